Background: an optimization exercise with open tools, aiming at small area, a short achievable clock period and few clock cycles per item. Do not read the settings as production practice. Function was checked by simulation only, so behaviour that the tests miss may differ from the original. Order is by start time. A run may have started before the one above it ended, and the first run may already hold edits. Not every run is shown, and edits may drop behaviour that the tests do not exercise.

[flow/design.v]
module fp64_round #(
    parameter N = 64
) (
    input  wire              sign,
    input  wire signed [13:0] e,
    input  wire [N-1:0]      m,
    output wire [63:0]       result
);
    wire        tiny   = (e < 14'sd1);
    wire [13:0] rshamt = 14'sd1 - e;
    wire [7:0]  sh     = (rshamt > 14'd127) ? 8'd127 : rshamt[7:0];
    wire [N-1:0] m_sh;
    wire         lost;
    wire [N+127:0] wide = {m, 128'd0} >> (tiny ? sh : 8'd0);
    assign m_sh = wide[N+127:128];
    assign lost = |wide[127:0];
    wire [12:0] e_m1 = tiny ? 13'd0 : e[12:0] - 13'd1;
    wire [52:0] sig    = m_sh[N-1:N-53];
    wire        guard  = m_sh[N-54];
    wire        sticky = (|m_sh[N-55:0]) | lost;
    wire        inc    = guard & (sticky | sig[0]);
    wire [65:0] pk = {e_m1, 52'd0} + {13'd0, sig} + {65'd0, inc};
    wire        ovf    = (pk[64:52] >= 13'd2047);
    assign result = ovf ? {sign, 11'h7FF, 52'd0} : {sign, pk[62:0]};
endmodule
module fp64_mul (
    input  wire [63:0] a,
    input  wire [63:0] b,
    output wire [63:0] y
);
    wire        sa = a[63], sb = b[63];
    wire [10:0] ea = a[62:52], eb = b[62:52];
    wire [51:0] fa = a[51:0],  fb = b[51:0];
    wire a_nan  = (ea == 11'h7FF) && (fa != 0);
    wire b_nan  = (eb == 11'h7FF) && (fb != 0);
    wire a_inf  = (ea == 11'h7FF) && (fa == 0);
    wire b_inf  = (eb == 11'h7FF) && (fb == 0);
    wire a_zero = (ea == 11'd0) && (fa == 0);
    wire b_zero = (eb == 11'd0) && (fb == 0);
    wire sy = sa ^ sb;
    wire [52:0] ma = {ea != 0, fa};
    wire [52:0] mb = {eb != 0, fb};
    wire [10:0] xa = (ea == 0) ? 11'd1 : ea;
    wire [10:0] xb = (eb == 0) ? 11'd1 : eb;
    wire [105:0] p = ma * mb;
    reg [6:0] lz;
    integer i;
    always @(*) begin
        lz = 7'd106;
        for (i = 0; i < 106; i = i + 1)
            if (p[i]) lz = 7'd105 - i[6:0];
    end
    wire [105:0] pn = p << lz;
    wire signed [13:0] e = $signed({3'd0, xa}) + $signed({3'd0, xb})
                           - 14'sd1022 - $signed({7'd0, lz});
    wire [63:0] rounded;
    fp64_round #(.N(106)) u_round (.sign(sy), .e(e), .m(pn), .result(rounded));
    assign y = (a_nan || b_nan || (a_inf && b_zero) || (b_inf && a_zero)) ? 64'h7FF8000000000000 :
               (a_inf || b_inf)   ? {sy, 11'h7FF, 52'd0} :
               (a_zero || b_zero) ? {sy, 63'd0} :
               rounded;
endmodule
module fp64_add (
    input  wire [63:0] a,
    input  wire [63:0] b,
    input  wire        sub,
    output wire [63:0] y
);
    wire        sa = a[63], sb = b[63] ^ sub;
    wire [10:0] ea = a[62:52], eb = b[62:52];
    wire [51:0] fa = a[51:0],  fb = b[51:0];
    wire a_nan = (ea == 11'h7FF) && (fa != 0);
    wire b_nan = (eb == 11'h7FF) && (fb != 0);
    wire a_inf = (ea == 11'h7FF) && (fa == 0);
    wire b_inf = (eb == 11'h7FF) && (fb == 0);
    wire swap = {eb, fb} > {ea, fa};
    wire        s_big = swap ? sb : sa;
    wire        s_sml = swap ? sa : sb;
    wire [10:0] e_big = swap ? eb : ea;
    wire [10:0] e_sml = swap ? ea : eb;
    wire [51:0] f_big = swap ? fb : fa;
    wire [51:0] f_sml = swap ? fa : fb;
    wire [10:0] x_big = (e_big == 0) ? 11'd1 : e_big;
    wire [10:0] x_sml = (e_sml == 0) ? 11'd1 : e_sml;
    wire [10:0] d     = x_big - x_sml;
    wire [55:0] m_big = {e_big != 0, f_big, 3'b000};
    wire [55:0] m_sml = {e_sml != 0, f_sml, 3'b000};
    wire [7:0]   dsh   = (d > 11'd63) ? 8'd63 : d[7:0];
    wire [119:0] al    = {m_sml, 64'd0} >> dsh;
    wire [55:0]  m_al  = {al[119:65], al[64] | (|al[63:0])};
    wire        do_sub = s_big ^ s_sml;
    wire [56:0] sum    = do_sub ? {1'b0, m_big} - {1'b0, m_al}
                                : {1'b0, m_big} + {1'b0, m_al};
    reg [5:0] lz;
    integer i;
    always @(*) begin
        lz = 6'd57;
        for (i = 0; i < 57; i = i + 1)
            if (sum[i]) lz = 6'd56 - i[5:0];
    end
    wire [56:0] sn = sum << lz;
    wire signed [13:0] e = $signed({3'd0, x_big}) + 14'sd1 - $signed({8'd0, lz});
    wire [63:0] rounded;
    fp64_round #(.N(57)) u_round (.sign(s_big), .e(e), .m(sn), .result(rounded));
    assign y = (a_nan || b_nan || (a_inf && b_inf && (sa != sb))) ? 64'h7FF8000000000000 :
               a_inf ? {sa, 11'h7FF, 52'd0} :
               b_inf ? {sb, 11'h7FF, 52'd0} :
               (sum == 0) ? {sa & sb, 63'd0} :
               rounded;
endmodule
module kwf (
    input  wire        clk,
    input  wire        rst,
    input  wire        cfg_we,
    input  wire [2:0]  cfg_addr,
    input  wire [63:0] cfg_wdata,
    input  wire        clr,
    input  wire        in_valid,
    output wire        in_ready,
    input  wire [1:0]  in_ch,
    input  wire [63:0] in_x,
    output reg         out_valid,
    output reg  [1:0]  out_ch,
    output reg  [63:0] out_y
);
    localparam NCH = 4;
    reg [63:0] hp_alpha, bq_b0, bq_b1, bq_b2, bq_a1, bq_a2;
    reg [63:0] x1 [0:NCH-1];
    reg [63:0] y1 [0:NCH-1];
    reg [63:0] s1 [0:NCH-1];
    reg [63:0] s2 [0:NCH-1];
    reg [1:0]  ch;
    reg [63:0] x, t, ya, y, p, q;
    reg [3:0] step;
    assign in_ready = (step == 4'd0);
    reg  [63:0] mul_a, mul_b, add_a, add_b;
    reg         add_sub;
    wire [63:0] mul_y, add_y;
    fp64_mul u_mul (.a(mul_a), .b(mul_b), .y(mul_y));
    fp64_add u_add (.a(add_a), .b(add_b), .sub(add_sub), .y(add_y));
    always @(*) begin
        mul_a   = hp_alpha;
        mul_b   = t;
        add_a   = y1[ch];
        add_b   = x;
        add_sub = 1'b0;
        case (step)
            4'd1:  begin add_a = y1[ch]; add_b = x;      add_sub = 1'b0; end
            4'd2:  begin add_a = t;      add_b = x1[ch]; add_sub = 1'b1; end
            4'd3:  begin mul_a = hp_alpha; mul_b = t;  end
            4'd4:  begin mul_a = bq_b0;    mul_b = ya; end
            4'd5:  begin add_a = p;      add_b = s1[ch]; add_sub = 1'b0; end
            4'd6:  begin mul_a = bq_b1;    mul_b = ya; end
            4'd7:  begin mul_a = bq_a1;    mul_b = y;  end
            4'd8:  begin add_a = p;      add_b = q;      add_sub = 1'b1; end
            4'd9:  begin add_a = t;      add_b = s2[ch]; add_sub = 1'b0; end
            4'd10: begin mul_a = bq_b2;    mul_b = ya; end
            4'd11: begin mul_a = bq_a2;    mul_b = y;  end
            4'd12: begin add_a = p;      add_b = q;      add_sub = 1'b1; end
            default: ;
        endcase
    end
    integer k;
    always @(posedge clk) begin
        if (rst) begin
            step      <= 4'd0;
            out_valid <= 1'b0;
            hp_alpha  <= 64'd0;
            bq_b0     <= 64'd0;
            bq_b1     <= 64'd0;
            bq_b2     <= 64'd0;
            bq_a1     <= 64'd0;
            bq_a2     <= 64'd0;
            for (k = 0; k < NCH; k = k + 1) begin
                x1[k] <= 64'd0;
                y1[k] <= 64'd0;
                s1[k] <= 64'd0;
                s2[k] <= 64'd0;
            end
        end else begin
            out_valid <= 1'b0;
            if (cfg_we) begin
                case (cfg_addr)
                    3'd0: hp_alpha <= cfg_wdata;
                    3'd1: bq_b0    <= cfg_wdata;
                    3'd2: bq_b1    <= cfg_wdata;
                    3'd3: bq_b2    <= cfg_wdata;
                    3'd4: bq_a1    <= cfg_wdata;
                    3'd5: bq_a2    <= cfg_wdata;
                    default: ;
                endcase
            end
            if (clr) begin
                for (k = 0; k < NCH; k = k + 1) begin
                    x1[k] <= 64'd0;
                    y1[k] <= 64'd0;
                    s1[k] <= 64'd0;
                    s2[k] <= 64'd0;
                end
            end
            case (step)
                4'd0: if (in_valid) begin
                    ch   <= in_ch;
                    x    <= in_x;
                    step <= 4'd1;
                end
                4'd1:  begin t <= add_y; step <= 4'd2; end
                4'd2:  begin t <= add_y; step <= 4'd3; end
                4'd3:  begin
                    ya     <= mul_y;
                    y1[ch] <= mul_y;
                    x1[ch] <= x;
                    step   <= 4'd4;
                end
                4'd4:  begin p <= mul_y; step <= 4'd5; end
                4'd5:  begin y <= add_y; step <= 4'd6; end
                4'd6:  begin p <= mul_y; step <= 4'd7; end
                4'd7:  begin q <= mul_y; step <= 4'd8; end
                4'd8:  begin t <= add_y; step <= 4'd9; end
                4'd9:  begin s1[ch] <= add_y; step <= 4'd10; end
                4'd10: begin p <= mul_y; step <= 4'd11; end
                4'd11: begin q <= mul_y; step <= 4'd12; end
                4'd12: begin
                    s2[ch]    <= add_y;
                    out_valid <= 1'b1;
                    out_ch    <= ch;
                    out_y     <= y;
                    step      <= 4'd0;
                end
                default: step <= 4'd0;
            endcase
        end
    end
endmodule
[flow/run.sh]
#!/bin/bash
# synth_recipe.tcl (not shown) runs the flow's synth.tcl, then flattens the netlist and writes it again
# the make line also repeats each setting of config.mk as NAME=value (left out here)
make -C /OpenROAD-flow-scripts/flow DESIGN_CONFIG=/design/flow/config.mk WORK_HOME=/design/flow/orfs CLKGATE_MAP_FILE= SYNTH_SCRIPT=/design/flow/synth_recipe.tcl finish
[flow/config.mk]
export PLATFORM = sky130hd
export DESIGN_NAME = kwf
export DESIGN_NICKNAME = kwf
export VERILOG_FILES = /design/flow/design.v
export SDC_FILE = /design/flow/constraint.sdc
export NUM_CORES = 8
export LEC_CHECK = 0
export CAP_MARGIN = 20
export CORE_MARGIN = 2
export CORE_UTILIZATION = 40
export SLEW_MARGIN = 20
[flow/constraint.sdc]
create_clock -name core_clock -period 30.0 [get_ports {clk}]
set_input_delay 6.0000 -clock core_clock [delete_from_list [all_inputs] [get_ports {clk}]]
set_output_delay 6.0000 -clock core_clock [all_outputs]
set_load 0.01 [all_outputs]
==> key figures, run 1 <==
Run status
  • Status: complete, no violations

Clock tree
  • Max H-tree Level: 4
  • Clock Tree Root: clkbuf_16
  • CTS resizes: 0
  • Post-CTS setup buffer count: 0
  • Cts-stage hold buffer count: 0
  • Num CTS Buffers: between 150 and 200
  • Skew-Pair Late Insertion Delay: about 980 ps
  • Clock buffer depth: 4
  • Reg clk slew, reported paths: roughly 70 ps
  • Sink Count: about 1900
  • CTS tree: done

Layout
  • Multi-input gate area: 155000 um2
  • Fin util: between 40 and 50%
  • NumNets Final: 29000
  • Register area: ~52000 um2
  • # fillers: ~54000
  • Area Growth Syn to Fin: 11.4%
  • Share of cells above drive strength 1: between 10% and 20%

STA
  • Count of final setup violators: 0
  • Worst Clk Skew: around 93 ps
  • Final hold vios: 0
  • Part of the cycle the worst path needs: around 95%
  • RSZ-0062 raised after global routing: no
  • Slew of the pin with the lowest slew margin: around 1400 ps
  • Slew headroom: under 10%
  • Post-Route Setup TNS: 0 ps
  • Max Clk Rate: roughly 0.035 GHz
  • Tmin final: 28610 ps
  • Final slew viol count: 0

Synth
  • Count of flip-flops with a built-in enable after synthesis: about 1500
  • Mapped Cells: ~25000
  • Synth warn: 3
  • Synthesized area per cell: around 8.7 um2
  • Top-count cell post-synth: nor2_1
  • Top_reg_cell synth: edfxtp_1
  • Cell Area, Synth: ~220000 um2
  • Yosys top cell by area: fa_1
  • Fraction of registers with async set/reset: 0%
  • Register area share after synthesis: a little under a quarter
  • Count of unique library cells instantiated by Yosys: 134
  • Synth Register Bits: around 1900
  • Commonest cells in the netlist: 3760 x nor2_1, 2766 x nand2_1, 2607 x fa_1, 2581 x inv_1, 1476 x edfxtp_1
  • Post-synth top area share: a little under a quarter
  • Top cells by area, synth: fa_1 24%, edfxtp_1 20%, nor2_1 6.4%

Setup path
  • CP Class: flip-flop to flip-flop
  • WP depth: 105
  • CP max-delay cell: a211o_4
  • Critical path endpoint category: flip-flop
  • Startpoint types: flip-flop
  • Required @ worst endpoint: between 30000 and 40000 ps
  • CP top delay family: compound AO/OA/AOI/OAI gates
  • Worst path max stage delay: roughly 740 ps
  • Buf/Inv on CP: 18
  • Critical Path AT: slightly below 30000 ps
  • Largest fanout on the critical path: 73
  • Critical Path Most Common Cell: buf_4
  • Cells on worst reg2reg path: between 100 and 150

Global routing
  • Vias in the first global route: around 210k
  • Gr usage total: 41.6%
  • Pin count of the biggest net entering global routing: 132
  • First-pass GRT wire length: 1650 mm
  • GRT Residual Overflow: 0
  • Initial antenna violation count: ~120

Routing
  • DR pass1 iterations: 9
  • 1st-iter DRT viols: 30100
  • DR DRC count: 0
  • Routed vias: about 220k
  • Wire length per cell: roughly 36 um
  • Post-Route WL: ~1200 mm
  • DRT antenna net count: 0
  • Via/cell ratio: about 6.5

Die
  • # IOs: around 200
  • Die Y: ~750 um
  • Starting density of the core: 40.1%
  • Core area: ~550000 um2
  • DIE AREA: approximately 560000 um2
  • Die X: ~750 um
  • Row count: between 200 and 300

Worst hold path
  • Hold crit path type: flip-flop to flip-flop
  • Worst hold path depth: 2

Place
  • IO Port Bufs: between 200 and 250
  • HPWL reported at the end of detailed placement: about 950 mm
  • GPL Wtd Cong: 1.10

Flow run
  • Max_cap viols: 0
## metal layers
metal	vias up	share of wire (%)	GRT usage, %
li1	88200	-	-
met1	109000	37	53.0
met2	14700	42	60.3
met3	3218	12	11.5
met4	62	9.2	30.7
met5	-	0.034	0
## area by class of cell
class,instances,share of cell area [%]
Sequential cell,1867,21.1
Tap cell,7287,3.69
Timing Repair Buffer,1661,5.80
Clock inverter,105,0.471
Clock buffer,252,2.11
Antenna cell,66,0.0669
Inverter,2595,3.95
Multi-Input combinational cell,19200,62.8
## worst min-delay path: stages (launching register included)
cell,delay (ps)
dfxtp_1,310
nand2_1,50
a21oi_1,50
## layout by cell type (no fill, tap or decap), types with 103 or more instances in the layout
master / netlist / routed
nor2_1: 3760 / 3734
nand2_1: 2766 / 2743
fa_1: 2607 / 2606
inv_1: 2581 / 2575
edfxtp_1: 1476 / 1476
a21oi_1: 1418 / 1361
buf_4: 28 / 1345
o21ai_0: 769 / 756
ha_1: 710 / 709
nor3_1: 682 / 671
nand3_1: 594 / 591
dfxtp_1: 391 / 388
and3_1: 352 / 346
a22oi_1: 282 / 282
o211ai_1: 276 / 276
mux4_2: 269 / 269
a211oi_1: 269 / 263
mux2i_1: 249 / 244
xnor2_1: 224 / 224
and2_1: 226 / 222
o22ai_1: 222 / 221
nand4_1: 208 / 208
clkdlybuf4s50_1: 0 / 204
nor4_1: 212 / 200
clkbuf_16: 0 / 196
a31oi_1: 193 / 192
a21o_1: 181 / 178
nand2b_1: 172 / 172
a221oi_1: 179 / 141
xor2_1: 124 / 124
a22o_1: 113 / 113
o21a_1: 124 / 108
buf_12: 0 / 103
## stage by stage
step	std cells	cell area, um2	hold slack (ps)	worst slack, ps
floorplan	25400	222000	427	3010
global placement	32600	240000	440	1500
detailed placement	32600	240000	444	1500
CTS	32900	246000	452	1310
global route	33000	247000	467	129
finish	33000	247000	454	1390
## final timing paths
kind,start,slack [ps],to
worst max-delay path,step[3],1390,y[59]
worst min register to register,bq_b1[56],450,bq_b1[56]
worst min-delay path,bq_b1[56],450,bq_b1[56]
worst max register to register,step[3],1390,y[59]
## state kept, by name, indices dropped and copies added, names as in the netlist, 256 cells and up, named ones only
name	cells
s1	256
s2	256
x1	256
y1	256
## cell families after synthesis
family          Yosys count  share of synthesized area (%)
fa+ha+maj              3317                           27.6
buf+inv                4358                           7.63
mux                     576                           4.16
simple gates           9526                           19.1
xor+xnor                348                           1.38
flops                  1867                           23.5
compound gates         5412                           16.6
Testbench counts, summed over its fixed seeds: cycles 62,406, items 4,800.
Power of run 1 is left out: the tool's default activity adds up to more than one toggle a clock period on the data nets, which glitch-free logic cannot reach.
## Run 2: large edit since run 1, in outline
flow/design.v: 234 -> 4591 lines; modules unchanged: 0
  mul53_tree: new, 4279 lines, shown in part
  fp64_mul: edited, 37 -> 91 lines
  fp64_add: edited, 48 -> 78 lines
  kwf: edited, 124 -> 143 lines
  removed: fp64_round
==> module mul53_tree as of run 2, first 52 of 4279 lines <==
module mul53_tree (
    input  wire [52:0]  a,
    input  wire [52:0]  b,
    output wire [105:0] s,
    output wire [105:0] c
);
  wire [55:0] bx = {2'b00, b, 1'b0};
  wire [54:0] ax = {1'b0, a, 1'b0};
  wire [26:0] on, tw, ng;
  wire [53:0] pp0;
  wire [53:0] pp1;
  wire [53:0] pp2;
  wire [53:0] pp3;
  wire [53:0] pp4;
  wire [53:0] pp5;
  wire [53:0] pp6;
  wire [53:0] pp7;
  wire [53:0] pp8;
  wire [53:0] pp9;
  wire [53:0] pp10;
  wire [53:0] pp11;
  wire [53:0] pp12;
  wire [53:0] pp13;
  wire [53:0] pp14;
  wire [53:0] pp15;
  wire [53:0] pp16;
  wire [53:0] pp17;
  wire [53:0] pp18;
  wire [53:0] pp19;
  wire [53:0] pp20;
  wire [53:0] pp21;
  wire [53:0] pp22;
  wire [53:0] pp23;
  wire [53:0] pp24;
  wire [53:0] pp25;
  wire [53:0] pp26;
  genvar gi;
  generate for (gi = 0; gi < 27; gi = gi + 1) begin : g_booth
    wire b2 = bx[2*gi+2], b1 = bx[2*gi+1], b0 = bx[2*gi];
    assign on[gi] = b1 ^ b0;
    assign tw[gi] = (b2 & ~b1 & ~b0) | (~b2 & b1 & b0);
    assign ng[gi] = (gi == 26) ? 1'b0 : b2;
  end endgenerate
  assign pp0 = (({54{on[0]}} & ax[54:1]) | ({54{tw[0]}} & ax[53:0])) ^ {54{ng[0]}};
  assign pp1 = (({54{on[1]}} & ax[54:1]) | ({54{tw[1]}} & ax[53:0])) ^ {54{ng[1]}};
  assign pp2 = (({54{on[2]}} & ax[54:1]) | ({54{tw[2]}} & ax[53:0])) ^ {54{ng[2]}};
  assign pp3 = (({54{on[3]}} & ax[54:1]) | ({54{tw[3]}} & ax[53:0])) ^ {54{ng[3]}};
  assign pp4 = (({54{on[4]}} & ax[54:1]) | ({54{tw[4]}} & ax[53:0])) ^ {54{ng[4]}};
  assign pp5 = (({54{on[5]}} & ax[54:1]) | ({54{tw[5]}} & ax[53:0])) ^ {54{ng[5]}};
  assign pp6 = (({54{on[6]}} & ax[54:1]) | ({54{tw[6]}} & ax[53:0])) ^ {54{ng[6]}};
  assign pp7 = (({54{on[7]}} & ax[54:1]) | ({54{tw[7]}} & ax[53:0])) ^ {54{ng[7]}};
  assign pp8 = (({54{on[8]}} & ax[54:1]) | ({54{tw[8]}} & ax[53:0])) ^ {54{ng[8]}};
==> module fp64_mul as of run 2 <==
module fp64_mul (
    input  wire        clk,
    input  wire [63:0] a,
    input  wire [63:0] b,
    output reg  [63:0] y
);
    wire        sa = a[63], sb = b[63];
    wire [10:0] ea = a[62:52], eb = b[62:52];
    wire [51:0] fa = a[51:0],  fb = b[51:0];
    wire a_e0 = (ea == 11'd0), b_e0 = (eb == 11'd0);
    wire a_e1 = (ea == 11'h7FF), b_e1 = (eb == 11'h7FF);
    wire a_f0 = (fa == 52'd0), b_f0 = (fb == 52'd0);
    wire a_nan  = a_e1 & ~a_f0, b_nan  = b_e1 & ~b_f0;
    wire a_inf  = a_e1 &  a_f0, b_inf  = b_e1 &  b_f0;
    wire a_zero = a_e0 &  a_f0, b_zero = b_e0 &  b_f0;
    wire r_nan  = a_nan | b_nan | (a_inf & b_zero) | (b_inf & a_zero);
    wire r_inf  = a_inf | b_inf;
    wire r_zero = a_zero | b_zero;
    wire [52:0] ma = {~a_e0, fa};
    wire [52:0] mb = {~b_e0, fb};
    wire [12:0] xa = {2'b00, ea[10:1], ea[0] | a_e0};
    wire [12:0] xb = {2'b00, eb[10:1], eb[0] | b_e0};
    wire [12:0] k1 = xa + xb - 13'd1023;
    reg [5:0] tza, tzb;
    integer i;
    always @(*) begin
        tza = 6'd53;
        tzb = 6'd53;
        for (i = 52; i >= 0; i = i - 1) begin
            if (ma[i]) tza = i[5:0];
            if (mb[i]) tzb = i[5:0];
        end
    end
    wire [105:0] ts, tc;
    mul53_tree u_tree (.a(ma), .b(mb), .s(ts), .c(tc));
    reg [105:0] s2_s, s2_c;
    reg [12:0]  s2_k;
    reg [6:0]   s2_tz;
    reg         s2_sy, s2_nan, s2_inf, s2_zero;
    always @(posedge clk) begin
        s2_s    <= ts;
        s2_c    <= tc;
        s2_k    <= k1;
        s2_tz   <= {1'b0, tza} + {1'b0, tzb};
        s2_sy   <= sa ^ sb;
        s2_nan  <= r_nan;
        s2_inf  <= r_inf;
        s2_zero <= r_zero;
    end
    wire [105:0] p = s2_s + s2_c;
    reg [5:0] lz;
    always @(*) begin
        lz = 6'd55;
        for (i = 51; i <= 105; i = i + 1)
            if (p[i]) lz = 6'd105 - i[5:0];
    end
    wire        k_neg  = s2_k[12];
    wire        k_ge   = ~k_neg & (s2_k >= {7'd0, lz});
    wire [12:0] e_m1   = k_ge ? s2_k - {7'd0, lz} : 13'd0;
    wire        k_far  = k_neg & (s2_k < 13'h1FC8);        
    wire [7:0]  sh     = k_ge ? {2'b00, lz} : k_far ? 8'hC8 : s2_k[7:0];
    wire [7:0]  stpos  = 8'd52 - sh;                       
    wire        sticky = ~stpos[7] & ({1'b0, s2_tz} < stpos);
    wire [6:0]  rsh    = 7'd54 - sh[6:0];                  
    reg [105:0] s3_p;
    reg [6:0]   s3_rsh;
    reg [12:0]  s3_e;
    reg         s3_st, s3_sy, s3_nan, s3_inf, s3_zero;
    always @(posedge clk) begin
        s3_p    <= p;
        s3_rsh  <= rsh;
        s3_e    <= e_m1;
        s3_st   <= sticky;
        s3_sy   <= s2_sy;
        s3_nan  <= s2_nan;
        s3_inf  <= s2_inf;
        s3_zero <= s2_zero;
    end
    wire [107:0] fun = {s3_p, 2'b00} >> s3_rsh;
    wire [52:0]  sig   = fun[53:1];
    wire         guard = fun[0];
    wire         inc   = guard & (s3_st | sig[0]);
    wire [65:0] pk  = {s3_e, 52'd0} + {13'd0, sig} + {65'd0, inc};
    wire        ovf = (pk[64:52] >= 13'd2047);
    always @(posedge clk)
        y <= s3_nan  ? 64'h7FF8000000000000 :
             s3_inf  ? {s3_sy, 11'h7FF, 52'd0} :
             s3_zero ? {s3_sy, 63'd0} :
             ovf     ? {s3_sy, 11'h7FF, 52'd0} :
                       {s3_sy, pk[62:0]};
endmodule
==> module fp64_add as of run 2 <==
module fp64_add (
    input  wire        clk,
    input  wire [63:0] a,
    input  wire [63:0] b,
    input  wire        sub,
    output reg  [63:0] y
);
    wire        sa = a[63], sb = b[63] ^ sub;
    wire [10:0] ea = a[62:52], eb = b[62:52];
    wire [51:0] fa = a[51:0],  fb = b[51:0];
    wire a_e1 = (ea == 11'h7FF), b_e1 = (eb == 11'h7FF);
    wire a_f0 = (fa == 52'd0),   b_f0 = (fb == 52'd0);
    wire a_nan = a_e1 & ~a_f0, b_nan = b_e1 & ~b_f0;
    wire a_inf = a_e1 &  a_f0, b_inf = b_e1 &  b_f0;
    wire r_nan = a_nan | b_nan | (a_inf & b_inf & (sa ^ sb));
    wire r_inf = a_inf | b_inf;
    wire r_isg = a_inf ? sa : sb;
    wire swap = {eb, fb} > {ea, fa};
    wire        s_big = swap ? sb : sa;
    wire        s_sml = swap ? sa : sb;
    wire [10:0] e_big = swap ? eb : ea;
    wire [10:0] e_sml = swap ? ea : eb;
    wire [51:0] f_big = swap ? fb : fa;
    wire [51:0] f_sml = swap ? fa : fb;
    wire [10:0] x_big = {e_big[10:1], e_big[0] | (e_big == 11'd0)};
    wire [10:0] x_sml = {e_sml[10:1], e_sml[0] | (e_sml == 11'd0)};
    wire [10:0] d     = x_big - x_sml;
    wire [52:0] h_sml = {e_sml != 11'd0, f_sml};
    reg [5:0] tz;
    integer i;
    always @(*) begin
        tz = 6'd63;
        for (i = 52; i >= 0; i = i - 1)
            if (h_sml[i]) tz = i[5:0];
    end
    wire [55:0] m_big = {e_big != 11'd0, f_big, 3'b000};
    wire [5:0]  dsh   = (d > 11'd63) ? 6'd63 : d[5:0];
    wire [55:0] sh_sml = {h_sml, 3'b000} >> dsh;
    wire        lost  = (e_sml != 11'd0 || f_sml != 52'd0) && (({5'd0, tz} + 11'd3) < d);
    wire [55:0] m_al  = {sh_sml[55:1], sh_sml[0] | lost};
    wire        do_sub = s_big ^ s_sml;
    wire [56:0] sum    = do_sub ? {1'b0, m_big} - {1'b0, m_al}
                                : {1'b0, m_big} + {1'b0, m_al};
    reg [56:0] s2_sum;
    reg [10:0] s2_x;
    reg        s2_s, s2_nan, s2_inf, s2_isg, s2_zs;
    always @(posedge clk) begin
        s2_sum <= sum;
        s2_x   <= x_big;
        s2_s   <= s_big;
        s2_nan <= r_nan;
        s2_inf <= r_inf;
        s2_isg <= r_isg;
        s2_zs  <= sa & sb;
    end
    reg [5:0] lz;
    always @(*) begin
        lz = 6'd57;
        for (i = 0; i < 57; i = i + 1)
            if (s2_sum[i]) lz = 6'd56 - i[5:0];
    end
    wire        lz_le = ({5'd0, lz} <= s2_x);
    wire [5:0]  lsh   = lz_le ? lz : s2_x[5:0];
    wire [12:0] e_m1  = {2'b00, s2_x} - {7'd0, lsh};
    wire [56:0] sn    = s2_sum << lsh;
    wire [52:0] sig    = sn[56:4];
    wire        guard  = sn[3];
    wire        sticky = |sn[2:0];
    wire        inc    = guard & (sticky | sig[0]);
    wire [65:0] pk  = {e_m1, 52'd0} + {13'd0, sig} + {65'd0, inc};
    wire        ovf = (pk[64:52] >= 13'd2047);
    always @(posedge clk)
        y <= s2_nan ? 64'h7FF8000000000000 :
             s2_inf ? {s2_isg, 11'h7FF, 52'd0} :
             (s2_sum == 57'd0) ? {s2_zs, 63'd0} :
             ovf    ? {s2_s, 11'h7FF, 52'd0} :
                      {s2_s, pk[62:0]};
endmodule
==> module kwf as of run 2 <==
module kwf (
    input  wire        clk,
    input  wire        rst,
    input  wire        cfg_we,
    input  wire [2:0]  cfg_addr,
    input  wire [63:0] cfg_wdata,
    input  wire        clr,
    input  wire        in_valid,
    output reg         in_ready,
    input  wire [1:0]  in_ch,
    input  wire [63:0] in_x,
    output reg         out_valid,
    output reg  [1:0]  out_ch,
    output reg  [63:0] out_y
);
    localparam NCH = 4;
    reg [63:0] hp_alpha, bq_b0, bq_b1, bq_b2, bq_a1, bq_a2;
    reg [63:0] x1 [0:NCH-1];
    reg [63:0] y1 [0:NCH-1];
    reg [63:0] s1 [0:NCH-1];
    reg [63:0] s2 [0:NCH-1];
    reg rst_q, clr_q;
    always @(posedge clk) begin
        rst_q <= rst;
        clr_q <= clr;
    end
    reg [1:0] ph;
    wire ph0 = (ph == 2'd0), ph1 = (ph == 2'd1), ph2 = (ph == 2'd2);
    always @(posedge clk)
        if (rst || ph2) ph <= 2'd0;
        else            ph <= ph + 2'd1;
    reg        ib_v;
    reg [1:0]  ib_ch;
    reg [63:0] ib_x;
    reg        st0;             
    reg [6:1] rec_v;
    reg [1:0] rec_ch [1:6];
    wire haz = (rec_v[1] && rec_ch[1] == ib_ch) ||
               (rec_v[2] && rec_ch[2] == ib_ch) ||
               (rec_v[3] && rec_ch[3] == ib_ch);
    wire start = ph0 && ib_v && !haz;
    integer k;
    always @(posedge clk) begin
        if (in_ready) begin
            ib_x  <= in_x;
            ib_ch <= in_ch;
        end
        if (rst) begin
            ib_v     <= 1'b0;
            st0      <= 1'b0;
            rec_v    <= 6'd0;
            in_ready <= 1'b0;
        end else begin
            if (ph0) st0 <= start;
            in_ready <= ph1 && (!ib_v || st0);
            if (in_ready)      ib_v <= in_valid;
            else if (ph2 && st0) ib_v <= 1'b0;
            if (ph2) begin
                rec_v <= {rec_v[5:1], st0};
                if (clr_q) rec_v <= 6'd0;
            end else if (clr_q) rec_v <= 6'd0;
            if (clr_q) st0 <= 1'b0;
        end
        if (ph2) begin
            rec_ch[1] <= ib_ch;
            for (k = 2; k <= 6; k = k + 1) rec_ch[k] <= rec_ch[k-1];
        end
    end
    reg  [63:0] m1_a, m1_b, m2_a, m2_b, a1_a, a1_b, a2_a, a2_b;
    reg         a1_sub, a2_sub;
    wire [63:0] m1_y, m2_y, a1_y, a2_y;
    fp64_mul u_m1 (.clk(clk), .a(m1_a), .b(m1_b), .y(m1_y));
    fp64_mul u_m2 (.clk(clk), .a(m2_a), .b(m2_b), .y(m2_y));
    fp64_add u_a1 (.clk(clk), .a(a1_a), .b(a1_b), .sub(a1_sub), .y(a1_y));
    fp64_add u_a2 (.clk(clk), .a(a2_a), .b(a2_b), .sub(a2_sub), .y(a2_y));
    reg [63:0] hp1, hp2, hq2;
    always @(posedge clk) begin
        if (ph2) begin hp1 <= m1_y; hp2 <= m2_y; end
        if (ph0) hq2 <= m2_y;
    end
    wire [63:0] y1_r = y1[rec_ch[3]];
    always @(*) begin
        case (ph)
            2'd0: begin
                m1_a = bq_a1;    m1_b = a1_y;
                m2_a = bq_a2;    m2_b = a1_y;
                a1_a = y1[ib_ch]; a1_b = ib_x;          a1_sub = 1'b0;
                a2_a = hp1;      a2_b = m1_y;           a2_sub = 1'b1;
            end
            2'd1: begin
                m1_a = hp_alpha; m1_b = a1_y;
                m2_a = bq_b0;    m2_b = m1_y;
                a1_a = m2_y;     a1_b = s1[rec_ch[3]];  a1_sub = 1'b0;
                a2_a = hp2;      a2_b = hq2;            a2_sub = 1'b1;
            end
            default: begin
                m1_a = bq_b1;    m1_b = y1_r;
                m2_a = bq_b2;    m2_b = y1_r;
                a1_a = a1_y;     a1_b = x1[ib_ch];      a1_sub = 1'b1;
                a2_a = a2_y;     a2_b = s2[rec_ch[5]];  a2_sub = 1'b0;
            end
        endcase
    end
    always @(posedge clk) begin
        if (cfg_we) begin
            case (cfg_addr)
                3'd0: hp_alpha <= cfg_wdata;
                3'd1: bq_b0    <= cfg_wdata;
                3'd2: bq_b1    <= cfg_wdata;
                3'd3: bq_b2    <= cfg_wdata;
                3'd4: bq_a1    <= cfg_wdata;
                3'd5: bq_a2    <= cfg_wdata;
                default: ;
            endcase
        end else if (rst_q) begin
            hp_alpha <= 64'd0;
            bq_b0    <= 64'd0;
            bq_b1    <= 64'd0;
            bq_b2    <= 64'd0;
            bq_a1    <= 64'd0;
            bq_a2    <= 64'd0;
        end
        for (k = 0; k < NCH; k = k + 1) begin
            if (rst_q || clr_q) begin
                x1[k] <= 64'd0;
                y1[k] <= 64'd0;
                s1[k] <= 64'd0;
                s2[k] <= 64'd0;
            end else begin
                if (ph2 && st0 && ib_ch == k)          x1[k] <= ib_x;
                if (ph1 && rec_v[2] && rec_ch[2] == k) y1[k] <= m1_y;
                if (ph0 && rec_v[6] && rec_ch[6] == k) s2[k] <= a2_y;
                if (ph1 && rec_v[6] && rec_ch[6] == k) s1[k] <= a2_y;
            end
        end
    end
    always @(posedge clk) begin
        out_y  <= a1_y;
        out_ch <= rec_ch[4];
        if (rst) out_valid <= 1'b0;
        else     out_valid <= ph0 && rec_v[4];
    end
endmodule
--- a/flow/config.mk
+++ b/flow/config.mk
@@ -5,6 +5,7 @@
 export SDC_FILE = /design/flow/constraint.sdc
 export NUM_CORES = 8
 export LEC_CHECK = 0
+export ABC_AREA = 1
 export CAP_MARGIN = 20
 export CORE_MARGIN = 2
 export CORE_UTILIZATION = 40
==> key figures, run 2 <==
Routing
  • DR DRC count: 0 (unchanged)
  • 1st-iter DRT viols: 41600 (+38%)
  • DR pass1 iterations: 15 (+6)
  • Wire length per cell: 34.5 um (-4.9%)
  • Via/cell ratio: 6.34 (-2.8%)
  • Routed vias: 290000 (+35%)
  • Post-Route WL: 1570 mm (+32%)
  • DRT antenna net count: 0 (unchanged)

Layout
  • Register area: 64500 um2 (+24%)
  • Most frequent cells in the layout: 7045 x nand2_1, 4391 x inv_1, 3198 x xor2_1, 2875 x o22ai_1, 2580 x fa_1
  • # fillers: 71400 (+32%)
  • Multi-input gate area: 195000 um2 (+26%)
  • NumNets Final: 39500 (+37%)
  • Most common cell after layout, fill and taps aside: nand2_1
  • Area Growth Syn to Fin: 9.43%
  • Share of cells above drive strength 1: 6.56% (-3.7 points)

Setup path
  • Required @ worst endpoint: 31010 ps (+380 ps)
  • CP max-delay cell: a311oi_1
  • Critical Path Most Common Cell: nand2_1
  • Cells on worst reg2reg path: 93 (-11%)
  • Largest fanout on the critical path: 72 (-1.4%)
  • CP Class: flip-flop to flip-flop
  • Critical Path AT: 20650 ps (-8590 ps)
  • Worst path max stage delay: 840 ps (+100 ps)
  • Critical path endpoint category: flip-flop
  • Startpoint types: flip-flop

Worst hold path
  • Worst hold path depth: 0 (-2)
  • Hold crit path type: flip-flop to flip-flop

Global routing
  • First-pass GRT wire length: 2160 mm (+30%)
  • Pin count of the biggest net entering global routing: 202 (+53%)
  • Gr usage total: 42.1% (+0.51 points)
  • Vias in the first global route: 280000 (+34%)
  • Initial antenna violation count: 138 (+14%)
  • GRT Residual Overflow: 0 (unchanged)

Synth
  • Post-synth top area share: 18.2% (-5.4 points)
  • Commonest cells in the netlist: 7130 x nand2_1, 4424 x inv_1, 3214 x xor2_1, 2875 x o22ai_1, 2580 x fa_1
  • Register area share after synthesis: 22.7% (-0.84 points)
  • Yosys top cell by area: fa_1
  • Count of unique library cells instantiated by Yosys: 94 (-30%)
  • Synth warn: 9 (+6)
  • Top-count cell post-synth: nand2_1
  • Top cells by area, synth: fa_1 18%, dfxtp_1 16%, xor2_1 9.9%
  • Synthesized area per cell: 7.65 um2 (-12%)
  • Synth Register Bits: 2892 (+55%)
  • Mapped Cells: 37100 (+46%)
  • Count of flip-flops with a built-in enable after synthesis: 654 (-56%)
  • Fraction of registers with async set/reset: 0% (unchanged)
  • Cell Area, Synth: 284000 um2 (+28%)
  • Top_reg_cell synth: dfxtp_1

Clock tree
  • CTS tree: done
  • Cts-stage hold buffer count: 0 (unchanged)
  • Reg clk slew, reported paths: 60 ps (about the same)
  • Num CTS Buffers: 350 (+79%)
  • Clock buffer depth: 4 (unchanged)
  • Post-CTS setup buffer count: 0 (unchanged)
  • CTS resizes: 0 (unchanged)
  • Max H-tree Level: 5 (+1)
  • Sink Count: 2892 (+55%)
  • Clock Tree Root: clkbuf_16
  • Skew-Pair Late Insertion Delay: 1190 ps (+210 ps)

Place
  • GPL Wtd Cong: 1.05 (-4.6%)
  • IO Port Bufs: 205 (unchanged)
  • HPWL reported at the end of detailed placement: 1120 mm (+18%)

Die
  • Core area: 708000 um2 (+28%)
  • Row count: 309 (+13%)
  • Starting density of the core: 40.1% (about the same)
  • DIE AREA: 716000 um2 (+28%)
  • Die X: 846 um (+13%)
  • Die Y: 846 um (+13%)
  • # IOs: 206 (unchanged)

Flow run
  • Max_cap viols: 2 (+2)

STA
  • Post-Route Setup TNS: 0 ps (unchanged)
  • Final slew viol count: 3 (+3)
  • RSZ-0062 raised after global routing: no
  • Worst Clk Skew: 118 ps (+24.7 ps)
  • Final hold vios: 0 (unchanged)
  • Part of the cycle the worst path needs: 65.5% (-30 points)
  • Slew of the pin with the lowest slew margin: 1500 ps (+136 ps)
  • Max Clk Rate: 0.0509 GHz (+46%)
  • Slew headroom: -0.896% (-9.8 points)
  • Count of final setup violators: 0 (unchanged)
  • Tmin final: 19640 ps (-8970 ps)

Run status
  • Status: failed layout checks
  • Fail Reasons: capacitance limit, slew limit
==> run 2: worst paths after layout <==
check | startpoint | slack, ps | endpoint
max | ib_ch[1] | 10360 | u_a1.s2_sum[54]
min reg2reg | u_m1.s2_nan | 320 | u_m1.s3_nan
min | u_m1.s2_nan | 320 | u_m1.s3_nan
max reg2reg | ib_ch[1] | 10360 | u_a1.s2_sum[54]
==> run 2: routing by layer <==
metal / up-vias / part of all wire (%) / GRT usage [%]
met5: - / 0.21 / 2.68
met4: 122 / 9.6 / 30.9
met3: 7177 / 13 / 16.1
met2: 22600 / 41 / 61.1
met1: 140000 / 36 / 50.4
li1: 120000 / - / -
==> run 2: through the flow <==
step           util [%]  instance area [um2]  instances  setup WS, ps  hold slack, ps
6_report           43.9               311000      45700         10360             322
5_1_grt            43.9               310000      45600          9020             333
4_1_cts            43.8               310000      45600         10660             324
3_5_place_dp       42.1               298000      44900         10730             312
3_3_place_gp       42.1               298000      44900         10410             311
2_1_floorplan         -               284000      37100         14220             310
==> run 2: area by class of cell <==
type                    instances  share of cell area, %
multi-input cells           26900                   62.7
inverters                    4516                   5.47
well taps                    9330                   3.76
clock inverters               192                  0.750
diodes                        117                 0.0943
repair buffers               1264                   3.29
clock buffers                 462                   3.16
flip-flops and latches       2892                   20.8
==> run 2: cells by family after synthesis <==
family	count (synthesis)	synth area share, %
AOI/OAI and AO/OA	9139	19.0
xor gates and xnor gates	3403	10.5
adders and majority gates	3443	22.0
buffers and inverters	7276	9.80
DFF	2892	22.7
muxes	233	0.823
and+or+nand+nor	10700	15.1
==> run 2: critical path: cells and delay by family (launching register included) <==
| kind | cells | cell delay (ps) |
|---|---|---|
| buffers and inverters | 15 | 4120 |
| xor gates and xnor gates | 2 | 330 |
| and+or+nand+nor | 48 | 7840 |
| DFF | 1 | 360 |
| AOI/OAI and AO/OA | 24 | 5420 |
| adders and majority gates | 4 | 1260 |
Testbench counts for the RTL of run 2, summed over its fixed seeds: cycles 14,476, items 4,800.
Power of run 2 is left out for the same reason.
==> run 3: changes to the inputs <==
--- a/flow/design.v
+++ b/flow/design.v
@@ -4283,9 +4283,14 @@
     input  wire [63:0] b,
     output reg  [63:0] y
 );
-    wire        sa = a[63], sb = b[63];
-    wire [10:0] ea = a[62:52], eb = b[62:52];
-    wire [51:0] fa = a[51:0],  fb = b[51:0];
+    reg [63:0] ra, rb;
+    always @(posedge clk) begin
+        ra <= a;
+        rb <= b;
+    end
+    wire        sa = ra[63], sb = rb[63];
+    wire [10:0] ea = ra[62:52], eb = rb[62:52];
+    wire [51:0] fa = ra[51:0],  fb = rb[51:0];
     wire a_e0 = (ea == 11'd0), b_e0 = (eb == 11'd0);
     wire a_e1 = (ea == 11'h7FF), b_e1 = (eb == 11'h7FF);
     wire a_f0 = (fa == 52'd0), b_f0 = (fb == 52'd0);
@@ -4300,73 +4305,85 @@
     wire [12:0] xa = {2'b00, ea[10:1], ea[0] | a_e0};
     wire [12:0] xb = {2'b00, eb[10:1], eb[0] | b_e0};
     wire [12:0] k1 = xa + xb - 13'd1023;
-    reg [5:0] tza, tzb;
-    integer i;
-    always @(*) begin
-        tza = 6'd53;
-        tzb = 6'd53;
-        for (i = 52; i >= 0; i = i - 1) begin
-            if (ma[i]) tza = i[5:0];
-            if (mb[i]) tzb = i[5:0];
-        end
-    end
+    wire [5:0] za, zb, tza, tzb;
+    wire       za_z, zb_z, tza_z, tzb_z;
+    lzc64 u_za (.x({ma, 11'd0}), .cnt(za), .zero(za_z));
+    lzc64 u_zb (.x({mb, 11'd0}), .cnt(zb), .zero(zb_z));
+    lzc64 u_tza (.x({ma[0], ma[1], ma[2], ma[3], ma[4], ma[5], ma[6], ma[7], ma[8], ma[9],
+                     ma[10], ma[11], ma[12], ma[13], ma[14], ma[15], ma[16], ma[17], ma[18], ma[19],
+                     ma[20], ma[21], ma[22], ma[23], ma[24], ma[25], ma[26], ma[27], ma[28], ma[29],
+                     ma[30], ma[31], ma[32], ma[33], ma[34], ma[35], ma[36], ma[37], ma[38], ma[39],
+                     ma[40], ma[41], ma[42], ma[43], ma[44], ma[45], ma[46], ma[47], ma[48], ma[49],
+                     ma[50], ma[51], ma[52], 11'd0}), .cnt(tza), .zero(tza_z));
+    lzc64 u_tzb (.x({mb[0], mb[1], mb[2], mb[3], mb[4], mb[5], mb[6], mb[7], mb[8], mb[9],
+                     mb[10], mb[11], mb[12], mb[13], mb[14], mb[15], mb[16], mb[17], mb[18], mb[19],
+                     mb[20], mb[21], mb[22], mb[23], mb[24], mb[25], mb[26], mb[27], mb[28], mb[29],
+                     mb[30], mb[31], mb[32], mb[33], mb[34], mb[35], mb[36], mb[37], mb[38], mb[39],
+                     mb[40], mb[41], mb[42], mb[43], mb[44], mb[45], mb[46], mb[47], mb[48], mb[49],
+                     mb[50], mb[51], mb[52], 11'd0}), .cnt(tzb), .zero(tzb_z));
+    wire [12:0] z    = {7'd0, za} + {7'd0, zb};
+    wire [6:0]  tz   = {1'b0, tza} + {1'b0, tzb};
+    wire        k_neg = k1[12];
+    wire        k_ge  = ~k_neg & (k1 >= z);                  
+    wire        k_gt  = ~k_neg & (k1 > z);                   
+    wire        k_far = k_neg & (k1 < 13'h1FC8);             
+    wire [7:0]  sh0   = k_ge ? z[7:0] : k_far ? 8'hC8 : k1[7:0];
+    wire [12:0] e0    = k_ge ? k1 - z : 13'd0;
+    wire [7:0]  stp0  = 8'd52 - sh0;
+    wire [7:0]  stp1  = 8'd51 - sh0;
+    wire        st0   = ~stp0[7] & ({1'b0, tz} < stp0);
+    wire        st1   = ~stp1[7] & ({1'b0, tz} < stp1);
     wire [105:0] ts, tc;
     mul53_tree u_tree (.a(ma), .b(mb), .s(ts), .c(tc));
     reg [105:0] s2_s, s2_c;
-    reg [12:0]  s2_k;
-    reg [6:0]   s2_tz;
-    reg         s2_sy, s2_nan, s2_inf, s2_zero;
+    reg [6:0]   s2_rsh;
+    reg [12:0]  s2_e;
+    reg         s2_gt, s2_st0, s2_st1, s2_sy, s2_nan, s2_inf, s2_zero;
     always @(posedge clk) begin
         s2_s    <= ts;
         s2_c    <= tc;
-        s2_k    <= k1;
-        s2_tz   <= {1'b0, tza} + {1'b0, tzb};
+        s2_rsh  <= 7'd54 - sh0[6:0];                        
+        s2_e    <= e0;
+        s2_gt   <= k_gt;
+        s2_st0  <= st0;
+        s2_st1  <= st1;
         s2_sy   <= sa ^ sb;
         s2_nan  <= r_nan;
         s2_inf  <= r_inf;
         s2_zero <= r_zero;
     end
-    wire [105:0] p = s2_s + s2_c;
-    reg [5:0] lz;
-    always @(*) begin
-        lz = 6'd55;
-        for (i = 51; i <= 105; i = i + 1)
-            if (p[i]) lz = 6'd105 - i[5:0];
-    end
-    wire        k_neg  = s2_k[12];
-    wire        k_ge   = ~k_neg & (s2_k >= {7'd0, lz});
-    wire [12:0] e_m1   = k_ge ? s2_k - {7'd0, lz} : 13'd0;
-    wire        k_far  = k_neg & (s2_k < 13'h1FC8);        
-    wire [7:0]  sh     = k_ge ? {2'b00, lz} : k_far ? 8'hC8 : s2_k[7:0];
-    wire [7:0]  stpos  = 8'd52 - sh;                       
-    wire        sticky = ~stpos[7] & ({1'b0, s2_tz} < stpos);
-    wire [6:0]  rsh    = 7'd54 - sh[6:0];                  
-    reg [105:0] s3_p;
-    reg [6:0]   s3_rsh;
-    reg [12:0]  s3_e;
-    reg         s3_st, s3_sy, s3_nan, s3_inf, s3_zero;
+    wire [105:0] p   = s2_s + s2_c;
+    wire [108:0] fun = {p, 3'b000} >> s2_rsh;
+    reg [54:0] s3_w;
+    reg [12:0] s3_e;
+    reg        s3_gt, s3_st0, s3_st1, s3_sy, s3_nan, s3_inf, s3_zero;
     always @(posedge clk) begin
-        s3_p    <= p;
-        s3_rsh  <= rsh;
-        s3_e    <= e_m1;
-        s3_st   <= sticky;
+        s3_w    <= fun[54:0];
+        s3_e    <= s2_e;
+        s3_gt   <= s2_gt;
+        s3_st0  <= s2_st0;
+        s3_st1  <= s2_st1;
         s3_sy   <= s2_sy;
         s3_nan  <= s2_nan;
         s3_inf  <= s2_inf;
         s3_zero <= s2_zero;
     end
-    wire [107:0] fun = {s3_p, 2'b00} >> s3_rsh;
-    wire [52:0]  sig   = fun[53:1];
-    wire         guard = fun[0];
-    wire         inc   = guard & (s3_st | sig[0]);
-    wire [65:0] pk  = {s3_e, 52'd0} + {13'd0, sig} + {65'd0, inc};
-    wire        ovf = (pk[64:52] >= 13'd2047);
+    wire        ext    = ~s3_w[54] & s3_gt;
+    wire [52:0] sig    = ext ? s3_w[53:1] : s3_w[54:2];
+    wire        guard  = ext ? s3_w[0] : s3_w[1];
+    wire        sticky = ext ? s3_st1 : (s3_st0 | s3_w[0]);
+    wire        inc    = guard & (sticky | sig[0]);
+    wire [53:0] sr;
+    inc53 u_inc (.a(sig), .ci(inc), .y(sr));
+    wire [12:0] e_m1 = s3_e - {12'd0, ext};
+    wire [12:0] ex   = e_m1 + {11'd0, sr[53:52]};
+    wire        ovf  = (ex >= 13'd2047);
     always @(posedge clk)
         y <= s3_nan  ? 64'h7FF8000000000000 :
              s3_inf  ? {s3_sy, 11'h7FF, 52'd0} :
              s3_zero ? {s3_sy, 63'd0} :
              ovf     ? {s3_sy, 11'h7FF, 52'd0} :
-                       {s3_sy, pk[62:0]};
+                       {s3_sy, ex[10:0], sr[51:0]};
 endmodule
 module fp64_add (
     input  wire        clk,
@@ -4378,6 +4395,7 @@
     wire        sa = a[63], sb = b[63] ^ sub;
     wire [10:0] ea = a[62:52], eb = b[62:52];
     wire [51:0] fa = a[51:0],  fb = b[51:0];
+    wire a_e0 = (ea == 11'd0),   b_e0 = (eb == 11'd0);
     wire a_e1 = (ea == 11'h7FF), b_e1 = (eb == 11'h7FF);
     wire a_f0 = (fa == 52'd0),   b_f0 = (fb == 52'd0);
     wire a_nan = a_e1 & ~a_f0, b_nan = b_e1 & ~b_f0;
@@ -4385,66 +4403,166 @@
     wire r_nan = a_nan | b_nan | (a_inf & b_inf & (sa ^ sb));
     wire r_inf = a_inf | b_inf;
     wire r_isg = a_inf ? sa : sb;
-    wire swap = {eb, fb} > {ea, fa};
-    wire        s_big = swap ? sb : sa;
-    wire        s_sml = swap ? sa : sb;
-    wire [10:0] e_big = swap ? eb : ea;
-    wire [10:0] e_sml = swap ? ea : eb;
-    wire [51:0] f_big = swap ? fb : fa;
-    wire [51:0] f_sml = swap ? fa : fb;
-    wire [10:0] x_big = {e_big[10:1], e_big[0] | (e_big == 11'd0)};
-    wire [10:0] x_sml = {e_sml[10:1], e_sml[0] | (e_sml == 11'd0)};
-    wire [10:0] d     = x_big - x_sml;
-    wire [52:0] h_sml = {e_sml != 11'd0, f_sml};
-    reg [5:0] tz;
-    integer i;
-    always @(*) begin
-        tz = 6'd63;
-        for (i = 52; i >= 0; i = i - 1)
-            if (h_sml[i]) tz = i[5:0];
-    end
-    wire [55:0] m_big = {e_big != 11'd0, f_big, 3'b000};
-    wire [5:0]  dsh   = (d > 11'd63) ? 6'd63 : d[5:0];
-    wire [55:0] sh_sml = {h_sml, 3'b000} >> dsh;
-    wire        lost  = (e_sml != 11'd0 || f_sml != 52'd0) && (({5'd0, tz} + 11'd3) < d);
-    wire [55:0] m_al  = {sh_sml[55:1], sh_sml[0] | lost};
-    wire        do_sub = s_big ^ s_sml;
-    wire [56:0] sum    = do_sub ? {1'b0, m_big} - {1'b0, m_al}
-                                : {1'b0, m_big} + {1'b0, m_al};
-    reg [56:0] s2_sum;
+    wire [10:0] xa = {ea[10:1], ea[0] | a_e0};
+    wire [10:0] xb = {eb[10:1], eb[0] | b_e0};
+    wire [52:0] ha = {~a_e0, fa};
+    wire [52:0] hb = {~b_e0, fb};
+    wire [11:0] dab = {1'b0, xa} - {1'b0, xb};
+    wire [11:0] dba = {1'b0, xb} - {1'b0, xa};
+    wire        e_swap = dab[11];                   
+    wire        do_sub = sa ^ sb;
+    wire [10:0] d      = e_swap ? dba[10:0] : dab[10:0];
+    wire        d0     = (dab == 12'd0);
+    wire        d1     = (dab == 12'd1) | (dba == 12'd1);
+    wire [52:0] h_big = e_swap ? hb : ha;
+    wire [52:0] h_sml = e_swap ? ha : hb;
+    wire [10:0] x_big = e_swap ? xb : xa;
+    wire [5:0] tza, tzb;
+    wire       za, zb;
+    lzc64 u_tza (.x({ha[0], ha[1], ha[2], ha[3], ha[4], ha[5], ha[6], ha[7], ha[8], ha[9],
+                     ha[10], ha[11], ha[12], ha[13], ha[14], ha[15], ha[16], ha[17], ha[18], ha[19],
+                     ha[20], ha[21], ha[22], ha[23], ha[24], ha[25], ha[26], ha[27], ha[28], ha[29],
+                     ha[30], ha[31], ha[32], ha[33], ha[34], ha[35], ha[36], ha[37], ha[38], ha[39],
+                     ha[40], ha[41], ha[42], ha[43], ha[44], ha[45], ha[46], ha[47], ha[48], ha[49],
+                     ha[50], ha[51], ha[52], 11'd0}), .cnt(tza), .zero(za));
+    lzc64 u_tzb (.x({hb[0], hb[1], hb[2], hb[3], hb[4], hb[5], hb[6], hb[7], hb[8], hb[9],
+                     hb[10], hb[11], hb[12], hb[13], hb[14], hb[15], hb[16], hb[17], hb[18], hb[19],
+                     hb[20], hb[21], hb[22], hb[23], hb[24], hb[25], hb[26], hb[27], hb[28], hb[29],
+                     hb[30], hb[31], hb[32], hb[33], hb[34], hb[35], hb[36], hb[37], hb[38], hb[39],
+                     hb[40], hb[41], hb[42], hb[43], hb[44], hb[45], hb[46], hb[47], hb[48], hb[49],
+                     hb[50], hb[51], hb[52], 11'd0}), .cnt(tzb), .zero(zb));
+    wire [5:0]  tz_sml = e_swap ? tza : tzb;
+    wire        z_sml  = e_swap ? za : zb;
+    wire        lost   = ~z_sml & (({5'd0, tz_sml} + 11'd3) < d);
+    wire        d_big = |d[10:6];
+    wire [55:0] al    = ({h_sml, 3'b000} >> d[5:0]) & {56{~d_big}};
+    wire [55:0] m_al  = {al[55:1], al[0] | lost};
+    wire [54:0] n0ab = {1'b0, ha, 1'b0} - {1'b0, hb, 1'b0};
+    wire [54:0] n0ba = {1'b0, hb, 1'b0} - {1'b0, ha, 1'b0};
+    wire [53:0] n1a  = {ha, 1'b0} - {1'b0, hb};
+    wire [53:0] n1b  = {hb, 1'b0} - {1'b0, ha};
+    wire [53:0] n1   = e_swap ? n1b : n1a;
+    wire        n0neg = n0ab[54];
+    wire [53:0] nr   = d0 ? (n0neg ? n0ba[53:0] : n0ab[53:0]) : n1;
+    wire        n_s  = d0 ? (n0neg ? sb : sa) : (e_swap ? sb : sa);
+    wire        near = do_sub & (d0 | (d1 & ~n1[53]));
+    reg [52:0] s2_hb;
+    reg [55:0] s2_al;
+    reg [53:0] s2_nr;
     reg [10:0] s2_x;
-    reg        s2_s, s2_nan, s2_inf, s2_isg, s2_zs;
+    reg        s2_sub, s2_near, s2_fs, s2_ns, s2_nan, s2_inf, s2_isg, s2_zs;
+    reg        s2_x1, s2_x46, s2_x45;
+    reg [10:0] s2_xm2, s2_xm1, s2_xp1, s2_xp2;
     always @(posedge clk) begin
-        s2_sum <= sum;
-        s2_x   <= x_big;
-        s2_s   <= s_big;
-        s2_nan <= r_nan;
-        s2_inf <= r_inf;
-        s2_isg <= r_isg;
-        s2_zs  <= sa & sb;
-    end
-    reg [5:0] lz;
-    always @(*) begin
-        lz = 6'd57;
-        for (i = 0; i < 57; i = i + 1)
-            if (s2_sum[i]) lz = 6'd56 - i[5:0];
-    end
-    wire        lz_le = ({5'd0, lz} <= s2_x);
-    wire [5:0]  lsh   = lz_le ? lz : s2_x[5:0];
-    wire [12:0] e_m1  = {2'b00, s2_x} - {7'd0, lsh};
-    wire [56:0] sn    = s2_sum << lsh;
+        s2_hb   <= h_big;
+        s2_al   <= m_al;
+        s2_nr   <= nr;
+        s2_x    <= x_big;
+        s2_sub  <= do_sub;
+        s2_near <= near;
+        s2_fs   <= e_swap ? sb : sa;
+        s2_ns   <= n_s;
+        s2_nan  <= r_nan;
+        s2_inf  <= r_inf;
+        s2_isg  <= r_isg;
+        s2_zs   <= sa & sb;
+        s2_x1   <= (x_big == 11'd1);
+        s2_x46  <= (x_big == 11'd2046);
+        s2_x45  <= (x_big == 11'd2045);
+        s2_xm2  <= x_big - 11'd2;
+        s2_xm1  <= x_big - 11'd1;
+        s2_xp1  <= x_big + 11'd1;
+        s2_xp2  <= x_big + 11'd2;
+    end
+    wire [56:0] sum = s2_sub ? {1'b0, s2_hb, 3'b000} - {1'b0, s2_al}
+                             : {1'b0, s2_hb, 3'b000} + {1'b0, s2_al};
+    wire        l0  = sum[56];
+    wire        l1  = ~sum[56] & (sum[55] | s2_x1);
+    wire        l2  = ~l0 & ~l1;
+    wire [56:0] sn  = ({57{l0}} & sum) | ({57{l1}} & {sum[55:0], 1'b0}) |
+                      ({57{l2}} & {sum[54:0], 2'b00});
     wire [52:0] sig    = sn[56:4];
     wire        guard  = sn[3];
     wire        sticky = |sn[2:0];
     wire        inc    = guard & (sticky | sig[0]);
-    wire [65:0] pk  = {e_m1, 52'd0} + {13'd0, sig} + {65'd0, inc};
-    wire        ovf = (pk[64:52] >= 13'd2047);
+    wire [53:0] sr;
+    inc53 u_inc (.a(sig), .ci(inc), .y(sr));
+    wire [1:0]  lsh  = {l2, l1};
+    wire [1:0]  cup  = sr[53:52];
+    wire [10:0] f_ex = (lsh == 2'd0) ? ((cup == 2'd0) ? s2_x   : (cup == 2'd1) ? s2_xp1 : s2_xp2) :
+                       (lsh == 2'd1) ? ((cup == 2'd0) ? s2_xm1 : (cup == 2'd1) ? s2_x   : s2_xp1) :
+                                       ((cup == 2'd0) ? s2_xm2 : (cup == 2'd1) ? s2_xm1 : s2_x);
+    wire        f_ovf = s2_x46 & (l0 | (l1 & sr[53])) | s2_x45 & l0 & sr[53];
+    wire        f_zero = (sum == 57'd0);
+    wire [5:0]  nlz;
+    wire        nlz_z;
+    lzc64 u_nlz (.x({s2_nr, 10'b1000000000}), .cnt(nlz), .zero(nlz_z));
+    wire [10:0] x_m1 = s2_x - 11'd1;
+    wire        n_le = ({5'd0, nlz} <= x_m1);
+    wire [5:0]  nsh  = n_le ? nlz : x_m1[5:0];
+    wire [53:0] nn   = s2_nr << nsh;
+    wire [10:0] n_m1 = n_le ? x_m1 - {5'd0, nlz} : 11'd0;
+    wire [10:0] n_p1 = n_le ? s2_x - {5'd0, nlz} : 11'd1;
+    wire [10:0] n_ex = nn[53] ? n_p1 : n_m1;
+    wire        n_zero = (s2_nr == 54'd0);
     always @(posedge clk)
         y <= s2_nan ? 64'h7FF8000000000000 :
              s2_inf ? {s2_isg, 11'h7FF, 52'd0} :
-             (s2_sum == 57'd0) ? {s2_zs, 63'd0} :
-             ovf    ? {s2_s, 11'h7FF, 52'd0} :
-                      {s2_s, pk[62:0]};
+             s2_near ? (n_zero ? 64'd0 : {s2_ns, n_ex, nn[52:1]}) :
+             f_zero ? {s2_zs, 63'd0} :
+             f_ovf  ? {s2_fs, 11'h7FF, 52'd0} :
+                      {s2_fs, f_ex, sr[51:0]};
+endmodule
+module lzc64 (
+    input  wire [63:0] x,
+    output wire [5:0]  cnt,
+    output wire        zero
+);
+    wire [63:0] v0 = x;
+    wire [31:0] v1;  wire [31:0] c1;
+    wire [15:0] v2;  wire [31:0] c2;
+    wire [7:0]  v3;  wire [23:0] c3;
+    wire [3:0]  v4;  wire [15:0] c4;
+    wire [1:0]  v5;  wire [9:0]  c5;
+    genvar i;
+    generate
+        for (i = 0; i < 32; i = i + 1) begin : l1
+            assign v1[i] = v0[2*i+1] | v0[2*i];
+            assign c1[i] = ~v0[2*i+1];
+        end
+        for (i = 0; i < 16; i = i + 1) begin : l2
+            assign v2[i] = v1[2*i+1] | v1[2*i];
+            assign c2[2*i+1 -: 2] = v1[2*i+1] ? {1'b0, c1[2*i+1]} : {1'b1, c1[2*i]};
+        end
+        for (i = 0; i < 8; i = i + 1) begin : l3
+            assign v3[i] = v2[2*i+1] | v2[2*i];
+            assign c3[3*i+2 -: 3] = v2[2*i+1] ? {1'b0, c2[4*i+3 -: 2]} : {1'b1, c2[4*i+1 -: 2]};
+        end
+        for (i = 0; i < 4; i = i + 1) begin : l4
+            assign v4[i] = v3[2*i+1] | v3[2*i];
+            assign c4[4*i+3 -: 4] = v3[2*i+1] ? {1'b0, c3[6*i+5 -: 3]} : {1'b1, c3[6*i+2 -: 3]};
+        end
+        for (i = 0; i < 2; i = i + 1) begin : l5
+            assign v5[i] = v4[2*i+1] | v4[2*i];
+            assign c5[5*i+4 -: 5] = v4[2*i+1] ? {1'b0, c4[8*i+7 -: 4]} : {1'b1, c4[8*i+3 -: 4]};
+        end
+    endgenerate
+    assign zero = ~(v5[1] | v5[0]);
+    assign cnt  = v5[1] ? {1'b0, c5[9:5]} : {1'b1, c5[4:0]};
+endmodule
+module inc53 (
+    input  wire [52:0] a,
+    input  wire        ci,
+    output wire [53:0] y
+);
+    wire [53:0] p0 = {a, ci};
+    wire [53:0] p1 = p0 & {p0[52:0], 1'b1};
+    wire [53:0] p2 = p1 & {p1[51:0], 2'b11};
+    wire [53:0] p3 = p2 & {p2[49:0], 4'hF};
+    wire [53:0] p4 = p3 & {p3[45:0], 8'hFF};
+    wire [53:0] p5 = p4 & {p4[37:0], 16'hFFFF};
+    wire [53:0] p6 = p5 & {p5[21:0], 32'hFFFFFFFF};
+    assign y = {1'b0, a} ^ {p6[53:1] & 53'h1FFFFFFFFFFFFF, ci} ;
 endmodule
 module kwf (
     input  wire        clk,
@@ -4472,17 +4590,17 @@
         rst_q <= rst;
         clr_q <= clr;
     end
-    reg [1:0] ph;
-    wire ph0 = (ph == 2'd0), ph1 = (ph == 2'd1), ph2 = (ph == 2'd2);
+    reg [2:0] ph;
+    wire ph0 = ph[0], ph1 = ph[1], ph2 = ph[2];
     always @(posedge clk)
-        if (rst || ph2) ph <= 2'd0;
-        else            ph <= ph + 2'd1;
+        if (rst) ph <= 3'b001;
+        else     ph <= {ph[1:0], ph[2]};
     reg        ib_v;
     reg [1:0]  ib_ch;
     reg [63:0] ib_x;
     reg        st0;             
-    reg [6:1] rec_v;
-    reg [1:0] rec_ch [1:6];
+    reg [7:1] rec_v;
+    reg [1:0] rec_ch [1:7];
     wire haz = (rec_v[1] && rec_ch[1] == ib_ch) ||
                (rec_v[2] && rec_ch[2] == ib_ch) ||
                (rec_v[3] && rec_ch[3] == ib_ch);
@@ -4496,7 +4614,7 @@
         if (rst) begin
             ib_v     <= 1'b0;
             st0      <= 1'b0;
-            rec_v    <= 6'd0;
+            rec_v    <= 7'd0;
             in_ready <= 1'b0;
         end else begin
             if (ph0) st0 <= start;
@@ -4504,14 +4622,14 @@
             if (in_ready)      ib_v <= in_valid;
             else if (ph2 && st0) ib_v <= 1'b0;
             if (ph2) begin
-                rec_v <= {rec_v[5:1], st0};
-                if (clr_q) rec_v <= 6'd0;
-            end else if (clr_q) rec_v <= 6'd0;
+                rec_v <= {rec_v[6:1], st0};
+                if (clr_q) rec_v <= 7'd0;
+            end else if (clr_q) rec_v <= 7'd0;
             if (clr_q) st0 <= 1'b0;
         end
         if (ph2) begin
             rec_ch[1] <= ib_ch;
-            for (k = 2; k <= 6; k = k + 1) rec_ch[k] <= rec_ch[k-1];
+            for (k = 2; k <= 7; k = k + 1) rec_ch[k] <= rec_ch[k-1];
         end
     end
     reg  [63:0] m1_a, m1_b, m2_a, m2_b, a1_a, a1_b, a2_a, a2_b;
@@ -4521,52 +4639,52 @@
     fp64_mul u_m2 (.clk(clk), .a(m2_a), .b(m2_b), .y(m2_y));
     fp64_add u_a1 (.clk(clk), .a(a1_a), .b(a1_b), .sub(a1_sub), .y(a1_y));
     fp64_add u_a2 (.clk(clk), .a(a2_a), .b(a2_b), .sub(a2_sub), .y(a2_y));
-    reg [63:0] hp1, hp2, hq2;
-    always @(posedge clk) begin
-        if (ph2) begin hp1 <= m1_y; hp2 <= m2_y; end
-        if (ph0) hq2 <= m2_y;
-    end
-    wire [63:0] y1_r = y1[rec_ch[3]];
+    reg [63:0] hp1, hp2;
+    always @(posedge clk)
+        if (ph0) begin hp1 <= m1_y; hp2 <= m2_y; end
+    wire [63:0] y1_r = y1[ph0 ? rec_ch[3] : rec_ch[4]];
+    wire [63:0] y1_i = y1[ib_ch];
+    wire [63:0] x1_r = x1[ib_ch];
+    wire [63:0] s1_r = s1[rec_ch[4]];
+    wire [63:0] s2_r = s2[rec_ch[7]];
     always @(*) begin
-        case (ph)
-            2'd0: begin
-                m1_a = bq_a1;    m1_b = a1_y;
-                m2_a = bq_a2;    m2_b = a1_y;
-                a1_a = y1[ib_ch]; a1_b = ib_x;          a1_sub = 1'b0;
-                a2_a = hp1;      a2_b = m1_y;           a2_sub = 1'b1;
-            end
-            2'd1: begin
-                m1_a = hp_alpha; m1_b = a1_y;
-                m2_a = bq_b0;    m2_b = m1_y;
-                a1_a = m2_y;     a1_b = s1[rec_ch[3]];  a1_sub = 1'b0;
-                a2_a = hp2;      a2_b = hq2;            a2_sub = 1'b1;
-            end
-            default: begin
-                m1_a = bq_b1;    m1_b = y1_r;
-                m2_a = bq_b2;    m2_b = y1_r;
-                a1_a = a1_y;     a1_b = x1[ib_ch];      a1_sub = 1'b1;
-                a2_a = a2_y;     a2_b = s2[rec_ch[5]];  a2_sub = 1'b0;
-            end
-        endcase
+        m1_a   = ({64{ph0}} & bq_a1) | ({64{ph1}} & hp_alpha) | ({64{ph2}} & bq_b1);
+        m1_b   = ph2 ? y1_r : a1_y;
+        m2_a   = ({64{ph0}} & bq_b0) | ({64{ph1}} & bq_a2) | ({64{ph2}} & bq_b2);
+        m2_b   = ph1 ? out_y : y1_r;
+        a1_a   = ({64{ph0}} & y1_i) | ({64{ph1}} & m2_y) | ({64{ph2}} & a1_y);
+        a1_b   = ({64{ph0}} & ib_x) | ({64{ph1}} & s1_r) | ({64{ph2}} & x1_r);
+        a1_sub = ph2;
+        a2_a   = ({64{ph0}} & a2_y) | ({64{ph1}} & hp1) | ({64{ph2}} & hp2);
+        a2_b   = ({64{ph0}} & s2_r) | ({64{ph1}} & m1_y) | ({64{ph2}} & m2_y);
+        a2_sub = ~ph0;
+    end
+    reg        cfg_we_q;
+    reg [2:0]  cfg_addr_q;
+    reg [63:0] cfg_wdata_q;
+    always @(posedge clk) begin
+        cfg_we_q    <= cfg_we;
+        cfg_addr_q  <= cfg_addr;
+        cfg_wdata_q <= cfg_wdata;
     end
     always @(posedge clk) begin
-        if (cfg_we) begin
-            case (cfg_addr)
-                3'd0: hp_alpha <= cfg_wdata;
-                3'd1: bq_b0    <= cfg_wdata;
-                3'd2: bq_b1    <= cfg_wdata;
-                3'd3: bq_b2    <= cfg_wdata;
-                3'd4: bq_a1    <= cfg_wdata;
-                3'd5: bq_a2    <= cfg_wdata;
-                default: ;
-            endcase
-        end else if (rst_q) begin
+        if (rst_q) begin
             hp_alpha <= 64'd0;
             bq_b0    <= 64'd0;
             bq_b1    <= 64'd0;
             bq_b2    <= 64'd0;
             bq_a1    <= 64'd0;
             bq_a2    <= 64'd0;
+        end else if (cfg_we_q) begin
+            case (cfg_addr_q)
+                3'd0: hp_alpha <= cfg_wdata_q;
+                3'd1: bq_b0    <= cfg_wdata_q;
+                3'd2: bq_b1    <= cfg_wdata_q;
+                3'd3: bq_b2    <= cfg_wdata_q;
+                3'd4: bq_a1    <= cfg_wdata_q;
+                3'd5: bq_a2    <= cfg_wdata_q;
+                default: ;
+            endcase
         end
         for (k = 0; k < NCH; k = k + 1) begin
             if (rst_q || clr_q) begin
@@ -4576,16 +4694,16 @@
                 s2[k] <= 64'd0;
             end else begin
                 if (ph2 && st0 && ib_ch == k)          x1[k] <= ib_x;
-                if (ph1 && rec_v[2] && rec_ch[2] == k) y1[k] <= m1_y;
-                if (ph0 && rec_v[6] && rec_ch[6] == k) s2[k] <= a2_y;
-                if (ph1 && rec_v[6] && rec_ch[6] == k) s1[k] <= a2_y;
+                if (ph2 && rec_v[2] && rec_ch[2] == k) y1[k] <= m1_y;
+                if (ph1 && rec_v[7] && rec_ch[7] == k) s2[k] <= a2_y;
+                if (ph2 && rec_v[7] && rec_ch[7] == k) s1[k] <= a2_y;
             end
         end
     end
     always @(posedge clk) begin
         out_y  <= a1_y;
-        out_ch <= rec_ch[4];
+        out_ch <= rec_ch[5];
         if (rst) out_valid <= 1'b0;
-        else     out_valid <= ph0 && rec_v[4];
+        else     out_valid <= ph0 && rec_v[5];
     end
 endmodule
==> flow/flow/run.sh (new file) <==
#!/bin/bash
# Standard layout (standard.sh), with timing repair asked to aim
# for a much larger setup slack than the 30 ns clock needs, and ABC's
# buffers removed so that the resizer rebuffers the netlist.
set -e
cat >> config.mk <<'CFG'
export SETUP_SLACK_MARGIN = 23
export REMOVE_ABC_BUFFERS = 1
CFG
bash standard.sh > standard.log 2>&1
==> flow/standard.sh (new file) <==
#!/bin/bash
# synth_recipe.tcl (not shown) runs the flow's synth.tcl, then flattens the netlist and writes it again
# the make line also repeats each setting of config.mk as NAME=value (left out here)
make -C /OpenROAD-flow-scripts/flow DESIGN_CONFIG=/design/flow/config.mk WORK_HOME=/design/flow/orfs CLKGATE_MAP_FILE= SYNTH_SCRIPT=/design/flow/synth_recipe.tcl "${@:-finish}"
==> flow/config.mk (replaced) <==
export PLATFORM = sky130hd
export DESIGN_NAME = kwf
export DESIGN_NICKNAME = kwf
export VERILOG_FILES = /design/flow/design.v
export SDC_FILE = /design/flow/constraint.sdc
export NUM_CORES = 8
export LEC_CHECK = 0
export CAP_MARGIN = 30
export CORE_MARGIN = 2
export CORE_UTILIZATION = 40
export SLEW_MARGIN = 30
export SETUP_SLACK_MARGIN = 23
export REMOVE_ABC_BUFFERS = 1
removed: flow/run.sh
==> key figures, run 3 <==
Setup path
  • Largest fanout on the critical path: 2 (-97%)
  • Critical path endpoint category: output pin
  • CP max-delay cell: dfxtp_4
  • Cell Chain, Critical Path: buf_6
  • CP top delay family: flip-flops
  • Buf/Inv on CP: 1 (-14)
  • Startpoint types: flip-flop
  • Required @ worst endpoint: 24000 ps (-7010 ps)
  • Worst path max stage delay: 500 ps (-340 ps)
  • CP Class: flip-flop to output pin
  • Critical Path AT: 1840 ps (-18810 ps)

STA
  • Count of final setup violators: 0 (unchanged)
  • Worst Clk Skew: 164 ps (+46.8 ps)
  • Final slew viol count: 0 (-3)
  • Slew headroom: 17.1% (+18 points)
  • Setup ws final: 22160 ps (+11800 ps)
  • Max Clk Rate: 0.128 GHz (+150%)
  • RSZ-0062 raised after global routing: yes
  • Slew of the pin with the lowest slew margin: 1240 ps (-259 ps)
  • Part of the cycle the worst path needs: 26.1% (-39 points)
  • Tmin final: 7840 ps (-11800 ps)
  • Post-Route Setup TNS: 0 ps (unchanged)
  • Final hold vios: 0 (unchanged)
  • Hold WS: 230 ps (-92.0 ps)

Global routing
  • First-pass GRT wire length: 2380 mm (+10%)
  • Vias in the first global route: 316000 (+13%)
  • Initial antenna violation count: 196 (+42%)
  • Pin count of the biggest net entering global routing: 253 (+25%)
  • GRT Residual Overflow: 0 (unchanged)
  • Gr usage total: 39.0% (-3.1 points)

Synth
  • Yosys top cell by area: dfxtp_1
  • Fraction of registers with async set/reset: 0% (unchanged)
  • Cell Area, Synth: 330000 um2 (+16%)
  • Synth warn: 8 (-1)
  • Count of unique library cells instantiated by Yosys: 114 (+21%)
  • Synth Register Bits: 3354 (+16%)
  • Register area share after synthesis: 21.0% (-1.7 points)
  • Top-count cell post-synth: nand2_1
  • Commonest cells in the netlist: 4968 x nand2_1, 3607 x a21oi_1, 3373 x xnor2_1, 3146 x dfxtp_1, 2894 x inv_1
  • Top cells by area, synth: dfxtp_1 19%, fa_1 16%, xnor2_1 9.0%
  • Count of flip-flops with a built-in enable after synthesis: 208 (-68%)
  • Mapped Cells: 39500 (+6.4%)
  • Post-synth top area share: 19.1% (+0.89 points)
  • Top_reg_cell synth: dfxtp_1
  • Synthesized area per cell: 8.36 um2 (+9.2%)

Clock tree
  • CTS tree: done
  • Clock Tree Root: clkbuf_16
  • Sink Count: 3354 (+16%)
  • Skew-Pair Late Insertion Delay: 1150 ps (-40 ps)
  • Reg clk slew, reported paths: 60 ps (about the same)
  • Clock buffer depth: 4 (unchanged)
  • Max H-tree Level: 5 (unchanged)
  • Cts-stage hold buffer count: 0 (unchanged)
  • Num CTS Buffers: 385 (+10%)

Routing
  • Wire length per cell: 34.5 um (+0.29%)
  • DR DRC count: 0 (unchanged)
  • Post-Route WL: 1710 mm (+8.8%)
  • Via/cell ratio: 6.62 (+4.4%)
  • 1st-iter DRT viols: 50000 (+20%)
  • DR pass1 iterations: 22 (+7)
  • Routed vias: 328000 (+13%)
  • DRT antenna net count: 0 (unchanged)

Layout
  • Design Area, Final: 368000 um2 (+18%)
  • Share of cells above drive strength 1: 11.0% (+4.4 points)
  • Most frequent cells in the layout: 4934 x nand2_1, 3483 x a21oi_1, 3349 x xnor2_1, 2903 x dfxtp_1, 2859 x inv_1
  • Area Growth Syn to Fin: 11.5%
  • Most common cell after layout, fill and taps aside: nand2_1
  • NumNets Final: 42300 (+7.0%)

Place
  • Dpl ws: 19880 ps (+9150 ps)
  • Placed cell area: 342000 um2 (+15%)
  • HPWL reported at the end of detailed placement: 1190 mm (+6.1%)
  • IO Port Bufs: 205 (unchanged)
  • GPL Wtd Cong: 1.04 (-1.2%)

Worst hold path
  • Hold crit path type: flip-flop to flip-flop

Flow run
  • Max_cap viols: 0 (-2)

Die
  • # IOs: 206 (unchanged)
  • DIE AREA: 832000 um2 (+16%)
  • Core area: 822000 um2 (+16%)
  • Die Y: 912 um (+7.8%)
  • Starting density of the core: 40.1% (about the same)
  • Die X: 912 um (+7.8%)
  • Row count: 333 (+7.8%)

Run status
  • Status: complete, no violations
run 3: changes by cell type after synthesis, moves of 483 or more:
cell	previous run	this run
xor2_1	3214	434
clkbuf_1	2140	2623
inv_1	4424	2894
o22ai_1	2875	130
xnor2_1	189	3373
a21o_1	20	648
nand2_1	7130	4968
a21oi_1	2132	3607
mux2i_1	231	891
dfxtp_1	2238	3146
a22oi_1	18	2857
o21ai_0	2361	1109
run 3: final cells by class:
cell class / count / area, um2
timing repair buffer: 1708 / 17200
tap: 10900 / 13600
antenna: 137 / 343
clock buffer: 518 / 10800
multi-input combinational: 29800 / 242000
inverter: 2946 / 11200
clock inverter: 193 / 2480
sequential: 3354 / 69700
timing repair inverter: 1 / 8.76
fill: 80200 / 454000
run 3: kinds of logic (layout without fill, tap and decap cells):
| kind of cell | Yosys count | after routing | share of synthesized area, % |
|---|---|---|---|
| and+or+nand+nor | 9442 | 9453 | 12.4 |
| xor gates and xnor gates | 3807 | 3807 | 10.1 |
| buffers and inverters | 6290 | 5366 | 7.18 |
| muxes | 1602 | 1602 | 6.48 |
| adders and majority gates | 3916 | 3916 | 20.8 |
| AOI/OAI and AO/OA | 11100 | 11100 | 22.1 |
| other | 0 | 137 | 0 |
| DFF | 3354 | 3354 | 21.0 |
run 3: final timing paths:
check,cells past startpoint,from,to,slack (ps)
worst min-delay path,0,u_m1.s2_e[10],u_m1.s3_e[10],230
worst max register to register,38,u_m2.s3_w[54],u_m2.y[18],22810
worst min register to register,0,u_m1.s2_e[10],u_m1.s3_e[10],230
worst max-delay path,1,out_y[12],out_y[12],22160
run 3: per-stage QoR:
| step | util [%] | instances |
|---|---|---|
| after floorplan | - | 36100 |
| after global routing | 44.7 | 49500 |
| after global placement | 41.6 | 48200 |
| after CTS | 44.1 | 49200 |
| final | 44.7 | 49600 |
| after detailed placement | 41.7 | 48200 |
run 3: what timing repair did:
item                        CTS  global route
setup buffers               214           224
pin swaps                   122           231
setup endpoints to repair   908           624
gates cloned                 48            30
resized for setup          1257           642
run 3: routing by layer:
metal	GRT usage (%)	wire, um
met5	0.968	1930
met4	27.1	154000
met3	13.9	226000
met2	55.3	687000
met1	49.2	644000
Testbench counts for the RTL of run 3, summed over its fixed seeds: cycles 14,494, items 4,800.
Power of run 3 is left out for the same reason.
==> run 4: changes to the inputs <==
--- a/flow/design.v
+++ b/flow/design.v
@@ -4283,11 +4283,10 @@
     input  wire [63:0] b,
     output reg  [63:0] y
 );
-    reg [63:0] ra, rb;
-    always @(posedge clk) begin
-        ra <= a;
+    reg [63:0] rb;
+    always @(posedge clk)
         rb <= b;
-    end
+    wire [63:0] ra = a;
     wire        sa = ra[63], sb = rb[63];
     wire [10:0] ea = ra[62:52], eb = rb[62:52];
     wire [51:0] fa = ra[51:0],  fb = rb[51:0];
@@ -4585,6 +4584,8 @@
     reg [63:0] y1 [0:NCH-1];
     reg [63:0] s1 [0:NCH-1];
     reg [63:0] s2 [0:NCH-1];
+    reg [5:0] zc;
+    reg [3:0] zx1, zy1, zs1, zs2;
     reg rst_q, clr_q;
     always @(posedge clk) begin
         rst_q <= rst;
@@ -4642,15 +4643,18 @@
     reg [63:0] hp1, hp2;
     always @(posedge clk)
         if (ph0) begin hp1 <= m1_y; hp2 <= m2_y; end
-    wire [63:0] y1_r = y1[ph0 ? rec_ch[3] : rec_ch[4]];
-    wire [63:0] y1_i = y1[ib_ch];
-    wire [63:0] x1_r = x1[ib_ch];
-    wire [63:0] s1_r = s1[rec_ch[4]];
-    wire [63:0] s2_r = s2[rec_ch[7]];
+    wire [1:0]  y1_rc = ph0 ? rec_ch[3] : rec_ch[4];
+    wire [63:0] y1_r = y1[y1_rc] & {64{~zy1[y1_rc]}};
+    wire [63:0] y1_i = y1[ib_ch] & {64{~zy1[ib_ch]}};
+    wire [63:0] x1_r = x1[ib_ch] & {64{~zx1[ib_ch]}};
+    wire [63:0] s1_r = s1[rec_ch[4]] & {64{~zs1[rec_ch[4]]}};
+    wire [63:0] s2_r = s2[rec_ch[7]] & {64{~zs2[rec_ch[7]]}};
     always @(*) begin
-        m1_a   = ({64{ph0}} & bq_a1) | ({64{ph1}} & hp_alpha) | ({64{ph2}} & bq_b1);
+        m1_a   = ({64{ph1 & ~zc[4]}} & bq_a1) | ({64{ph2 & ~zc[0]}} & hp_alpha) |
+                 ({64{ph0 & ~zc[2]}} & bq_b1);
         m1_b   = ph2 ? y1_r : a1_y;
-        m2_a   = ({64{ph0}} & bq_b0) | ({64{ph1}} & bq_a2) | ({64{ph2}} & bq_b2);
+        m2_a   = ({64{ph1 & ~zc[1]}} & bq_b0) | ({64{ph2 & ~zc[5]}} & bq_a2) |
+                 ({64{ph0 & ~zc[3]}} & bq_b2);
         m2_b   = ph1 ? out_y : y1_r;
         a1_a   = ({64{ph0}} & y1_i) | ({64{ph1}} & m2_y) | ({64{ph2}} & a1_y);
         a1_b   = ({64{ph0}} & ib_x) | ({64{ph1}} & s1_r) | ({64{ph2}} & x1_r);
@@ -4667,15 +4671,18 @@
         cfg_addr_q  <= cfg_addr;
         cfg_wdata_q <= cfg_wdata;
     end
+    wire [3:0] we_x1, we_y1, we_s1, we_s2;
+    genvar gc;
+    generate
+        for (gc = 0; gc < NCH; gc = gc + 1) begin : g_we
+            assign we_x1[gc] = ph2 && st0 && ib_ch == gc;
+            assign we_y1[gc] = ph2 && rec_v[2] && rec_ch[2] == gc;
+            assign we_s2[gc] = ph1 && rec_v[7] && rec_ch[7] == gc;
+            assign we_s1[gc] = ph2 && rec_v[7] && rec_ch[7] == gc;
+        end
+    endgenerate
     always @(posedge clk) begin
-        if (rst_q) begin
-            hp_alpha <= 64'd0;
-            bq_b0    <= 64'd0;
-            bq_b1    <= 64'd0;
-            bq_b2    <= 64'd0;
-            bq_a1    <= 64'd0;
-            bq_a2    <= 64'd0;
-        end else if (cfg_we_q) begin
+        if (cfg_we_q) begin
             case (cfg_addr_q)
                 3'd0: hp_alpha <= cfg_wdata_q;
                 3'd1: bq_b0    <= cfg_wdata_q;
@@ -4686,18 +4693,26 @@
                 default: ;
             endcase
         end
+        if (rst_q)
+            zc <= 6'b111111;
+        else if (cfg_we_q && cfg_addr_q < 3'd6)
+            zc[cfg_addr_q] <= 1'b0;
         for (k = 0; k < NCH; k = k + 1) begin
-            if (rst_q || clr_q) begin
-                x1[k] <= 64'd0;
-                y1[k] <= 64'd0;
-                s1[k] <= 64'd0;
-                s2[k] <= 64'd0;
-            end else begin
-                if (ph2 && st0 && ib_ch == k)          x1[k] <= ib_x;
-                if (ph2 && rec_v[2] && rec_ch[2] == k) y1[k] <= m1_y;
-                if (ph1 && rec_v[7] && rec_ch[7] == k) s2[k] <= a2_y;
-                if (ph2 && rec_v[7] && rec_ch[7] == k) s1[k] <= a2_y;
-            end
+            if (we_x1[k]) x1[k] <= ib_x;
+            if (we_y1[k]) y1[k] <= m1_y;
+            if (we_s2[k]) s2[k] <= a2_y;
+            if (we_s1[k]) s1[k] <= a2_y;
+        end
+        if (rst_q || clr_q) begin
+            zx1 <= 4'b1111;
+            zy1 <= 4'b1111;
+            zs1 <= 4'b1111;
+            zs2 <= 4'b1111;
+        end else begin
+            zx1 <= zx1 & ~we_x1;
+            zy1 <= zy1 & ~we_y1;
+            zs1 <= zs1 & ~we_s1;
+            zs2 <= zs2 & ~we_s2;
         end
     end
     always @(posedge clk) begin
--- a/flow/config.mk
+++ b/flow/config.mk
@@ -6,6 +6,8 @@
 export NUM_CORES = 8
 export LEC_CHECK = 0
 export CAP_MARGIN = 30
+export CELL_PAD_IN_SITES_DETAIL_PLACEMENT = 1
+export CELL_PAD_IN_SITES_GLOBAL_PLACEMENT = 1
 export CORE_MARGIN = 2
 export CORE_UTILIZATION = 40
 export SLEW_MARGIN = 30
==> key figures, run 4 <==
Synth
  • Top_reg_cell synth: dfxtp_1
  • Yosys top cell by area: fa_1
  • Synthesized area per cell: 9.24 um2 (+10%)
  • Top cells by area, synth: fa_1 16%, edfxtp_1 15%, dfxtp_1 10%
  • Synth warn: 8 (unchanged)
  • Count of flip-flops with a built-in enable after synthesis: 1616 (+680%)
  • Register area share after synthesis: 25.2% (+4.2 points)
  • Top-count cell post-synth: xnor2_1
  • Cell Area, Synth: 322000 um2 (-2.3%)
  • Synth Register Bits: 3248 (-3.2%)
  • Mapped Cells: 34900 (-12%)
  • Count of unique library cells instantiated by Yosys: 118 (+3.5%)
  • Post-synth top area share: 16.1% (-3.0 points)
  • Fraction of registers with async set/reset: 0% (unchanged)
  • Commonest cells in the netlist: 3463 x xnor2_1, 3049 x a22oi_1, 2808 x inv_1, 2605 x nand2_1, 2596 x fa_1

Place
  • IO Port Bufs: 205 (unchanged)
  • GPL Wtd Cong: 1.00 (-3.7%)
  • HPWL reported at the end of detailed placement: 1240 mm (+4.3%)

Setup path
  • Startpoint types: flip-flop
  • Critical Path Most Common Cell: buf_6
  • Required @ worst endpoint: 30920 ps (+6920 ps)
  • Worst path max stage delay: 610 ps (+110 ps)
  • Crit Reg-Reg Endpoint: u_m2.s2_e[3]
  • CP max-delay cell: fa_2
  • Cells on worst reg2reg path: 52 (+37%)
  • Worst R2R Start: ph[0]
  • Largest fanout on the critical path: 5 (+3)
  • Critical path endpoint category: flip-flop
  • CP Class: flip-flop to flip-flop
  • R2r setup slk: 21710 ps (-1100 ps)
  • Critical Path AT: 9210 ps (+7370 ps)

Routing
  • Post-Route WL: 1750 mm (+2.0%)
  • Via/cell ratio: 6.60 (-0.36%)
  • Routed vias: 302000 (-8.1%)
  • DR DRC count: 0 (unchanged)
  • DR pass1 iterations: 10 (-55%)
  • DRT antenna net count: 0 (unchanged)
  • Wire length per cell: 38.2 um (+11%)
  • 1st-iter DRT viols: 39800 (-20%)

STA
  • Part of the cycle the worst path needs: 27.6% (+1.5 points)
  • Slew headroom: 17.6% (+0.53 points)
  • Slew of the pin with the lowest slew margin: 1230 ps (-13.7 ps)
  • Count of final setup violators: 0 (unchanged)
  • Tmin final: 8290 ps (+449 ps)
  • Final hold vios: 0 (unchanged)
  • Worst Clk Skew: 111 ps (-53.8 ps)
  • Post-Route Setup TNS: 0 ps (unchanged)
  • RSZ-0062 raised after global routing: yes
  • Max Clk Rate: 0.121 GHz (-5.4%)
  • Final slew viol count: 0 (unchanged)

Global routing
  • Vias in the first global route: 304000 (-3.8%)
  • GRT Residual Overflow: 0 (unchanged)
  • First-pass GRT wire length: 2390 mm (+0.59%)
  • Gr usage total: 41.0% (+2.0 points)
  • Initial antenna violation count: 242 (+23%)
  • Pin count of the biggest net entering global routing: 93 (-63%)

Clock tree
  • Sink Count: 3248 (-3.2%)
  • Num CTS Buffers: 386 (+0.26%)
  • Clock buffer depth: 4 (unchanged)
  • Skew-Pair Late Insertion Delay: 1100 ps (-50 ps)
  • Max H-tree Level: 5 (unchanged)
  • CTS tree: done
  • Cts-stage hold buffer count: 0 (unchanged)
  • Reg clk slew, reported paths: 60 ps (about the same)
  • Clock Tree Root: clkbuf_16

Worst hold path
  • Worst hold endpoint: u_m1.s3_e[1]
  • Worst hold path depth: 0 (unchanged)
  • Hold crit path type: flip-flop to flip-flop
  • Hold_sp: u_m1.s2_e[1]

Layout
  • Most frequent cells in the layout: 3405 x xnor2_1, 2970 x a22oi_1, 2749 x inv_1, 2511 x fa_1, 2414 x nand2_1
  • Area Growth Syn to Fin: 14.5%
  • Most common cell after layout, fill and taps aside: xnor2_1
  • # fillers: 89700 (+12%)
  • Share of cells above drive strength 1: 13.9% (+3.0 points)
  • NumNets Final: 38600 (-8.8%)

Die
  • Core area: 803000 um2 (-2.4%)
  • # IOs: 206 (unchanged)
  • Die X: 902 um (-1.2%)
  • Die Y: 902 um (-1.2%)
  • DIE AREA: 813000 um2 (-2.3%)
  • Row count: 329 (-1.2%)
  • Starting density of the core: 40.1% (about the same)

Run status
  • Status: complete, no violations

Flow run
  • Max_cap viols: 0 (unchanged)
==> run 4: cell types whose count changed after synthesis, sizes merged, moves of 110 or more <==
cell	delta
nand2	-2363
a21oi	-1552
dfxtp	-1514
edfxtp	+1408
clkbuf	-530
a222oi	-245
mux2i	+206
a22oi	+198
nor2	+175
o21ai	+110
==> run 4: worst max-delay path: cells and delay by family, from the launching register on <==
| family | cells | cell delay (ps) |
|---|---|---|
| flops | 1 | 380 |
| compound gates | 4 | 930 |
| xor+xnor | 1 | 170 |
| buf+inv | 34 | 3990 |
| fa+ha+maj | 3 | 1010 |
| simple gates | 10 | 1520 |
==> run 4: how the worst max path moves through the flow <==
stage / start / endpoint / slack [ps] / cells after the start
2_1_floorplan: ph[2] / u_a1.s2_al[0] / 5870 / 19
3_3_place_gp: ph[0] / u_m2.s2_st0 / 17950 / 40
3_5_place_dp: ph[0] / u_m2.s2_st0 / 18540 / 40
4_1_cts: ph[0] / u_m2.s2_st0 / 21830 / 43
5_1_grt: ph[0] / u_m2.s2_st0 / 21480 / 38
6_report: ph[0] / u_m2.s2_e[3] / 21710 / 52
==> run 4: cell families after synthesis <==
| family | count (synthesis) | share of synthesized area [%] |
|---|---|---|
| multiplexers | 1695 | 6.83 |
| AO/OA/AOI/OAI | 9466 | 19.8 |
| buffers and inverters | 5646 | 6.61 |
| XOR/XNOR | 3800 | 10.3 |
| adder cells (fa/ha/maj) | 3925 | 21.3 |
| flip-flops | 3248 | 25.2 |
| AND/OR/NAND/NOR | 7115 | 9.94 |
==> run 4: per-stage QoR <==
stage               utilization (%)  worst slack, ps  hold slack (ps)  instances  instance area, um2
finish                         46.0            21710              324      45800              369000
global route                   45.9            21480              332      45700              369000
CTS                            45.0            21830              329      45100              361000
detailed placement             41.9            18540              315      43900              337000
global placement               41.9            17950              313      43900              336000
floorplan                         -             5870              310      32100              312000
==> run 4: layout make-up <==
type	count	area (um2)	area share (%)
Clock buffer	512	10900	2.95
Timing Repair Buffer	1985	20800	5.64
Tap cell	10600	13300	3.59
Timing Repair inverter	1	11.3	0.00305
Clock inverter	213	2600	0.704
Inverter	2863	10900	2.95
Multi-Input combinational cell	26000	228000	61.9
Antenna cell	299	748	0.203
Sequential cell	3248	81500	22.1
==> run 4: what timing repair did <==
action                                   CTS  global route
setup buffers                            411           263
endpoints found under the hold margin      0             0
endpoints found under the setup margin   979           756
pin swaps                                289           404
cloned                                    95            42
gates resized for setup                 1749           911
==> run 4: per-layer routing <==
metal  GRT usage [%]  up-vias  wire length (um)
li1                -   123000                 -
met1            52.9   155000            675000
met2            59.8    18800            724000
met3            11.4     5132            198000
met4            27.7       66            150000
met5           0.274        -               695
Testbench counts for the RTL of run 4, summed over its fixed seeds: cycles 14,494, items 4,800.
Power of run 4 is left out for the same reason.
==> run 5: changes to the inputs <==
--- a/flow/design.v
+++ b/flow/design.v
@@ -4283,10 +4283,11 @@
     input  wire [63:0] b,
     output reg  [63:0] y
 );
-    reg [63:0] rb;
-    always @(posedge clk)
+    reg [63:0] ra, rb;
+    always @(posedge clk) begin
+        ra <= a;
         rb <= b;
-    wire [63:0] ra = a;
+    end
     wire        sa = ra[63], sb = rb[63];
     wire [10:0] ea = ra[62:52], eb = rb[62:52];
     wire [51:0] fa = ra[51:0],  fb = rb[51:0];
@@ -4650,11 +4651,11 @@
     wire [63:0] s1_r = s1[rec_ch[4]] & {64{~zs1[rec_ch[4]]}};
     wire [63:0] s2_r = s2[rec_ch[7]] & {64{~zs2[rec_ch[7]]}};
     always @(*) begin
-        m1_a   = ({64{ph1 & ~zc[4]}} & bq_a1) | ({64{ph2 & ~zc[0]}} & hp_alpha) |
-                 ({64{ph0 & ~zc[2]}} & bq_b1);
+        m1_a   = ({64{ph0 & ~zc[4]}} & bq_a1) | ({64{ph1 & ~zc[0]}} & hp_alpha) |
+                 ({64{ph2 & ~zc[2]}} & bq_b1);
         m1_b   = ph2 ? y1_r : a1_y;
-        m2_a   = ({64{ph1 & ~zc[1]}} & bq_b0) | ({64{ph2 & ~zc[5]}} & bq_a2) |
-                 ({64{ph0 & ~zc[3]}} & bq_b2);
+        m2_a   = ({64{ph0 & ~zc[1]}} & bq_b0) | ({64{ph1 & ~zc[5]}} & bq_a2) |
+                 ({64{ph2 & ~zc[3]}} & bq_b2);
         m2_b   = ph1 ? out_y : y1_r;
         a1_a   = ({64{ph0}} & y1_i) | ({64{ph1}} & m2_y) | ({64{ph2}} & a1_y);
         a1_b   = ({64{ph0}} & ib_x) | ({64{ph1}} & s1_r) | ({64{ph2}} & x1_r);
==> key figures, run 5 <==
STA
  • Max Clk Rate: 0.114 GHz (-6.0%)
  • Slew of the pin with the lowest slew margin: 1200 ps (-25.5 ps)
  • Count of final setup violators: 0 (unchanged)
  • Hold WS: 240 ps (-84.5 ps)
  • Part of the cycle the worst path needs: 29.4% (+1.7 points)
  • Slew headroom: 19.7% (+2.1 points)
  • Tmin final: 8810 ps (+525 ps)
  • Final hold vios: 0 (unchanged)
  • RSZ-0062 raised after global routing: yes
  • Final slew viol count: 0 (unchanged)
  • Worst Clk Skew: 153 ps (+42.1 ps)
  • Post-Route Setup TNS: 0 ps (unchanged)

Clock tree
  • CTS tree: done
  • Clock Tree Root: clkbuf_16
  • Skew-Pair Late Insertion Delay: 1150 ps (+50 ps)
  • Reg clk slew, reported paths: 70 ps (about the same)
  • Cts-stage hold buffer count: 0 (unchanged)
  • Clock buffer depth: 4 (unchanged)
  • Sink Count: 3376 (+3.9%)
  • Max H-tree Level: 5 (unchanged)
  • Num CTS Buffers: 395 (+2.3%)

Synth
  • Top cells by area, synth: fa_1 16%, edfxtp_1 15%, dfxtp_1 11%
  • Synth warn: 8 (unchanged)
  • Synth Register Bits: 3376 (+3.9%)
  • Post-synth top area share: 15.9% (-0.21 points)
  • Count of unique library cells instantiated by Yosys: 113 (-4.2%)
  • Top-count cell post-synth: xnor2_1
  • Yosys top cell by area: fa_1
  • Count of flip-flops with a built-in enable after synthesis: 1616 (unchanged)
  • Mapped Cells: 35200 (+0.77%)
  • Synthesized area per cell: 9.28 um2 (+0.53%)
  • Register area share after synthesis: 25.7% (+0.46 points)
  • Fraction of registers with async set/reset: 0% (unchanged)
  • Cell Area, Synth: 326000 um2 (+1.3%)
  • Commonest cells in the netlist: 3418 x xnor2_1, 3074 x a22oi_1, 2848 x inv_1, 2596 x fa_1, 2511 x nand2_1
  • Top_reg_cell synth: dfxtp_1

Die
  • Row count: 331 (+0.61%)
  • Die Y: 907 um (+0.64%)
  • Starting density of the core: 40.2% (about the same)
  • # IOs: 206 (unchanged)
  • Core area: 813000 um2 (+1.3%)
  • DIE AREA: 823000 um2 (+1.3%)
  • Die X: 907 um (+0.64%)

Setup path
  • Critical path startpoint: u_m2.s3_w[54]
  • Largest fanout on the critical path: 4 (-1)
  • Required @ worst endpoint: 30980 ps (+60 ps)
  • Cells on worst reg2reg path: 68 (+31%)
  • Critical Path Most Common Cell: buf_6
  • CP max-delay cell: or4_4
  • Startpoint types: flip-flop
  • Critical Path AT: 9790 ps (+580 ps)
  • Worst R2R Start: u_m2.s3_w[54]
  • Worst path max stage delay: 570 ps (-40 ps)
  • CP Class: flip-flop to flip-flop
  • Critical path endpoint category: flip-flop

Run status
  • Status: complete, no violations

Routing
  • DR pass1 iterations: 11 (+1)
  • Wire length per cell: 38.5 um (+0.77%)
  • DR DRC count: 0 (unchanged)
  • Routed vias: 304000 (+0.90%)
  • Via/cell ratio: 6.60 (+0.10%)
  • Post-Route WL: 1770 mm (+1.6%)
  • 1st-iter DRT viols: 38100 (-4.3%)
  • DRT antenna net count: 0 (unchanged)

Place
  • Dpl cells: 44400 (+1.0%)
  • IO Port Bufs: 205 (unchanged)
  • HPWL reported at the end of detailed placement: 1250 mm (+1.0%)
  • GPL Wtd Cong: 1.01 (+0.65%)

Layout
  • Register area: 84300 um2 (+3.4%)
  • Most common cell after layout, fill and taps aside: xnor2_1
  • Post-route insts no fill: 46100 (+0.80%)
  • Area Growth Syn to Fin: 13.7%
  • # fillers: 90400 (+0.87%)
  • NumNets Final: 38800 (+0.49%)
  • Share of cells above drive strength 1: 13.3% (-0.57 points)
  • Multi-input gate area: 228000 um2 (-0.18%)
  • Most frequent cells in the layout: 3382 x xnor2_1, 3055 x a22oi_1, 2798 x inv_1, 2590 x fa_1, 2440 x nand2_1

Flow run
  • Max_cap viols: 0 (unchanged)

Worst hold path
  • Hold crit path type: flip-flop to flip-flop
  • Worst hold path depth: 0 (unchanged)
  • Hold_sp: u_m1.s2_e[0]

Global routing
  • Initial antenna violation count: 225 (-7.0%)
  • Pin count of the biggest net entering global routing: 84 (-9.7%)
  • First-pass GRT wire length: 2430 mm (+1.5%)
  • Gr usage total: 41.1% (+0.12 points)
  • Vias in the first global route: 309000 (+1.9%)
  • GRT Residual Overflow: 0 (unchanged)
run 5: logic make-up (layout without fill, tap and decap cells):
family	Yosys count	after routing	synth area share, %
mux	1827	1827	7.17
fa+ha+maj	3923	3923	21.0
flops	3376	3376	25.7
simple gates	6971	6989	9.67
compound gates	9534	9540	19.6
xor+xnor	3820	3820	10.3
buf+inv	5712	5586	6.59
other cells	0	231	0
run 5: critical path, delay by kind of cell, from the launching register on:
family,cells,cell delay [ps]
compound gates,6,1380
buf+inv,50,4370
simple gates,11,2430
fa+ha+maj,1,150
flops,1,330
run 5: timing repair:
action	CTS	global route
hold endpoints to repair	0	0
endpoints found under the setup margin	968	623
setup buffers	484	177
pin swaps	222	265
gates cloned	73	39
resized for setup	1606	800
run 5: cell type report:
type | count | area share [%]
Antenna cell | 231 | 0.156
Clock buffer | 520 | 2.93
Clock inverter | 224 | 0.741
Inverter | 2908 | 3.01
Multi-Input combinational cell | 26100 | 61.4
Sequential cell | 3376 | 22.7
Tap cell | 10800 | 3.65
Timing Repair Buffer | 1934 | 5.44
run 5: final timing paths:
kind                   to  slack [ps]
max            u_m2.y[45]       21190
min          u_m1.s3_e[0]         240
max reg2reg    u_m2.y[45]       21190
min reg2reg  u_m1.s3_e[0]         240
run 5: per-stage QoR:
step | setup slack [ps] | instance area, um2 | util [%]
after floorplan | 4790 | 316000 | -
after global placement | 18640 | 340000 | 41.9
after detailed placement | 18780 | 341000 | 41.9
after CTS | 21830 | 365000 | 44.9
after global routing | 21010 | 371000 | 45.6
final | 21190 | 371000 | 45.7
run 5: metal layers:
metal	up-vias	GRT usage, %	share of wire (%)
met5	-	0.0636	0.050
met4	72	26.9	8.2
met3	5532	10.8	11
met2	19000	61.1	42
met1	157000	53.0	39
li1	123000	-	-
Testbench counts for the RTL of run 5, summed over its fixed seeds: cycles 14,494, items 4,800.
Power of run 5 is left out for the same reason.
==> run 6: changes to the inputs <==
--- a/flow/design.v
+++ b/flow/design.v
@@ -4329,30 +4329,31 @@
     wire        k_far = k_neg & (k1 < 13'h1FC8);             
     wire [7:0]  sh0   = k_ge ? z[7:0] : k_far ? 8'hC8 : k1[7:0];
     wire [12:0] e0    = k_ge ? k1 - z : 13'd0;
-    wire [7:0]  stp0  = 8'd52 - sh0;
-    wire [7:0]  stp1  = 8'd51 - sh0;
-    wire        st0   = ~stp0[7] & ({1'b0, tz} < stp0);
-    wire        st1   = ~stp1[7] & ({1'b0, tz} < stp1);
     wire [105:0] ts, tc;
     mul53_tree u_tree (.a(ma), .b(mb), .s(ts), .c(tc));
     reg [105:0] s2_s, s2_c;
-    reg [6:0]   s2_rsh;
+    reg [7:0]   s2_sh;
+    reg [6:0]   s2_tz;
     reg [12:0]  s2_e;
-    reg         s2_gt, s2_st0, s2_st1, s2_sy, s2_nan, s2_inf, s2_zero;
+    reg         s2_gt, s2_sy, s2_nan, s2_inf, s2_zero;
     always @(posedge clk) begin
         s2_s    <= ts;
         s2_c    <= tc;
-        s2_rsh  <= 7'd54 - sh0[6:0];                        
+        s2_sh   <= sh0;
+        s2_tz   <= tz;
         s2_e    <= e0;
         s2_gt   <= k_gt;
-        s2_st0  <= st0;
-        s2_st1  <= st1;
         s2_sy   <= sa ^ sb;
         s2_nan  <= r_nan;
         s2_inf  <= r_inf;
         s2_zero <= r_zero;
     end
     wire [105:0] p   = s2_s + s2_c;
+    wire [6:0]   s2_rsh = 7'd54 - s2_sh[6:0];               
+    wire [7:0]  stp0  = 8'd52 - s2_sh;
+    wire [7:0]  stp1  = 8'd51 - s2_sh;
+    wire        s2_st0 = ~stp0[7] & ({1'b0, s2_tz} < stp0);
+    wire        s2_st1 = ~stp1[7] & ({1'b0, s2_tz} < stp1);
     wire [108:0] fun = {p, 3'b000} >> s2_rsh;
     reg [54:0] s3_w;
     reg [12:0] s3_e;
@@ -4375,9 +4376,14 @@
     wire        inc    = guard & (sticky | sig[0]);
     wire [53:0] sr;
     inc53 u_inc (.a(sig), .ci(inc), .y(sr));
-    wire [12:0] e_m1 = s3_e - {12'd0, ext};
-    wire [12:0] ex   = e_m1 + {11'd0, sr[53:52]};
-    wire        ovf  = (ex >= 13'd2047);
+    wire [12:0] e_m = s3_e - 13'd1, e_1 = s3_e + 13'd1, e_2 = s3_e + 13'd2;
+    wire        o_m = (e_m >= 13'd2047), o_0 = (s3_e >= 13'd2047),
+                o_1 = (e_1 >= 13'd2047), o_2 = (e_2 >= 13'd2047);
+    wire [1:0]  cup = sr[53:52];
+    wire [12:0] ex  = ext ? ((cup == 2'd0) ? e_m : (cup == 2'd1) ? s3_e : e_1)
+                          : ((cup == 2'd0) ? s3_e : (cup == 2'd1) ? e_1 : e_2);
+    wire        ovf = ext ? ((cup == 2'd0) ? o_m : (cup == 2'd1) ? o_0 : o_1)
+                          : ((cup == 2'd0) ? o_0 : (cup == 2'd1) ? o_1 : o_2);
     always @(posedge clk)
         y <= s3_nan  ? 64'h7FF8000000000000 :
              s3_inf  ? {s3_sy, 11'h7FF, 52'd0} :
==> key figures, run 6 <==
Run status
  • Status: complete, no violations

STA
  • Part of the cycle the worst path needs: 25.7% (-3.6 points)
  • Count of final setup violators: 0 (unchanged)
  • Final hold vios: 0 (unchanged)
  • RSZ-0062 raised after global routing: yes
  • Final slew viol count: 0 (unchanged)
  • Slew of the pin with the lowest slew margin: 1220 ps (+17.5 ps)
  • Tmin final: 7720 ps (-1090 ps)
  • Post-Route Setup TNS: 0 ps (unchanged)
  • Slew headroom: 18.3% (-1.4 points)
  • Setup ws final: 22280 ps (+1090 ps)
  • Worst Clk Skew: 117 ps (-35.6 ps)
  • Max Clk Rate: 0.129 GHz (+14%)

Routing
  • DR DRC count: 0 (unchanged)
  • Wire length per cell: 38.1 um (-1.0%)
  • Routed vias: 306000 (+0.54%)
  • Post-Route WL: 1760 mm (-0.99%)
  • 1st-iter DRT viols: 38700 (+1.5%)
  • DR pass1 iterations: 7 (-4)
  • Via/cell ratio: 6.63 (+0.49%)
  • DRT antenna net count: 0 (unchanged)

Place
  • Dpl ws: 19490 ps (+715 ps)
  • Dpl cells: 44900 (+1.3%)
  • GPL Wtd Cong: 0.997 (-1.1%)
  • HPWL reported at the end of detailed placement: 1250 mm (about the same)
  • IO Port Bufs: 205 (unchanged)

Synth
  • Synth warn: 8 (unchanged)
  • Top-count cell post-synth: xnor2_1
  • Cell Area, Synth: 329000 um2 (+0.91%)
  • Yosys top cell by area: fa_1
  • Count of unique library cells instantiated by Yosys: 122 (+8.0%)
  • Synthesized area per cell: 9.21 um2 (-0.81%)
  • Top cells by area, synth: fa_1 16%, edfxtp_1 15%, dfxtp_1 11%
  • Register area share after synthesis: 25.5% (-0.16 points)
  • Top_reg_cell synth: dfxtp_1
  • Synth Register Bits: 3388 (+0.36%)
  • Mapped Cells: 35800 (+1.7%)
  • Post-synth top area share: 15.8% (-0.16 points)
  • Count of flip-flops with a built-in enable after synthesis: 1616 (unchanged)
  • Commonest cells in the netlist: 3384 x xnor2_1, 3096 x a22oi_1, 2770 x nand2_1, 2752 x inv_1, 2594 x fa_1
  • Fraction of registers with async set/reset: 0% (unchanged)

Die
  • Starting density of the core: 40.1% (-0.062 points)
  • Die X: 912 um (+0.45%)
  • Die Y: 912 um (+0.45%)
  • # IOs: 206 (unchanged)
  • DIE AREA: 831000 um2 (+0.90%)
  • Row count: 333 (+0.60%)
  • Core area: 822000 um2 (+1.1%)

Global routing
  • Gr usage total: 40.4% (-0.70 points)
  • Pin count of the biggest net entering global routing: 82 (-2.4%)
  • Vias in the first global route: 311000 (+0.47%)
  • First-pass GRT wire length: 2430 mm (about the same)
  • GRT Residual Overflow: 0 (unchanged)
  • Initial antenna violation count: 195 (-13%)

Clock tree
  • Reg clk slew, reported paths: 60 ps (about the same)
  • Max H-tree Level: 5 (unchanged)
  • Num CTS Buffers: 391 (-1.0%)
  • CTS tree: done
  • Clock buffer depth: 4 (unchanged)
  • Cts-stage hold buffer count: 0 (unchanged)
  • Skew-Pair Late Insertion Delay: 1130 ps (-20 ps)
  • Sink Count: 3388 (+0.36%)
  • Clock Tree Root: clkbuf_16

Setup path
  • CP top delay family: flip-flops
  • Worst path max stage delay: 500 ps (-70 ps)
  • Cells on worst reg2reg path: 19 (-72%)
  • Cell Chain, Critical Path: buf_6
  • CP Class: flip-flop to output pin
  • Critical path endpoint category: output pin
  • Worst R2R Start: u_m2.s2_s[5]
  • Buf/Inv on CP: 1 (-98%)
  • Required @ worst endpoint: 24000 ps (-6980 ps)
  • R2r setup slk: 22950 ps (+1760 ps)
  • Largest fanout on the critical path: 2 (-2)
  • Crit Reg-Reg Endpoint: u_m2.s3_w[45]
  • Critical Path AT: 1720 ps (-8070 ps)
  • CP max-delay cell: dfxtp_4
  • Startpoint types: flip-flop

Layout
  • NumNets Final: 38800 (+0.054%)
  • Area Growth Syn to Fin: 11.2%
  • Post-route insts no fill: 46100 (+0.056%)
  • Most common cell after layout, fill and taps aside: xnor2_1
  • Share of cells above drive strength 1: 10.9% (-2.4 points)
  • Most frequent cells in the layout: 3355 x xnor2_1, 3079 x a22oi_1, 2735 x inv_1, 2711 x nand2_1, 2594 x fa_1

Worst hold path
  • Hold crit path type: flip-flop to flip-flop
  • Worst hold endpoint: u_m2.s3_e[12]
  • Hold_sp: u_m2.s2_e[12]
  • Worst hold path depth: 0 (unchanged)

Flow run
  • Max_cap viols: 0 (unchanged)
run 6: logic make-up after synthesis:
| group | count (synthesis) | synth area share (%) |
|---|---|---|
| muxes | 1551 | 6.40 |
| adders and majority gates | 3909 | 20.8 |
| AOI/OAI and AO/OA | 9839 | 20.2 |
| buffers and inverters | 5727 | 6.57 |
| xor gates and xnor gates | 3825 | 10.2 |
| DFF | 3388 | 25.5 |
| and+or+nand+nor | 7532 | 10.4 |
run 6: metal layers:
metal / share of wire (%) / track usage, %
met5: 0.039 / 0.0911
met1: 39 / 51.9
met2: 42 / 60.1
met4: 7.6 / 24.3
met3: 11 / 12.2
run 6: worst max path at each step:
stage | end | start | cells past startpoint
after global placement | u_a1.s2_nr[53] | rec_ch[4][0] | 31
after detailed placement | u_a1.s2_nr[53] | rec_ch[4][0] | 31
after CTS | out_y[52] | out_y[52] | 1
final | out_y[47] | out_y[47] | 1
after floorplan | u_a2.s2_al[28] | ph[0] | 19
after global routing | out_y[51] | out_y[51] | 1
run 6: layout make-up:
| cell class | instances | area [um2] |
|---|---|---|
| fill | 92100 | 455000 |
| multi-input combinational | 26700 | 229000 |
| sequential | 3388 | 84500 |
| timing repair buffer | 1488 | 14700 |
| tap | 10900 | 13600 |
| inverter | 2814 | 10700 |
| clock buffer | 483 | 10600 |
| clock inverter | 252 | 3020 |
| antenna | 162 | 405 |
| timing repair inverter | 1 | 5.00 |
run 6: per-stage QoR:
step | hold slack, ps | area (um2) | util, %
floorplan | 310 | 318000 | -
global placement | 310 | 344000 | 41.8
detailed placement | 313 | 344000 | 41.8
CTS | 327 | 362000 | 44.1
global route | 333 | 366000 | 44.5
finish | 320 | 366000 | 44.6
run 6: timing repair:
action / CTS / global route
gates resized for setup: 1003 / 527
setup buffers: 147 / 95
endpoints found under the setup margin: 801 / 695
cloned: 37 / 23
endpoints found under the hold margin: 0 / 0
pin swaps: 62 / 80
Testbench counts for the RTL of run 6, summed over its fixed seeds: cycles 14,494, items 4,800.
Power of run 6 is left out for the same reason.
==> run 7: changes to the inputs <==
--- a/flow/design.v
+++ b/flow/design.v
@@ -4283,11 +4283,10 @@
     input  wire [63:0] b,
     output reg  [63:0] y
 );
-    reg [63:0] ra, rb;
-    always @(posedge clk) begin
-        ra <= a;
+    reg [63:0] rb;
+    always @(posedge clk)
         rb <= b;
-    end
+    wire [63:0] ra = a;
     wire        sa = ra[63], sb = rb[63];
     wire [10:0] ea = ra[62:52], eb = rb[62:52];
     wire [51:0] fa = ra[51:0],  fb = rb[51:0];
@@ -4586,12 +4585,13 @@
     output reg  [63:0] out_y
 );
     localparam NCH = 4;
-    reg [63:0] hp_alpha, bq_b0, bq_b1, bq_b2, bq_a1, bq_a2;
+    reg [63:0] r1 [0:2];
+    reg [63:0] r2 [0:2];
+    reg [2:0]  r1z, r2z;
     reg [63:0] x1 [0:NCH-1];
     reg [63:0] y1 [0:NCH-1];
     reg [63:0] s1 [0:NCH-1];
     reg [63:0] s2 [0:NCH-1];
-    reg [5:0] zc;
     reg [3:0] zx1, zy1, zs1, zs2;
     reg rst_q, clr_q;
     always @(posedge clk) begin
@@ -4657,11 +4657,9 @@
     wire [63:0] s1_r = s1[rec_ch[4]] & {64{~zs1[rec_ch[4]]}};
     wire [63:0] s2_r = s2[rec_ch[7]] & {64{~zs2[rec_ch[7]]}};
     always @(*) begin
-        m1_a   = ({64{ph0 & ~zc[4]}} & bq_a1) | ({64{ph1 & ~zc[0]}} & hp_alpha) |
-                 ({64{ph2 & ~zc[2]}} & bq_b1);
+        m1_a   = r1[0] & {64{~r1z[0]}};
         m1_b   = ph2 ? y1_r : a1_y;
-        m2_a   = ({64{ph0 & ~zc[1]}} & bq_b0) | ({64{ph1 & ~zc[5]}} & bq_a2) |
-                 ({64{ph2 & ~zc[3]}} & bq_b2);
+        m2_a   = r2[0] & {64{~r2z[0]}};
         m2_b   = ph1 ? out_y : y1_r;
         a1_a   = ({64{ph0}} & y1_i) | ({64{ph1}} & m2_y) | ({64{ph2}} & a1_y);
         a1_b   = ({64{ph0}} & ib_x) | ({64{ph1}} & s1_r) | ({64{ph2}} & x1_r);
@@ -4678,6 +4676,12 @@
         cfg_addr_q  <= cfg_addr;
         cfg_wdata_q <= cfg_wdata;
     end
+    wire [1:0] pidx  = ph0 ? 2'd0 : ph1 ? 2'd1 : 2'd2;
+    wire [1:0] whome = (cfg_addr_q == 3'd4 || cfg_addr_q == 3'd1) ? 2'd1 :
+                       (cfg_addr_q == 3'd0 || cfg_addr_q == 3'd5) ? 2'd2 : 2'd0;
+    wire [2:0] wdiff = {1'b0, whome} + 3'd5 - {1'b0, pidx};     
+    wire [1:0] wpos  = (wdiff == 3'd3 || wdiff == 3'd6) ? 2'd0 :
+                       (wdiff == 3'd4 || wdiff == 3'd7) ? 2'd1 : 2'd2;
     wire [3:0] we_x1, we_y1, we_s1, we_s2;
     genvar gc;
     generate
@@ -4689,21 +4693,26 @@
         end
     endgenerate
     always @(posedge clk) begin
+        for (k = 0; k < 3; k = k + 1) begin
+            r1[k] <= r1[(k + 1) % 3];
+            r2[k] <= r2[(k + 1) % 3];
+        end
+        r1z <= {r1z[0], r1z[2:1]};
+        r2z <= {r2z[0], r2z[2:1]};
         if (cfg_we_q) begin
-            case (cfg_addr_q)
-                3'd0: hp_alpha <= cfg_wdata_q;
-                3'd1: bq_b0    <= cfg_wdata_q;
-                3'd2: bq_b1    <= cfg_wdata_q;
-                3'd3: bq_b2    <= cfg_wdata_q;
-                3'd4: bq_a1    <= cfg_wdata_q;
-                3'd5: bq_a2    <= cfg_wdata_q;
-                default: ;
-            endcase
-        end
-        if (rst_q)
-            zc <= 6'b111111;
-        else if (cfg_we_q && cfg_addr_q < 3'd6)
-            zc[cfg_addr_q] <= 1'b0;
+            if (cfg_addr_q == 3'd4 || cfg_addr_q == 3'd0 || cfg_addr_q == 3'd2) begin
+                r1[wpos] <= cfg_wdata_q;
+                r1z[wpos] <= 1'b0;
+            end
+            if (cfg_addr_q == 3'd1 || cfg_addr_q == 3'd5 || cfg_addr_q == 3'd3) begin
+                r2[wpos] <= cfg_wdata_q;
+                r2z[wpos] <= 1'b0;
+            end
+        end
+        if (rst_q) begin
+            r1z <= 3'b111;
+            r2z <= 3'b111;
+        end
         for (k = 0; k < NCH; k = k + 1) begin
             if (we_x1[k]) x1[k] <= ib_x;
             if (we_y1[k]) y1[k] <= m1_y;
==> key figures, run 7 <==
Clock tree
  • Sink Count: 3260 (-3.8%)
  • Num CTS Buffers: 387 (-1.0%)
  • Clock Tree Root: clkbuf_16
  • Max H-tree Level: 5 (unchanged)
  • CTS tree: done
  • Cts-stage hold buffer count: 0 (unchanged)
  • Skew-Pair Late Insertion Delay: 1140 ps (about the same)
  • Clock buffer depth: 4 (unchanged)
  • Reg clk slew, reported paths: 60 ps (about the same)

Layout
  • # fillers: 91300 (-0.83%)
  • Area Growth Syn to Fin: 11.6%
  • NumNets Final: 38700 (-0.16%)
  • Most frequent cells in the layout: 3447 x xnor2_1, 2913 x a22oi_1, 2731 x inv_1, 2593 x fa_1, 2512 x nand2_1
  • Most common cell after layout, fill and taps aside: xnor2_1
  • Share of cells above drive strength 1: 12.0% (+1.1 points)

Setup path
  • Worst path max stage delay: 500 ps (about the same)
  • Cell Chain, Critical Path: buf_6
  • Cells on worst reg2reg path: 24 (+5)
  • WP depth: 1 (unchanged)
  • CP max-delay cell: dfxtp_4
  • Startpoint types: flip-flop
  • Required @ worst endpoint: 24000 ps (about the same)
  • Critical path endpoint category: output pin
  • Largest fanout on the critical path: 2 (unchanged)
  • Buf/Inv on CP: 1 (unchanged)
  • Critical Path AT: 1710 ps (about the same)
  • CP Class: flip-flop to output pin
  • CP top delay family: flip-flops

Place
  • IO Port Bufs: 205 (unchanged)
  • HPWL reported at the end of detailed placement: 1240 mm (-0.53%)
  • GPL Wtd Cong: 1.01 (+1.1%)

STA
  • Worst Clk Skew: 103 ps (-14.4 ps)
  • RSZ-0062 raised after global routing: yes
  • Slew headroom: 20.1% (+1.8 points)
  • Final hold vios: 0 (unchanged)
  • Tmin final: 7710 ps (-12.1 ps)
  • Part of the cycle the worst path needs: 25.7% (-0.040 points)
  • Slew of the pin with the lowest slew margin: 1190 ps (-35.7 ps)
  • Count of final setup violators: 0 (unchanged)
  • Post-Route Setup TNS: 0 ps (unchanged)
  • Final slew viol count: 0 (unchanged)
  • Hold WS: 288 ps (-32.3 ps)
  • Max Clk Rate: 0.130 GHz (+0.16%)

Run status
  • Status: complete, no violations

Synth
  • Count of flip-flops with a built-in enable after synthesis: 1232 (-24%)
  • Top_reg_cell synth: dfxtp_1
  • Top cells by area, synth: fa_1 16%, dfxtp_1 13%, edfxtp_1 11%
  • Cell Area, Synth: 325000 um2 (-1.4%)
  • Synth warn: 8 (unchanged)
  • Synthesized area per cell: 9.11 um2 (-1.1%)
  • Mapped Cells: 35600 (-0.36%)
  • Synth Register Bits: 3260 (-3.8%)
  • Commonest cells in the netlist: 3483 x xnor2_1, 2919 x a22oi_1, 2766 x inv_1, 2594 x fa_1, 2574 x nand2_1
  • Register area share after synthesis: 23.9% (-1.6 points)
  • Top-count cell post-synth: xnor2_1
  • Count of unique library cells instantiated by Yosys: 124 (+1.6%)
  • Post-synth top area share: 16.0% (+0.23 points)
  • Fraction of registers with async set/reset: 0% (unchanged)
  • Yosys top cell by area: fa_1

Worst hold path
  • Hold crit path type: flip-flop to flip-flop
  • Worst hold path depth: 0 (unchanged)

Routing
  • Via/cell ratio: 6.62 (-0.27%)
  • DR pass1 iterations: 10 (+3)
  • Post-Route WL: 1750 mm (-0.58%)
  • DRT antenna net count: 0 (unchanged)
  • DR DRC count: 0 (unchanged)
  • Routed vias: 304000 (-0.55%)
  • 1st-iter DRT viols: 38500 (-0.49%)
  • Wire length per cell: 38.0 um (-0.31%)

Global routing
  • Pin count of the biggest net entering global routing: 100 (+22%)
  • First-pass GRT wire length: 2410 mm (-0.59%)
  • Gr usage total: 40.8% (+0.38 points)
  • Vias in the first global route: 310000 (-0.40%)
  • GRT Residual Overflow: 0 (unchanged)
  • Initial antenna violation count: 182 (-6.7%)

Flow run
  • Max_cap viols: 0 (unchanged)

Die
  • Die X: 905 um (-0.71%)
  • # IOs: 206 (unchanged)
  • Row count: 331 (-0.60%)
  • Core area: 811000 um2 (-1.3%)
  • Die Y: 905 um (-0.71%)
  • Starting density of the core: 40.0% (-0.046 points)
  • DIE AREA: 819000 um2 (-1.4%)
[run 7: final cells by class]
cell class              instances  area [um2]  share of cell area [%]
multi-input cells           26700      231000                    63.8
flip-flops and latches       3260       77900                    21.5
repair buffers               1558       15200                    4.20
well taps                   10800       13500                    3.74
clock buffers                 512       10800                    2.98
inverters                    2822       10700                    2.95
clock inverters               205        2560                   0.707
diodes                        174         435                   0.120
[run 7: per-layer routing]
metal | up-vias | GRT usage, % | part of all wire (%)
met2 | 19400 | 59.5 | 41
met1 | 155000 | 52.2 | 39
met4 | 78 | 26.5 | 8.2
li1 | 124000 | - | -
met5 | - | 0.121 | 0.039
met3 | 5864 | 12.7 | 11
[run 7: through the flow]
step | util, % | area, um2 | setup WS, ps | instances
after floorplan | - | 314000 | 5700 | 32700
after global placement | 41.8 | 339000 | 18860 | 44700
after detailed placement | 41.9 | 340000 | 19160 | 44800
after CTS | 44.2 | 358000 | 22220 | 45700
after global routing | 44.7 | 362000 | 22260 | 45900
final | 44.7 | 362000 | 22290 | 46000
[run 7: path summary, 6_finish.rpt]
| check | start | endpoint | slack (ps) |
|---|---|---|---|
| setup / recovery | out_y[38] | out_y[38] | 22290 |
| hold / removal | u_m1.s2_nan | u_m1.s3_nan | 290 |
| setup reg to reg | ib_ch[0] | u_a1.s2_al[0] | 22530 |
| hold reg to reg | u_m1.s2_nan | u_m1.s3_nan | 290 |
[run 7: cell families (layout without fill, tap and decap cells)]
logic type,Yosys count,in the layout,share of synthesized area [%]
AO/OA/AOI/OAI,9673,9678,20.0
AND/OR/NAND/NOR,7335,7342,10.4
buffers and inverters,5734,5097,6.67
adder cells (fa/ha/maj),3905,3905,21.0
XOR/XNOR,3858,3858,10.4
flip-flops,3260,3260,23.9
multiplexers,1878,1878,7.58
other,0,174,0
[run 7: timing repair]
action	in CTS	in global routing
resized for setup	1034	510
setup buffers	151	152
endpoints found under the setup margin	804	626
hold endpoints to repair	0	0
gates cloned	36	23
pin swaps	54	92
Testbench counts for the RTL of run 7, summed over its fixed seeds: cycles 14,494, items 4,800.
Power of run 7 is left out for the same reason.
==> run 8: changes to the inputs <==
--- a/flow/flow/run.sh
+++ b/flow/flow/run.sh
@@ -4,7 +4,7 @@
 # buffers removed so that the resizer rebuffers the netlist.
 set -e
 cat >> config.mk <<'CFG'
-export SETUP_SLACK_MARGIN = 23
+export SETUP_SLACK_MARGIN = 22.5
 export REMOVE_ABC_BUFFERS = 1
 CFG
 bash standard.sh > standard.log 2>&1
--- a/flow/config.mk
+++ b/flow/config.mk
@@ -11,5 +11,5 @@
 export CORE_MARGIN = 2
 export CORE_UTILIZATION = 40
 export SLEW_MARGIN = 30
-export SETUP_SLACK_MARGIN = 23
+export SETUP_SLACK_MARGIN = 22.5
 export REMOVE_ABC_BUFFERS = 1
==> key figures, run 8 <==
Setup path
  • Cell Chain, Critical Path: buf_6
  • WP depth: 1 (unchanged)
  • Buf/Inv on CP: 1 (unchanged)
  • R2r setup slk: 22360 ps (-170 ps)
  • Critical Path AT: 1730 ps (+20 ps)
  • Required @ worst endpoint: 24000 ps (about the same)
  • Cells on worst reg2reg path: 16 (-33%)
  • Largest fanout on the critical path: 2 (unchanged)
  • CP max-delay cell: dfxtp_4
  • Worst path max stage delay: 510 ps (about the same)
  • CP top delay family: flip-flops
  • Critical path endpoint category: output pin
  • Worst R2R Start: u_m2.rb[29]
  • CP Class: flip-flop to output pin
  • Startpoint types: flip-flop
  • Crit Reg-Reg Endpoint: u_m2.s2_s[56]

Synth
  • Main combinational cell family by area after synthesis: adder cells
  • Yosys top cell by area: fa_1
  • Cell Area, Synth: 325000 um2 (unchanged)
  • Xor/xnor cell area share of the yosys netlist: 10.4% (unchanged)
  • Count of unique library cells instantiated by Yosys: 124 (unchanged)
  • Register area share after synthesis: 23.9% (unchanged)
  • Commonest cells in the netlist: 3483 x xnor2_1, 2919 x a22oi_1, 2766 x inv_1, 2594 x fa_1, 2574 x nand2_1
  • Synthesized area per cell: 9.11 um2 (unchanged)
  • Synth warn: 8 (unchanged)
  • Top cells by area, synth: fa_1 16%, dfxtp_1 13%, edfxtp_1 11%
  • Post-synth top area share: 16.0% (unchanged)
  • Fraction of registers with async set/reset: 0% (unchanged)
  • Synth Register Bits: 3260 (unchanged)
  • Top-count cell post-synth: xnor2_1
  • Post-synthesis mux area share: 7.58% (unchanged)
  • Top_reg_cell synth: dfxtp_1
  • Simple-gate area share of the yosys netlist: 10.4% (unchanged)
  • Compound-gate portion of the synthesized area: 20.0% (unchanged)
  • Post-synthesis adder-cell area fraction: 21.0% (unchanged)
  • Count of flip-flops with a built-in enable after synthesis: 1232 (unchanged)
  • Mapped Cells: 35600 (unchanged)

Global routing
  • Pin count of the biggest net entering global routing: 100 (unchanged)
  • First-pass GRT wire length: 2400 mm (-0.44%)
  • Gr usage total: 40.6% (-0.20 points)
  • Vias in the first global route: 308000 (-0.37%)
  • GRT Residual Overflow: 0 (unchanged)
  • Initial antenna violation count: 183 (+0.55%)

Layout
  • Fin util: 44.1% (-0.62 points)
  • Most common cell after layout, fill and taps aside: xnor2_1
  • Area Growth Syn to Fin: 10.0%
  • Register area: 77900 um2 (about the same)
  • # fillers: 91600 (+0.31%)
  • Share of cells above drive strength 1: 10.7% (-1.3 points)
  • Most frequent cells in the layout: 3447 x xnor2_1, 2919 x a22oi_1, 2743 x inv_1, 2594 x fa_1, 2541 x nand2_1
  • Multi-input gate area: 229000 um2 (-0.82%)
  • NumNets Final: 38500 (-0.61%)

Worst hold path
  • Worst hold endpoint: u_m1.s3_nan
  • Worst hold path depth: 0 (unchanged)
  • Hold crit path type: flip-flop to flip-flop
  • Hold_sp: u_m1.s2_nan

Place
  • IO Port Bufs: 205 (unchanged)
  • HPWL reported at the end of detailed placement: 1240 mm (unchanged)
  • GPL Wtd Cong: 1.01 (unchanged)

Clock tree
  • Sink Count: 3260 (unchanged)
  • Num CTS Buffers: 387 (unchanged)
  • CTS tree: done
  • Max H-tree Level: 5 (unchanged)
  • Reg clk slew, reported paths: 60 ps (about the same)
  • Clock Tree Root: clkbuf_16
  • Skew-Pair Late Insertion Delay: 1140 ps (about the same)
  • Clock buffer depth: 4 (unchanged)

Die
  • # IOs: 206 (unchanged)
  • Core area: 811000 um2 (unchanged)
  • Die X: 905 um (unchanged)
  • Die Y: 905 um (unchanged)
  • Row count: 331 (unchanged)
  • Starting density of the core: 40.0% (unchanged)
  • DIE AREA: 819000 um2 (unchanged)

STA
  • RSZ-0062 raised after global routing: yes
  • Post-Route Setup TNS: 0 ps (unchanged)
  • Count of final setup violators: 0 (unchanged)
  • Final hold vios: 0 (unchanged)
  • Tmin final: 7730 ps (+16.5 ps)
  • Part of the cycle the worst path needs: 25.8% (+0.055 points)
  • Max Clk Rate: 0.129 GHz (-0.21%)
  • Slew of the pin with the lowest slew margin: 1130 ps (-55.2 ps)
  • Slew headroom: 22.5% (+2.4 points)
  • Final slew viol count: 0 (unchanged)
  • Worst Clk Skew: 111 ps (+8.56 ps)

Run status
  • Status: complete, no violations

Routing
  • Post-Route WL: 1730 mm (-0.84%)
  • Via/cell ratio: 6.61 (-0.16%)
  • DRT antenna net count: 0 (unchanged)
  • DR pass1 iterations: 9 (-1)
  • 1st-iter DRT viols: 38600 (+0.32%)
  • DR DRC count: 0 (unchanged)
  • Wire length per cell: 37.9 um (-0.30%)
  • Routed vias: 302000 (-0.70%)

Flow run
  • Max_cap viols: 0 (unchanged)
run 8: cell counts after synthesis:
Identical to the previous run, type by type.
run 8: kinds of logic after synthesis:
group	after synthesis
AO/OA/AOI/OAI	9673
XOR/XNOR	3858
adder cells (fa/ha/maj)	3905
buffers and inverters	5734
flip-flops	3260
multiplexers	1878
AND/OR/NAND/NOR	7335
run 8: cell type report:
class | instances | area share, %
clock buffers | 512 | 3.02
inverters | 2822 | 2.97
flip-flops and latches | 3260 | 21.8
well taps | 10800 | 3.79
multi-input cells | 26700 | 64.2
clock inverters | 205 | 0.717
diodes | 164 | 0.115
repair buffers | 1326 | 3.41
run 8: stage by stage:
stage	instance area, um2	setup slack, ps	hold slack (ps)	cells
after CTS	356000	22220	301	45600
final	357000	22270	290	45800
after detailed placement	340000	19160	313	44800
after global placement	339000	18860	310	44700
after global routing	357000	22110	310	45700
after floorplan	314000	5700	310	32700
run 8: how the worst max path moves through the flow:
stage / slack (ps) / start / endpoint
5_1_grt: 22110 / ib_ch[0] / u_a1.s2_al[0]
2_1_floorplan: 5700 / ph[0] / u_a2.s2_al[0]
3_5_place_dp: 19160 / ib_ch[0] / u_a1.s2_al[0]
6_report: 22270 / out_y[50] / out_y[50]
3_3_place_gp: 18860 / ib_ch[0] / u_a1.s2_al[0]
4_1_cts: 22220 / out_y[3] / out_y[3]
run 8: repair_timing:
item,in CTS,in global routing
resized for setup,758,187
pin swaps,22,21
endpoints found under the setup margin,609,483
setup buffers,58,37
gates cloned,21,8
hold buffers,0,0
run 8: routing by layer:
layer  vias to the layer above  track usage [%]  part of all wire, %
li1                     123000                -                    -
met1                    155000             52.0                   39
met2                     18700             59.2                   41
met3                      5609             12.6                   11
met4                        74             26.4                  8.2
met5                         -           0.0231                0.033
Power of run 8 is left out for the same reason.
==> run 9: changes to the inputs <==
--- a/flow/flow/run.sh
+++ b/flow/flow/run.sh
@@ -4,7 +4,7 @@
 # buffers removed so that the resizer rebuffers the netlist.
 set -e
 cat >> config.mk <<'CFG'
-export SETUP_SLACK_MARGIN = 22.5
+export SETUP_SLACK_MARGIN = 23
 export REMOVE_ABC_BUFFERS = 1
 CFG
 bash standard.sh > standard.log 2>&1
==> flow/config.mk (replaced) <==
export PLATFORM = sky130hd
export DESIGN_NAME = kwf
export DESIGN_NICKNAME = kwf
export VERILOG_FILES = /design/flow/design.v
export SDC_FILE = /design/flow/constraint.sdc
export NUM_CORES = 8
export LEC_CHECK = 0
export CAP_MARGIN = 25
export CELL_PAD_IN_SITES_DETAIL_PLACEMENT = 1
export CELL_PAD_IN_SITES_GLOBAL_PLACEMENT = 1
export CORE_MARGIN = 2
export CORE_UTILIZATION = 40
export CTS_CLUSTER_DIAMETER = 174
export CTS_CLUSTER_SIZE = 18
export SLEW_MARGIN = 25
export SETUP_SLACK_MARGIN = 23
export REMOVE_ABC_BUFFERS = 1
==> key figures, run 9 <==
Run status
  • Status: complete, no violations

Die
  • Starting density of the core: 40.0% (unchanged)
  • DIE AREA: 819000 um2 (unchanged)
  • Row count: 331 (unchanged)
  • Die X: 905 um (unchanged)
  • Die Y: 905 um (unchanged)
  • Core area: 811000 um2 (unchanged)
  • # IOs: 206 (unchanged)

Routing
  • 1st-iter DRT viols: 38600 (-0.026%)
  • DR DRC count: 0 (unchanged)
  • DR pass1 iterations: 13 (+4)
  • Wire length per cell: 38.2 um (+0.80%)
  • DRT antenna net count: 0 (unchanged)
  • Via/cell ratio: 6.64 (+0.47%)
  • Routed vias: 303000 (+0.084%)
  • Post-Route WL: 1740 mm (+0.42%)

STA
  • Final slew viol count: 0 (unchanged)
  • RSZ-0062 raised after global routing: yes
  • Tmin final: 7750 ps (+16.7 ps)
  • Max Clk Rate: 0.129 GHz (-0.22%)
  • Part of the cycle the worst path needs: 25.8% (+0.056 points)
  • Count of final setup violators: 0 (unchanged)
  • Slew of the pin with the lowest slew margin: 1270 ps (+135 ps)
  • Setup ws final: 22250 ps (-16.7 ps)
  • Slew headroom: 14.7% (-7.8 points)
  • Worst Clk Skew: 208 ps (+97.1 ps)
  • Final hold vios: 0 (unchanged)
  • Post-Route Setup TNS: 0 ps (unchanged)

Synth
  • Register area share after synthesis: 23.9% (unchanged)
  • Synth warn: 8 (unchanged)
  • Synth Register Bits: 3260 (unchanged)
  • Synthesized area per cell: 9.11 um2 (unchanged)
  • Cell Area, Synth: 325000 um2 (unchanged)
  • Top cells by area, synth: fa_1 16%, dfxtp_1 13%, edfxtp_1 11%
  • Top_reg_cell synth: dfxtp_1
  • Count of flip-flops with a built-in enable after synthesis: 1232 (unchanged)
  • Fraction of registers with async set/reset: 0% (unchanged)
  • Commonest cells in the netlist: 3483 x xnor2_1, 2919 x a22oi_1, 2766 x inv_1, 2594 x fa_1, 2574 x nand2_1
  • Mapped Cells: 35600 (unchanged)
  • Top-count cell post-synth: xnor2_1
  • Yosys top cell by area: fa_1
  • Count of unique library cells instantiated by Yosys: 124 (unchanged)
  • Post-synth top area share: 16.0% (unchanged)

Setup path
  • Required @ worst endpoint: 24000 ps (about the same)
  • Critical path endpoint category: output pin
  • Buf/Inv on CP: 1 (unchanged)
  • Largest fanout on the critical path: 2 (unchanged)
  • Worst path max stage delay: 520 ps (about the same)
  • Critical Path AT: 1750 ps (+20 ps)
  • Startpoint types: flip-flop
  • Cell Chain, Critical Path: buf_6
  • CP Class: flip-flop to output pin
  • CP max-delay cell: dfxtp_4
  • CP top delay family: flip-flops

Layout
  • Design Area, Final: 355000 um2 (-0.76%)
  • NumNets Final: 38500 (+0.12%)
  • Most common cell after layout, fill and taps aside: xnor2_1
  • Area Growth Syn to Fin: 9.21%
  • Share of cells above drive strength 1: 11.0% (+0.27 points)
  • Register area: 77900 um2 (about the same)
  • # fillers: 91800 (+0.20%)
  • Most frequent cells in the layout: 3448 x xnor2_1, 2918 x a22oi_1, 2732 x inv_1, 2593 x fa_1, 2525 x nand2_1
  • Post-route insts no fill: 45600 (-0.38%)
  • Multi-input gate area: 231000 um2 (+0.67%)

Clock tree
  • Cts-stage hold buffer count: 0 (unchanged)
  • Reg clk slew, reported paths: 90 ps (+30 ps)
  • Max H-tree Level: 4 (-1)
  • Sink Count: 3260 (unchanged)
  • Clock buffer depth: 4 (unchanged)
  • Skew-Pair Late Insertion Delay: 1170 ps (+30 ps)
  • Num CTS Buffers: 212 (-45%)
  • CTS tree: done
  • Clock Tree Root: clkbuf_16

Global routing
  • Initial antenna violation count: 168 (-8.2%)
  • Gr usage total: 40.7% (+0.083 points)
  • Vias in the first global route: 307000 (-0.41%)
  • Pin count of the biggest net entering global routing: 100 (unchanged)
  • GRT Residual Overflow: 0 (unchanged)
  • First-pass GRT wire length: 2410 mm (about the same)

Place
  • HPWL reported at the end of detailed placement: 1240 mm (about the same)
  • IO Port Bufs: 205 (unchanged)
  • GPL Wtd Cong: 1.01 (unchanged)
  • Dpl cells: 44800 (-0.0089%)
  • Dpl ws: 19220 ps (+68.2 ps)
  • Placed cell area: 340000 um2 (about the same)

Worst hold path
  • Hold crit path type: flip-flop to flip-flop

Flow run
  • Max_cap viols: 0 (unchanged)
run 9: changes by cell type in the layout (fill, tap and decap cells not counted), moves of 34 or more:
cell / before / now
clkbuf_16: 396 / 226
buf_4: 978 / 1078
buf_6: 92 / 160
clkinv_2: 69 / 9
clkbuf_8: 62 / 9
mux2i_1: 866 / 824
ha_1: 1243 / 1209
mux2i_2: 24 / 58
run 9: layer usage:
metal | global-route usage [%] | vias up | routed length, um
li1 | - | 123000 | -
met1 | 52.3 | 155000 | 680000
met2 | 59.3 | 18600 | 716000
met3 | 12.4 | 5637 | 197000
met4 | 26.4 | 86 | 145000
met5 | 0.0925 | - | 807
run 9: path summary, 6_finish.rpt:
path / start / endpoint / slack [ps] / cells after the start
worst max-delay path: out_y[36] / out_y[36] / 22250 / 1
worst min-delay path: u_m1.s2_e[7] / u_m1.s3_e[7] / 260 / 0
worst max register to register: ib_ch[0] / u_a1.s2_al[0] / 22680 / 26
worst min register to register: u_m1.s2_e[7] / u_m1.s3_e[7] / 260 / 0
run 9: cell type report:
cell class	instances	share of cell area [%]
clock inverter	37	0.164
inverter	2822	3.02
timing repair buffer	1545	4.22
sequential	3260	22.0
tap	10800	3.82
clock buffer	303	1.61
multi-input combinational	26700	65.1
antenna	144	0.102
run 9: cell families (layout without fill, tap and decap cells):
group / Yosys count / in the layout / synth area share [%]
multiplexers: 1878 / 1878 / 7.58
XOR/XNOR: 3858 / 3858 / 10.4
AND/OR/NAND/NOR: 7335 / 7341 / 10.4
buffers and inverters: 5734 / 4707 / 6.67
AO/OA/AOI/OAI: 9673 / 9677 / 20.0
other: 0 / 144 / 0
flip-flops: 3260 / 3260 / 23.9
adder cells (fa/ha/maj): 3905 / 3905 / 21.0
run 9: what timing repair did:
item,CTS,global route
setup buffers,144,156
resized for setup,1083,440
pin swaps,60,90
endpoints found under the setup margin,816,617
gates cloned,34,16
run 9: metrics by stage:
| step | hold WS, ps | util (%) |
|---|---|---|
| after CTS | 259 | 43.3 |
| after global placement | 310 | 41.8 |
| after global routing | 281 | 43.7 |
| after detailed placement | 313 | 41.9 |
| after floorplan | 310 | - |
| final | 265 | 43.7 |
Power of run 9 is left out for the same reason.
==> run 10: changes to the inputs <==
--- a/flow/config.mk
+++ b/flow/config.mk
@@ -10,8 +10,6 @@
 export CELL_PAD_IN_SITES_GLOBAL_PLACEMENT = 1
 export CORE_MARGIN = 2
 export CORE_UTILIZATION = 40
-export CTS_CLUSTER_DIAMETER = 174
-export CTS_CLUSTER_SIZE = 18
 export SLEW_MARGIN = 25
 export SETUP_SLACK_MARGIN = 23
 export REMOVE_ABC_BUFFERS = 1
==> key figures, run 10 <==
Run status
  • Status: complete, no violations

Setup path
  • Worst path max stage delay: 490 ps (-30 ps)
  • Critical Path AT: 1730 ps (-20 ps)
  • CP Class: flip-flop to output pin
  • Buf/Inv on CP: 1 (unchanged)
  • Cells on worst reg2reg path: 25 (-3.8%)
  • Largest fanout on the critical path: 2 (unchanged)
  • Critical path startpoint: out_y[34]
  • CP top delay family: flip-flops
  • Worst R2R Start: ib_ch[0]
  • WP depth: 1 (unchanged)
  • Cell Chain, Critical Path: buf_6
  • Crit Reg-Reg Endpoint: u_a1.s2_al[0]
  • Critical path endpoint category: output pin
  • Startpoint types: flip-flop
  • Required @ worst endpoint: 24000 ps (about the same)
  • CP max-delay cell: dfxtp_4
  • R2r setup slk: 22350 ps (-330 ps)
  • Critical Path Sink: out_y[34]

Die
  • DIE AREA: 819000 um2 (unchanged)
  • Row count: 331 (unchanged)
  • Core area: 811000 um2 (unchanged)
  • Die Y: 905 um (unchanged)
  • Starting density of the core: 40.0% (unchanged)
  • Die X: 905 um (unchanged)
  • # IOs: 206 (unchanged)

Clock tree
  • Num CTS Buffers: 390 (+84%)
  • Skew-Pair Late Insertion Delay: 1130 ps (-40 ps)
  • Max H-tree Level: 5 (+1)
  • Clock buffer depth: 4 (unchanged)
  • Clock Tree Root: clkbuf_16
  • Cts-stage hold buffer count: 0 (unchanged)
  • Reg clk slew, reported paths: 60 ps (-30 ps)
  • CTS tree: done
  • Sink Count: 3260 (unchanged)

Synth
  • Fraction of registers with async set/reset: 0% (unchanged)
  • Top-count cell post-synth: xnor2_1
  • Synth warn: 8 (unchanged)
  • Count of flip-flops with a built-in enable after synthesis: 1232 (unchanged)
  • Top cells by area, synth: fa_1 16%, dfxtp_1 13%, edfxtp_1 11%
  • Yosys top cell by area: fa_1
  • Count of unique library cells instantiated by Yosys: 124 (unchanged)
  • Commonest cells in the netlist: 3483 x xnor2_1, 2919 x a22oi_1, 2766 x inv_1, 2594 x fa_1, 2574 x nand2_1
  • Post-synth top area share: 16.0% (unchanged)
  • Cell Area, Synth: 325000 um2 (unchanged)
  • Synthesized area per cell: 9.11 um2 (unchanged)
  • Top_reg_cell synth: dfxtp_1
  • Synth Register Bits: 3260 (unchanged)
  • Register area share after synthesis: 23.9% (unchanged)
  • Mapped Cells: 35600 (unchanged)

Flow run
  • Max_cap viols: 0 (unchanged)

Routing
  • Routed vias: 305000 (+0.71%)
  • Via/cell ratio: 6.62 (-0.27%)
  • DRT antenna net count: 0 (unchanged)
  • DR DRC count: 0 (unchanged)
  • Wire length per cell: 38.0 um (-0.47%)
  • DR pass1 iterations: 10 (-3)
  • Post-Route WL: 1750 mm (+0.50%)
  • 1st-iter DRT viols: 38800 (+0.52%)

Layout
  • Share of cells above drive strength 1: 12.2% (+1.2 points)
  • Area Growth Syn to Fin: 11.8%
  • Most frequent cells in the layout: 3449 x xnor2_1, 2910 x a22oi_1, 2731 x inv_1, 2593 x fa_1, 2522 x nand2_1
  • Most common cell after layout, fill and taps aside: xnor2_1
  • NumNets Final: 38800 (+0.56%)

Place
  • GPL Wtd Cong: 1.01 (unchanged)
  • HPWL reported at the end of detailed placement: 1240 mm (unchanged)
  • Dpl ws: 19220 ps (unchanged)
  • IO Port Bufs: 205 (unchanged)

STA
  • Setup ws final: 22270 ps (+15.7 ps)
  • Tmin final: 7730 ps (-15.7 ps)
  • Max Clk Rate: 0.129 GHz (+0.20%)
  • RSZ-0062 raised after global routing: yes
  • Slew of the pin with the lowest slew margin: 1220 ps (-44.6 ps)
  • Part of the cycle the worst path needs: 25.8% (-0.052 points)
  • Hold WS: 316 ps (+51.9 ps)
  • Slew headroom: 18.5% (+3.8 points)
  • Post-Route Setup TNS: 0 ps (unchanged)
  • Worst Clk Skew: 117 ps (-91.1 ps)
  • Final slew viol count: 0 (unchanged)
  • Count of final setup violators: 0 (unchanged)
  • Final hold vios: 0 (unchanged)

Global routing
  • Pin count of the biggest net entering global routing: 100 (unchanged)
  • First-pass GRT wire length: 2410 mm (+0.37%)
  • GRT Residual Overflow: 0 (unchanged)
  • Gr usage total: 40.8% (+0.12 points)
  • Vias in the first global route: 309000 (+0.75%)
  • Initial antenna violation count: 179 (+6.5%)

Worst hold path
  • Hold crit path type: flip-flop to flip-flop
-- run 10: cell counts after synthesis --
No cell type changed its count.
-- run 10: how the worst min path moves through the flow --
stage	from	end	cells after the start
3_5_place_dp	u_m1.s2_inf	u_m1.s3_inf	0
2_1_floorplan	u_m1.s2_e[0]	u_m1.s3_e[0]	0
4_1_cts	u_m1.s2_nan	u_m1.s3_nan	0
5_1_grt	u_m1.s2_nan	u_m1.s3_nan	0
6_report	u_m1.s2_nan	u_m1.s3_nan	0
3_3_place_gp	u_m2.s2_sy	u_m2.s3_sy	0
-- run 10: cell families after synthesis --
group	after synthesis	synth area share, %
compound gates	9673	20.0
xor+xnor	3858	10.4
fa+ha+maj	3905	21.0
buf+inv	5734	6.67
flops	3260	23.9
mux	1878	7.58
simple gates	7335	10.4
-- run 10: final cells by class --
| type | instances | area, um2 |
|---|---|---|
| diodes | 157 | 393 |
| clock buffers | 491 | 10700 |
| multi-input cells | 26700 | 231000 |
| flip-flops and latches | 3260 | 77900 |
| clock inverters | 243 | 3190 |
| repair buffers | 1582 | 15400 |
| fillers | 91400 | 448000 |
| well taps | 10800 | 13500 |
| inverters | 2822 | 10700 |
-- run 10: timing repair --
action | CTS | global route
endpoints found under the hold margin | 0 | 0
resized for setup | 1057 | 519
cloned | 32 | 26
pin swaps | 64 | 108
setup buffers | 166 | 164
endpoints found under the setup margin | 824 | 621
-- run 10: metal layers --
metal | routed length [um] | part of all wire, % | up-vias | GRT usage (%)
li1 | - | - | 124000 | -
met1 | 681000 | 39 | 156000 | 52.1
met2 | 719000 | 41 | 19100 | 59.3
met3 | 199000 | 11 | 5872 | 12.9
met4 | 148000 | 8.5 | 68 | 27.0
met5 | 542 | 0.031 | - | 0.0347
-- run 10: per-stage QoR --
stage	cell area, um2	util (%)	cells
2_1_floorplan	314000	-	32700
3_3_place_gp	339000	41.8	44700
3_5_place_dp	340000	41.9	44800
4_1_cts	358000	44.2	45700
5_1_grt	363000	44.7	46000
6_report	363000	44.8	46000
Power of run 10 is left out for the same reason.
==> run 11: changes to the inputs <==
--- a/flow/config.mk
+++ b/flow/config.mk
@@ -5,11 +5,13 @@
 export SDC_FILE = /design/flow/constraint.sdc
 export NUM_CORES = 8
 export LEC_CHECK = 0
-export CAP_MARGIN = 25
+export CAP_MARGIN = 20
 export CELL_PAD_IN_SITES_DETAIL_PLACEMENT = 1
 export CELL_PAD_IN_SITES_GLOBAL_PLACEMENT = 1
 export CORE_MARGIN = 2
 export CORE_UTILIZATION = 40
-export SLEW_MARGIN = 25
+export CTS_CLUSTER_DIAMETER = 174
+export CTS_CLUSTER_SIZE = 18
+export SLEW_MARGIN = 20
 export SETUP_SLACK_MARGIN = 23
 export REMOVE_ABC_BUFFERS = 1
==> key figures, run 11 <==
Global routing
  • Initial antenna violation count: 149 (-17%)
  • Pin count of the biggest net entering global routing: 100 (unchanged)
  • Gr usage total: 40.7% (-0.13 points)
  • Vias in the first global route: 307000 (-0.83%)
  • First-pass GRT wire length: 2400 mm (-0.38%)
  • GRT Residual Overflow: 0 (unchanged)

Clock tree
  • Max H-tree Level: 4 (-1)
  • Num CTS Buffers: 211 (-46%)
  • Sink Count: 3260 (unchanged)
  • Clock Tree Root: clkbuf_16
  • Clock buffer depth: 4 (unchanged)
  • CTS tree: done
  • Cts-stage hold buffer count: 0 (unchanged)
  • Reg clk slew, reported paths: 90 ps (+30 ps)
  • Skew-Pair Late Insertion Delay: 1150 ps (+20 ps)

Setup path
  • WP depth: 1 (unchanged)
  • Crit Reg-Reg Endpoint: u_a1.s2_al[0]
  • Critical Path AT: 1690 ps (-40 ps)
  • CP Class: flip-flop to output pin
  • Worst path max stage delay: 450 ps (-40 ps)
  • Required @ worst endpoint: 24000 ps (about the same)
  • Buf/Inv on CP: 1 (unchanged)
  • R2r setup slk: 22330 ps (-20 ps)
  • Cells on worst reg2reg path: 24 (-4.0%)
  • CP max-delay cell: dfxtp_4
  • Largest fanout on the critical path: 2 (unchanged)
  • Worst R2R Start: ib_ch[0]
  • Cell Chain, Critical Path: buf_6
  • Startpoint types: flip-flop
  • CP top delay family: flip-flops
  • Critical path endpoint category: output pin

Synth
  • Top-count cell post-synth: xnor2_1
  • Cell Area, Synth: 325000 um2 (unchanged)
  • Yosys top cell by area: fa_1
  • Synth warn: 8 (unchanged)
  • Fraction of registers with async set/reset: 0% (unchanged)
  • Count of flip-flops with a built-in enable after synthesis: 1232 (unchanged)
  • Synthesized area per cell: 9.11 um2 (unchanged)
  • Register area share after synthesis: 23.9% (unchanged)
  • Commonest cells in the netlist: 3483 x xnor2_1, 2919 x a22oi_1, 2766 x inv_1, 2594 x fa_1, 2574 x nand2_1
  • Count of unique library cells instantiated by Yosys: 124 (unchanged)
  • Top cells by area, synth: fa_1 16%, dfxtp_1 13%, edfxtp_1 11%
  • Synth Register Bits: 3260 (unchanged)
  • Top_reg_cell synth: dfxtp_1
  • Post-synth top area share: 16.0% (unchanged)
  • Mapped Cells: 35600 (unchanged)

STA
  • Tmin final: 7690 ps (-38.2 ps)
  • Count of final setup violators: 0 (unchanged)
  • Post-Route Setup TNS: 0 ps (unchanged)
  • Final hold vios: 0 (unchanged)
  • Part of the cycle the worst path needs: 25.6% (-0.13 points)
  • Slew headroom: 12.0% (-6.5 points)
  • Worst Clk Skew: 163 ps (+45.5 ps)
  • Max Clk Rate: 0.130 GHz (+0.50%)
  • Final slew viol count: 0 (unchanged)
  • Slew of the pin with the lowest slew margin: 1320 ps (+98.9 ps)
  • RSZ-0062 raised after global routing: yes

Routing
  • Via/cell ratio: 6.62 (about the same)
  • DR pass1 iterations: 9 (-1)
  • DR DRC count: 0 (unchanged)
  • Wire length per cell: 38.2 um (+0.59%)
  • DRT antenna net count: 0 (unchanged)
  • Post-Route WL: 1740 mm (-0.45%)
  • Routed vias: 302000 (-0.97%)
  • 1st-iter DRT viols: 38400 (-1.1%)

Layout
  • Most common cell after layout, fill and taps aside: xnor2_1
  • Share of cells above drive strength 1: 10.9% (-1.3 points)
  • Area Growth Syn to Fin: 9.16%
  • Most frequent cells in the layout: 3451 x xnor2_1, 2919 x a22oi_1, 2736 x inv_1, 2593 x fa_1, 2520 x nand2_1
  • NumNets Final: 38500 (-0.62%)
  • Design Area, Final: 355000 um2 (-2.3%)
  • Post-route insts no fill: 45600 (-1.0%)

Worst hold path
  • Hold crit path type: flip-flop to flip-flop
  • Worst hold path depth: 0 (unchanged)
  • Hold_sp: u_m2.s2_e[9]
  • Worst hold endpoint: u_m2.s3_e[9]

Die
  • Starting density of the core: 40.0% (unchanged)
  • Row count: 331 (unchanged)
  • # IOs: 206 (unchanged)
  • Die Y: 905 um (unchanged)
  • Core area: 811000 um2 (unchanged)
  • Die X: 905 um (unchanged)
  • DIE AREA: 819000 um2 (unchanged)

Flow run
  • Max_cap viols: 0 (unchanged)

Place
  • IO Port Bufs: 205 (unchanged)
  • Dpl cells: 44800 (-0.0089%)
  • Placed cell area: 339000 um2 (about the same)
  • GPL Wtd Cong: 1.01 (unchanged)
  • HPWL reported at the end of detailed placement: 1240 mm (about the same)

Run status
  • Status: complete, no violations
[run 11: cell counts after synthesis]
No cell type changed its count.
[run 11: how the worst max path moves through the flow]
stage                                to  startpoint  slack (ps)
after global routing           out_y[3]    out_y[3]       22280
after floorplan           u_a2.s2_al[0]       ph[0]        5700
after detailed placement  u_a1.s2_al[0]    ib_ch[0]       19190
after global placement    u_a1.s2_al[0]    ib_ch[0]       18860
after CTS                      out_y[3]    out_y[3]       22250
final                          out_y[3]    out_y[3]       22310
[run 11: repair_timing]
item                                    4_1_cts  5_1_grt
resized for setup                          1059      479
endpoints found under the setup margin      843      620
gates cloned                                 34       21
pin swaps                                    59       89
setup buffers                               143      134
[run 11: cell type report]
type	count	area (um2)
Clock buffer	301	5630
Inverter	2822	10700
Clock inverter	36	551
Antenna cell	140	350
Sequential cell	3260	77900
Tap cell	10800	13500
Timing Repair Buffer	1521	14800
Multi-Input combinational cell	26700	231000
Fill cell	91800	456000
[run 11: kinds of logic (layout without fill, tap and decap cells)]
| kind of cell | after synthesis | in the layout | synth area share [%] |
|---|---|---|---|
| and+or+nand+nor | 7335 | 7342 | 10.4 |
| DFF | 3260 | 3260 | 23.9 |
| buffers and inverters | 5734 | 4680 | 6.67 |
| muxes | 1878 | 1878 | 7.58 |
| adders and majority gates | 3905 | 3905 | 21.0 |
| xor gates and xnor gates | 3858 | 3858 | 10.4 |
| AOI/OAI and AO/OA | 9673 | 9677 | 20.0 |
| other | 0 | 140 | 0 |
[run 11: layer usage]
layer	part of all wire, %	up-vias	track usage (%)
met4	8.2	66	25.9
met5	0.031	-	0.156
met2	41	18300	59.5
met1	39	155000	52.4
li1	-	123000	-
met3	11	5434	12.2
[run 11: metrics by stage]
stage,setup slack [ps],util [%],hold WS [ps]
after CTS,22250,43.2,328
after floorplan,5700,-,310
after global routing,22280,43.7,336
after detailed placement,19190,41.9,313
final,22310,43.7,326
after global placement,18860,41.8,310
Power of run 11 is left out for the same reason.

static timing again, ports no longer ideal:
In the flow no input, the clock included, has a driving cell. The finished layouts below were timed again as built, in two steps.
Step 1 sets driving cells, clkbuf_16 on the clock port and buf_2 on the other inputs (assumed; they add their load-dependent delay and slew).
Step 2 adds t to the input delays and takes it off the output delays; t is the mean of the earliest and latest rising clock arrival at the registers after step 1. Input paths then give back, and output paths get back, about the clock's delay inside the block.
Slacks: no drivers / after step 1 / after step 2; pairs: no drivers / after step 1.
run | t (ns) | slack for setup (ns) | latest minus earliest clock arrival (ns) | worst data-port slew with drivers (ns)
run 1 | 1.046 | 1.395 / 1.395 / 1.395 | 0.105 / 0.105 | 0.27
run 2 | 1.240 | 10.364 / 10.364 / 10.364 | 0.119 / 0.120 | 0.11
run 3 | 1.224 | 22.163 / 22.016 / 22.647 | 0.174 / 0.175 | 0.27
run 4 | 1.208 | 21.714 / 21.714 / 21.714 | 0.131 / 0.131 | 0.28
run 5 | 1.224 | 21.189 / 21.189 / 21.189 | 0.170 / 0.169 | 0.11
run 6 | 1.231 | 22.276 / 22.130 / 22.430 | 0.142 / 0.142 | 0.15
run 7 | 1.257 | 22.288 / 22.116 / 22.503 | 0.110 / 0.110 | 0.09
run 8 | 1.267 | 22.271 / 22.095 / 22.365 | 0.117 / 0.116 | 0.09
run 9 | 1.212 | 22.255 / 22.110 / 22.576 | 0.218 / 0.219 | 0.09
run 10 | 1.244 | 22.270 / 22.101 / 22.353 | 0.136 / 0.135 | 0.09
run 11 | 1.237 | 22.308 / 22.136 / 22.332 | 0.167 / 0.167 | 0.09
